What follows belongs to an exercise in optimizing a design on an open flow for small area and a short achievable clock period; a production flow would make more cautious choices.
At most, simulation tests tie the RTL to the original design; equivalence was not proved.
Runs are listed by start time; runs that overlapped did not see each other's results, and the first one shown may already differ from the original design.
The series may have gaps, and a smaller design here may also do less where the tests do not look.
Only the layout flow was run in runs 3 to 6; the RTL was not checked for function there.
Power and IR drop assume default switching activity.

**flow/run.sh**
```bash
#!/bin/bash
# synth_recipe.tcl (not shown) runs the flow's synth.tcl, then flattens the netlist and writes it again
# the make line also repeats each setting of config.mk as NAME=value (left out here)
make -C /OpenROAD-flow-scripts/flow DESIGN_CONFIG=/design/flow/config.mk WORK_HOME=/design/flow/orfs CLKGATE_MAP_FILE= SYNTH_SCRIPT=/design/flow/synth_recipe.tcl finish
```
**flow/config.mk**
```make
export PLATFORM = sky130hd
export DESIGN_NAME = lc2k_core
export DESIGN_NICKNAME = lc2k_core
export VERILOG_FILES = /design/flow/design.v
export SDC_FILE = /design/flow/constraint.sdc
export NUM_CORES = 4
export LEC_CHECK = 0
export CAP_MARGIN = 20
export CORE_MARGIN = 2
export CORE_UTILIZATION = 40
export PLACE_DENSITY = 0.6
export SLEW_MARGIN = 20
```
**flow/constraint.sdc**
```tcl
create_clock -name core_clock -period 8.0 [get_ports {clk}]
set_input_delay 1.6000 -clock core_clock [delete_from_list [all_inputs] [get_ports {clk}]]
set_output_delay 1.6000 -clock core_clock [all_outputs]
set_load 0.01 [all_outputs]
```
**flow/design.v**
```verilog
localparam [2:0] OP_ADD  = 3'd0;
localparam [2:0] OP_NOR  = 3'd1;
localparam [2:0] OP_LW   = 3'd2;
localparam [2:0] OP_SW   = 3'd3;
localparam [2:0] OP_BEQ  = 3'd4;
localparam [2:0] OP_JALR = 3'd5;
localparam [2:0] OP_HALT = 3'd6;
localparam [2:0] OP_NOOP = 3'd7;
localparam [31:0] NOOP_WORD = 32'h01C0_0000;
localparam [1:0] ST_RUNNING = 2'd0;
localparam [1:0] ST_HALTED  = 2'd1;
localparam [1:0] ST_FAULTED = 2'd2;
localparam [2:0] FC_FETCH_ADDR = 3'd1;
localparam [2:0] FC_DATA_ADDR  = 3'd2;
localparam [2:0] FC_JALR       = 3'd4;
module branch_resolver (
    input  wire [31:0] exmem_instr,
    input  wire        exmem_eq,
    input  wire [31:0] exmem_branch_target,
    output wire        flush,
    output wire [31:0] flush_target
);
localparam [2:0] OP_ADD  = 3'd0;
localparam [2:0] OP_NOR  = 3'd1;
localparam [2:0] OP_LW   = 3'd2;
localparam [2:0] OP_SW   = 3'd3;
localparam [2:0] OP_BEQ  = 3'd4;
localparam [2:0] OP_JALR = 3'd5;
localparam [2:0] OP_HALT = 3'd6;
localparam [2:0] OP_NOOP = 3'd7;
localparam [31:0] NOOP_WORD = 32'h01C0_0000;
localparam [1:0] ST_RUNNING = 2'd0;
localparam [1:0] ST_HALTED  = 2'd1;
localparam [1:0] ST_FAULTED = 2'd2;
localparam [2:0] FC_FETCH_ADDR = 3'd1;
localparam [2:0] FC_DATA_ADDR  = 3'd2;
localparam [2:0] FC_JALR       = 3'd4;
    assign flush        = (exmem_instr[24:22] == OP_BEQ) && exmem_eq;
    assign flush_target = exmem_branch_target;
endmodule
module hazard_detector (
    input  wire [31:0] idex_instr,
    input  wire [31:0] ifid_instr,
    output wire        stall
);
localparam [2:0] OP_ADD  = 3'd0;
localparam [2:0] OP_NOR  = 3'd1;
localparam [2:0] OP_LW   = 3'd2;
localparam [2:0] OP_SW   = 3'd3;
localparam [2:0] OP_BEQ  = 3'd4;
localparam [2:0] OP_JALR = 3'd5;
localparam [2:0] OP_HALT = 3'd6;
localparam [2:0] OP_NOOP = 3'd7;
localparam [31:0] NOOP_WORD = 32'h01C0_0000;
localparam [1:0] ST_RUNNING = 2'd0;
localparam [1:0] ST_HALTED  = 2'd1;
localparam [1:0] ST_FAULTED = 2'd2;
localparam [2:0] FC_FETCH_ADDR = 3'd1;
localparam [2:0] FC_DATA_ADDR  = 3'd2;
localparam [2:0] FC_JALR       = 3'd4;
    wire [2:0] e_op = idex_instr[24:22];
    wire [2:0] e_rb = idex_instr[18:16];
    wire [2:0] f_op = ifid_instr[24:22];
    wire [2:0] f_ra = ifid_instr[21:19];
    wire [2:0] f_rb = ifid_instr[18:16];
    wire uses_a = (f_op == OP_ADD) || (f_op == OP_NOR) || (f_op == OP_LW) ||
                  (f_op == OP_SW)  || (f_op == OP_BEQ);
    wire uses_b = (f_op == OP_ADD) || (f_op == OP_NOR) ||
                  (f_op == OP_SW)  || (f_op == OP_BEQ);
    assign stall = (e_op == OP_LW) &&
                   ((uses_a && (f_ra == e_rb)) || (uses_b && (f_rb == e_rb)));
endmodule
module fetch_unit #(
    parameter integer MEM_WORDS = 65536
) (
    input  wire [31:0] pc,
    input  wire [31:0] ifid_instr,
    input  wire [31:0] ifid_pcplus1,
    input  wire        stall,
    input  wire        flush,
    input  wire [31:0] flush_target,
    input  wire [31:0] imem_rdata,
    output wire [31:0] imem_addr,
    output reg  [31:0] pc_next,
    output reg  [31:0] ifid_instr_next,
    output reg  [31:0] ifid_pcplus1_next,
    output wire        fetch_fault
);
localparam [2:0] OP_ADD  = 3'd0;
localparam [2:0] OP_NOR  = 3'd1;
localparam [2:0] OP_LW   = 3'd2;
localparam [2:0] OP_SW   = 3'd3;
localparam [2:0] OP_BEQ  = 3'd4;
localparam [2:0] OP_JALR = 3'd5;
localparam [2:0] OP_HALT = 3'd6;
localparam [2:0] OP_NOOP = 3'd7;
localparam [31:0] NOOP_WORD = 32'h01C0_0000;
localparam [1:0] ST_RUNNING = 2'd0;
localparam [1:0] ST_HALTED  = 2'd1;
localparam [1:0] ST_FAULTED = 2'd2;
localparam [2:0] FC_FETCH_ADDR = 3'd1;
localparam [2:0] FC_DATA_ADDR  = 3'd2;
localparam [2:0] FC_JALR       = 3'd4;
    wire pc_out_of_range = ($signed(pc) < 0) || ($signed(pc) >= MEM_WORDS);
    assign imem_addr   = pc;
    assign fetch_fault = !flush && !stall && pc_out_of_range;
    always @(*) begin
        if (flush) begin
            pc_next           = flush_target;
            ifid_instr_next   = NOOP_WORD;
            ifid_pcplus1_next = 32'd0;
        end else if (stall) begin
            pc_next           = pc;
            ifid_instr_next   = ifid_instr;
            ifid_pcplus1_next = ifid_pcplus1;
        end else begin
            pc_next           = pc + 32'd1;
            ifid_instr_next   = imem_rdata;
            ifid_pcplus1_next = pc + 32'd1;
        end
    end
endmodule
module register_file (
    input  wire        clk,
    input  wire        rst,
    input  wire [2:0]  raddr_a,
    input  wire [2:0]  raddr_b,
    input  wire [2:0]  raddr_dbg,
    input  wire        we,
    input  wire [2:0]  waddr,
    input  wire [31:0] wdata,
    output wire [31:0] rdata_a,
    output wire [31:0] rdata_b,
    output wire [31:0] rdata_dbg
);
    reg [31:0] regs [1:7];
    integer i;
    always @(posedge clk) begin
        if (rst) begin
            for (i = 1; i < 8; i = i + 1)
                regs[i] <= 32'd0;
        end else if (we && waddr != 3'd0) begin
            regs[waddr] <= wdata;
        end
    end
    assign rdata_a   = (raddr_a   == 3'd0) ? 32'd0 : regs[raddr_a];
    assign rdata_b   = (raddr_b   == 3'd0) ? 32'd0 : regs[raddr_b];
    assign rdata_dbg = (raddr_dbg == 3'd0) ? 32'd0 : regs[raddr_dbg];
endmodule
module instruction_decoder (
    input  wire [31:0] ifid_instr,
    input  wire [31:0] ifid_pcplus1,
    input  wire        stall,
    input  wire        flush,
    input  wire [31:0] rf_rdata_a,
    input  wire [31:0] rf_rdata_b,
    output wire [2:0]  rf_raddr_a,
    output wire [2:0]  rf_raddr_b,
    output reg  [31:0] idex_instr_next,
    output reg  [31:0] idex_pcplus1_next,
    output reg  [31:0] idex_rega_next,
    output reg  [31:0] idex_regb_next,
    output reg  [31:0] idex_offset_next
);
localparam [2:0] OP_ADD  = 3'd0;
localparam [2:0] OP_NOR  = 3'd1;
localparam [2:0] OP_LW   = 3'd2;
localparam [2:0] OP_SW   = 3'd3;
localparam [2:0] OP_BEQ  = 3'd4;
localparam [2:0] OP_JALR = 3'd5;
localparam [2:0] OP_HALT = 3'd6;
localparam [2:0] OP_NOOP = 3'd7;
localparam [31:0] NOOP_WORD = 32'h01C0_0000;
localparam [1:0] ST_RUNNING = 2'd0;
localparam [1:0] ST_HALTED  = 2'd1;
localparam [1:0] ST_FAULTED = 2'd2;
localparam [2:0] FC_FETCH_ADDR = 3'd1;
localparam [2:0] FC_DATA_ADDR  = 3'd2;
localparam [2:0] FC_JALR       = 3'd4;
    assign rf_raddr_a = ifid_instr[21:19];
    assign rf_raddr_b = ifid_instr[18:16];
    wire [31:0] offset = {{16{ifid_instr[15]}}, ifid_instr[15:0]};
    always @(*) begin
        if (flush || stall) begin
            idex_instr_next   = NOOP_WORD;
            idex_pcplus1_next = 32'd0;
            idex_rega_next    = 32'd0;
            idex_regb_next    = 32'd0;
            idex_offset_next  = 32'd0;
        end else begin
            idex_instr_next   = ifid_instr;
            idex_pcplus1_next = ifid_pcplus1;
            idex_rega_next    = rf_rdata_a;
            idex_regb_next    = rf_rdata_b;
            idex_offset_next  = offset;
        end
    end
endmodule
module forwarding_mux (
    input  wire [31:0] idex_instr,
    input  wire [31:0] idex_rega,
    input  wire [31:0] idex_regb,
    input  wire [31:0] exmem_instr,
    input  wire [31:0] exmem_alu_result,
    input  wire [31:0] memwb_instr,
    input  wire [31:0] memwb_write_data,
    input  wire [31:0] wbend_instr,
    input  wire [31:0] wbend_write_data,
    output reg  [31:0] op_a,
    output reg  [31:0] op_b
);
localparam [2:0] OP_ADD  = 3'd0;
localparam [2:0] OP_NOR  = 3'd1;
localparam [2:0] OP_LW   = 3'd2;
localparam [2:0] OP_SW   = 3'd3;
localparam [2:0] OP_BEQ  = 3'd4;
localparam [2:0] OP_JALR = 3'd5;
localparam [2:0] OP_HALT = 3'd6;
localparam [2:0] OP_NOOP = 3'd7;
localparam [31:0] NOOP_WORD = 32'h01C0_0000;
localparam [1:0] ST_RUNNING = 2'd0;
localparam [1:0] ST_HALTED  = 2'd1;
localparam [1:0] ST_FAULTED = 2'd2;
localparam [2:0] FC_FETCH_ADDR = 3'd1;
localparam [2:0] FC_DATA_ADDR  = 3'd2;
localparam [2:0] FC_JALR       = 3'd4;
    wire [2:0] ex_op = exmem_instr[24:22];
    wire [2:0] mw_op = memwb_instr[24:22];
    wire [2:0] wb_op = wbend_instr[24:22];
    wire       ex_wr  = (ex_op == OP_ADD) || (ex_op == OP_NOR);
    wire [2:0] ex_dst = exmem_instr[2:0];
    wire       mw_wr  = (mw_op == OP_ADD) || (mw_op == OP_NOR) || (mw_op == OP_LW);
    wire [2:0] mw_dst = (mw_op == OP_LW) ? memwb_instr[18:16] : memwb_instr[2:0];
    wire       wb_wr  = (wb_op == OP_ADD) || (wb_op == OP_NOR) || (wb_op == OP_LW);
    wire [2:0] wb_dst = (wb_op == OP_LW) ? wbend_instr[18:16] : wbend_instr[2:0];
    wire [2:0] idx_a = idex_instr[21:19];
    wire [2:0] idx_b = idex_instr[18:16];
    always @(*) begin
        if (idx_a == 3'd0)                op_a = idex_rega;
        else if (ex_wr && ex_dst == idx_a) op_a = exmem_alu_result;
        else if (mw_wr && mw_dst == idx_a) op_a = memwb_write_data;
        else if (wb_wr && wb_dst == idx_a) op_a = wbend_write_data;
        else                               op_a = idex_rega;
        if (idx_b == 3'd0)                op_b = idex_regb;
        else if (ex_wr && ex_dst == idx_b) op_b = exmem_alu_result;
        else if (mw_wr && mw_dst == idx_b) op_b = memwb_write_data;
        else if (wb_wr && wb_dst == idx_b) op_b = wbend_write_data;
        else                               op_b = idex_regb;
    end
endmodule
module execute_alu (
    input  wire [31:0] idex_instr,
    input  wire [31:0] idex_pcplus1,
    input  wire [31:0] idex_offset,
    input  wire [31:0] op_a,
    input  wire [31:0] op_b,
    input  wire        flush,
    output reg  [31:0] exmem_instr_next,
    output reg  [31:0] exmem_branch_target_next,
    output reg         exmem_eq_next,
    output reg  [31:0] exmem_alu_result_next,
    output reg  [31:0] exmem_store_data_next
);
localparam [2:0] OP_ADD  = 3'd0;
localparam [2:0] OP_NOR  = 3'd1;
localparam [2:0] OP_LW   = 3'd2;
localparam [2:0] OP_SW   = 3'd3;
localparam [2:0] OP_BEQ  = 3'd4;
localparam [2:0] OP_JALR = 3'd5;
localparam [2:0] OP_HALT = 3'd6;
localparam [2:0] OP_NOOP = 3'd7;
localparam [31:0] NOOP_WORD = 32'h01C0_0000;
localparam [1:0] ST_RUNNING = 2'd0;
localparam [1:0] ST_HALTED  = 2'd1;
localparam [1:0] ST_FAULTED = 2'd2;
localparam [2:0] FC_FETCH_ADDR = 3'd1;
localparam [2:0] FC_DATA_ADDR  = 3'd2;
localparam [2:0] FC_JALR       = 3'd4;
    always @(*) begin
        exmem_instr_next         = idex_instr;
        exmem_branch_target_next = 32'd0;
        exmem_eq_next            = 1'b0;
        exmem_alu_result_next    = 32'd0;
        exmem_store_data_next    = 32'd0;
        if (flush) begin
            exmem_instr_next = NOOP_WORD;
        end else begin
            case (idex_instr[24:22])
                OP_ADD: exmem_alu_result_next = op_a + op_b;
                OP_NOR: exmem_alu_result_next = ~(op_a | op_b);
                OP_LW:  exmem_alu_result_next = op_a + idex_offset;
                OP_SW: begin
                    exmem_alu_result_next = op_a + idex_offset;
                    exmem_store_data_next = op_b;
                end
                OP_BEQ: begin
                    exmem_eq_next            = (op_a == op_b);
                    exmem_branch_target_next = idex_pcplus1 + idex_offset;
                end
                default: ;
            endcase
        end
    end
endmodule
module memory_load_store #(
    parameter integer MEM_WORDS = 65536
) (
    input  wire [31:0] exmem_instr,
    input  wire [31:0] exmem_alu_result,
    input  wire [31:0] exmem_store_data,
    input  wire [31:0] dmem_rdata,
    output wire [31:0] dmem_addr,
    output wire        dmem_write,
    output wire [31:0] dmem_wdata,
    output reg  [31:0] memwb_instr_next,
    output reg  [31:0] memwb_write_data_next,
    output reg         mem_fault,
    output reg  [2:0]  mem_fault_code,
    output reg  [31:0] mem_fault_info
);
localparam [2:0] OP_ADD  = 3'd0;
localparam [2:0] OP_NOR  = 3'd1;
localparam [2:0] OP_LW   = 3'd2;
localparam [2:0] OP_SW   = 3'd3;
localparam [2:0] OP_BEQ  = 3'd4;
localparam [2:0] OP_JALR = 3'd5;
localparam [2:0] OP_HALT = 3'd6;
localparam [2:0] OP_NOOP = 3'd7;
localparam [31:0] NOOP_WORD = 32'h01C0_0000;
localparam [1:0] ST_RUNNING = 2'd0;
localparam [1:0] ST_HALTED  = 2'd1;
localparam [1:0] ST_FAULTED = 2'd2;
localparam [2:0] FC_FETCH_ADDR = 3'd1;
localparam [2:0] FC_DATA_ADDR  = 3'd2;
localparam [2:0] FC_JALR       = 3'd4;
    wire [2:0] op = exmem_instr[24:22];
    wire addr_bad = ($signed(exmem_alu_result) < 0) ||
                    ($signed(exmem_alu_result) >= MEM_WORDS);
    assign dmem_addr  = exmem_alu_result;
    assign dmem_write = (op == OP_SW) && !addr_bad;
    assign dmem_wdata = exmem_store_data;
    always @(*) begin
        memwb_instr_next      = exmem_instr;
        memwb_write_data_next = 32'd0;
        mem_fault             = 1'b0;
        mem_fault_code        = 3'd0;
        mem_fault_info        = 32'd0;
        case (op)
            OP_LW, OP_SW: begin
                if (addr_bad) begin
                    mem_fault      = 1'b1;
                    mem_fault_code = FC_DATA_ADDR;
                    mem_fault_info = exmem_alu_result;
                end else if (op == OP_LW) begin
                    memwb_write_data_next = dmem_rdata;
                end
            end
            OP_ADD, OP_NOR: memwb_write_data_next = exmem_alu_result;
            OP_JALR: begin
                mem_fault      = 1'b1;
                mem_fault_code = FC_JALR;
                mem_fault_info = exmem_instr;
            end
            default: ;
        endcase
    end
endmodule
module writeback_stage (
    input  wire [31:0] memwb_instr,
    input  wire [31:0] memwb_write_data,
    output reg         rf_we,
    output reg  [2:0]  rf_waddr,
    output wire [31:0] rf_wdata,
    output wire [31:0] wbend_instr_next,
    output wire [31:0] wbend_write_data_next
);
localparam [2:0] OP_ADD  = 3'd0;
localparam [2:0] OP_NOR  = 3'd1;
localparam [2:0] OP_LW   = 3'd2;
localparam [2:0] OP_SW   = 3'd3;
localparam [2:0] OP_BEQ  = 3'd4;
localparam [2:0] OP_JALR = 3'd5;
localparam [2:0] OP_HALT = 3'd6;
localparam [2:0] OP_NOOP = 3'd7;
localparam [31:0] NOOP_WORD = 32'h01C0_0000;
localparam [1:0] ST_RUNNING = 2'd0;
localparam [1:0] ST_HALTED  = 2'd1;
localparam [1:0] ST_FAULTED = 2'd2;
localparam [2:0] FC_FETCH_ADDR = 3'd1;
localparam [2:0] FC_DATA_ADDR  = 3'd2;
localparam [2:0] FC_JALR       = 3'd4;
    always @(*) begin
        case (memwb_instr[24:22])
            OP_ADD, OP_NOR: begin rf_we = 1'b1; rf_waddr = memwb_instr[2:0];   end
            OP_LW:          begin rf_we = 1'b1; rf_waddr = memwb_instr[18:16]; end
            default:        begin rf_we = 1'b0; rf_waddr = 3'd0;               end
        endcase
        if (rf_waddr == 3'd0)
            rf_we = 1'b0;
    end
    assign rf_wdata              = memwb_write_data;
    assign wbend_instr_next      = memwb_instr;
    assign wbend_write_data_next = memwb_write_data;
endmodule
module pipeline_registers (
    input  wire        clk,
    input  wire        rst,
    input  wire [31:0] pc_next,
    input  wire [31:0] ifid_instr_next,
    input  wire [31:0] ifid_pcplus1_next,
    input  wire [31:0] idex_instr_next,
    input  wire [31:0] idex_pcplus1_next,
    input  wire [31:0] idex_rega_next,
    input  wire [31:0] idex_regb_next,
    input  wire [31:0] idex_offset_next,
    input  wire [31:0] exmem_instr_next,
    input  wire [31:0] exmem_branch_target_next,
    input  wire        exmem_eq_next,
    input  wire [31:0] exmem_alu_result_next,
    input  wire [31:0] exmem_store_data_next,
    input  wire [31:0] memwb_instr_next,
    input  wire [31:0] memwb_write_data_next,
    input  wire [31:0] wbend_instr_next,
    input  wire [31:0] wbend_write_data_next,
    input  wire        fault,
    input  wire [2:0]  fault_code_in,
    input  wire [31:0] fault_info_in,
    output reg  [31:0] pc,
    output reg  [31:0] ifid_instr,
    output reg  [31:0] ifid_pcplus1,
    output reg  [31:0] idex_instr,
    output reg  [31:0] idex_pcplus1,
    output reg  [31:0] idex_rega,
    output reg  [31:0] idex_regb,
    output reg  [31:0] idex_offset,
    output reg  [31:0] exmem_instr,
    output reg  [31:0] exmem_branch_target,
    output reg         exmem_eq,
    output reg  [31:0] exmem_alu_result,
    output reg  [31:0] exmem_store_data,
    output reg  [31:0] memwb_instr,
    output reg  [31:0] memwb_write_data,
    output reg  [31:0] wbend_instr,
    output reg  [31:0] wbend_write_data,
    output wire        halt_seen,
    output wire        commit,
    output reg  [1:0]  status,
    output reg  [31:0] cycles,
    output reg  [2:0]  fault_code,
    output reg  [31:0] fault_info
);
localparam [2:0] OP_ADD  = 3'd0;
localparam [2:0] OP_NOR  = 3'd1;
localparam [2:0] OP_LW   = 3'd2;
localparam [2:0] OP_SW   = 3'd3;
localparam [2:0] OP_BEQ  = 3'd4;
localparam [2:0] OP_JALR = 3'd5;
localparam [2:0] OP_HALT = 3'd6;
localparam [2:0] OP_NOOP = 3'd7;
localparam [31:0] NOOP_WORD = 32'h01C0_0000;
localparam [1:0] ST_RUNNING = 2'd0;
localparam [1:0] ST_HALTED  = 2'd1;
localparam [1:0] ST_FAULTED = 2'd2;
localparam [2:0] FC_FETCH_ADDR = 3'd1;
localparam [2:0] FC_DATA_ADDR  = 3'd2;
localparam [2:0] FC_JALR       = 3'd4;
    wire running = (status == ST_RUNNING);
    assign halt_seen = (memwb_instr[24:22] == OP_HALT);
    assign commit    = running && !halt_seen && !fault;
    always @(posedge clk) begin
        if (rst) begin
            pc                  <= 32'd0;
            ifid_instr          <= NOOP_WORD;
            ifid_pcplus1        <= 32'd0;
            idex_instr          <= NOOP_WORD;
            idex_pcplus1        <= 32'd0;
            idex_rega           <= 32'd0;
            idex_regb           <= 32'd0;
            idex_offset         <= 32'd0;
            exmem_instr         <= NOOP_WORD;
            exmem_branch_target <= 32'd0;
            exmem_eq            <= 1'b0;
            exmem_alu_result    <= 32'd0;
            exmem_store_data    <= 32'd0;
            memwb_instr         <= NOOP_WORD;
            memwb_write_data    <= 32'd0;
            wbend_instr         <= NOOP_WORD;
            wbend_write_data    <= 32'd0;
            status              <= ST_RUNNING;
            cycles              <= 32'd0;
            fault_code          <= 3'd0;
            fault_info          <= 32'd0;
        end else if (running) begin
            if (halt_seen) begin
                status <= ST_HALTED;
            end else if (fault) begin
                status     <= ST_FAULTED;
                fault_code <= fault_code_in;
                fault_info <= fault_info_in;
            end else begin
                pc                  <= pc_next;
                ifid_instr          <= ifid_instr_next;
                ifid_pcplus1        <= ifid_pcplus1_next;
                idex_instr          <= idex_instr_next;
                idex_pcplus1        <= idex_pcplus1_next;
                idex_rega           <= idex_rega_next;
                idex_regb           <= idex_regb_next;
                idex_offset         <= idex_offset_next;
                exmem_instr         <= exmem_instr_next;
                exmem_branch_target <= exmem_branch_target_next;
                exmem_eq            <= exmem_eq_next;
                exmem_alu_result    <= exmem_alu_result_next;
                exmem_store_data    <= exmem_store_data_next;
                memwb_instr         <= memwb_instr_next;
                memwb_write_data    <= memwb_write_data_next;
                wbend_instr         <= wbend_instr_next;
                wbend_write_data    <= wbend_write_data_next;
                cycles              <= cycles + 32'd1;
            end
        end
    end
endmodule
module lc2k_core (
    input  wire        clk,
    input  wire        rst,
    output wire [15:0] imem_addr,
    input  wire [31:0] imem_rdata,
    output wire [15:0] dmem_addr,
    output wire        dmem_we,
    output wire [31:0] dmem_wdata,
    input  wire [31:0] dmem_rdata,
    input  wire [2:0]  dbg_reg_addr,
    output wire [31:0] dbg_reg_data,
    output wire [1:0]  status,
    output wire [31:0] cycles,
    output wire [2:0]  fault_code,
    output wire [31:0] fault_info
);
    localparam integer MEM_WORDS = 65536;
    wire [31:0] pc;
    wire [31:0] ifid_instr, ifid_pcplus1;
    wire [31:0] idex_instr, idex_pcplus1, idex_rega, idex_regb, idex_offset;
    wire [31:0] exmem_instr, exmem_branch_target, exmem_alu_result, exmem_store_data;
    wire        exmem_eq;
    wire [31:0] memwb_instr, memwb_write_data;
    wire [31:0] wbend_instr, wbend_write_data;
    wire        halt_seen, commit;
    wire [31:0] pc_next, ifid_instr_next, ifid_pcplus1_next;
    wire [31:0] idex_instr_next, idex_pcplus1_next, idex_rega_next, idex_regb_next, idex_offset_next;
    wire [31:0] exmem_instr_next, exmem_branch_target_next, exmem_alu_result_next, exmem_store_data_next;
    wire        exmem_eq_next;
    wire [31:0] memwb_instr_next, memwb_write_data_next;
    wire [31:0] wbend_instr_next, wbend_write_data_next;
    wire        stall, flush;
    wire [31:0] flush_target;
    wire [31:0] op_a, op_b;
    wire        fetch_fault, mem_fault;
    wire [2:0]  mem_fault_code;
    wire [31:0] mem_fault_info;
    wire [31:0] imem_addr_full, dmem_addr_full;
    wire        dmem_write;
    wire [2:0]  rf_raddr_a, rf_raddr_b, rf_waddr;
    wire [31:0] rf_rdata_a, rf_rdata_b, rf_wdata;
    wire        rf_we;
    wire        fault      = mem_fault || fetch_fault;
    wire [2:0]  fault_code_in = mem_fault ? mem_fault_code : 3'd1;
    wire [31:0] fault_info_in = mem_fault ? mem_fault_info : pc;
    branch_resolver u_branch (
        .exmem_instr(exmem_instr), .exmem_eq(exmem_eq),
        .exmem_branch_target(exmem_branch_target),
        .flush(flush), .flush_target(flush_target)
    );
    hazard_detector u_hazard (
        .idex_instr(idex_instr), .ifid_instr(ifid_instr), .stall(stall)
    );
    fetch_unit #(.MEM_WORDS(MEM_WORDS)) u_fetch (
        .pc(pc), .ifid_instr(ifid_instr), .ifid_pcplus1(ifid_pcplus1),
        .stall(stall), .flush(flush), .flush_target(flush_target),
        .imem_rdata(imem_rdata), .imem_addr(imem_addr_full),
        .pc_next(pc_next), .ifid_instr_next(ifid_instr_next),
        .ifid_pcplus1_next(ifid_pcplus1_next), .fetch_fault(fetch_fault)
    );
    register_file u_rf (
        .clk(clk), .rst(rst),
        .raddr_a(rf_raddr_a), .raddr_b(rf_raddr_b), .raddr_dbg(dbg_reg_addr),
        .we(rf_we && commit), .waddr(rf_waddr), .wdata(rf_wdata),
        .rdata_a(rf_rdata_a), .rdata_b(rf_rdata_b), .rdata_dbg(dbg_reg_data)
    );
    instruction_decoder u_decode (
        .ifid_instr(ifid_instr), .ifid_pcplus1(ifid_pcplus1),
        .stall(stall), .flush(flush),
        .rf_rdata_a(rf_rdata_a), .rf_rdata_b(rf_rdata_b),
        .rf_raddr_a(rf_raddr_a), .rf_raddr_b(rf_raddr_b),
        .idex_instr_next(idex_instr_next), .idex_pcplus1_next(idex_pcplus1_next),
        .idex_rega_next(idex_rega_next), .idex_regb_next(idex_regb_next),
        .idex_offset_next(idex_offset_next)
    );
    forwarding_mux u_fwd (
        .idex_instr(idex_instr), .idex_rega(idex_rega), .idex_regb(idex_regb),
        .exmem_instr(exmem_instr), .exmem_alu_result(exmem_alu_result),
        .memwb_instr(memwb_instr), .memwb_write_data(memwb_write_data),
        .wbend_instr(wbend_instr), .wbend_write_data(wbend_write_data),
        .op_a(op_a), .op_b(op_b)
    );
    execute_alu u_exec (
        .idex_instr(idex_instr), .idex_pcplus1(idex_pcplus1), .idex_offset(idex_offset),
        .op_a(op_a), .op_b(op_b), .flush(flush),
        .exmem_instr_next(exmem_instr_next),
        .exmem_branch_target_next(exmem_branch_target_next),
        .exmem_eq_next(exmem_eq_next),
        .exmem_alu_result_next(exmem_alu_result_next),
        .exmem_store_data_next(exmem_store_data_next)
    );
    memory_load_store #(.MEM_WORDS(MEM_WORDS)) u_mem (
        .exmem_instr(exmem_instr), .exmem_alu_result(exmem_alu_result),
        .exmem_store_data(exmem_store_data), .dmem_rdata(dmem_rdata),
        .dmem_addr(dmem_addr_full), .dmem_write(dmem_write), .dmem_wdata(dmem_wdata),
        .memwb_instr_next(memwb_instr_next), .memwb_write_data_next(memwb_write_data_next),
        .mem_fault(mem_fault), .mem_fault_code(mem_fault_code), .mem_fault_info(mem_fault_info)
    );
    writeback_stage u_wb (
        .memwb_instr(memwb_instr), .memwb_write_data(memwb_write_data),
        .rf_we(rf_we), .rf_waddr(rf_waddr), .rf_wdata(rf_wdata),
        .wbend_instr_next(wbend_instr_next), .wbend_write_data_next(wbend_write_data_next)
    );
    pipeline_registers u_regs (
        .clk(clk), .rst(rst),
        .pc_next(pc_next),
        .ifid_instr_next(ifid_instr_next), .ifid_pcplus1_next(ifid_pcplus1_next),
        .idex_instr_next(idex_instr_next), .idex_pcplus1_next(idex_pcplus1_next),
        .idex_rega_next(idex_rega_next), .idex_regb_next(idex_regb_next),
        .idex_offset_next(idex_offset_next),
        .exmem_instr_next(exmem_instr_next),
        .exmem_branch_target_next(exmem_branch_target_next),
        .exmem_eq_next(exmem_eq_next),
        .exmem_alu_result_next(exmem_alu_result_next),
        .exmem_store_data_next(exmem_store_data_next),
        .memwb_instr_next(memwb_instr_next), .memwb_write_data_next(memwb_write_data_next),
        .wbend_instr_next(wbend_instr_next), .wbend_write_data_next(wbend_write_data_next),
        .fault(fault), .fault_code_in(fault_code_in), .fault_info_in(fault_info_in),
        .pc(pc),
        .ifid_instr(ifid_instr), .ifid_pcplus1(ifid_pcplus1),
        .idex_instr(idex_instr), .idex_pcplus1(idex_pcplus1),
        .idex_rega(idex_rega), .idex_regb(idex_regb), .idex_offset(idex_offset),
        .exmem_instr(exmem_instr), .exmem_branch_target(exmem_branch_target),
        .exmem_eq(exmem_eq), .exmem_alu_result(exmem_alu_result),
        .exmem_store_data(exmem_store_data),
        .memwb_instr(memwb_instr), .memwb_write_data(memwb_write_data),
        .wbend_instr(wbend_instr), .wbend_write_data(wbend_write_data),
        .halt_seen(halt_seen), .commit(commit),
        .status(status), .cycles(cycles), .fault_code(fault_code), .fault_info(fault_info)
    );
    assign imem_addr = imem_addr_full[15:0];
    assign dmem_addr = dmem_addr_full[15:0];
    assign dmem_we   = dmem_write && commit;
endmodule
```
==> results of run 1 <==
synthesized netlist by cell type, types with 19 or more instances:
library cell / count / area [um^2]
clkbuf_1: 267 / 1000
a22oi_1: 182 / 1370
inv_1: 83 / 312
o21ai_1: 122 / 611
a221oi_1: 72 / 631
xor2_1: 73 / 639
nand4_1: 19 / 119
a21oi_1: 372 / 1860
nor3_1: 64 / 320
buf_2: 36 / 180
nand3_1: 141 / 706
mux2_2: 97 / 1090
mux4_2: 160 / 3600
buf_1: 57 / 214
o21ai_0: 28 / 140
buf_4: 34 / 255
ha_1: 97 / 1210
mux2i_1: 71 / 711
nand2_1: 387 / 1450
xnor2_1: 46 / 403
and2_1: 249 / 1560
dfxtp_1: 510 / 10200
a21o_1: 40 / 300
nor2_1: 405 / 1520
edfxtp_1: 256 / 7690
a211oi_1: 77 / 578
and3_1: 30 / 188
worst reg2reg max path: cells and delay by family (launching register included):
kind | cells | cell delay (ps)
compound gates | 11 | 2840
simple gates | 6 | 1610
mux | 2 | 710
fa+ha+maj | 2 | 480
flops | 1 | 350
xor+xnor | 1 | 200
buf+inv | 1 | 90
flip-flops by register name, summed over array words and instances (netlist names), 16 cells and up, named ones only:
name,count
u_regs.cycles,32
u_regs.exmem_alu_result,32
u_regs.exmem_branch_target,32
u_regs.exmem_instr,32
u_regs.exmem_store_data,32
u_regs.fault_info,32
u_regs.idex_instr,16
u_regs.idex_offset,16
u_regs.idex_pcplus1,32
u_regs.idex_rega,32
u_regs.idex_regb,32
u_regs.ifid_instr,32
u_regs.ifid_pcplus1,32
u_regs.memwb_write_data,32
u_regs.pc,32
u_regs.wbend_write_data,32
u_rf.regs,256
routing by layer:
layer  up-vias  track usage [%]  part of all wire, %
li1      15300                -                    -
met1     16600             36.4                   43
met2      1409             42.1                   47
met3       174             4.23                  8.0
met4         0             7.19                  2.4
met5         -                0                    0
layout by cell type (no fill, tap or decap), drive strengths merged, types with 9 or more instances in the layout:
cell and n:
a211oi 77, a21o 40, a21oi 373, a221oi 72
a22o 12, a22oi 182, a311oi 18, a31oi 18
and2 249, and3 30, buf 70, bufinv 9
clkbuf 132, clkdlybuf4s50 230, clkinv 11, conb 32
dfxtp 510, edfxtp 256, ha 97, inv 89
mux2 97, mux2i 72, mux4 160, nand2 388
nand2b 18, nand3 141, nand3b 11, nand4 19
nor2 406, nor2b 10, nor3 65, nor4 20
o21ai 150, o21bai 14, o22ai 12, or2 11
or3 14, xnor2 46, xor2 73
report_power, final:
part | leakage [nW] | internal [mW] | switching [mW]
Sequential | 6.78 | 4.57 | 0.791
Combinational | 9.05 | 2.93 | 4.84
Clock | 1.45 | 2.51 | 1.67
cells by family after synthesis:
family | Yosys count
and+or+nand+nor | 1401
AOI/OAI and AO/OA | 1020
DFF | 766
buffers and inverters | 479
muxes | 329
xor gates and xnor gates | 119
adders and majority gates | 99
other | 1
per-stage QoR:
stage	power, mW	hold slack (ps)	setup WS, ps	std cells	utilization, %
detailed placement	13.0	442	1740	5518	43.3
floorplan	10.6	425	2930	4245	-
finish	17.3	445	1610	5678	46.3
global placement	13.0	438	1740	5518	43.3
global route	18.3	466	1120	5678	46.3
CTS	17.3	448	1720	5677	46.2
how the worst max path moves through the flow:
stage                      startpoint                          end  depth (start not counted)
6_report       u_regs.wbend_instr[24]  u_regs.exmem_alu_result[30]                         23
5_1_grt        u_regs.wbend_instr[23]  u_regs.exmem_alu_result[30]                         23
4_1_cts        u_regs.wbend_instr[24]  u_regs.exmem_alu_result[30]                         23
3_5_place_dp   u_regs.wbend_instr[24]  u_regs.exmem_alu_result[30]                         23
3_3_place_gp   u_regs.wbend_instr[24]  u_regs.exmem_alu_result[30]                         23
2_1_floorplan  u_regs.wbend_instr[24]  u_regs.exmem_alu_result[30]                         24
area by class of cell:
type                            instances  area, um^2
Fill cell                            9603       54400
Clock buffer                          132        2570
Inverter                               85         319
Multi-Input combinational cell       3000       21100
Timing Repair Buffer                  300        2890
Clock inverter                         27         395
Sequential cell                       766       17900
Tap cell                             1368        1710
==> summary.md, run 1 <==
| Metric | Value |
|---|---|
| Status | `timing/DRC/antenna clean` |
| P per Cell Area | `370 nW/um^2` |
| Post-Route WL | `139 mm` |
| Leak | `17.3 nW` |
| Fmax | `0.157 GHz` |
| Sequential cell area fraction in the yosys report | `44.0%` |
| Min cycle time layout | `6390 ps` |
| Nets | `4407` |
| Worst-Margin Slew | `1140 ps` |
| Synth Instances | `4214` |
| Total GRT Usage | `26.1%` |
| Post-synthesis simple-gate area fraction | `16.3%` |
| Ys async rst share | `0%` |
| # port buffers | `234` |
| Largest family of logic cells by synthesized area | `simple AND/OR/NAND/NOR gates` |
| Post-CTS Hold Fix Bufs | `0` |
| Setup bufs post-CTS | `0` |
| Die H | `323 um` |
| RR Startpoint | `u_regs.wbend_instr[24]` |
| Die Width | `323 um` |
| DP Area | `43900 um^2` |
| TritonCTS buffer count | `86` |
| Crit path max-delay family | `compound AO/OA/AOI/OAI gates` |
| XOR/XNOR share of the synthesized area | `2.56%` |
| Yosys cell types | `81` |
| Initial core utilization | `40.2%` |
| Area delta synth->final | `15.2%` |
| Placer Congestion | `0.910` |
| Post-synth EDFFs | `256` |
| Worst EP required | `8550 ps` |
| Row cnt | `117` |
| PostCTS Resize Cnt | `0` |
| Synth Cell Area | `40700 um^2` |
| Compound-cell area share of the yosys netlist | `16.0%` |
| Most used DFF post-synth | `dfxtp_1` |
| R2r endpoint | `u_regs.exmem_alu_result[30]` |
| 1st-iter DRT viols | `3581` |
| Worst hold path endpoint | `u_regs.exmem_store_data[27]` |
| DR DRC count | `0` |
| Count of final hold-check violations | `0` |
| CP endpoint kind | `register` |
| Buf/Inv on CP | `1` |
| CTS tree | `done` |
| Share of cells above drive strength 1 | `11.9%` |
| Max stage delay on crit path | `680 ps` |
| Grt total ovfl | `0` |
| Period utilization | `79.8%` |
| Via/cell ratio | `5.91` |
| Clock Skew | `25.6 ps` |
| Peak supply drop | `0.000362 V` |
| Die footprint | `104000 um^2` |
| DP HPWL | `91.8 mm` |
| CP Launch Type | `register` |
| Max Root-Sink Buffers | `3` |
| Max-cap violations | `0` |
| # H-tree levels | `3` |
| Vias | `33600` |
| Syn avg cell area | `9.66 um^2` |
| Setup TNS | `0 ps` |
| Adder-cell share of the synthesized area | `3.08%` |
| Largest net degree at the start of global routing | `192` |
| R2R setup slack | `1610 ps` |
| CP Max Fanout | `22` |
| Multiplexer share of the synthesized area | `13.3%` |
| First-pass GRT wire length | `206 mm` |
| Synth warn | `8` |
| Post-route ant nets | `0` |
| RSZ-0062 raised after global routing | `false` |
| Slew headroom | `23.3%` |
| Initial antenna violation count | `3` |
| Crit path cell chain | `or3b_1 -> mux2i_1 -> xor2_1 -> nand3_2 -> mux2i_1 -> a211oi_1 -> a21oi_1 -> nand2_1 -> o21ai_1 -> o21ai_1 -> ha_1 -> inv_1 -> fa_1 -> nor2b_1 -> o31a_1 -> o31ai_1 -> a21oi_1 -> a211oi_1 -> o31ai_1 -> and2_1 -> o311ai_1 -> nor4b_1 -> a211o_1` |
| I/O pins | `235` |
| CORE AREA | `101000 um^2` |
| Clock sinks | `766` |
| Vias in the first global route | `31600` |
| Pins Over Slew Limit | `0` |
| Skew-Pair Late Insertion Delay | `660 ps` |
| Setup violators final | `0` |
| Crit-path slowest cell | `nand3_2` |
| Worst reg-to-reg path cell count | `23` |
| Worst Hold Path Cells | `2` |
| Root Driver | `clkbuf_16` |
| WL/cell | `24.5 um` |
| Hold path startpoint | `u_regs.exmem_store_data[27]` |
| Critical path class | `reg2reg` |
| Post-route cell area | `46900 um^2` |
| Pre-antenna DRT Iters | `8` |
| Clock-pin slew on the worst setup and hold paths | `60 ps` |
| Ant diodes | `0` |
| Hold Crit Class | `reg2reg` |
| Synth Register Bits | `766` |
| Worst Path Arrival | `6930 ps` |
==> run 2, diff against run 1 <==
==> flow/design.v (replaced) <==
localparam [2:0] OP_ADD  = 3'd0;
localparam [2:0] OP_NOR  = 3'd1;
localparam [2:0] OP_LW   = 3'd2;
localparam [2:0] OP_SW   = 3'd3;
localparam [2:0] OP_BEQ  = 3'd4;
localparam [2:0] OP_JALR = 3'd5;
localparam [2:0] OP_HALT = 3'd6;
localparam [2:0] OP_NOOP = 3'd7;
localparam [31:0] NOOP_WORD = 32'h01C0_0000;
localparam [1:0] ST_RUNNING = 2'd0;
localparam [1:0] ST_HALTED  = 2'd1;
localparam [1:0] ST_FAULTED = 2'd2;
localparam [2:0] FC_FETCH_ADDR = 3'd1;
localparam [2:0] FC_DATA_ADDR  = 3'd2;
localparam [2:0] FC_JALR       = 3'd4;
module lc2k_core (
    input  wire        clk,
    input  wire        rst,
    output wire [15:0] imem_addr,
    input  wire [31:0] imem_rdata,
    output wire [15:0] dmem_addr,
    output wire        dmem_we,
    output wire [31:0] dmem_wdata,
    input  wire [31:0] dmem_rdata,
    input  wire [2:0]  dbg_reg_addr,
    output wire [31:0] dbg_reg_data,
    output wire [1:0]  status,
    output wire [31:0] cycles,
    output wire [2:0]  fault_code,
    output wire [31:0] fault_info
);
localparam [2:0] OP_ADD  = 3'd0;
localparam [2:0] OP_NOR  = 3'd1;
localparam [2:0] OP_LW   = 3'd2;
localparam [2:0] OP_SW   = 3'd3;
localparam [2:0] OP_BEQ  = 3'd4;
localparam [2:0] OP_JALR = 3'd5;
localparam [2:0] OP_HALT = 3'd6;
localparam [2:0] OP_NOOP = 3'd7;
localparam [31:0] NOOP_WORD = 32'h01C0_0000;
localparam [1:0] ST_RUNNING = 2'd0;
localparam [1:0] ST_HALTED  = 2'd1;
localparam [1:0] ST_FAULTED = 2'd2;
localparam [2:0] FC_FETCH_ADDR = 3'd1;
localparam [2:0] FC_DATA_ADDR  = 3'd2;
localparam [2:0] FC_JALR       = 3'd4;
    reg  [17:0] pc;
    reg  [2:0]  ifid_op, idex_op;       
    reg  [28:0] ifid_d, idex_d;         
    wire [31:0] ifid = {ifid_d[28:22], ifid_op, ifid_d[21:0]};
    wire [31:0] idex = {idex_d[28:22], idex_op, idex_d[21:0]};
    reg  [16:0] idex_pcp1;
    reg  [31:0] ex_res;
    reg  [31:0] ex_sd;
    reg  [2:0]  ex_wdst;        
    reg         ex_lw, ex_sw, ex_jalr, ex_halt, ex_taken;
    reg  [31:0] mw_data;
    reg  [2:0]  mw_wdst;
    reg         mw_halt;
    reg  [31:0] regs [1:7];
    reg  [31:0] cyc;
    reg  [1:0]  st;
    reg         f_mem, f_jalr;
    wire running = (st == ST_RUNNING);
    wire ex_bad  = (ex_lw | ex_sw) & (|ex_res[31:16]);
    wire mem_fault = ex_jalr | ex_bad;
    wire flush   = ex_taken;
    wire [2:0] f_op = ifid[24:22];
    wire [2:0] f_ra = ifid[21:19];
    wire [2:0] f_rb = ifid[18:16];
    wire [2:0] e_op = idex[24:22];
    wire [2:0] e_ra = idex[21:19];
    wire [2:0] e_rb = idex[18:16];
    wire [2:0] e_dst = idex[2:0];
    wire f_uses_a = (f_op == OP_ADD) | (f_op == OP_NOR) | (f_op == OP_LW) |
                    (f_op == OP_SW)  | (f_op == OP_BEQ);
    wire f_uses_b = (f_op == OP_ADD) | (f_op == OP_NOR) |
                    (f_op == OP_SW)  | (f_op == OP_BEQ);
    wire stall = (e_op == OP_LW) &
                 ((f_uses_a & (f_ra == e_rb)) | (f_uses_b & (f_rb == e_rb)));
    wire pc_bad      = pc[17] | pc[16];
    wire fetch_fault = ~flush & ~stall & pc_bad;
    wire fault       = mem_fault | fetch_fault;
    wire commit      = running & ~mw_halt & ~fault;
    wire [2:0] rd_b = running ? e_rb : dbg_reg_addr;
    wire [31:0] rf_a = (e_ra == 3'd0) ? 32'd0 : regs[e_ra];
    wire [31:0] rf_b = (rd_b == 3'd0) ? 32'd0 : regs[rd_b];
    wire fa_ex = (e_ra != 3'd0) & (ex_wdst == e_ra) & ~ex_lw;
    wire fa_mw = (e_ra != 3'd0) & (mw_wdst == e_ra);
    wire fb_ex = (e_rb != 3'd0) & (ex_wdst == e_rb) & ~ex_lw;
    wire fb_mw = (e_rb != 3'd0) & (mw_wdst == e_rb);
    wire [31:0] op_a = fa_ex ? ex_res : fa_mw ? mw_data : rf_a;
    wire [31:0] op_b = fb_ex ? ex_res : fb_mw ? mw_data : rf_b;
    wire e_add  = (e_op == OP_ADD);
    wire e_nor  = (e_op == OP_NOR);
    wire e_lw   = (e_op == OP_LW);
    wire e_sw   = (e_op == OP_SW);
    wire e_beq  = (e_op == OP_BEQ);
    wire e_jalr = (e_op == OP_JALR);
    wire e_halt = (e_op == OP_HALT);
    wire [31:0] add_a = e_beq ? {15'd0, idex_pcp1} : op_a;
    wire [31:0] add_b = e_add ? op_b : {{16{idex[15]}}, idex[15:0]};
    wire [31:0] sum   = add_a + add_b;
    wire [31:0] res_next = e_nor ? ~(op_a | op_b) : e_jalr ? idex : sum;
    always @(posedge clk) begin
        if (!stall)
            ifid_d <= {imem_rdata[31:25], imem_rdata[21:0]};
        idex_d <= ifid_d;
        idex_pcp1   <= pc[16:0];
        if (running & ~mem_fault)
            ex_res <= res_next;
        ex_sd   <= op_b;
        mw_data <= ex_lw ? dmem_rdata : ex_res;
        if (running) begin
            f_mem  <= mem_fault;
            f_jalr <= ex_jalr;
        end
    end
    wire [31:0] rf_wd = rst ? 32'd0 : mw_data;
    integer i;
    always @(posedge clk)
        for (i = 1; i < 8; i = i + 1)
            if (rst || (commit && mw_wdst == i))
                regs[i] <= rf_wd;
    always @(posedge clk) begin
        if (rst) begin
            pc           <= 18'd0;
            ifid_op      <= OP_NOOP;
            idex_op      <= OP_NOOP;
            ex_wdst      <= 3'd0;
            ex_lw        <= 1'b0;
            ex_sw        <= 1'b0;
            ex_jalr      <= 1'b0;
            ex_halt      <= 1'b0;
            ex_taken     <= 1'b0;
            mw_wdst      <= 3'd0;
            mw_halt      <= 1'b0;
            cyc          <= 32'd0;
            st           <= ST_RUNNING;
        end else begin
            if (commit) begin
                if (flush)      pc <= ex_res[17:0];
                else if (!stall) pc <= pc + 18'd1;
                cyc <= cyc + 32'd1;
            end
            if (flush)       ifid_op <= OP_NOOP;
            else if (!stall) ifid_op <= imem_rdata[24:22];
            idex_op <= (flush | stall) ? OP_NOOP : f_op;
            if (flush) begin
                ex_wdst  <= 3'd0;
                ex_lw    <= 1'b0;
                ex_sw    <= 1'b0;
                ex_jalr  <= 1'b0;
                ex_halt  <= 1'b0;
                ex_taken <= 1'b0;
            end else begin
                ex_wdst  <= (e_add | e_nor) ? e_dst : e_lw ? e_rb : 3'd0;
                ex_lw    <= e_lw;
                ex_sw    <= e_sw;
                ex_jalr  <= e_jalr;
                ex_halt  <= e_halt;
                ex_taken <= e_beq & (op_a == op_b);
            end
            mw_wdst <= ex_wdst;
            mw_halt <= ex_halt;
            if (running) begin
                if (mw_halt)    st <= ST_HALTED;
                else if (fault) st <= ST_FAULTED;
            end
        end
    end
    assign imem_addr    = pc[15:0];
    assign dmem_addr    = ex_res[15:0];
    assign dmem_wdata   = ex_sd;
    assign dmem_we      = ex_sw & commit;
    assign dbg_reg_data = rf_b;
    assign status       = st;
    assign cycles       = cyc;
    assign fault_code   = f_mem ? (f_jalr ? FC_JALR : FC_DATA_ADDR) : FC_FETCH_ADDR;
    assign fault_info   = f_mem ? ex_res : {{14{pc[17]}}, pc};
endmodule
==> summary.md, run 2 <==
| Metric | Value |
|---|---|
| Status | `timing/DRC/antenna clean` |
| Row cnt | `90` |
| FF/Latch Area | `12200 um^2` |
| Min cycle time layout | `6850 ps` |
| Vias | `19500` |
| Share of total power in combinational logic | `23.9%` |
| Worst Path Arrival | `7290 ps` |
| Count of final hold-check violations | `0` |
| Grt total ovfl | `0` |
| Max Root-Sink Buffers | `3` |
| Area occupied by multi-input gates | `10900 um^2` |
| Setup bufs post-CTS | `0` |
| # H-tree levels | `2` |
| Total GRT Usage | `27.5%` |
| Largest net degree at the start of global routing | `57` |
| Die H | `250 um` |
| Pre-antenna DRT Iters | `6` |
| 1st-iter DRT viols | `2046` |
| Most frequent cells in the layout | `edfxtp_1 (287), clkdlybuf4s50_1 (233), nand2_1 (193), dfxtp_1 (175), o21ai_0 (157)` |
| Placed Cells | `3113` |
| Initial core utilization | `40.3%` |
| Initial antenna violation count | `1` |
| Period utilization | `85.6%` |
| Commonest non-fill, non-tap cell in the layout | `edfxtp_1` |
| Post-Route WL | `88.3 mm` |
| Crit-path slowest cell | `nor2_4` |
| Fmax | `0.146 GHz` |
| Crit path max-delay family | `compound AO/OA/AOI/OAI gates` |
| Via/cell ratio | `6.09` |
| Synth Instances | `2232` |
| Critical path class | `in2reg` |
| Slew headroom | `23.8%` |
| First-pass GRT wire length | `128 mm` |
| CP Launch Type | `input pin` |
| I/O pins | `235` |
| Area contributors post-synth | `edfxtp_1 (36%), dfxtp_1 (15%), mux2_2 (4.2%)` |
| Area fraction of the dominant cell type after synthesis | `35.7%` |
| Post-route cell area | `28800 um^2` |
| Area delta synth->final | `19.2%` |
| Cell-internal power | `5.36 mW` |
| DP HPWL | `60.5 mm` |
| Die Width | `250 um` |
| DP Area | `27000 um^2` |
| Final non-filler cell total | `3209` |
| CP Max Fanout | `24` |
| Most frequent cells after synthesis | `edfxtp_1 (287), nand2_1 (193), dfxtp_1 (180)` |
| Placer Congestion | `0.932` |
| Worst-Margin Slew | `1140 ps` |
| Vias in the first global route | `19300` |
| Root Driver | `clkbuf_16` |
| Syn avg cell area | `10.8 um^2` |
| Max stage delay on crit path | `750 ps` |
| Clock Skew | `26.3 ps` |
| Sequential cell area fraction in the yosys report | `50.6%` |
| Skew-Pair Late Insertion Delay | `620 ps` |
| Buf/Inv on CP | `1` |
| Sequential fraction of design power | `44.1%` |
| # port buffers | `234` |
| Area leader, netlist | `edfxtp_1` |
| Yosys cell types | `102` |
| Synth warn | `34` |
| CP endpoint kind | `register` |
| Share of cells above drive strength 1 | `13.0%` |
| Max reg flops | `224` |
| Most common cell in the netlist | `edfxtp_1` |
| Leak | `10.9 nW` |
| WL/cell | `27.5 um` |
| Most used DFF post-synth | `edfxtp_1` |
| Setup violators final | `0` |
| Synth Register Bits | `467` |
| Nets | `2520` |
| CORE AREA | `60000 um^2` |
| Die footprint | `62400 um^2` |
| Hold Crit Class | `reg2reg` |
| Setup TNS | `0 ps` |
| Peak supply drop | `0.000174 V` |
| Post-route ant nets | `0` |
| Final WS setup | `1150 ps` |
| Ys async rst share | `0%` |
| Post-CTS Hold Fix Bufs | `0` |
| Pins Over Slew Limit | `0` |
| PostCTS Resize Cnt | `0` |
| Dpl ws | `819 ps` |
| Synth Cell Area | `24200 um^2` |
| # fillers | `5504` |
| TritonCTS buffer count | `52` |
| Clock power frac | `32.0%` |
| RSZ-0062 raised after global routing | `false` |
| Hold slack | `334 ps` |
| Worst EP required | `8440 ps` |
| Clock-pin slew on the worst setup and hold paths | `60 ps` |
| CTS tree | `done` |
| P per Cell Area | `273 nW/um^2` |
| Ant diodes | `0` |
| Clock sinks | `467` |
| Crit path cell chain | `clkdlybuf4s50_1 -> o21a_1 -> nor2_4 -> mux2_2 -> a221oi_1 -> a21oi_1 -> mux2_2 -> mux2i_4 -> o21ai_1 -> ha_1 -> nand2_1 -> nor3b_1 -> nor4_1 -> o21ai_1 -> a31oi_1 -> o21ai_0 -> nor4b_1 -> a211oi_1` |
| Switching share of power | `31.7%` |
| Max-cap violations | `0` |
| Largest register by flop count | `regs` |
| Post-synth EDFFs | `287` |
| P_sw | `2.49 mW` |
| DR DRC count | `0` |
[run 2: area by class of cell]
type / count / share of cell area, %
Inverter: 60 / 0.786
Clock buffer: 71 / 5.43
Multi-Input combinational cell: 1522 / 37.7
Timing Repair Buffer: 282 / 9.42
Clock inverter: 25 / 0.838
Tap cell: 782 / 3.40
Sequential cell: 467 / 42.5
[run 2: metrics by stage]
stage	power (mW)	utilization [%]
final	7.85	48.0
after global routing	8.14	48.0
after CTS	7.85	48.0
after detailed placement	5.34	45.0
after global placement	5.33	45.0
after floorplan	4.38	-
[run 2: path summary, 6_finish.rpt]
kind                                      start          to  slack (ps)  cells past startpoint
worst min register to register       ifid_d[12]  idex_d[12]         330                      0
worst min-delay path                 ifid_d[12]  idex_d[12]         330                      0
worst max register to register            st[0]  ex_res[22]        1410                     19
worst max-delay path            dbg_reg_addr[2]  ex_res[31]        1150                     18
[run 2: kinds of logic after synthesis]
kind of cell	synth area share (%)
AOI/OAI and AO/OA	17.0
xor gates and xnor gates	2.07
and+or+nand+nor	11.7
buffers and inverters	4.83
DFF	50.6
adders and majority gates	3.45
muxes	10.5
[run 2: power by group through the flow]
stage          clock network (mW)  registers [mW]  logic (mW)
2_1_floorplan                   0            3.27        1.11
3_3_place_gp                    0            3.49        1.84
3_5_place_dp                    0            3.50        1.85
4_1_cts                      2.54            3.45        1.86
5_1_grt                      2.64            3.49        2.00
6_report                     2.51            3.46        1.88
[run 2: layer usage]
layer / GRT usage (%) / wire length (um)
met1: 36.5 / 36200
met5: 0 / 0
met2: 42.8 / 39300
met4: 13.0 / 4570
met3: 6.00 / 8230
==> run 3, diff against run 2 <==
--- a/flow/design.v
+++ b/flow/design.v
@@ -55,6 +55,4 @@
     reg  [2:0]  ex_wdst;        
     reg         ex_lw, ex_sw, ex_jalr, ex_halt, ex_taken;
-    reg  [31:0] mw_data;
-    reg  [2:0]  mw_wdst;
     reg         mw_halt;
     reg  [31:0] regs [1:7];
@@ -83,13 +81,19 @@
     wire fault       = mem_fault | fetch_fault;
     wire commit      = running & ~mw_halt & ~fault;
-    wire [2:0] rd_b = running ? e_rb : dbg_reg_addr;
-    wire [31:0] rf_a = (e_ra == 3'd0) ? 32'd0 : regs[e_ra];
-    wire [31:0] rf_b = (rd_b == 3'd0) ? 32'd0 : regs[rd_b];
+    function [31:0] rf_read(input [2:0] a, input [32*7-1:0] r);
+        integer k;
+        begin
+            rf_read = 32'd0;
+            for (k = 1; k < 8; k = k + 1)
+                rf_read = rf_read | ({32{a == k}} & r[32*(k-1) +: 32]);
+        end
+    endfunction
+    wire [32*7-1:0] rf_all = {regs[7], regs[6], regs[5], regs[4], regs[3], regs[2], regs[1]};
+    wire [31:0] rf_a = rf_read(e_ra, rf_all);
+    wire [31:0] rf_b = rf_read(e_rb, rf_all);
     wire fa_ex = (e_ra != 3'd0) & (ex_wdst == e_ra) & ~ex_lw;
-    wire fa_mw = (e_ra != 3'd0) & (mw_wdst == e_ra);
     wire fb_ex = (e_rb != 3'd0) & (ex_wdst == e_rb) & ~ex_lw;
-    wire fb_mw = (e_rb != 3'd0) & (mw_wdst == e_rb);
-    wire [31:0] op_a = fa_ex ? ex_res : fa_mw ? mw_data : rf_a;
-    wire [31:0] op_b = fb_ex ? ex_res : fb_mw ? mw_data : rf_b;
+    wire [31:0] op_a = fa_ex ? ex_res : rf_a;
+    wire [31:0] op_b = fb_ex ? ex_res : rf_b;
     wire e_add  = (e_op == OP_ADD);
     wire e_nor  = (e_op == OP_NOR);
@@ -102,5 +106,21 @@
     wire [31:0] add_b = e_add ? op_b : {{16{idex[15]}}, idex[15:0]};
     wire [31:0] sum   = add_a + add_b;
-    wire [31:0] res_next = e_nor ? ~(op_a | op_b) : e_jalr ? idex : sum;
+    wire [31:0] res_next = fetch_fault ? {{14{pc[17]}}, pc} :
+                           e_nor ? ~(op_a | op_b) : e_jalr ? idex : sum;
+    wire        eq = (op_a == op_b);
+    wire [2:0] i_op = imem_rdata[24:22];
+    wire [2:0] i_ra = imem_rdata[21:19];
+    wire [2:0] i_rb = imem_rdata[18:16];
+    wire i_uses_a = (i_op == OP_ADD) | (i_op == OP_NOR) | (i_op == OP_LW) |
+                    (i_op == OP_SW)  | (i_op == OP_BEQ);
+    wire i_uses_b = (i_op == OP_ADD) | (i_op == OP_NOR) |
+                    (i_op == OP_SW)  | (i_op == OP_BEQ);
+    wire nx_mem_fault = ~flush & (e_jalr | ((e_lw | e_sw) & (|sum[31:16])));
+    wire nx_flush     = ~flush & e_beq & eq;
+    wire nx_stall     = ~flush & ~stall & (f_op == OP_LW) &
+                        ((i_uses_a & (i_ra == f_rb)) | (i_uses_b & (i_rb == f_rb)));
+    wire nx_pc_bad    = flush ? (ex_res[17] | ex_res[16]) :
+                        stall ? pc_bad : (pc[15:0] == 16'hFFFF);
+    wire nx_fault     = nx_mem_fault | (~nx_flush & ~nx_stall & nx_pc_bad);
     always @(posedge clk) begin
         if (!stall)
@@ -108,8 +128,7 @@
         idex_d <= ifid_d;
         idex_pcp1   <= pc[16:0];
-        if (running & ~mem_fault)
+        if (running & ~mem_fault)    
             ex_res <= res_next;
         ex_sd   <= op_b;
-        mw_data <= ex_lw ? dmem_rdata : ex_res;
         if (running) begin
             f_mem  <= mem_fault;
@@ -117,9 +136,10 @@
         end
     end
-    wire [31:0] rf_wd = rst ? 32'd0 : mw_data;
+    wire [31:0] rf_wd = rst ? 32'd0 : ex_lw ? dmem_rdata : ex_res;
+    wire        rf_we = commit & ~nx_fault;
     integer i;
     always @(posedge clk)
         for (i = 1; i < 8; i = i + 1)
-            if (rst || (commit && mw_wdst == i))
+            if (rst || (rf_we && ex_wdst == i))
                 regs[i] <= rf_wd;
     always @(posedge clk) begin
@@ -134,5 +154,4 @@
             ex_halt      <= 1'b0;
             ex_taken     <= 1'b0;
-            mw_wdst      <= 3'd0;
             mw_halt      <= 1'b0;
             cyc          <= 32'd0;
@@ -160,7 +179,6 @@
                 ex_jalr  <= e_jalr;
                 ex_halt  <= e_halt;
-                ex_taken <= e_beq & (op_a == op_b);
+                ex_taken <= e_beq & eq;
             end
-            mw_wdst <= ex_wdst;
             mw_halt <= ex_halt;
             if (running) begin
@@ -174,8 +192,8 @@
     assign dmem_wdata   = ex_sd;
     assign dmem_we      = ex_sw & commit;
-    assign dbg_reg_data = rf_b;
+    assign dbg_reg_data = rf_read(dbg_reg_addr, rf_all);
     assign status       = st;
     assign cycles       = cyc;
     assign fault_code   = f_mem ? (f_jalr ? FC_JALR : FC_DATA_ADDR) : FC_FETCH_ADDR;
-    assign fault_info   = f_mem ? ex_res : {{14{pc[17]}}, pc};
+    assign fault_info   = ex_res;
 endmodule
--- a/flow/config.mk
+++ b/flow/config.mk
@@ -10,3 +10,4 @@
 export CORE_UTILIZATION = 40
 export PLACE_DENSITY = 0.6
+export SETUP_SLACK_MARGIN = 3.8
 export SLEW_MARGIN = 20
==> summary.md, run 3 <==
| Metric | Value |
|---|---|
| Compound-cell area share of the yosys netlist | `17.0%` |
| Yosys cell types | `75` |
| Largest family of logic cells by synthesized area | `compound AO/OA/AOI/OAI gates` |
| Worst EP required | `8330 ps` |
| Vias in the first global route | `21300` |
| First-pass GRT wire length | `148 mm` |
| Syn avg cell area | `10.4 um^2` |
| Max reg flops | `224` |
| Setup violators final | `0` |
| Die Width | `249 um` |
| RR Startpoint | `idex_d[21]` |
| R2R setup slack | `1680 ps` |
| Commonest non-fill, non-tap cell in the layout | `edfxtp_1` |
| Total GRT Usage | `32.2%` |
| Setup TNS | `0 ps` |
| P per Cell Area | `234 nW/um^2` |
| Sequential cell area fraction in the yosys report | `48.0%` |
| TritonCTS buffer count | `49` |
| Synth warn | `2` |
| Max Root-Sink Buffers | `3` |
| DP Area | `27300 um^2` |
| Post-route ant nets | `0` |
| Worst reg-to-reg path cell count | `24` |
| Hold Crit Class | `reg2reg` |
| CP Launch Type | `register` |
| # H-tree levels | `2` |
| Synth Instances | `2308` |
| Root Driver | `clkbuf_16` |
| Pwr Total | `7.96 mW` |
| Count of final hold-check violations | `0` |
| XOR/XNOR share of the synthesized area | `2.63%` |
| CP Max Fanout | `13` |
| Placed Cells | `3184` |
| Critical path class | `reg2reg` |
| I/O pins | `235` |
| Most frequent cells after synthesis | `edfxtp_1 (287), o21ai_0 (241), nor2_1 (207)` |
| R2r endpoint | `regs[7][22]` |
| Via/cell ratio | `6.44` |
| WL/cell | `29.9 um` |
| Synth Cell Area | `24000 um^2` |
| Pre-antenna DRT Iters | `7` |
| Worst Hold Path Cells | `0` |
| RSZ-0062 raised after global routing | `true` |
| CP endpoint kind | `register` |
| DP HPWL | `65.2 mm` |
| Leak | `13.3 nW` |
| 1st-iter DRT viols | `3886` |
| Row cnt | `89` |
| Largest net degree at the start of global routing | `54` |
| Crit-path slowest cell | `a222oi_1` |
| Layout Utilization | `57.5%` |
| Vias | `23100` |
| Synth Register Bits | `432` |
| Min cycle time layout | `6320 ps` |
| Area fraction of the dominant cell type after synthesis | `35.9%` |
| Nets | `2907` |
| Clock Skew | `41.8 ps` |
| Most used DFF post-synth | `edfxtp_1` |
| Post-synthesis simple-gate area fraction | `11.9%` |
| Worst-Margin Slew | `1090 ps` |
| Initial core utilization | `40.6%` |
| Worst Path Arrival | `6660 ps` |
| Fmax | `0.158 GHz` |
| Crit path cell chain | `buf_12 -> nor2_1 -> a22o_1 -> a222oi_1 -> nand2_1 -> o21ai_2 -> o21ai_1 -> ha_1 -> and2_4 -> and3_4 -> o2111ai_4 -> a2111oi_4 -> buf_4 -> o21ai_2 -> xnor2_1 -> nand4bb_1 -> or4_1 -> or4_4 -> buf_12 -> buf_12 -> o21ai_4 -> buf_12 -> buf_12 -> buf_16` |
| Max-cap violations | `0` |
| Worst hold path endpoint | `idex_d[7]` |
| Area contributors post-synth | `edfxtp_1 (36%), dfxtp_1 (12%), mux2i_1 (5.3%)` |
| Max stage delay on crit path | `680 ps` |
| Ys async rst share | `0%` |
| Placer Congestion | `0.993` |
| Share of cells above drive strength 1 | `29.6%` |
| Skew-Pair Late Insertion Delay | `630 ps` |
| Area leader, netlist | `edfxtp_1` |
| Slew headroom | `27.2%` |
| Most frequent cells in the layout | `edfxtp_1 (287), buf_4 (209), nor2_1 (199), clkdlybuf4s50_1 (197), nand2_1 (189)` |
| Post-route cell area | `34000 um^2` |
| Initial antenna violation count | `4` |
| DR DRC count | `0` |
| Status | `timing/DRC/antenna clean` |
| Adder-cell share of the synthesized area | `3.47%` |
| Hold path startpoint | `ifid_d[7]` |
| Pins Over Slew Limit | `0` |
| Peak supply drop | `0.000165 V` |
| Post-synth EDFFs | `287` |
| Most common cell in the netlist | `edfxtp_1` |
| # port buffers | `234` |
| CTS tree | `done` |
| Clock sinks | `432` |
| Multiplexer share of the synthesized area | `12.7%` |
| Largest register by flop count | `regs` |
| Post-Route WL | `107 mm` |
| Final non-filler cell total | `3586` |
| Most frequent CP cell | `buf_12` |
| Area delta synth->final | `41.7%` |
| Die footprint | `62000 um^2` |
| CORE AREA | `59100 um^2` |
| Period utilization | `79.1%` |
| Die H | `249 um` |
| Grt total ovfl | `0` |
| Clock-pin slew on the worst setup and hold paths | `60 ps` |
## run 3: cell count changes in the layout (fill, tap and decap cells not counted), moves of 31 or more
cell / delta
a21oi_1: -38
buf_12: +41
buf_16: +31
buf_4: +161
buf_6: +66
clkdlybuf4s50_1: -36
dfxtp_1: -41
mux2i_1: +43
nor2_1: +69
o21ai_2: +32
## run 3: repair_timing
item	CTS	global route
setup buffers	184	85
endpoints found under the setup margin	284	278
resized for setup	488	163
hold buffers	0	0
cloned	31	10
pin swaps	104	112
## run 3: power by group
group / leakage, nW / internal (mW) / switching, mW
Clock: 0.786 / 1.31 / 0.970
Combinational: 8.41 / 1.18 / 1.36
Sequential: 4.14 / 2.77 / 0.374
Total: 13.3 / 5.26 / 2.70
## run 3: logic make-up after synthesis
family	Yosys count
buffers and inverters	241
muxes	240
AOI/OAI and AO/OA	628
DFF	432
adders and majority gates	66
xor gates and xnor gates	72
and+or+nand+nor	629
## run 3: worst max-delay path by stage
stage                           from           to  slack, ps  cells past startpoint
final                     idex_d[21]  regs[7][22]       1680                     24
after global routing      idex_d[19]   regs[1][2]       1650                     23
after CTS                 idex_d[16]   regs[1][2]       2030                     23
after detailed placement  idex_d[17]  regs[1][22]       1070                     19
after global placement    idex_d[17]  regs[1][22]       1170                     19
after floorplan           idex_d[16]   regs[1][0]       2060                     21
## run 3: metal layers
metal,global-route usage [%],up-vias,routed length [um]
li1,-,9619,-
met1,42.1,11200,40400
met2,49.7,1831,47200
met3,9.63,439,14000
met4,13.8,6,5720
met5,0,-,61
## run 3: layout make-up
cell class              count  area (um^2)
diodes                      1         2.50
clock buffers              72         1430
clock inverters            19          183
fillers                  4841        25100
inverters                  47          180
multi-input cells        1636        12800
flip-flops and latches    432        11600
well taps                 773          967
repair buffers            606         6880
## run 3: metrics by stage
| stage | hold slack (ps) | setup WS [ps] |
|---|---|---|
| floorplan | 323 | 2060 |
| global placement | 324 | 1170 |
| detailed placement | 329 | 1070 |
| CTS | 337 | 2030 |
| global route | 349 | 1650 |
| finish | 336 | 1680 |
## run 3: critical path, delay by kind of cell, from the launching register on
kind,cells,cell delay [ps]
buffers and inverters,7,1120
adder cells (fa/ha/maj),1,370
AO/OA/AOI/OAI,8,2000
AND/OR/NAND/NOR,7,1880
flip-flops,1,450
XOR/XNOR,1,170
==> run 4, diff against run 3 <==
--- a/flow/config.mk
+++ b/flow/config.mk
@@ -6,8 +6,9 @@
 export NUM_CORES = 4
 export LEC_CHECK = 0
+export ABC_AREA = 1
 export CAP_MARGIN = 20
 export CORE_MARGIN = 2
 export CORE_UTILIZATION = 40
 export PLACE_DENSITY = 0.6
-export SETUP_SLACK_MARGIN = 3.8
+export SETUP_SLACK_MARGIN = 3.0
 export SLEW_MARGIN = 20
==> summary.md, run 4 <==
| Metric | Value |
|---|---|
| Pins Over Slew Limit | `0` |
| DR DRC count | `0` |
| Max-cap violations | `0` |
| Switching share of power | `39.2%` |
| Most used DFF post-synth | `edfxtp_1` |
| Setup violators final | `0` |
| First-pass GRT wire length | `154 mm` |
| Period utilization | `63.3%` |
| R2R setup slack | `2990 ps` |
| Vias | `25100` |
| CP endpoint kind | `output pin` |
| Total GRT Usage | `34.7%` |
| Clock sinks | `432` |
| Die Width | `248 um` |
| Via/cell ratio | `6.22` |
| RR Startpoint | `idex_d[17]` |
| Largest net degree at the start of global routing | `61` |
| Clock power frac | `25.0%` |
| CP Launch Type | `input pin` |
| Clock-pin slew on the worst setup and hold paths | `60 ps` |
| Critical path class | `in2out` |
| Setup TNS | `0 ps` |
| Pwr Total | `9.27 mW` |
| Skew-Pair Late Insertion Delay | `640 ps` |
| Most frequent cells after synthesis | `nand2_1 (498), inv_1 (359), edfxtp_1 (287)` |
| Placed Cells | `3728` |
| Peak supply drop | `0.000204 V` |
| Vias in the first global route | `23000` |
| Synth Cell Area | `23800 um^2` |
| Placer Congestion | `1.04` |
| Hold Crit Class | `reg2reg` |
| Ant diodes | `0` |
| Row cnt | `89` |
| Worst reg-to-reg path cell count | `28` |
| Most common cell in the netlist | `nand2_1` |
| Area contributors post-synth | `edfxtp_1 (36%), dfxtp_1 (12%), nand2_1 (7.9%)` |
| Slew headroom | `42.5%` |
| Worst hold path endpoint | `idex_d[28]` |
| Clock Skew | `42.5 ps` |
| Post-synth EDFFs | `287` |
| Hold path startpoint | `ifid_d[28]` |
| Fmax | `0.197 GHz` |
| Cell-internal power | `5.64 mW` |
| Worst Path Arrival | `3470 ps` |
| Area delta synth->final | `38.9%` |
| Synth warn | `2` |
| Die H | `248 um` |
| Share of cells above drive strength 1 | `22.6%` |
| Root Driver | `clkbuf_16` |
| Syn avg cell area | `8.43 um^2` |
| Largest register by flop count | `regs` |
| Area leader, netlist | `edfxtp_1` |
| Initial antenna violation count | `1` |
| Ys async rst share | `0%` |
| TritonCTS buffer count | `49` |
| Yosys cell types | `51` |
| Initial core utilization | `40.3%` |
| Worst EP required | `6400 ps` |
| DP HPWL | `70.8 mm` |
| Layout Utilization | `56.0%` |
| WL/cell | `28.3 um` |
| Share of total power in combinational logic | `37.5%` |
| CORE AREA | `58900 um^2` |
| Status | `timing/DRC/antenna clean` |
| P per Cell Area | `281 nW/um^2` |
| Synth Instances | `2818` |
| # port buffers | `234` |
| Sequential fraction of design power | `37.6%` |
| Pre-antenna DRT Iters | `7` |
| Die footprint | `61400 um^2` |
| Max Root-Sink Buffers | `3` |
| RSZ-0062 raised after global routing | `true` |
| Final non-filler cell total | `4043` |
| Min cycle time layout | `5070 ps` |
| R2r endpoint | `regs[2][30]` |
| # H-tree levels | `2` |
| Count of final hold-check violations | `0` |
| CP Max Fanout | `6` |
| CTS tree | `done` |
| Leak | `13.4 nW` |
| P_sw | `3.63 mW` |
| Post-Route WL | `115 mm` |
| Grt total ovfl | `0` |
| Post-route ant nets | `0` |
| 1st-iter DRT viols | `3729` |
| Sequential cell area fraction in the yosys report | `48.5%` |
| Nets | `3365` |
| Post-CTS Hold Fix Bufs | `0` |
| Area fraction of the dominant cell type after synthesis | `36.3%` |
| Worst Hold Path Cells | `0` |
| Worst-Margin Slew | `853 ps` |
| Commonest non-fill, non-tap cell in the layout | `nand2_1` |
| Synth Register Bits | `432` |
| I/O pins | `235` |
| Max reg flops | `224` |
| Most frequent cells in the layout | `nand2_1 (445), inv_1 (338), edfxtp_1 (287), nor2_1 (205), clkdlybuf4s50_1 (198)` |
run 4: changes by cell type in the layout (fill, tap and decap cells not counted), moves of 27 or more:
cell | before | now
buf_6 | 66 | 20
nand2_1 | 189 | 445
buf_16 | 31 | 4
nor2b_1 | 40 | 0
mux2_2 | 68 | 0
a21oi_1 | 97 | 156
o22ai_1 | 11 | 128
buf_4 | 209 | 182
nand3_2 | 4 | 34
mux4_2 | 44 | 0
mux2i_1 | 123 | 0
inv_1 | 43 | 338
nand3_1 | 45 | 74
run 4: critical path: stages:
cell	delay (ps)
buf_2	150
inv_4	80
nor3_2	40
buf_4	150
inv_2	90
buf_12	140
buf_8	140
o22ai_1	80
a221oi_1	210
o21ai_0	120
a21oi_1	250
o21ai_1	110
dlygate4sd2_1	290
run 4: per-stage QoR:
stage | area, um^2 | setup WS [ps] | hold slack, ps
after global routing | 33000 | 2880 | 348
final | 33000 | 2930 | 337
after detailed placement | 26900 | 1640 | 329
after global placement | 26900 | 1640 | 328
after floorplan | 23800 | 3370 | 323
after CTS | 30300 | 2940 | 337
run 4: area by class of cell:
| cell class | instances | area, um^2 |
|---|---|---|
| fill | 5190 | 25900 |
| multi-input combinational | 1853 | 11800 |
| sequential | 432 | 11600 |
| timing repair buffer | 507 | 5400 |
| inverter | 386 | 1600 |
| clock buffer | 67 | 1380 |
| tap | 773 | 967 |
| clock inverter | 24 | 265 |
| timing repair inverter | 1 | 7.51 |
run 4: how the worst max path moves through the flow:
stage	to	slack [ps]	depth (start not counted)	startpoint
after floorplan	dbg_reg_data[21]	3370	9	dbg_reg_addr[0]
after global placement	dbg_reg_data[2]	1640	9	dbg_reg_addr[1]
after detailed placement	dbg_reg_data[23]	1640	11	dbg_reg_addr[1]
after CTS	dbg_reg_data[21]	2940	13	dbg_reg_addr[0]
after global routing	dbg_reg_data[21]	2880	13	dbg_reg_addr[0]
final	dbg_reg_data[21]	2930	13	dbg_reg_addr[0]
run 4: cells by family after synthesis:
group	synth area share (%)
simple gates	17.9
compound gates	18.9
fa+ha+maj	3.51
xor+xnor	1.88
flops	48.5
buf+inv	9.31
run 4: what timing repair did:
item | 4_1_cts | 5_1_grt
endpoints found under the setup margin | 262 | 247
setup buffers | 93 | 96
endpoints found under the hold margin | 0 | 0
pin swaps | 38 | 91
cloned | 12 | 22
gates resized for setup | 303 | 381
run 4: routing by layer:
layer / track usage [%] / up-vias / routed length [um] / part of all wire [%]
met5: 0.0795 / - / 0 / 0
met4: 19.8 / 0 / 7790 / 6.8
met3: 8.78 / 463 / 15700 / 14
met2: 51.6 / 2104 / 48200 / 42
met1: 45.7 / 11800 / 42900 / 37
li1: - / 10800 / - / -
run 4: power by group through the flow:
stage | clock [mW] | sequential [mW] | combinational [mW]
floorplan | 0 | 3.30 | 1.55
global placement | 0 | 3.49 | 2.69
detailed placement | 0 | 3.50 | 2.71
CTS | 2.32 | 3.44 | 3.02
global route | 2.41 | 3.50 | 3.67
finish | 2.31 | 3.48 | 3.47
==> run 5, diff against run 4 <==
--- a/flow/design.v
+++ b/flow/design.v
@@ -55,4 +55,6 @@
     reg  [2:0]  ex_wdst;        
     reg         ex_lw, ex_sw, ex_jalr, ex_halt, ex_taken;
+    reg         ex_bad;         
+    reg         stall;          
     reg         mw_halt;
     reg  [31:0] regs [1:7];
@@ -61,5 +63,4 @@
     reg         f_mem, f_jalr;
     wire running = (st == ST_RUNNING);
-    wire ex_bad  = (ex_lw | ex_sw) & (|ex_res[31:16]);
     wire mem_fault = ex_jalr | ex_bad;
     wire flush   = ex_taken;
@@ -71,10 +72,4 @@
     wire [2:0] e_rb = idex[18:16];
     wire [2:0] e_dst = idex[2:0];
-    wire f_uses_a = (f_op == OP_ADD) | (f_op == OP_NOR) | (f_op == OP_LW) |
-                    (f_op == OP_SW)  | (f_op == OP_BEQ);
-    wire f_uses_b = (f_op == OP_ADD) | (f_op == OP_NOR) |
-                    (f_op == OP_SW)  | (f_op == OP_BEQ);
-    wire stall = (e_op == OP_LW) &
-                 ((f_uses_a & (f_ra == e_rb)) | (f_uses_b & (f_rb == e_rb)));
     wire pc_bad      = pc[17] | pc[16];
     wire fetch_fault = ~flush & ~stall & pc_bad;
@@ -105,5 +100,13 @@
     wire [31:0] add_a = e_beq ? {15'd0, idex_pcp1} : op_a;
     wire [31:0] add_b = e_add ? op_b : {{16{idex[15]}}, idex[15:0]};
-    wire [31:0] sum   = add_a + add_b;
+    wire [16:0] sum_lo = {1'b0, add_a[15:0]} + {1'b0, add_b[15:0]};
+    wire [15:0] sum_hi = add_a[31:16] + add_b[31:16] + {15'd0, sum_lo[16]};
+    wire [31:0] sum    = {sum_hi, sum_lo[15:0]};
+    wire a_hi_0 = (op_a[31:16] == 16'h0000);
+    wire a_hi_1 = (op_a[31:16] == 16'h0001);
+    wire a_hi_f = (op_a[31:16] == 16'hFFFF);
+    wire hi_zero = idex[15] ? (sum_lo[16] ? a_hi_0 : a_hi_1)
+                            : (sum_lo[16] ? a_hi_f : a_hi_0);
+    wire addr_bad = ~hi_zero;
     wire [31:0] res_next = fetch_fault ? {{14{pc[17]}}, pc} :
                            e_nor ? ~(op_a | op_b) : e_jalr ? idex : sum;
@@ -116,5 +119,6 @@
     wire i_uses_b = (i_op == OP_ADD) | (i_op == OP_NOR) |
                     (i_op == OP_SW)  | (i_op == OP_BEQ);
-    wire nx_mem_fault = ~flush & (e_jalr | ((e_lw | e_sw) & (|sum[31:16])));
+    wire nx_bad       = ~flush & (e_lw | e_sw) & addr_bad;
+    wire nx_mem_fault = (~flush & e_jalr) | nx_bad;
     wire nx_flush     = ~flush & e_beq & eq;
     wire nx_stall     = ~flush & ~stall & (f_op == OP_LW) &
@@ -154,4 +158,6 @@
             ex_halt      <= 1'b0;
             ex_taken     <= 1'b0;
+            ex_bad       <= 1'b0;
+            stall        <= 1'b0;
             mw_halt      <= 1'b0;
             cyc          <= 32'd0;
@@ -181,4 +187,6 @@
                 ex_taken <= e_beq & eq;
             end
+            ex_bad <= nx_bad;
+            stall  <= nx_stall;
             mw_halt <= ex_halt;
             if (running) begin
--- a/flow/config.mk
+++ b/flow/config.mk
@@ -11,4 +11,4 @@
 export CORE_UTILIZATION = 40
 export PLACE_DENSITY = 0.6
-export SETUP_SLACK_MARGIN = 3.0
+export SETUP_SLACK_MARGIN = 3.3
 export SLEW_MARGIN = 20
==> summary.md, run 5 <==
| Metric | Value |
|---|---|
| Row cnt | `88` |
| Pins Over Slew Limit | `0` |
| Nets | `3116` |
| Placer Congestion | `0.956` |
| Leak | `12.5 nW` |
| Setup violators final | `0` |
| Most frequent cells in the layout | `nand2_1 (347), edfxtp_1 (287), inv_1 (279), nor2_1 (214), clkdlybuf4s50_1 (199)` |
| Sequential cell area fraction in the yosys report | `50.0%` |
| Largest family of logic cells by synthesized area | `compound AO/OA/AOI/OAI gates` |
| Commonest non-fill, non-tap cell in the layout | `nand2_1` |
| Area leader, netlist | `edfxtp_1` |
| Hold slack | `336 ps` |
| DP Area | `26100 um^2` |
| Clock-pin slew on the worst setup and hold paths | `60 ps` |
| # port buffers | `234` |
| Total GRT Usage | `31.7%` |
| Area occupied by multi-input gates | `10600 um^2` |
| Max reg flops | `224` |
| Ys async rst share | `0%` |
| P per Cell Area | `246 nW/um^2` |
| Largest net degree at the start of global routing | `58` |
| Initial core utilization | `40.3%` |
| Clock sinks | `434` |
| Max stage delay on crit path | `450 ps` |
| Slew headroom | `25.3%` |
| XOR/XNOR share of the synthesized area | `1.25%` |
| Area fraction of the dominant cell type after synthesis | `37.3%` |
| Compound-cell area share of the yosys netlist | `18.2%` |
| Synth Cell Area | `23100 um^2` |
| Count of final hold-check violations | `0` |
| Crit-path slowest cell | `dfxtp_4` |
| Status | `timing/DRC/antenna clean` |
| Synth Instances | `2624` |
| First-pass GRT wire length | `142 mm` |
| CTS tree | `done` |
| Post-route cell area | `30800 um^2` |
| Skew-Pair Late Insertion Delay | `620 ps` |
| # H-tree levels | `2` |
| CP Max Fanout | `10` |
| CP Launch Type | `register` |
| I/O pins | `235` |
| Vias in the first global route | `21700` |
| TritonCTS buffer count | `48` |
| Share of cells above drive strength 1 | `19.3%` |
| Most common cell in the netlist | `nand2_1` |
| Adder-cell share of the synthesized area | `3.72%` |
| Period utilization | `65.0%` |
| FF/Latch Area | `11600 um^2` |
| Die H | `244 um` |
| Multiplexer share of the synthesized area | `0%` |
| Critical path class | `reg2reg` |
| RSZ-0062 raised after global routing | `true` |
| CORE AREA | `57400 um^2` |
| 1st-iter DRT viols | `3836` |
| Post-Route WL | `101 mm` |
| Max Root-Sink Buffers | `3` |
| Most frequent cells after synthesis | `nand2_1 (362), inv_1 (303), edfxtp_1 (287)` |
| Yosys cell types | `56` |
| Ant diodes | `0` |
| Die Width | `244 um` |
| Min cycle time layout | `5200 ps` |
| Clock Skew | `38.0 ps` |
| Most frequent CP cell | `nand2_1` |
| Via/cell ratio | `6.17` |
| Area contributors post-synth | `edfxtp_1 (37%), dfxtp_1 (13%), nand2_1 (5.9%)` |
| Post-route ant nets | `0` |
| Die footprint | `59700 um^2` |
| # fillers | `5125` |
| Grt total ovfl | `0` |
| Max-cap violations | `0` |
| Setup TNS | `0 ps` |
| Post-synthesis simple-gate area fraction | `17.9%` |
| WL/cell | `26.7 um` |
| DP HPWL | `64.3 mm` |
| Dpl ws | `1620 ps` |
| Placed Cells | `3515` |
| DR DRC count | `0` |
| Synth warn | `2` |
| CP endpoint kind | `register` |
| Fmax | `0.192 GHz` |
| Pre-antenna DRT Iters | `9` |
| Hold Crit Class | `reg2reg` |
| Largest register by flop count | `regs` |
| Syn avg cell area | `8.81 um^2` |
| Initial antenna violation count | `1` |
| Most used DFF post-synth | `edfxtp_1` |
| Synth Register Bits | `434` |
| Worst EP required | `8320 ps` |
| Worst-Margin Slew | `1110 ps` |
| Root Driver | `clkbuf_16` |
| Final WS setup | `2800 ps` |
| Post-synth EDFFs | `287` |
| Vias | `23300` |
| Peak supply drop | `0.000190 V` |
| Area delta synth->final | `33.4%` |
| Post-CTS Hold Fix Bufs | `0` |
| Final non-filler cell total | `3784` |
| Worst Path Arrival | `5520 ps` |
## run 5: changes by cell type after synthesis, sizes merged, moves of 11 or more
cell | before | now
o221ai | 22 | 7
nand4 | 39 | 112
nor2 | 250 | 231
nand2 | 501 | 374
nand3 | 116 | 132
inv | 378 | 313
o22ai | 130 | 83
a22oi | 10 | 22
a21oi | 178 | 163
a221oi | 91 | 102
xor2 | 33 | 21
nor3 | 50 | 33
## run 5: worst max-delay path: cells and delay by family, from the launching register on
kind / cells / cell delay [ps]
AO/OA/AOI/OAI: 10 / 1830
adder cells (fa/ha/maj): 3 / 1140
AND/OR/NAND/NOR: 12 / 990
buffers and inverters: 4 / 510
flip-flops: 1 / 450
## run 5: cells by family (layout without fill, tap and decap cells)
logic type,Yosys count,after routing
and+or+nand+nor,911,912
AOI/OAI and AO/OA,694,694
buffers and inverters,485,879
DFF,434,434
adders and majority gates,67,67
xor gates and xnor gates,33,33
## run 5: metrics by stage
step / power (mW) / utilization, %
floorplan: 3.97 / -
global placement: 4.88 / 45.6
detailed placement: 4.88 / 45.6
CTS: 7.36 / 51.8
global route: 7.83 / 53.8
finish: 7.58 / 53.8
## run 5: layer usage
layer | vias up | wire, um | GRT usage, %
met5 | - | 0 | 0
met4 | 0 | 5560 | 13.2
met3 | 382 | 13300 | 7.87
met2 | 1774 | 43600 | 48.2
met1 | 11100 | 38500 | 43.0
li1 | 10100 | - | -
## run 5: power breakdown
part	internal, mW	switching, mW	leakage (nW)
sequential	2.80	0.328	4.15
combinational	0.853	1.26	7.59
clock	1.38	0.964	0.798
total	5.03	2.55	12.5
## run 5: path summary, 6_finish.rpt
check	startpoint	to	slack (ps)	cells after the start
worst min-delay path	ifid_d[3]	idex_d[3]	340	0
worst max-delay path	idex_d[20]	ex_res[26]	2800	29
worst max register to register	idex_d[20]	ex_res[26]	2800	29
worst min register to register	ifid_d[3]	idex_d[3]	340	0
## run 5: final cells by class
class	instances	share of cell area, %
inverters	320	4.43
clock inverters	26	1.02
flip-flops and latches	434	37.6
repair buffers	468	15.2
well taps	765	3.10
multi-input cells	1706	34.2
clock buffers	63	4.32
repair inverters	2	0.0649
## run 5: repair_timing
item                       CTS  global route
cloned                      10            11
pin swaps                   42            58
resized for setup          371           166
setup buffers              117            41
hold endpoints to repair     0             0
setup endpoints to repair  282           269
==> run 6, diff against run 5 <==
--- a/flow/config.mk
+++ b/flow/config.mk
@@ -9,6 +9,7 @@
 export CAP_MARGIN = 20
 export CORE_MARGIN = 2
-export CORE_UTILIZATION = 40
-export PLACE_DENSITY = 0.6
-export SETUP_SLACK_MARGIN = 3.3
+export CORE_UTILIZATION = 55
+export PLACE_DENSITY = 0.7
+export SETUP_SLACK_MARGIN = 3.5
 export SLEW_MARGIN = 20
+export TNS_END_PERCENT = 10
==> summary.md, run 6 <==
| Metric | Value |
|---|---|
| Clock power frac | `31.8%` |
| Min cycle time layout | `5190 ps` |
| Cell-internal power | `5.03 mW` |
| Pre-antenna DRT Iters | `12` |
| Worst-Margin Slew | `1140 ps` |
| Placer Congestion | `0.987` |
| Die Width | `209 um` |
| TritonCTS buffer count | `48` |
| Initial antenna violation count | `4` |
| Setup violators final | `0` |
| Max stage delay on crit path | `430 ps` |
| CP Max Fanout | `34` |
| Initial core utilization | `55.5%` |
| P per Cell Area | `253 nW/um^2` |
| Period utilization | `64.8%` |
| Worst Path Arrival | `5510 ps` |
| R2R setup slack | `2810 ps` |
| # fillers | `3130` |
| First-pass GRT wire length | `138 mm` |
| Clock-pin slew on the worst setup and hold paths | `60 ps` |
| RSZ-0062 raised after global routing | `true` |
| Placed Cells | `3281` |
| Setup TNS | `0 ps` |
| Die footprint | `43700 um^2` |
| Most frequent cells in the layout | `nand2_1 (355), edfxtp_1 (287), inv_1 (280), nor2_1 (217), clkdlybuf4s50_1 (207)` |
| Peak supply drop | `0.000204 V` |
| Crit-path slowest cell | `dfxtp_4` |
| # port buffers | `234` |
| Most frequent CP cell | `nand2_1` |
| Post-route ant nets | `0` |
| Final non-filler cell total | `3506` |
| Pins Over Slew Limit | `0` |
| Clock Skew | `34.1 ps` |
| RR Startpoint | `idex_d[20]` |
| Via/cell ratio | `6.74` |
| Count of final hold-check violations | `0` |
| Ys async rst share | `0%` |
| DR DRC count | `0` |
| Max Root-Sink Buffers | `3` |
| Syn avg cell area | `8.81 um^2` |
| Row cnt | `75` |
| CP Capture Point | `ex_res[26]` |
| Synth Cell Area | `23100 um^2` |
| Max reg flops | `224` |
| Total GRT Usage | `42.5%` |
| # H-tree levels | `2` |
| P_sw | `2.49 mW` |
| Synth Instances | `2624` |
| Share of total power in combinational logic | `26.6%` |
| Sequential fraction of design power | `41.6%` |
| Slew headroom | `24.2%` |
| Clock sinks | `434` |
| R2r endpoint | `ex_res[26]` |
| Critical path class | `reg2reg` |
| Setup crit start | `idex_d[20]` |
| Post-synth EDFFs | `287` |
| Most frequent cells after synthesis | `nand2_1 (362), inv_1 (303), edfxtp_1 (287)` |
| Skew-Pair Late Insertion Delay | `620 ps` |
| Area contributors post-synth | `edfxtp_1 (37%), dfxtp_1 (13%), nand2_1 (5.9%)` |
| Leak | `12.1 nW` |
| Worst reg-to-reg path cell count | `29` |
| Largest register by flop count | `regs` |
| Commonest non-fill, non-tap cell in the layout | `nand2_1` |
| Die H | `209 um` |
| Hold slack | `340 ps` |
| Largest net degree at the start of global routing | `51` |
| Yosys cell types | `56` |
| Most common cell in the netlist | `nand2_1` |
| Most used DFF post-synth | `edfxtp_1` |
| Status | `timing/DRC/antenna clean` |
| Max-cap violations | `0` |
| Vias in the first global route | `22200` |
| Hold Crit Class | `reg2reg` |
| Area leader, netlist | `edfxtp_1` |
| CORE AREA | `41700 um^2` |
| WL/cell | `27.4 um` |
| DP HPWL | `59.8 mm` |
| Area delta synth->final | `28.7%` |
| Worst EP required | `8320 ps` |
| Switching share of power | `33.1%` |
| CP endpoint kind | `register` |
| Vias | `23600` |
| Synth Register Bits | `434` |
| Root Driver | `clkbuf_16` |
| Nets | `3062` |
| Fmax | `0.193 GHz` |
| Post-Route WL | `96.0 mm` |
| Sequential cell area fraction in the yosys report | `50.0%` |
| CP Launch Type | `register` |
| Grt total ovfl | `0` |
| 1st-iter DRT viols | `4240` |
| CTS tree | `done` |
| Share of cells above drive strength 1 | `15.5%` |
| Synth warn | `2` |
| Area fraction of the dominant cell type after synthesis | `37.3%` |
| I/O pins | `235` |
run 6: cell counts after synthesis:
No cell type changed its count.
run 6: final cells by class:
type                       count  area (um^2)  share of cell area [%]
antenna                        2         5.00                  0.0168
clock buffer                  70         1400                    4.70
clock inverter                19          302                    1.01
inverter                     320         1330                    4.46
multi-input combinational   1706        10300                    34.6
sequential                   434        11600                    39.0
tap                          539          674                    2.27
timing repair buffer         414         4140                    13.9
timing repair inverter         2         16.3                  0.0547
run 6: logic make-up after synthesis:
logic type | synth area share, %
and+or+nand+nor | 17.9
AOI/OAI and AO/OA | 18.2
buffers and inverters | 8.85
DFF | 50.0
adders and majority gates | 3.72
xor gates and xnor gates | 1.25
run 6: power by group through the flow:
| stage | clock (mW) | sequential (mW) | combinational [mW] |
|---|---|---|---|
| after CTS | 2.39 | 3.09 | 1.83 |
| after global routing | 2.48 | 3.13 | 2.11 |
| after global placement | 0 | 3.12 | 1.70 |
| after floorplan | 0 | 3.03 | 0.937 |
| after detailed placement | 0 | 3.12 | 1.72 |
| final | 2.39 | 3.12 | 2.00 |
run 6: through the flow:
stage	util, %	power (mW)	worst slack (ps)	cell area (um^2)
after floorplan	-	3.97	3270	23300
after global routing	71.4	7.72	2630	29700
after CTS	69.7	7.31	2900	29100
final	71.4	7.51	2810	29700
after global placement	62.0	4.82	1820	25800
after detailed placement	62.0	4.84	1690	25800
run 6: worst max-delay path: cells and delay by family, from the launching register on:
kind,cells,cell delay [ps]
buffers and inverters,5,710
flip-flops,1,430
adder cells (fa/ha/maj),3,1100
AND/OR/NAND/NOR,11,1090
AO/OA/AOI/OAI,10,1560
run 6: timing repair:
item                                    CTS  global route
cloned                                    9             1
pin swaps                                41            33
endpoints found under the setup margin  284           275
gates resized for setup                 240            95
setup buffers                            88            36
hold buffers                              0             0
run 6: layer usage:
metal  vias up  global-route usage (%)  part of all wire [%]
met2      2097                    62.4                    42
met3       554                    15.9                    16
met1     11000                    54.9                    36
met4         0                    21.8                   6.5
li1       9997                       -                     -
met5         -                       0                     0
run 6: worst min-delay path by stage:
| stage | startpoint | endpoint | slack, ps | depth (start not counted) |
|---|---|---|---|---|
| after floorplan | ifid_d[19] | idex_d[19] | 320 | 0 |
| after global placement | ifid_d[25] | idex_d[25] | 330 | 0 |
| after detailed placement | ifid_d[11] | idex_d[11] | 330 | 0 |
| after CTS | ifid_d[13] | idex_d[13] | 340 | 0 |
| after global routing | ifid_d[3] | idex_d[3] | 350 | 0 |
| final | ifid_d[11] | idex_d[11] | 340 | 0 |
==> run 7, diff against run 6 <==
--- a/flow/design.v
+++ b/flow/design.v
@@ -100,12 +100,11 @@
     wire [31:0] add_a = e_beq ? {15'd0, idex_pcp1} : op_a;
     wire [31:0] add_b = e_add ? op_b : {{16{idex[15]}}, idex[15:0]};
-    wire [16:0] sum_lo = {1'b0, add_a[15:0]} + {1'b0, add_b[15:0]};
-    wire [15:0] sum_hi = add_a[31:16] + add_b[31:16] + {15'd0, sum_lo[16]};
-    wire [31:0] sum    = {sum_hi, sum_lo[15:0]};
+    wire [31:0] sum    = add_a + add_b;
+    wire        c16    = sum[16] ^ add_a[16] ^ add_b[16];    
     wire a_hi_0 = (op_a[31:16] == 16'h0000);
     wire a_hi_1 = (op_a[31:16] == 16'h0001);
     wire a_hi_f = (op_a[31:16] == 16'hFFFF);
-    wire hi_zero = idex[15] ? (sum_lo[16] ? a_hi_0 : a_hi_1)
-                            : (sum_lo[16] ? a_hi_f : a_hi_0);
+    wire hi_zero = idex[15] ? (c16 ? a_hi_0 : a_hi_1)
+                            : (c16 ? a_hi_f : a_hi_0);
     wire addr_bad = ~hi_zero;
     wire [31:0] res_next = fetch_fault ? {{14{pc[17]}}, pc} :
--- a/flow/config.mk
+++ b/flow/config.mk
@@ -9,7 +9,6 @@
 export CAP_MARGIN = 20
 export CORE_MARGIN = 2
-export CORE_UTILIZATION = 55
-export PLACE_DENSITY = 0.7
-export SETUP_SLACK_MARGIN = 3.5
+export CORE_UTILIZATION = 40
+export PLACE_DENSITY = 0.6
+export SETUP_SLACK_MARGIN = 3.3
 export SLEW_MARGIN = 20
-export TNS_END_PERCENT = 10
==> summary.md, run 7 <==
| Metric | Value |
|---|---|
| Clock sinks | `434` |
| # port buffers | `234` |
| Post-CTS Hold Fix Bufs | `0` |
| Largest net degree at the start of global routing | `50` |
| Area fraction of the dominant cell type after synthesis | `36.7%` |
| Pins Over Slew Limit | `0` |
| CP Launch Type | `register` |
| RSZ-0062 raised after global routing | `true` |
| Post-Route WL | `104 mm` |
| Most frequent cells after synthesis | `nand2_1 (392), inv_1 (318), edfxtp_1 (287)` |
| Clock Skew | `33.8 ps` |
| Post-route cell area | `32100 um^2` |
| Peak supply drop | `0.000211 V` |
| Synth Cell Area | `23500 um^2` |
| DR DRC count | `0` |
| Ant diodes | `0` |
| Die footprint | `60700 um^2` |
| Area leader, netlist | `edfxtp_1` |
| Die Width | `246 um` |
| Synth Register Bits | `434` |
| Largest register by flop count | `regs` |
| Status | `timing/DRC/antenna clean` |
| Area contributors post-synth | `edfxtp_1 (37%), dfxtp_1 (13%), nand2_1 (6.3%)` |
| Pre-antenna DRT Iters | `10` |
| Initial antenna violation count | `3` |
| First-pass GRT wire length | `146 mm` |
| Setup TNS | `0 ps` |
| Count of final hold-check violations | `0` |
| Most frequent cells in the layout | `nand2_1 (376), inv_1 (302), edfxtp_1 (287), nor2_1 (238), clkdlybuf4s50_1 (198)` |
| Grt total ovfl | `0` |
| Critical path class | `reg2reg` |
| Via/cell ratio | `6.18` |
| Worst Path Arrival | `5050 ps` |
| DP HPWL | `63.1 mm` |
| Final non-filler cell total | `3904` |
| I/O pins | `235` |
| WL/cell | `26.7 um` |
| Max reg flops | `224` |
| Nets | `3232` |
| P per Cell Area | `248 nW/um^2` |
| Total GRT Usage | `32.6%` |
| Die H | `246 um` |
| Root Driver | `clkbuf_16` |
| CORE AREA | `57900 um^2` |
| TritonCTS buffer count | `50` |
| Most used DFF post-synth | `edfxtp_1` |
| Area delta synth->final | `36.4%` |
| Worst EP required | `8330 ps` |
| Min cycle time layout | `4720 ps` |
| CP Max Fanout | `16` |
| Vias in the first global route | `22400` |
| Hold slack | `339 ps` |
| Ys async rst share | `0%` |
| Placer Congestion | `0.959` |
| Synth Instances | `2708` |
| Clock-pin slew on the worst setup and hold paths | `60 ps` |
| R2R setup slack | `3280 ps` |
| CTS tree | `done` |
| Sequential cell area fraction in the yosys report | `49.2%` |
| Placed Cells | `3592` |
| # H-tree levels | `2` |
| DP Area | `26400 um^2` |
| Slew headroom | `22.8%` |
| Initial core utilization | `40.6%` |
| Max-cap violations | `0` |
| CP endpoint kind | `register` |
| Commonest non-fill, non-tap cell in the layout | `nand2_1` |
| Fmax | `0.212 GHz` |
| Max Root-Sink Buffers | `3` |
| Setup violators final | `0` |
| Post-route ant nets | `0` |
| 1st-iter DRT viols | `3991` |
| Row cnt | `88` |
| Syn avg cell area | `8.68 um^2` |
| Skew-Pair Late Insertion Delay | `640 ps` |
| Leak | `13.1 nW` |
| Worst-Margin Slew | `1160 ps` |
| Synth warn | `2` |
| Yosys cell types | `62` |
| Most common cell in the netlist | `nand2_1` |
| Period utilization | `59.0%` |
| # fillers | `5057` |
| Vias | `24100` |
| Share of cells above drive strength 1 | `20.9%` |
| Hold Crit Class | `reg2reg` |
| Post-synth EDFFs | `287` |
-- run 7: cell count changes in the layout (fill, tap and decap cells not counted), sizes merged, moves of 9 or more --
cell | previous run | this run
o22ai | 83 | 97
buf | 182 | 268
clkdlybuf4s50 | 207 | 198
nand2 | 374 | 400
o211ai | 18 | 8
a22oi | 22 | 13
nand4 | 112 | 95
o221ai | 7 | 16
inv | 299 | 330
nor2 | 231 | 254
clkbuf | 71 | 80
dlygate4sd2 | 20 | 2
-- run 7: metal layers --
layer | vias to the layer above | part of all wire [%] | wire length, um | GRT usage, %
li1 | 10400 | - | - | -
met1 | 11200 | 37 | 38800 | 42.7
met2 | 1993 | 43 | 44300 | 49.3
met5 | - | 0.022 | 23 | 0
met4 | 4 | 5.8 | 6060 | 15.0
met3 | 487 | 14 | 15100 | 9.80
-- run 7: cell families after synthesis --
family,after synthesis,synth area share (%)
AOI/OAI and AO/OA,703,18.1
xor gates and xnor gates,45,1.68
adders and majority gates,66,3.54
buffers and inverters,511,9.18
DFF,434,49.2
and+or+nand+nor,949,18.3
-- run 7: power by group --
| part | internal (mW) | total, mW | switching [mW] |
|---|---|---|---|
| sequential | 2.85 | 3.22 | 0.369 |
| clock | 1.38 | 2.39 | 1.01 |
| combinational | 0.944 | 2.35 | 1.41 |
-- run 7: timing repair --
| action | in CTS | in global routing |
|---|---|---|
| hold endpoints to repair | 0 | 0 |
| gates cloned | 25 | 8 |
| endpoints found under the setup margin | 284 | 267 |
| pin swaps | 32 | 71 |
| resized for setup | 372 | 220 |
| setup buffers | 87 | 97 |
-- run 7: worst paths after layout --
path,depth (start not counted),startpoint,end
setup / recovery,19,idex_d[18],regs[2][2]
hold / removal,0,ifid_d[0],idex_d[0]
setup reg to reg,19,idex_d[18],regs[2][2]
hold reg to reg,0,ifid_d[0],idex_d[0]
-- run 7: area by class of cell --
type / count / area [um^2] / area share, %
timing repair buffer: 493 / 5310 / 16.5
sequential: 434 / 11600 / 36.1
inverter: 345 / 1420 / 4.42
timing repair inverter: 4 / 31.3 / 0.0975
clock buffer: 64 / 1400 / 4.36
multi-input combinational: 1769 / 11100 / 34.5
tap: 765 / 957 / 2.98
clock inverter: 30 / 294 / 0.917
-- run 7: worst max-delay path, stage by stage (launching register included) --
cell	delay, ps
dfxtp_4	420
inv_2	100
nand3_1	130
buf_12	140
clkinv_1	90
buf_12	180
buf_4	160
a221oi_1	310
nand3_1	270
o21ai_2	220
ha_1	300
nor4_2	300
nand2_1	130
nor3_2	250
nand4_1	250
a41oi_4	400
buf_4	200
nand3_2	100
nand2_4	200
clkbuf_16	220
-- run 7: per-stage QoR --
stage / util (%) / worst slack [ps] / power, mW
global placement: 45.6 / 1670 / 5.14
CTS: 52.1 / 3120 / 7.65
floorplan: - / 3460 / 4.16
global route: 55.4 / 3210 / 8.21
finish: 55.4 / 3280 / 7.96
detailed placement: 45.6 / 1690 / 5.15
==> run 8, diff against run 7 <==
--- a/flow/design.v
+++ b/flow/design.v
@@ -85,10 +85,28 @@
     endfunction
     wire [32*7-1:0] rf_all = {regs[7], regs[6], regs[5], regs[4], regs[3], regs[2], regs[1]};
-    wire [31:0] rf_a = rf_read(e_ra, rf_all);
-    wire [31:0] rf_b = rf_read(e_rb, rf_all);
-    wire fa_ex = (e_ra != 3'd0) & (ex_wdst == e_ra) & ~ex_lw;
-    wire fb_ex = (e_rb != 3'd0) & (ex_wdst == e_rb) & ~ex_lw;
-    wire [31:0] op_a = fa_ex ? ex_res : rf_a;
-    wire [31:0] op_b = fb_ex ? ex_res : rf_b;
+    reg  [7:1]  sel_a, sel_b;
+    reg         fa_ex, fb_ex;
+    wire        z_alu = (e_op == OP_ADD) | (e_op == OP_NOR);
+    wire        nx_fa = z_alu & (e_dst == f_ra) & (f_ra != 3'd0);
+    wire        nx_fb = z_alu & (e_dst == f_rb) & (f_rb != 3'd0);
+    integer j;
+    always @(posedge clk) begin
+        fa_ex <= nx_fa;
+        fb_ex <= nx_fb;
+        for (j = 1; j < 8; j = j + 1) begin
+            sel_a[j] <= (f_ra == j) & ~nx_fa;
+            sel_b[j] <= (f_rb == j) & ~nx_fb;
+        end
+    end
+    function [31:0] rf_read_1h(input [7:1] sel, input [32*7-1:0] r);
+        integer k;
+        begin
+            rf_read_1h = 32'd0;
+            for (k = 1; k < 8; k = k + 1)
+                rf_read_1h = rf_read_1h | ({32{sel[k]}} & r[32*(k-1) +: 32]);
+        end
+    endfunction
+    wire [31:0] op_a = ({32{fa_ex}} & ex_res) | rf_read_1h(sel_a, rf_all);
+    wire [31:0] op_b = ({32{fb_ex}} & ex_res) | rf_read_1h(sel_b, rf_all);
     wire e_add  = (e_op == OP_ADD);
     wire e_nor  = (e_op == OP_NOR);
--- a/flow/config.mk
+++ b/flow/config.mk
@@ -9,6 +9,7 @@
 export CAP_MARGIN = 20
 export CORE_MARGIN = 2
-export CORE_UTILIZATION = 40
-export PLACE_DENSITY = 0.6
-export SETUP_SLACK_MARGIN = 3.3
+export CORE_UTILIZATION = 50
+export PLACE_DENSITY = 0.65
+export SETUP_SLACK_MARGIN = 3.5
 export SLEW_MARGIN = 20
+export TNS_END_PERCENT = 10
==> summary.md, run 8 <==
| Metric | Value |
|---|---|
| # H-tree levels | `2` |
| Fmax | `0.213 GHz` |
| R2r endpoint | `regs[1][11]` |
| Area delta synth->final | `25.1%` |
| 1st-iter DRT viols | `3460` |
| First-pass GRT wire length | `142 mm` |
| Most used DFF post-synth | `edfxtp_1` |
| Die Width | `223 um` |
| R2R setup slack | `3580 ps` |
| Die H | `223 um` |
| WL/cell | `26.1 um` |
| RSZ-0062 raised after global routing | `true` |
| Worst reg-to-reg path cell count | `23` |
| Min cycle time layout | `4680 ps` |
| Placer Congestion | `0.982` |
| Worst EP required | `6400 ps` |
| Most frequent cells in the layout | `nand2_1 (850), inv_1 (342), edfxtp_1 (287), nor2_1 (240), clkdlybuf4s50_1 (198)` |
| Peak supply drop | `0.000204 V` |
| Clock Skew | `20.1 ps` |
| P_sw | `2.47 mW` |
| Clock power frac | `30.7%` |
| RR Startpoint | `sel_a[4]` |
| Worst Hold Path Cells | `0` |
| Pins Over Slew Limit | `0` |
| Most common cell in the netlist | `nand2_1` |
| Worst hold path endpoint | `idex_d[15]` |
| Nets | `3338` |
| I/O pins | `235` |
| DP HPWL | `64.2 mm` |
| Area contributors post-synth | `edfxtp_1 (36%), dfxtp_1 (14%), nand2_1 (13%)` |
| Hold path startpoint | `ifid_d[15]` |
| CP endpoint kind | `output pin` |
| Synth Cell Area | `24000 um^2` |
| Most frequent cells after synthesis | `nand2_1 (857), inv_1 (354), edfxtp_1 (287)` |
| Syn avg cell area | `8.11 um^2` |
| Ys async rst share | `0%` |
| Post-Route WL | `101 mm` |
| Cell-internal power | `4.88 mW` |
| Synth Register Bits | `450` |
| # port buffers | `234` |
| Period utilization | `58.6%` |
| CTS tree | `done` |
| CORE AREA | `47500 um^2` |
| Worst-Margin Slew | `1080 ps` |
| CP Max Fanout | `6` |
| CP Launch Type | `input pin` |
| Post-synth EDFFs | `287` |
| Commonest non-fill, non-tap cell in the layout | `nand2_1` |
| Skew-Pair Late Insertion Delay | `610 ps` |
| Setup TNS | `0 ps` |
| TritonCTS buffer count | `48` |
| Largest register by flop count | `regs` |
| Vias | `23900` |
| Share of cells above drive strength 1 | `10.4%` |
| Synth warn | `2` |
| Total GRT Usage | `38.9%` |
| Area fraction of the dominant cell type after synthesis | `36.0%` |
| Vias in the first global route | `22300` |
| Grt total ovfl | `0` |
| Root Driver | `clkbuf_16` |
| Synth Instances | `2952` |
| Row cnt | `80` |
| Switching share of power | `33.7%` |
| Largest net degree at the start of global routing | `52` |
| Leak | `12.8 nW` |
| Pre-antenna DRT Iters | `7` |
| Slew headroom | `27.7%` |
| P per Cell Area | `245 nW/um^2` |
| Setup violators final | `0` |
| Initial core utilization | `50.4%` |
| Clock sinks | `450` |
| DR DRC count | `0` |
| Max reg flops | `224` |
| Share of total power in combinational logic | `25.4%` |
| Yosys cell types | `56` |
| Post-route ant nets | `0` |
| Area leader, netlist | `edfxtp_1` |
| Die footprint | `49700 um^2` |
| Via/cell ratio | `6.20` |
| Post-CTS Hold Fix Bufs | `0` |
| Clock-pin slew on the worst setup and hold paths | `70 ps` |
| Placed Cells | `3704` |
| Count of final hold-check violations | `0` |
| Initial antenna violation count | `1` |
| Critical path class | `in2out` |
| # fillers | `4010` |
| Sequential fraction of design power | `43.9%` |
| Max Root-Sink Buffers | `3` |
| Hold Crit Class | `reg2reg` |
| Worst Path Arrival | `3080 ps` |
| Ant diodes | `0` |
| Max-cap violations | `0` |
| Final non-filler cell total | `3857` |
| Status | `timing/DRC/antenna clean` |
| Sequential cell area fraction in the yosys report | `49.6%` |
[run 8: cell count changes after synthesis, sizes merged, moves of 16 or more]
cell / change
a21oi: -50
a221oi: -51
buf: -40
clkbuf: +24
dfxtp: +16
inv: +22
nand2: +459
nand3: -39
nand4: -36
nor4: +26
o21ai: -49
o22ai: -66
[run 8: final cells by class]
class	count	area, um^2	area share [%]
Sequential cell	450	11900	39.7
Multi-Input combinational cell	1991	10600	35.3
Timing Repair Buffer	350	3700	12.4
Inverter	362	1440	4.79
Clock buffer	63	1320	4.40
Tap cell	615	769	2.57
Clock inverter	26	246	0.823
[run 8: metrics by stage]
step / util (%) / total power, mW / worst slack [ps] / hold WS, ps / area (um^2)
global placement: 56.5 / 4.95 / 1920 / 326 / 26900
finish: 63.0 / 7.35 / 3320 / 335 / 30000
global route: 63.0 / 7.57 / 3270 / 343 / 30000
CTS: 61.5 / 7.23 / 3230 / 335 / 29300
detailed placement: 56.5 / 4.96 / 1830 / 327 / 26900
floorplan: - / 4.01 / 3660 / 323 / 24000
[run 8: logic make-up after synthesis]
family,count (synthesis),share of synthesized area [%]
buffers and inverters,512,8.57
AND/OR/NAND/NOR,1359,23.6
XOR/XNOR,47,1.72
flip-flops,450,49.6
AO/OA/AOI/OAI,518,13.1
adder cells (fa/ha/maj),66,3.48
[run 8: how the worst max path moves through the flow]
stage	to	cells after the start	slack [ps]	startpoint
floorplan	dbg_reg_data[18]	7	3660	dbg_reg_addr[0]
global placement	dbg_reg_data[1]	9	1920	dbg_reg_addr[0]
detailed placement	dbg_reg_data[25]	9	1830	dbg_reg_addr[0]
CTS	regs[1][13]	25	3230	sel_a[3]
global route	dbg_reg_data[3]	11	3270	dbg_reg_addr[1]
finish	dbg_reg_data[15]	11	3320	dbg_reg_addr[1]
[run 8: metal layers]
layer  wire length, um  part of all wire [%]  track usage [%]
met1             37500                    37             51.1
met2             43600                    43             59.1
met3             12900                    13             8.98
met4              6730                   6.7             22.7
met5                13                 0.013                0
[run 8: power by group through the flow]
| stage | Combinational, mW | Clock [mW] | Sequential, mW |
|---|---|---|---|
| after floorplan | 0.884 | 0 | 3.13 |
| after global placement | 1.70 | 0 | 3.25 |
| after detailed placement | 1.71 | 0 | 3.25 |
| after CTS | 1.75 | 2.27 | 3.21 |
| after global routing | 1.98 | 2.35 | 3.24 |
| final | 1.86 | 2.26 | 3.23 |
[run 8: critical path, stage by stage]
cell and delay (ps):
buf_12 120, nor3_4 180, buf_6 150, clkinvlp_4 140, buf_12 170, buf_16 140, buf_4 140, nor2_4 70
a21oi_1 50, o2111ai_2 110, buf_2 190
[run 8: what timing repair did]
action,CTS,global route
pin swaps,31,9
gates cloned,8,9
setup buffers,32,15
setup endpoints to repair,273,276
gates resized for setup,233,82
==> run 9, diff against run 8 <==
==> flow/flow/run.sh (new file) <==
#!/bin/bash
# The standard layout (standard.sh: ORFS synthesis to finish), with one
# change: the buffer that ORFS puts on every input and output port is
# sky130_fd_sc_hd__buf_1 instead of the weakest buffer of the library (a
# clock delay cell). Every port still gets its own buffer.
set -o pipefail
cp standard.sh standard_sh_copy.log
export BUFFER_PORTS_ARGS="-inputs -outputs -buffer_cell sky130_fd_sc_hd__buf_1"
bash standard.sh finish > standard.log 2>&1
==> flow/standard.sh (new file) <==
#!/bin/bash
# synth_recipe.tcl (not shown) runs the flow's synth.tcl, then flattens the netlist and writes it again
# the make line also repeats each setting of config.mk as NAME=value (left out here)
make -C /OpenROAD-flow-scripts/flow DESIGN_CONFIG=/design/flow/config.mk WORK_HOME=/design/flow/orfs CLKGATE_MAP_FILE= SYNTH_SCRIPT=/design/flow/synth_recipe.tcl "${@:-finish}"
--- a/flow/config.mk
+++ b/flow/config.mk
@@ -10,4 +10,5 @@
 export CORE_MARGIN = 2
 export CORE_UTILIZATION = 50
+export CTS_BUF_LIST = sky130_fd_sc_hd__clkbuf_4 sky130_fd_sc_hd__clkbuf_8
 export PLACE_DENSITY = 0.65
 export SETUP_SLACK_MARGIN = 3.5
removed: flow/run.sh
==> summary.md, run 9 <==
| Metric | Value |
|---|---|
| DR DRC count | `0` |
| Sequential cell area fraction in the yosys report | `49.6%` |
| Area delta synth->final | `18.8%` |
| Layout Utilization | `59.9%` |
| Root Driver | `clkbuf_8` |
| Count of final hold-check violations | `0` |
| Commonest non-fill, non-tap cell in the layout | `nand2_1` |
| Worst Hold Path Cells | `0` |
| CTS tree | `done` |
| CORE AREA | `47500 um^2` |
| Period utilization | `58.7%` |
| DP HPWL | `62.8 mm` |
| P per Cell Area | `253 nW/um^2` |
| 1st-iter DRT viols | `3910` |
| CP Max Fanout | `7` |
| Post-route ant nets | `0` |
| Synth Instances | `2952` |
| CP endpoint kind | `output pin` |
| Most frequent cells in the layout | `nand2_1 (850), inv_1 (341), edfxtp_1 (287), nor2_1 (240), buf_1 (213)` |
| Clock sinks | `450` |
| Fmax | `0.213 GHz` |
| Pre-antenna DRT Iters | `9` |
| Row cnt | `80` |
| Pins Over Slew Limit | `0` |
| Hold Crit Class | `reg2reg` |
| Slew headroom | `28.2%` |
| CP Launch Type | `input pin` |
| Post-route cell area | `28500 um^2` |
| Total GRT Usage | `37.9%` |
| Most common cell in the netlist | `nand2_1` |
| Clock-pin slew on the worst setup and hold paths | `70 ps` |
| Syn avg cell area | `8.11 um^2` |
| Worst Path Arrival | `3100 ps` |
| Largest net degree at the start of global routing | `48` |
| Area contributors post-synth | `edfxtp_1 (36%), dfxtp_1 (14%), nand2_1 (13%)` |
| Die footprint | `49700 um^2` |
| # port buffers | `234` |
| Max-cap violations | `0` |
| Die H | `223 um` |
| DP Area | `25400 um^2` |
| Post-Route WL | `98.4 mm` |
| I/O pins | `235` |
| Area leader, netlist | `edfxtp_1` |
| Critical path class | `in2out` |
| Peak supply drop | `0.000190 V` |
| Share of cells above drive strength 1 | `11.0%` |
| TritonCTS buffer count | `77` |
| Largest register by flop count | `regs` |
| Min cycle time layout | `4700 ps` |
| Synth Cell Area | `24000 um^2` |
| Setup violators final | `0` |
| Status | `timing/DRC/antenna clean` |
| Grt total ovfl | `0` |
| Nets | `3350` |
| Die Width | `223 um` |
| RSZ-0062 raised after global routing | `true` |
| Placer Congestion | `0.986` |
| Initial core utilization | `50.4%` |
| Post-synth EDFFs | `287` |
| # fillers | `4238` |
| Yosys cell types | `56` |
| Max Root-Sink Buffers | `3` |
| Most used DFF post-synth | `edfxtp_1` |
| Initial antenna violation count | `2` |
| Worst EP required | `6400 ps` |
| Worst-Margin Slew | `1070 ps` |
| Max reg flops | `224` |
| Synth Register Bits | `450` |
| Area fraction of the dominant cell type after synthesis | `36.0%` |
| First-pass GRT wire length | `139 mm` |
| Leak | `12.2 nW` |
| Vias in the first global route | `22600` |
| Clock Skew | `41.5 ps` |
| Skew-Pair Late Insertion Delay | `690 ps` |
| Most frequent cells after synthesis | `nand2_1 (857), inv_1 (354), edfxtp_1 (287)` |
| Via/cell ratio | `6.14` |
| WL/cell | `25.3 um` |
| Synth warn | `2` |
| Worst reg-to-reg path cell count | `20` |
| Vias | `23900` |
| # H-tree levels | `3` |
| Ys async rst share | `0%` |
| Setup TNS | `0 ps` |
-- run 9: cell counts after synthesis --
Identical to the previous run, type by type.
-- run 9: cell type report --
class                           instances  area, um^2  area share (%)
Antenna cell                            1        2.50         0.00879
Clock buffer                          113        1420            5.00
Clock inverter                         29         284           0.998
Inverter                              362        1420            4.97
Multi-Input combinational cell       1990       10400            36.6
Sequential cell                       450       11900            41.8
Tap cell                              615         769            2.70
Timing Repair Buffer                  334        2240            7.89
-- run 9: what timing repair did --
action,in CTS,in global routing
pin swaps,9,7
endpoints found under the setup margin,264,273
cloned,5,12
setup buffers,16,15
gates resized for setup,94,88
hold buffers,0,0
-- run 9: per-stage QoR --
step	instances	hold WS [ps]	setup slack, ps	power [mW]
after floorplan	2952	323	3660	4.01
after global placement	3703	328	2720	4.72
after detailed placement	3703	329	2630	4.73
after CTS	3866	334	3390	7.06
after global routing	3894	343	3250	7.42
final	3894	331	3300	7.19
-- run 9: per-layer routing --
layer  share of wire, %  GRT usage (%)  wire length, um  vias up
li1                   -              -                -    10500
met3                 12           8.57            12200      458
met5                  0              0                0        -
met4                7.6           25.9             7470        0
met1                 37           48.5            36500    11200
met2                 43           57.4            42200     1840
-- run 9: power breakdown --
part / internal, mW / total (mW) / switching (mW)
logic: 0.506 / 1.65 / 1.14
registers: 2.88 / 3.23 / 0.350
clock network: 1.31 / 2.32 / 1.01
total: 4.70 / 7.19 / 2.50
-- run 9: path summary, 6_finish.rpt --
kind	start	end	slack, ps
setup / recovery	dbg_reg_addr[2]	dbg_reg_data[0]	3300
hold / removal	ifid_d[13]	idex_d[13]	330
setup reg to reg	fb_ex	ex_res[21]	3460
hold reg to reg	ifid_d[13]	idex_d[13]	330
-- run 9: cells by family (layout without fill, tap and decap cells) --
family	Yosys count	in the layout	synth area share [%]
compound gates	518	518	13.1
xor+xnor	47	47	1.72
fa+ha+maj	66	66	3.48
buf+inv	512	838	8.57
flops	450	450	49.6
other cells	0	1	0
simple gates	1359	1359	23.6
-- run 9: worst max-delay path: stages --
cell	delay, ps
buf_12	110
clkinvlp_4	110
nor3_4	70
buf_6	140
buf_4	180
nand2_1	60
o21ai_0	90
a221oi_1	320
o2111ai_1	230
buf_1	180
==> run 10, diff against run 9 <==
==> flow/run.sh (new file) <==
#!/bin/bash
# synth_recipe.tcl (not shown) runs the flow's synth.tcl, then flattens the netlist and writes it again
# the make line also repeats each setting of config.mk as NAME=value (left out here)
make -C /OpenROAD-flow-scripts/flow DESIGN_CONFIG=/design/flow/config.mk WORK_HOME=/design/flow/orfs CLKGATE_MAP_FILE= SYNTH_SCRIPT=/design/flow/synth_recipe.tcl finish
--- a/flow/config.mk
+++ b/flow/config.mk
@@ -10,7 +10,6 @@
 export CORE_MARGIN = 2
 export CORE_UTILIZATION = 50
-export CTS_BUF_LIST = sky130_fd_sc_hd__clkbuf_4 sky130_fd_sc_hd__clkbuf_8
 export PLACE_DENSITY = 0.65
-export SETUP_SLACK_MARGIN = 3.5
+export SETUP_SLACK_MARGIN = 3.8
 export SLEW_MARGIN = 20
 export TNS_END_PERCENT = 10
removed: flow/flow/run.sh
removed: flow/standard.sh
==> summary.md, run 10 <==
| Metric | Value |
|---|---|
| Synth Register Bits | `450` |
| Placer Congestion | `0.999` |
| Largest net degree at the start of global routing | `51` |
| Critical path class | `in2out` |
| Most frequent CP cell | `buf_4` |
| Clock Skew | `43.1 ps` |
| Count of final hold-check violations | `0` |
| Post-route ant nets | `0` |
| Most frequent cells after synthesis | `nand2_1 (857), inv_1 (354), edfxtp_1 (287)` |
| Synth Cell Area | `24000 um^2` |
| Area contributors post-synth | `edfxtp_1 (36%), dfxtp_1 (14%), nand2_1 (13%)` |
| Root Driver | `clkbuf_16` |
| Area fraction of the dominant cell type after synthesis | `36.0%` |
| Status | `timing/DRC/antenna clean` |
| # port buffers | `234` |
| Initial antenna violation count | `1` |
| Post-synth EDFFs | `287` |
| Grt total ovfl | `0` |
| I/O pins | `235` |
| P per Cell Area | `244 nW/um^2` |
| Synth Instances | `2952` |
| DP HPWL | `65.3 mm` |
| Via/cell ratio | `6.22` |
| CP Max Fanout | `5` |
| Clock sinks | `450` |
| Hold Crit Class | `reg2reg` |
| Crit path cell chain | `buf_12 -> clkinvlp_4 -> nor3_2 -> buf_6 -> buf_4 -> buf_4 -> a22oi_1 -> nand4_1 -> clkdlybuf4s15_1` |
| CTS tree | `done` |
| First-pass GRT wire length | `142 mm` |
| Max Root-Sink Buffers | `3` |
| Max reg flops | `224` |
| Fmax | `0.213 GHz` |
| Leak | `13.1 nW` |
| Skew-Pair Late Insertion Delay | `620 ps` |
| Share of cells above drive strength 1 | `14.2%` |
| Worst-Margin Slew | `1120 ps` |
| Most used DFF post-synth | `edfxtp_1` |
| Row cnt | `80` |
| Period utilization | `58.7%` |
| Layout Utilization | `64.7%` |
| CORE AREA | `47500 um^2` |
| Worst EP required | `6400 ps` |
| Die Width | `223 um` |
| CP Launch Type | `input pin` |
| Area leader, netlist | `edfxtp_1` |
| DP Area | `26900 um^2` |
| 1st-iter DRT viols | `3859` |
| Largest register by flop count | `regs` |
| Ant diodes | `0` |
| Peak supply drop | `0.000192 V` |
| Synth warn | `2` |
| Slew headroom | `25.0%` |
| Commonest non-fill, non-tap cell in the layout | `nand2_1` |
| Most common cell in the netlist | `nand2_1` |
| Pins Over Slew Limit | `0` |
| Min cycle time layout | `4700 ps` |
| Area delta synth->final | `28.5%` |
| Vias | `24300` |
| Max-cap violations | `0` |
| Final non-filler cell total | `3901` |
| DR DRC count | `0` |
| Pre-antenna DRT Iters | `7` |
| Ys async rst share | `0%` |
| Max stage delay on crit path | `280 ps` |
| TritonCTS buffer count | `49` |
| Worst Path Arrival | `3100 ps` |
| Syn avg cell area | `8.11 um^2` |
| WL/cell | `25.6 um` |
| Total GRT Usage | `38.6%` |
| Clock-pin slew on the worst setup and hold paths | `70 ps` |
| Die H | `223 um` |
| Vias in the first global route | `22800` |
| Most frequent cells in the layout | `nand2_1 (840), inv_1 (340), edfxtp_1 (287), nor2_1 (235), clkdlybuf4s50_1 (198)` |
| Sequential cell area fraction in the yosys report | `49.6%` |
| RSZ-0062 raised after global routing | `true` |
| Placed Cells | `3710` |
| Initial core utilization | `50.4%` |
| Yosys cell types | `56` |
| Nets | `3381` |
| Setup violators final | `0` |
| # H-tree levels | `2` |
| Post-route cell area | `30800 um^2` |
| Setup TNS | `0 ps` |
| Die footprint | `49700 um^2` |
| CP endpoint kind | `output pin` |
| Crit-path slowest cell | `clkdlybuf4s15_1` |
| Post-Route WL | `99.9 mm` |
## run 10: what timing repair did
action,4_1_cts,5_1_grt
cloned,3,9
gates resized for setup,334,130
endpoints found under the setup margin,280,279
pin swaps,38,22
setup buffers,47,41
hold buffers,0,0
## run 10: area by class of cell
type	count	area [um^2]
inverter	362	1420
clock buffer	58	1320
multi-input combinational	1991	11000
sequential	450	11900
fill	3917	16800
clock inverter	33	313
timing repair inverter	1	5.00
timing repair buffer	391	4010
tap	615	769
## run 10: logic make-up (layout without fill, tap and decap cells)
logic type                 count (synthesis)  after routing  synth area share, %
AOI/OAI and AO/OA                        518            518                 13.1
buffers and inverters                    512            845                 8.57
xor gates and xnor gates                  47             47                 1.72
DFF                                      450            450                 49.6
and+or+nand+nor                         1359           1360                 23.6
adders and majority gates                 66             66                 3.48
## run 10: critical path: cells and delay by family
family / cells / cell delay [ps]
buf+inv: 6 / 960
simple gates: 2 / 440
compound gates: 1 / 90
## run 10: report_power, final
part	internal, mW	switching (mW)	total [mW]
clock network	1.35	0.985	2.33
logic	0.760	1.20	1.96
registers	2.88	0.350	3.23
total	4.98	2.54	7.52
## run 10: worst paths after layout
path	startpoint	to	slack [ps]	cells past startpoint
max	dbg_reg_addr[0]	dbg_reg_data[17]	3300	9
min	ifid_d[14]	idex_d[14]	320	0
max reg2reg	sel_a[2]	ex_res[14]	3700	16
min reg2reg	ifid_d[14]	idex_d[14]	320	0
## run 10: per-layer routing
layer	up-vias	wire, um	GRT usage [%]
met3	432	12100	6.72
met4	0	7250	24.4
met2	1955	43300	59.0
met1	11400	37200	51.0
met5	-	0	0
li1	10500	-	-
## run 10: per-stage QoR
stage	hold WS, ps	total power, mW	setup WS (ps)
after floorplan	323	4.01	3730
after global placement	326	4.95	1790
after detailed placement	328	4.96	1770
after CTS	315	7.33	3380
after global routing	323	7.75	3260
final	319	7.52	3300
==> run 11, diff against run 10 <==
==> flow/flow/run.sh (new file) <==
#!/bin/bash
# The standard layout (standard.sh: ORFS synthesis to finish), with one
# change: the buffer that ORFS puts on every input and output port is
# sky130_fd_sc_hd__buf_1 instead of the weakest buffer of the library (a
# clock delay cell). Every port still gets its own buffer.
set -o pipefail
cp standard.sh standard_sh_copy.log
export BUFFER_PORTS_ARGS="-inputs -outputs -buffer_cell sky130_fd_sc_hd__buf_1"
bash standard.sh finish > standard.log 2>&1
==> flow/standard.sh (new file) <==
#!/bin/bash
# synth_recipe.tcl (not shown) runs the flow's synth.tcl, then flattens the netlist and writes it again
# the make line also repeats each setting of config.mk as NAME=value (left out here)
make -C /OpenROAD-flow-scripts/flow DESIGN_CONFIG=/design/flow/config.mk WORK_HOME=/design/flow/orfs CLKGATE_MAP_FILE= SYNTH_SCRIPT=/design/flow/synth_recipe.tcl "${@:-finish}"
--- a/flow/config.mk
+++ b/flow/config.mk
@@ -6,10 +6,11 @@
 export NUM_CORES = 4
 export LEC_CHECK = 0
-export ABC_AREA = 1
+export ABC_AREA = 0
 export CAP_MARGIN = 20
 export CORE_MARGIN = 2
 export CORE_UTILIZATION = 50
+export CTS_BUF_LIST = sky130_fd_sc_hd__clkbuf_4 sky130_fd_sc_hd__clkbuf_8
 export PLACE_DENSITY = 0.65
-export SETUP_SLACK_MARGIN = 3.8
+export SETUP_SLACK_MARGIN = 3.5
 export SLEW_MARGIN = 20
 export TNS_END_PERCENT = 10
removed: flow/run.sh
==> summary.md, run 11 <==
| Metric | Value |
|---|---|
| Worst Path Arrival | `2990 ps` |
| P per Cell Area | `258 nW/um^2` |
| Number of cells on the critical path | `5` |
| Most common cell in the netlist | `a22oi_1` |
| Max stage delay on crit path | `410 ps` |
| Vias in the first global route | `19200` |
| Worst-Margin Slew | `1190 ps` |
| CP Max Fanout | `38` |
| WL/cell | `28.4 um` |
| Area leader, netlist | `edfxtp_1` |
| Ys async rst share | `0%` |
| Hold slack | `340 ps` |
| Post-Route WL | `85.5 mm` |
| Skew-Pair Late Insertion Delay | `680 ps` |
| Worst EP required | `6400 ps` |
| Status | `timing/DRC/antenna clean` |
| RR Startpoint | `sel_a[4]` |
| Final non-filler cell total | `3011` |
| Worst Hold Path Cells | `0` |
| Synth Instances | `2073` |
| Most used DFF post-synth | `edfxtp_1` |
| # port buffers | `234` |
| Vias | `20200` |
| Yosys cell types | `73` |
| Cell-internal power | `4.75 mW` |
| Area contributors post-synth | `edfxtp_1 (38%), dfxtp_1 (14%), a22oi_1 (9.5%)` |
| Synth Cell Area | `22700 um^2` |
| Via/cell ratio | `6.70` |
| Slew headroom | `21.0%` |
| Leak | `9.91 nW` |
| Clock-pin slew on the worst setup and hold paths | `50 ps` |
| Switching share of power | `32.6%` |
| Synth Register Bits | `450` |
| Grt total ovfl | `0` |
| Largest net degree at the start of global routing | `55` |
| Post-CTS Hold Fix Bufs | `0` |
| DR DRC count | `0` |
| Pins Over Slew Limit | `0` |
| Ant diodes | `0` |
| Syn avg cell area | `11.0 um^2` |
| Crit path max-delay family | `compound AO/OA/AOI/OAI gates` |
| Placed Cells | `2797` |
| Synth warn | `2` |
| Placer Congestion | `0.951` |
| Post-route ant nets | `0` |
| Pwr Total | `7.04 mW` |
| Initial antenna violation count | `1` |
| CP endpoint kind | `output pin` |
| CTS tree | `done` |
| Pre-antenna DRT Iters | `7` |
| Peak supply drop | `0.000170 V` |
| Fmax | `0.218 GHz` |
| R2r endpoint | `regs[2][21]` |
| P_sw | `2.29 mW` |
| Max-cap violations | `0` |
| Max reg flops | `224` |
| CP Capture Point | `dbg_reg_data[26]` |
| Clock Skew | `44.5 ps` |
| R2R setup slack | `3450 ps` |
| 1st-iter DRT viols | `3181` |
| Most frequent cells after synthesis | `a22oi_1 (288), edfxtp_1 (287), nor2_1 (194)` |
| CP Launch Type | `input pin` |
| Worst reg-to-reg path cell count | `17` |
| Crit path cell chain | `buf_12 -> nor2b_4 -> a22oi_1 -> o21ai_0 -> buf_1` |
| Dpl ws | `1720 ps` |
| TritonCTS buffer count | `76` |
| Root Driver | `clkbuf_8` |
| Clock power frac | `31.2%` |
| Most frequent cells in the layout | `edfxtp_1 (287), a22oi_1 (284), buf_1 (230), nor2_1 (192), dfxtp_1 (146)` |
| Min cycle time layout | `4590 ps` |
| Setup TNS | `0 ps` |
| Clock sinks | `450` |
| Buf/Inv on CP | `2` |
| Setup violators final | `0` |
| Die H | `217 um` |
| Row cnt | `78` |
| Area delta synth->final | `20.0%` |
| Die Width | `217 um` |
| Setup crit start | `dbg_reg_addr[2]` |
| DP HPWL | `55.4 mm` |
| Period utilization | `57.4%` |
| Sequential cell area fraction in the yosys report | `52.3%` |
| Critical path class | `in2out` |
| Total GRT Usage | `35.2%` |
| Commonest non-fill, non-tap cell in the layout | `edfxtp_1` |
| CORE AREA | `45100 um^2` |
| # H-tree levels | `3` |
| Post-synth EDFFs | `287` |
| Largest register by flop count | `regs` |
| First-pass GRT wire length | `122 mm` |
| Max Root-Sink Buffers | `3` |
| RSZ-0062 raised after global routing | `true` |
| Final WS setup | `3410 ps` |
| Hold Crit Class | `reg2reg` |
| Area fraction of the dominant cell type after synthesis | `37.9%` |
| Sequential fraction of design power | `46.5%` |
| Nets | `2489` |
| Share of cells above drive strength 1 | `16.9%` |
| Initial core utilization | `50.4%` |
| Crit-path slowest cell | `nor2b_4` |
| I/O pins | `235` |
| Count of final hold-check violations | `0` |
| Share of total power in combinational logic | `22.3%` |
| Die footprint | `47200 um^2` |
-- run 11: cell types whose count changed after synthesis, moves of 54 or more --
cell / previous run / this run
inv_1: 354 / 55
and4_1: 0 / 62
o21ai_0: 203 / 87
a22oi_1: 27 / 288
nand2_1: 857 / 109
nand3_1: 89 / 25
mux2i_1: 0 / 54
-- run 11: area by class of cell --
cell class,count,area (um^2)
Clock buffer,101,1260
Tap cell,600,751
Timing Repair Buffer,367,2590
Inverter,55,206
Clock inverter,34,329
Sequential cell,450,11900
Fill cell,3713,17800
Multi-Input combinational cell,1404,10200
-- run 11: routing by layer --
layer	share of wire [%]	vias up	wire length [um]	track usage, %
met5	0	-	0	0
met2	44	1595	37700	54.6
met3	13	343	10900	9.66
met4	5.4	0	4600	16.6
met1	38	9649	32300	45.7
li1	-	8576	-	-
-- run 11: power by group through the flow --
stage,sequential (mW),combinational (mW),clock (mW)
finish,3.27,1.57,2.20
global route,3.28,1.68,2.32
CTS,3.26,1.43,2.22
detailed placement,3.31,1.34,0
global placement,3.30,1.34,0
floorplan,3.14,0.875,0
-- run 11: timing repair --
item | in CTS | in global routing
pin swaps | 19 | 18
gates resized for setup | 114 | 49
setup buffers | 34 | 30
gates cloned | 13 | 2
setup endpoints to repair | 263 | 253
-- run 11: how the worst min path moves through the flow --
stage / from / to / slack [ps]
finish: ifid_d[9] / idex_d[9] / 340
global route: ifid_d[23] / idex_d[23] / 340
CTS: ifid_d[10] / idex_d[10] / 340
detailed placement: ifid_d[10] / idex_d[10] / 330
global placement: ifid_d[1] / idex_d[1] / 330
floorplan: ifid_d[0] / idex_d[0] / 320
-- run 11: cells by family after synthesis --
group | share of synthesized area (%)
flip-flops | 52.3
XOR/XNOR | 2.31
AND/OR/NAND/NOR | 12.0
adder cells (fa/ha/maj) | 3.67
buffers and inverters | 4.30
AO/OA/AOI/OAI | 19.2
multiplexers | 6.24
-- run 11: worst register-to-register path: cells and delay by family (launching register included) --
kind	cells	cell delay, ps
buffers and inverters	4	940
adders and majority gates	1	370
xor gates and xnor gates	1	210
AOI/OAI and AO/OA	8	1370
and+or+nand+nor	2	550
muxes	1	300
DFF	1	420
-- run 11: stage by stage --
stage	cell area [um^2]	util, %
3_3_place_gp	24200	53.7
6_report	27300	60.5
2_1_floorplan	23000	-
4_1_cts	26800	59.5
3_5_place_dp	24200	53.7
5_1_grt	27300	60.5
==> run 12, diff against run 11 <==
--- a/flow/config.mk
+++ b/flow/config.mk
@@ -10,5 +10,7 @@
 export CORE_MARGIN = 2
 export CORE_UTILIZATION = 50
-export CTS_BUF_LIST = sky130_fd_sc_hd__clkbuf_4 sky130_fd_sc_hd__clkbuf_8
+export CTS_BUF_LIST = sky130_fd_sc_hd__clkbuf_8 sky130_fd_sc_hd__clkbuf_16
+export CTS_CLUSTER_DIAMETER = 80
+export CTS_CLUSTER_SIZE = 20
 export PLACE_DENSITY = 0.65
 export SETUP_SLACK_MARGIN = 3.5
==> summary.md, run 12 <==
| Metric | Value |
|---|---|
| Sequential cell area fraction in the yosys report | `52.3%` |
| Ys async rst share | `0%` |
| CTS tree | `done` |
| DP HPWL | `55.4 mm` |
| Most frequent cells in the layout | `edfxtp_1 (287), a22oi_1 (285), buf_1 (230), nor2_1 (192), dfxtp_1 (146)` |
| Worst-Margin Slew | `1040 ps` |
| Post-route ant nets | `0` |
| Slew headroom | `30.5%` |
| Commonest non-fill, non-tap cell in the layout | `edfxtp_1` |
| Clock Skew | `25.6 ps` |
| Placer Congestion | `0.951` |
| CP endpoint kind | `output pin` |
| Leak | `9.54 nW` |
| I/O pins | `235` |
| CP Launch Type | `input pin` |
| Most common cell in the netlist | `a22oi_1` |
| Max Root-Sink Buffers | `3` |
| Crit path cell chain | `buf_12 -> buf_16 -> nor2b_1 -> nand2_1 -> o21ai_0 -> a22oi_1 -> nand2_1 -> buf_1` |
| Root Driver | `clkbuf_16` |
| Nets | `2438` |
| P_sw | `2.15 mW` |
| Ant diodes | `0` |
| Status | `timing/DRC/antenna clean` |
| Buf/Inv on CP | `3` |
| Clock power frac | `23.7%` |
| Synth Instances | `2073` |
| Synth warn | `2` |
| Clock sinks | `450` |
| Crit-path slowest cell | `nor2b_1` |
| Period utilization | `58.7%` |
| Final non-filler cell total | `2924` |
| Syn avg cell area | `11.0 um^2` |
| Skew-Pair Late Insertion Delay | `600 ps` |
| Share of cells above drive strength 1 | `13.2%` |
| Peak supply drop | `0.000211 V` |
| RR Startpoint | `sel_b[5]` |
| TritonCTS buffer count | `29` |
| Cell-internal power | `4.16 mW` |
| Vias | `19900` |
| CP Max Fanout | `38` |
| # port buffers | `234` |
| Via/cell ratio | `6.81` |
| Fmax | `0.213 GHz` |
| Largest net degree at the start of global routing | `55` |
| Sequential fraction of design power | `51.7%` |
| Synth Cell Area | `22700 um^2` |
| Most frequent CP cell | `nand2_1` |
| 1st-iter DRT viols | `3062` |
| Die Width | `217 um` |
| Largest register by flop count | `regs` |
| Die H | `217 um` |
| Critical path class | `in2out` |
| Row cnt | `78` |
| Share of total power in combinational logic | `24.7%` |
| DR DRC count | `0` |
| Worst Path Arrival | `3090 ps` |
| Die footprint | `47200 um^2` |
| Area delta synth->final | `16.6%` |
| Worst EP required | `6400 ps` |
| Max-cap violations | `0` |
| Initial core utilization | `50.4%` |
| Hold path startpoint | `ifid_d[23]` |
| Area contributors post-synth | `edfxtp_1 (38%), dfxtp_1 (14%), a22oi_1 (9.5%)` |
| Area leader, netlist | `edfxtp_1` |
| Min cycle time layout | `4690 ps` |
| Setup TNS | `0 ps` |
| Max stage delay on crit path | `430 ps` |
| First-pass GRT wire length | `121 mm` |
| Placed Cells | `2797` |
| Setup crit start | `dbg_reg_addr[2]` |
| Clock-pin slew on the worst setup and hold paths | `90 ps` |
| P per Cell Area | `238 nW/um^2` |
| Grt total ovfl | `0` |
| Total GRT Usage | `34.3%` |
| Area fraction of the dominant cell type after synthesis | `37.9%` |
| Final WS setup | `3310 ps` |
| Hold Crit Class | `reg2reg` |
| Setup violators final | `0` |
| WL/cell | `28.8 um` |
| Most used DFF post-synth | `edfxtp_1` |
| CORE AREA | `45100 um^2` |
| Synth Register Bits | `450` |
| RSZ-0062 raised after global routing | `true` |
| Vias in the first global route | `18800` |
| Crit path max-delay family | `simple AND/OR/NAND/NOR gates` |
| Count of final hold-check violations | `0` |
| Max reg flops | `224` |
| Switching share of power | `34.1%` |
| Initial antenna violation count | `0` |
| Post-Route WL | `84.3 mm` |
| Most frequent cells after synthesis | `a22oi_1 (288), edfxtp_1 (287), nor2_1 (194)` |
| Pins Over Slew Limit | `0` |
| Dpl ws | `1720 ps` |
| Pre-antenna DRT Iters | `10` |
| # H-tree levels | `1` |
| Post-synth EDFFs | `287` |
| Yosys cell types | `73` |
==> run 12: cell count changes in the layout (fill, tap and decap cells not counted), moves of 5 or more <==
cell and delta:
buf_4 -9, clkbuf_16 +31, dfxtp_4 -5, dfxtp_2 +5
clkbuf_8 -80, clkinv_2 -7, bufinv_16 -7, and4_1 +7
clkbuf_4 -22, clkinv_1 -17, inv_1 +14
==> run 12: layout make-up <==
class	count	area, um^2
fill	3777	18600
sequential	450	11900
multi-input combinational	1404	10200
timing repair buffer	363	2610
tap	600	751
clock buffer	29	726
inverter	55	206
clock inverter	23	140
==> run 12: path summary, 6_finish.rpt <==
check                                        end  slack [ps]  depth (start not counted)
worst max-delay path            dbg_reg_data[20]        3310                          8
worst min-delay path                  idex_d[23]         340                          0
worst max register to register       regs[4][30]        3340                         18
worst min register to register        idex_d[23]         340                          0
==> run 12: per-stage QoR <==
step | utilization [%] | instance area, um^2 | hold slack [ps] | power, mW
4_1_cts | 57.9 | 26100 | 342 | 6.20
5_1_grt | 58.8 | 26500 | 350 | 6.54
3_3_place_gp | 53.7 | 24200 | 326 | 4.64
2_1_floorplan | - | 23000 | 323 | 4.01
6_report | 58.8 | 26500 | 343 | 6.31
3_5_place_dp | 53.7 | 24200 | 328 | 4.65
==> run 12: what timing repair did <==
action / 4_1_cts / 5_1_grt
setup endpoints to repair: 263 / 258
hold buffers: 0 / 0
pin swaps: 18 / 13
gates cloned: 13 / 3
resized for setup: 115 / 28
setup buffers: 37 / 22
==> run 12: kinds of logic (layout without fill, tap and decap cells) <==
| logic type | after synthesis | count (layout) | synth area share [%] |
|---|---|---|---|
| multiplexers | 110 | 110 | 6.24 |
| flip-flops | 450 | 450 | 52.3 |
| adder cells (fa/ha/maj) | 66 | 66 | 3.67 |
| AO/OA/AOI/OAI | 638 | 638 | 19.2 |
| XOR/XNOR | 60 | 60 | 2.31 |
| buffers and inverters | 221 | 470 | 4.30 |
| AND/OR/NAND/NOR | 528 | 530 | 12.0 |
==> run 12: routing by layer <==
metal	share of wire, %	GRT usage [%]	wire length, um	vias to the layer above
met3	13	8.90	10800	299
li1	-	-	-	8443
met5	0	0	0	-
met4	4.5	14.2	3800	0
met1	38	45.2	31800	9634
met2	45	53.8	37800	1522
==> run 12: worst register-to-register path: stages (launching register included) <==
cell and delay [ps]:
dfxtp_2 570, buf_4 270, a22oi_1 90, and4_1 270
a21oi_1 190, ha_1 330, a2111oi_0 400, o21ai_1 160
o211ai_2 130, nand2_1 150, a311oi_4 370, xnor2_2 210
mux2i_2 300, a22oi_2 100, buf_12 170, o41ai_4 240
buf_6 180, buf_12 130, buf_12 130
==> run 12: power by group through the flow <==
stage | clock (mW) | combinational [mW] | sequential [mW]
4_1_cts | 1.51 | 1.44 | 3.25
6_report | 1.49 | 1.56 | 3.26
3_3_place_gp | 0 | 1.34 | 3.30
2_1_floorplan | 0 | 0.875 | 3.14
3_5_place_dp | 0 | 1.34 | 3.31
5_1_grt | 1.60 | 1.67 | 3.27
==> run 13, diff against run 12 <==
==> flow/config.mk (replaced) <==
export PLATFORM = sky130hd
export DESIGN_NAME = lc2k_core
export DESIGN_NICKNAME = lc2k_core
export VERILOG_FILES = /design/flow/design.v
export SDC_FILE = /design/flow/constraint.sdc
export NUM_CORES = 4
export LEC_CHECK = 0
export ABC_AREA = 0
export CAP_MARGIN = 20
export CORE_MARGIN = 2
export CORE_UTILIZATION = 55
export CTS_BUF_LIST = sky130_fd_sc_hd__clkbuf_4 sky130_fd_sc_hd__clkbuf_8
export PLACE_DENSITY = 0.65
export SETUP_SLACK_MARGIN = 3.4
export SLEW_MARGIN = 20
export TNS_END_PERCENT = 10
==> summary.md, run 13 <==
| Metric | Value |
|---|---|
| Status | `timing/DRC/antenna clean` |
| Grt met3 use | `12.2%` |
| Skew-Pair Late Insertion Delay | `660 ps` |
| Post-synth EDFFs | `287` |
| Synth Register Bits | `450` |
| DP HPWL | `55.0 mm` |
| RSZ-0062 raised after global routing | `true` |
| Area leader, netlist | `edfxtp_1` |
| CORE AREA | `40800 um^2` |
| Root Driver | `clkbuf_8` |
| Largest family of logic cells by synthesized area | `compound AO/OA/AOI/OAI gates` |
| Largest register by flop count | `regs` |
| CP Max Fanout | `18` |
| Die Width | `207 um` |
| Worst EP required | `6400 ps` |
| Synth warn | `2` |
| # port buffers | `234` |
| Vias in the first global route | `19500` |
| Critical path class | `in2out` |
| Clock sinks | `450` |
| Slew headroom | `31.8%` |
| I/O pins | `235` |
| Synth Instances | `2073` |
| Most frequent cells after synthesis | `a22oi_1 (288), edfxtp_1 (287), nor2_1 (194)` |
| Post-CTS Hold Fix Bufs | `0` |
| Post-synthesis simple-gate area fraction | `12.0%` |
| Area fraction of the dominant cell type after synthesis | `37.9%` |
| Multiplexer share of the synthesized area | `6.24%` |
| Clock Skew | `33.3 ps` |
| Met2 Use GR | `56.0%` |
| Ant diodes | `0` |
| Largest net degree at the start of global routing | `53` |
| Leak | `9.79 nW` |
| Sequential cell area fraction in the yosys report | `52.3%` |
| Most frequent cells in the layout | `edfxtp_1 (287), a22oi_1 (284), buf_1 (230), nor2_1 (194), dfxtp_1 (144)` |
| DR DRC count | `0` |
| Post-route ant nets | `0` |
| Die footprint | `43000 um^2` |
| Nets | `2483` |
| 1st-iter DRT viols | `3562` |
| Hold Crit Class | `reg2reg` |
| Placer Congestion | `0.988` |
| Vias | `20300` |
| Max Root-Sink Buffers | `3` |
| Area contributors post-synth | `edfxtp_1 (38%), dfxtp_1 (14%), a22oi_1 (9.5%)` |
| Clock-pin slew on the worst setup and hold paths | `70 ps` |
| Compound-cell area share of the yosys netlist | `19.2%` |
| Worst Path Arrival | `3120 ps` |
| First-pass GRT wire length | `122 mm` |
| Period utilization | `59.0%` |
| Initial antenna violation count | `1` |
| Layout Utilization | `65.9%` |
| Most common cell in the netlist | `a22oi_1` |
| Setup violators final | `0` |
| Met1 Use GR | `49.2%` |
| CP Launch Type | `input pin` |
| Synth Cell Area | `22700 um^2` |
| Area delta synth->final | `18.4%` |
| # H-tree levels | `3` |
| TritonCTS buffer count | `75` |
| Row cnt | `74` |
| Most used DFF post-synth | `edfxtp_1` |
| Setup TNS | `0 ps` |
| Via/cell ratio | `6.89` |
| Worst-Margin Slew | `1020 ps` |
| Initial core utilization | `55.7%` |
| Post-Route WL | `84.1 mm` |
| Ys async rst share | `0%` |
| WL/cell | `28.6 um` |
| Placed Cells | `2731` |
| Fmax | `0.212 GHz` |
| Peak supply drop | `0.000167 V` |
| Grt total ovfl | `0` |
| Pins Over Slew Limit | `0` |
| CTS tree | `done` |
| P per Cell Area | `259 nW/um^2` |
| Pre-antenna DRT Iters | `6` |
| # fillers | `3191` |
| Total GRT Usage | `37.5%` |
| Yosys cell types | `73` |
| Adder-cell share of the synthesized area | `3.67%` |
| Max-cap violations | `0` |
| Share of cells above drive strength 1 | `16.6%` |
| Die H | `207 um` |
| Commonest non-fill, non-tap cell in the layout | `edfxtp_1` |
| Syn avg cell area | `11.0 um^2` |
| Max reg flops | `224` |
| Min cycle time layout | `4720 ps` |
| Final non-filler cell total | `2942` |
| Layer with the highest usage | `met2` |
| CP endpoint kind | `output pin` |
| XOR/XNOR share of the synthesized area | `2.31%` |
| Count of final hold-check violations | `0` |
-- run 13: cell counts after synthesis --
No cell type changed its count.
-- run 13: critical path: stages --
cell and delay, ps:
buf_6 210, buf_12 210, mux2_2 350, a22o_1 240, a221o_1 330, buf_1 150
-- run 13: what timing repair did --
item / in CTS / in global routing
gates cloned: 6 / 5
endpoints found under the setup margin: 265 / 245
gates resized for setup: 105 / 30
setup buffers: 45 / 16
pin swaps: 18 / 16
-- run 13: cell type report --
class | count | area (um^2) | share of cell area (%)
multi-input cells | 1404 | 10200 | 37.7
well taps | 532 | 666 | 2.47
inverters | 55 | 206 | 0.767
repair buffers | 362 | 2320 | 8.62
clock inverters | 24 | 204 | 0.757
flip-flops and latches | 450 | 11900 | 44.4
clock buffers | 115 | 1420 | 5.27
-- run 13: power breakdown --
part           total, mW  leakage [nW]  switching [mW]  internal, mW
clock               2.19         0.851           0.959          1.23
sequential          3.28          4.29           0.412          2.87
combinational       1.50          4.65           0.910         0.588
-- run 13: worst paths after layout --
path | startpoint | end | slack (ps) | depth (start not counted)
worst max-delay path | dbg_reg_addr[2] | dbg_reg_data[24] | 3280 | 6
worst min-delay path | ifid_d[0] | idex_d[0] | 320 | 0
worst max register to register | ex_res[0] | regs[4][13] | 3330 | 16
worst min register to register | ifid_d[0] | idex_d[0] | 320 | 0
-- run 13: cells by family after synthesis --
family / after synthesis
mux: 110
fa+ha+maj: 66
simple gates: 528
xor+xnor: 60
buf+inv: 221
flops: 450
compound gates: 638
-- run 13: layer usage --
| metal | routed length, um | part of all wire (%) |
|---|---|---|
| met5 | 0 | 0 |
| met4 | 4620 | 5.5 |
| met3 | 12100 | 14 |
| met2 | 36900 | 44 |
| met1 | 30500 | 36 |
-- run 13: per-stage QoR --
| step | hold WS, ps | cell area, um^2 | setup WS [ps] | power, mW |
|---|---|---|---|---|
| finish | 322 | 26900 | 3280 | 6.97 |
| global route | 344 | 26900 | 3190 | 7.21 |
| CTS | 342 | 26600 | 3300 | 6.87 |
| detailed placement | 327 | 24200 | 1870 | 4.63 |
| global placement | 328 | 24200 | 2020 | 4.61 |
| floorplan | 323 | 23000 | 2880 | 4.01 |
==> run 14, diff against run 13 <==
--- a/flow/config.mk
+++ b/flow/config.mk
@@ -9,8 +9,8 @@
 export CAP_MARGIN = 20
 export CORE_MARGIN = 2
-export CORE_UTILIZATION = 55
+export CORE_UTILIZATION = 50
 export CTS_BUF_LIST = sky130_fd_sc_hd__clkbuf_4 sky130_fd_sc_hd__clkbuf_8
 export PLACE_DENSITY = 0.65
-export SETUP_SLACK_MARGIN = 3.4
+export SETUP_SLACK_MARGIN = 3.5
 export SLEW_MARGIN = 20
-export TNS_END_PERCENT = 10
+export TNS_END_PERCENT = 3
==> summary.md, run 14 <==
| Metric | Value |
|---|---|
| Share of cells above drive strength 1 | `16.9%` |
| Worst Path Arrival | `2990 ps` |
| Synth warn | `2` |
| CTS tree | `done` |
| Max-cap violations | `0` |
| Initial core utilization | `50.4%` |
| Most frequent cells in the layout | `edfxtp_1 (287), a22oi_1 (284), buf_1 (230), nor2_1 (192), dfxtp_1 (146)` |
| Count of final hold-check violations | `0` |
| Area fraction of the dominant cell type after synthesis | `37.9%` |
| P per Cell Area | `258 nW/um^2` |
| Post-synth EDFFs | `287` |
| Largest register by flop count | `regs` |
| Ys async rst share | `0%` |
| # H-tree levels | `3` |
| DR DRC count | `0` |
| Clock Skew | `43.3 ps` |
| Area contributors post-synth | `edfxtp_1 (38%), dfxtp_1 (14%), a22oi_1 (9.5%)` |
| Via/cell ratio | `6.70` |
| TritonCTS buffer count | `76` |
| Post-Route WL | `85.4 mm` |
| Yosys cell types | `73` |
| Period utilization | `57.4%` |
| Slew headroom | `21.9%` |
| Leak | `9.91 nW` |
| Status | `timing/DRC/antenna clean` |
| Peak supply drop | `0.000171 V` |
| Row cnt | `78` |
| CP Max Fanout | `38` |
| Sequential cell area fraction in the yosys report | `52.3%` |
| Commonest non-fill, non-tap cell in the layout | `edfxtp_1` |
| Worst-Margin Slew | `1170 ps` |
| Fmax | `0.218 GHz` |
| CORE AREA | `45100 um^2` |
| Hold Crit Class | `reg2reg` |
| # port buffers | `234` |
| Worst reg-to-reg path cell count | `18` |
| Ant diodes | `0` |
| Final WS setup | `3410 ps` |
| Most common cell in the netlist | `a22oi_1` |
| Post-route ant nets | `0` |
| Die Width | `217 um` |
| Placed Cells | `2797` |
| Max Root-Sink Buffers | `3` |
| Max reg flops | `224` |
| Hold slack | `340 ps` |
| Root Driver | `clkbuf_8` |
| Setup violators final | `0` |
| Synth Instances | `2073` |
| Pwr Total | `7.04 mW` |
| Placer Congestion | `0.951` |
| Nets | `2489` |
| Initial antenna violation count | `1` |
| Worst EP required | `6400 ps` |
| RSZ-0062 raised after global routing | `true` |
| Syn avg cell area | `11.0 um^2` |
| Clock sinks | `450` |
| Pre-antenna DRT Iters | `9` |
| Area leader, netlist | `edfxtp_1` |
| Critical path class | `in2out` |
| 1st-iter DRT viols | `3158` |
| CP Launch Type | `input pin` |
| Setup TNS | `0 ps` |
| Pins Over Slew Limit | `0` |
| Most used DFF post-synth | `edfxtp_1` |
| Min cycle time layout | `4590 ps` |
| Die H | `217 um` |
| Die footprint | `47200 um^2` |
| Skew-Pair Late Insertion Delay | `680 ps` |
| Largest net degree at the start of global routing | `55` |
| Total GRT Usage | `35.2%` |
| Area delta synth->final | `20.0%` |
| Vias in the first global route | `19200` |
| Synth Cell Area | `22700 um^2` |
| Synth Register Bits | `450` |
| DP HPWL | `55.4 mm` |
| CP endpoint kind | `output pin` |
| I/O pins | `235` |
| Clock-pin slew on the worst setup and hold paths | `50 ps` |
| Dpl ws | `1720 ps` |
| Final non-filler cell total | `3011` |
| WL/cell | `28.4 um` |
| First-pass GRT wire length | `122 mm` |
| Grt total ovfl | `0` |
| Worst Hold Path Cells | `0` |
| Vias | `20200` |
| Most frequent cells after synthesis | `a22oi_1 (288), edfxtp_1 (287), nor2_1 (194)` |
==> run 14: final cells by class <==
class                           instances  area, um^2
Clock buffer                          101        1260
Clock inverter                         34         329
Fill cell                            3715       17800
Inverter                               55         206
Multi-Input combinational cell       1404       10200
Sequential cell                       450       11900
Tap cell                              600         751
Timing Repair Buffer                  367        2590
==> run 14: routing by layer <==
layer / up-vias / share of wire [%] / track usage, %
li1: 8586 / - / -
met1: 9620 / 37 / 45.7
met2: 1600 / 44 / 54.6
met3: 365 / 13 / 9.66
met4: 0 / 5.6 / 16.6
met5: - / 0 / 0
==> run 14: kinds of logic after synthesis <==
family                     synth area share, %
AOI/OAI and AO/OA                         19.2
xor gates and xnor gates                  2.31
adders and majority gates                 3.67
buffers and inverters                     4.30
DFF                                       52.3
muxes                                     6.24
and+or+nand+nor                           12.0
==> run 14: power breakdown <==
part / internal [mW] / switching, mW
Combinational: 0.627 / 0.944
Clock: 1.25 / 0.953
Sequential: 2.87 / 0.398
==> run 14: worst paths after layout <==
kind,start,end,slack (ps)
worst max-delay path,dbg_reg_addr[2],dbg_reg_data[26],3410
worst min-delay path,ifid_d[9],idex_d[9],340
worst max register to register,sel_b[3],regs[2][21],3460
worst min register to register,ifid_d[9],idex_d[9],340
==> run 14: per-stage QoR <==
| step | instance area, um^2 | util, % |
|---|---|---|
| final | 27300 | 60.5 |
| after global routing | 27300 | 60.5 |
| after CTS | 26800 | 59.5 |
| after detailed placement | 24200 | 53.7 |
| after global placement | 24200 | 53.7 |
| after floorplan | 23000 | - |
==> run 14: what timing repair did <==
action / CTS / global route
setup endpoints to repair: 263 / 253
gates resized for setup: 114 / 48
pin swaps: 19 / 18
setup buffers: 34 / 30
gates cloned: 13 / 2
hold buffers: 0 / 0
==> run 14: worst max-delay path, stage by stage <==
cell and delay (ps):
buf_12 230, nor2b_4 410, a22oi_1 150, o21ai_0 380, buf_1 200
==> run 15, diff against run 14 <==
--- a/flow/config.mk
+++ b/flow/config.mk
@@ -10,7 +10,9 @@
 export CORE_MARGIN = 2
 export CORE_UTILIZATION = 50
-export CTS_BUF_LIST = sky130_fd_sc_hd__clkbuf_4 sky130_fd_sc_hd__clkbuf_8
+export CTS_BUF_LIST = sky130_fd_sc_hd__clkbuf_8 sky130_fd_sc_hd__clkbuf_16
+export CTS_CLUSTER_DIAMETER = 90
+export CTS_CLUSTER_SIZE = 26
 export PLACE_DENSITY = 0.65
 export SETUP_SLACK_MARGIN = 3.5
 export SLEW_MARGIN = 20
-export TNS_END_PERCENT = 3
+export TNS_END_PERCENT = 10
==> summary.md, run 15 <==
| Metric | Value |
|---|---|
| Status | `timing/DRC/antenna clean` |
| Grt total ovfl | `0` |
| FF/Latch Area | `11900 um^2` |
| DP Area | `24200 um^2` |
| Slew headroom | `20.2%` |
| Skew-Pair Late Insertion Delay | `600 ps` |
| # fillers | `3811` |
| Crit-path slowest cell | `nor2b_1` |
| Area contributors post-synth | `edfxtp_1 (38%), dfxtp_1 (14%), a22oi_1 (9.5%)` |
| Buf/Inv on CP | `3` |
| Final WS setup | `3260 ps` |
| Syn avg cell area | `11.0 um^2` |
| Root Driver | `clkbuf_16` |
| Max-cap violations | `0` |
| Worst EP required | `6400 ps` |
| Setup TNS | `0 ps` |
| Largest net degree at the start of global routing | `55` |
| CORE AREA | `45100 um^2` |
| Initial antenna violation count | `0` |
| Worst Path Arrival | `3140 ps` |
| Commonest non-fill, non-tap cell in the layout | `edfxtp_1` |
| Yosys cell types | `73` |
| Ant diodes | `0` |
| Synth Register Bits | `450` |
| RSZ-0062 raised after global routing | `true` |
| 1st-iter DRT viols | `2768` |
| Most used DFF post-synth | `edfxtp_1` |
| Via/cell ratio | `6.80` |
| Most frequent cells in the layout | `edfxtp_1 (287), a22oi_1 (284), buf_1 (230), nor2_1 (192), dfxtp_1 (148)` |
| Period utilization | `59.2%` |
| Synth warn | `2` |
| DR DRC count | `0` |
| Ys async rst share | `0%` |
| Vias | `19700` |
| Leak | `9.30 nW` |
| CP endpoint kind | `output pin` |
| Met1 Use GR | `44.4%` |
| Grt met3 use | `8.97%` |
| Sequential cell area fraction in the yosys report | `52.3%` |
| Setup violators final | `0` |
| Post-route ant nets | `0` |
| Crit path cell chain | `clkbuf_8 -> buf_12 -> nor2b_1 -> nand2_1 -> o21ai_0 -> a22oi_1 -> nand2_1 -> buf_1` |
| Placer Congestion | `0.951` |
| Count of final hold-check violations | `0` |
| Synth Cell Area | `22700 um^2` |
| Nets | `2419` |
| Dpl ws | `1720 ps` |
| # port buffers | `234` |
| WL/cell | `28.7 um` |
| Clock sinks | `450` |
| Area occupied by multi-input gates | `10200 um^2` |
| CTS tree | `done` |
| Fmax | `0.211 GHz` |
| Crit path max-delay family | `simple AND/OR/NAND/NOR gates` |
| Pins Over Slew Limit | `0` |
| Row cnt | `78` |
| Most frequent CP cell | `nand2_1` |
| Most common cell in the netlist | `a22oi_1` |
| TritonCTS buffer count | `24` |
| Hold slack | `344 ps` |
| R2R setup slack | `3320 ps` |
| Max stage delay on crit path | `450 ps` |
| Max reg flops | `224` |
| I/O pins | `235` |
| Most frequent cells after synthesis | `a22oi_1 (288), edfxtp_1 (287), nor2_1 (194)` |
| Met2 Use GR | `52.7%` |
| Post-route cell area | `26100 um^2` |
| First-pass GRT wire length | `119 mm` |
| Post-Route WL | `83.1 mm` |
| Clock-pin slew on the worst setup and hold paths | `100 ps` |
| Area fraction of the dominant cell type after synthesis | `37.9%` |
| Initial core utilization | `50.4%` |
| Vias in the first global route | `18800` |
| Hold Crit Class | `reg2reg` |
| DP HPWL | `55.4 mm` |
| Layer with the highest usage | `met2` |
| Die Width | `217 um` |
| # H-tree levels | `1` |
| Area leader, netlist | `edfxtp_1` |
| Peak supply drop | `0.000178 V` |
| Total GRT Usage | `33.8%` |
| CP Launch Type | `input pin` |
| Min cycle time layout | `4740 ps` |
| Critical path class | `in2out` |
| Area delta synth->final | `14.8%` |
| Die H | `217 um` |
| CP Max Fanout | `19` |
| Max Root-Sink Buffers | `3` |
| Clock Skew | `28.1 ps` |
| Largest register by flop count | `regs` |
| Share of cells above drive strength 1 | `12.8%` |
| Worst-Margin Slew | `1200 ps` |
| Post-synth EDFFs | `287` |
| Pre-antenna DRT Iters | `7` |
| P per Cell Area | `238 nW/um^2` |
| Die footprint | `47200 um^2` |
| Synth Instances | `2073` |
## run 15: worst paths after layout
check	from	to	cells after the start
min reg2reg	ifid_d[0]	idex_d[0]	0
max reg2reg	ex_res[0]	regs[5][0]	18
max	dbg_reg_addr[1]	dbg_reg_data[20]	8
min	ifid_d[0]	idex_d[0]	0
## run 15: through the flow
stage               cells  total power, mW  util (%)
CTS                  2875             6.10      57.0
floorplan            2073             4.01         -
finish               2901             6.21      57.9
global route         2901             6.43      57.9
global placement     2797             4.64      53.7
detailed placement   2797             4.65      53.7
## run 15: logic make-up after synthesis
logic type               after synthesis  share of synthesized area (%)
XOR/XNOR                              60                           2.31
flip-flops                           450                           52.3
AO/OA/AOI/OAI                        638                           19.2
AND/OR/NAND/NOR                      528                           12.0
adder cells (fa/ha/maj)               66                           3.67
buffers and inverters                221                           4.30
multiplexers                         110                           6.24
## run 15: area by class of cell
| class | instances | area share (%) |
|---|---|---|
| well taps | 600 | 2.88 |
| repair buffers | 349 | 8.73 |
| inverters | 55 | 0.791 |
| clock inverters | 18 | 0.599 |
| multi-input cells | 1404 | 39.0 |
| flip-flops and latches | 450 | 45.6 |
| clock buffers | 25 | 2.40 |
## run 15: what timing repair did
item	4_1_cts	5_1_grt
hold buffers	0	0
endpoints found under the setup margin	263	260
endpoints found under the hold margin	0	0
cloned	7	3
pin swaps	14	17
resized for setup	90	43
setup buffers	28	23
## run 15: layer usage
| metal | wire (um) | part of all wire [%] |
|---|---|---|
| met2 | 36900 | 44 |
| met5 | 0 | 0 |
| met3 | 10800 | 13 |
| met4 | 4250 | 5.1 |
| met1 | 31200 | 37 |
## run 15: report_power, final
part / internal [mW] / switching [mW]
combinational: 0.594 / 0.925
clock: 0.611 / 0.813
sequential: 2.87 / 0.399

## port drivers added, routing unchanged
Ports are ideal in the flow. The routed layouts listed here were re-timed in OpenROAD.
Step 1 assumes that a clkbuf_16 drives the clock port and a buf_2 every other input.
Step 2 also shifts input and output timing later by t, the mid clock arrival at the registers, as if the neighbouring blocks saw the same clock.
Slacks: ideal / step 1 / step 2; pairs: ideal / step 1.
run	t (ns)	slack for setup (ns)	slew at the worst register clock pin (ns)	cell pins on the clock port's net
run 1	0.719	1.614 / 1.614 / 1.614	0.06 / 0.06	1
run 2	0.661	1.150 / 1.166 / 0.505	0.07 / 0.07	1
run 3	0.675	1.675 / 1.675 / 1.675	0.07 / 0.07	1
run 4	0.683	2.933 / 2.900 / 2.900	0.07 / 0.07	1
run 5	0.660	2.796 / 2.796 / 2.796	0.07 / 0.07	1
run 6	0.657	2.814 / 2.814 / 2.814	0.06 / 0.06	1
run 7	0.692	3.279 / 3.230 / 3.230	0.07 / 0.07	1
run 8	0.665	3.315 / 3.264 / 3.264	0.07 / 0.07	1
run 9	0.730	3.301 / 3.255 / 3.255	0.07 / 0.07	1
run 10	0.661	3.303 / 3.224 / 3.224	0.07 / 0.07	1
run 11	0.714	3.410 / 3.239 / 3.239	0.08 / 0.08	1
run 12	0.645	3.306 / 3.250 / 3.250	0.09 / 0.09	1
run 13	0.702	3.282 / 3.235 / 3.235	0.07 / 0.07	1
run 14	0.716	3.412 / 3.237 / 3.237	0.08 / 0.08	1
run 15	0.649	3.262 / 3.212 / 3.212	0.11 / 0.11	1
After both steps every run listed still meets setup and hold. For run 2, which loses most, drivers alone change the setup slack by +0.016 ns; drivers and shift together by -0.645 ns.
